This design comes from an exercise in tuning for small area and a short achievable clock period on the open sky130 flow, not from production work. At most, simulation tests tie the RTL to the original design; equivalence was not proved. Order is by start time. A run may have started before the one above it ended, and the first run may already hold edits. Some runs may be left out. An edit can pass the tests and still lose a function that they never use. Only the layout flow was run in run 2; the RTL was not checked for function there.

File: design.v
module rfid_f32div (
    input  wire [24:0] n,
    input  wire [31:0] d,
    output reg  [31:0] q
);
    wire        sn = n[24];
    wire        sd = d[31];
    wire [23:0] an = sn ? (~n[23:0] + 24'd1) : n[23:0];
    wire [31:0] ad = sd ? (~d + 32'd1) : d;
    function [4:0] lzc24(input [23:0] v);
        integer i;
        begin
            lzc24 = 5'd24;
            for (i = 0; i < 24; i = i + 1)
                if (v[i]) lzc24 = 5'd23 - i[4:0];
        end
    endfunction
    function [5:0] lzc32(input [31:0] v);
        integer i;
        begin
            lzc32 = 6'd32;
            for (i = 0; i < 32; i = i + 1)
                if (v[i]) lzc32 = 6'd31 - i[5:0];
        end
    endfunction
    wire [4:0]  lz_n = lzc24(an);
    wire [23:0] ma   = an << lz_n;
    wire [5:0]  en   = 6'd23 - {1'b0, lz_n};
    wire [5:0]  lz_d  = lzc32(ad);
    wire [31:0] nd    = ad << lz_d;
    wire        d_g   = nd[7];
    wire        d_s   = |nd[6:0];
    wire        d_inc = d_g & (d_s | nd[8]);
    wire [24:0] md_r  = {1'b0, nd[31:8]} + {24'd0, d_inc};
    wire [23:0] md    = md_r[24] ? 24'h800000 : md_r[23:0];
    wire [5:0]  ed    = (6'd31 - lz_d) + {5'd0, md_r[24]};
    reg [25:0] qq;
    reg [24:0] r;
    integer k;
    always @* begin
        r = {1'b0, ma};
        for (k = 25; k >= 0; k = k - 1) begin
            if (r >= {1'b0, md}) begin
                qq[k] = 1'b1;
                r = r - {1'b0, md};
            end else begin
                qq[k] = 1'b0;
            end
            if (k != 0) r = {r[23:0], 1'b0};
        end
    end
    wire        hi    = qq[25];
    wire [23:0] mq    = hi ? qq[25:2] : qq[24:1];
    wire        q_g   = hi ? qq[1] : qq[0];
    wire        q_s   = hi ? (qq[0] | (|r)) : (|r);
    wire        q_inc = q_g & (q_s | mq[0]);
    wire [24:0] mq_r  = {1'b0, mq} + {24'd0, q_inc};
    wire [8:0]  bexp  = {3'd0, en} - {3'd0, ed} + (hi ? 9'd127 : 9'd126)
                        + {8'd0, mq_r[24]};
    always @* begin
        if (an == 24'd0)
            q = {sd, 31'd0};
        else
            q = {sn ^ sd, bexp[7:0], mq_r[22:0]};
    end
endmodule
module rfid_core (
    input  wire        clk,
    input  wire        reset,               
    input  wire        rx_valid,
    input  wire [7:0]  rx_data,
    input  wire [31:0] now_ms,
    input  wire        adc_dout,
    input  wire [31:0] cfg_debounce_ms,
    input  wire [31:0] cfg_sentinel_tag,
    input  wire [31:0] cfg_scale_divisor,   
    input  wire [31:0] cfg_weight_period_ms,
    input  wire [31:0] cfg_ready_timeout_ms,
    input  wire        cfg_timeout_en,
    output wire        rx_accept,
    output wire        adc_sck,
    output reg         feed_valid,
    output reg  [1:0]  feed_result,
    output reg         decoded_valid,
    output reg  [31:0] decoded_tag,
    output reg  [7:0]  decoded_version,
    output reg         decoded_ok,
    output reg  [2:0]  diag,
    output reg         scan_valid,
    output reg  [31:0] scan_tag,
    output reg  [31:0] scan_weight,
    output reg         disp_valid,
    output reg  [1:0]  disp_kind,
    output reg  [1:0]  disp_state,
    output reg  [23:0] disp_raw,
    output reg  [31:0] disp_grams
);
    localparam [1:0] M_BOOT = 2'd0, M_READY = 2'd1, M_ADC = 2'd2;
    localparam [1:0] P_STARTUP = 2'd0, P_TARE = 2'd1, P_REFRESH = 2'd2;
    localparam [1:0] S_IDLE = 2'd0, S_ACC = 2'd1, S_EXP = 2'd2;
    localparam [1:0] FR_INCOMPLETE = 2'd0, FR_FRAME = 2'd1,
                     FR_OVERFLOW = 2'd2, FR_MALFORMED = 2'd3;
    localparam [2:0] D_NONE = 3'd0, D_OVERFLOW = 3'd1, D_MALFORMED = 3'd2,
                     D_INVHEX = 3'd3, D_CHECKSUM = 3'd4, D_TIMEOUT = 3'd5;
    localparam [1:0] DK_READY = 2'd0, DK_STATE = 2'd1, DK_WEIGHT = 2'd2;
    localparam [7:0] START_MARKER = 8'h02, END_MARKER = 8'h03;
    localparam [31:0] WINDOW_MS = 32'd2000;
    reg [1:0]  mode;
    reg [1:0]  adc_purpose;
    reg [5:0]  adc_phase;        
    reg [31:0] adc_wait_start;
    reg [23:0] adc_shift;
    reg [7:0]  buf_mem [0:13];
    reg [3:0]  cursor;
    reg [1:0]  sess_state;
    reg [31:0] session_start_time;
    reg [31:0] last_byte_time;
    reg        cap_valid;
    reg [31:0] cap_tag;
    reg [23:0] tare_offset;
    reg [23:0] sample_raw;
    reg [31:0] sample_grams;
    reg [31:0] last_refresh_time;
    reg [1:0]  n_mode;
    reg [1:0]  n_adc_purpose;
    reg [5:0]  n_adc_phase;
    reg [31:0] n_adc_wait_start;
    reg [23:0] n_adc_shift;
    reg        buf_we;
    reg [3:0]  buf_wa;
    reg [3:0]  n_cursor;
    reg [1:0]  n_sess_state;
    reg [31:0] n_session_start_time;
    reg [31:0] n_last_byte_time;
    reg        n_cap_valid;
    reg [31:0] n_cap_tag;
    reg [23:0] n_tare_offset;
    reg [23:0] n_sample_raw;
    reg [31:0] n_sample_grams;
    reg [31:0] n_last_refresh_time;
    assign rx_accept = !reset && (mode == M_READY);
    assign adc_sck   = !reset && (mode == M_ADC) && adc_phase[0];
    function [4:0] hexval(input [7:0] c);
        begin
            if (c >= "0" && c <= "9")      hexval = {1'b1, c[3:0]};
            else if (c >= "A" && c <= "F") hexval = {1'b1, c[3:0] + 4'd9};
            else if (c >= "a" && c <= "f") hexval = {1'b1, c[3:0] + 4'd9};
            else                           hexval = 5'd0;
        end
    endfunction
    reg [4:0]  hx [1:12];
    reg [7:0]  hcell [0:4];
    reg [7:0]  fold;
    reg        ok_v, ok_t, ok_c, hex_ok;
    reg [7:0]  dec_ver;
    reg [31:0] dec_tag;
    reg [7:0]  dec_cs;
    reg        dec_ok;
    integer    j;
    always @* begin
        for (j = 1; j <= 12; j = j + 1)
            hx[j] = hexval(buf_mem[j]);
        for (j = 0; j < 5; j = j + 1)
            hcell[j] = (hx[1+2*j][4] && hx[2+2*j][4]) ?
                      {hx[1+2*j][3:0], hx[2+2*j][3:0]} : 8'd0;
        fold = hcell[0] ^ hcell[1] ^ hcell[2] ^ hcell[3] ^ hcell[4];
        ok_v = hx[1][4] && hx[2][4];
        ok_t = hx[3][4] && hx[4][4] && hx[5][4] && hx[6][4] &&
               hx[7][4] && hx[8][4] && hx[9][4] && hx[10][4];
        ok_c = hx[11][4] && hx[12][4];
        hex_ok  = ok_v && ok_t && ok_c;
        dec_ver = ok_v ? {hx[1][3:0], hx[2][3:0]} : 8'd0;
        dec_tag = ok_t ? {hx[3][3:0], hx[4][3:0], hx[5][3:0], hx[6][3:0],
                          hx[7][3:0], hx[8][3:0], hx[9][3:0], hx[10][3:0]} : 32'd0;
        dec_cs  = ok_c ? {hx[11][3:0], hx[12][3:0]} : 8'd0;
        dec_ok  = hex_ok && (fold == dec_cs);
    end
    wire [23:0] adc_raw  = adc_shift ^ 24'h800000;
    wire [23:0] tare_eff = (adc_purpose == P_STARTUP) ? adc_raw : tare_offset;
    wire [24:0] diff     = {1'b0, adc_raw} - {1'b0, tare_eff};
    wire [31:0] weight;
    rfid_f32div u_div (
        .n (diff),
        .d (cfg_scale_divisor),
        .q (weight)
    );
    reg [3:0] cur;
    reg       tare_req;
    always @* begin
        n_mode               = mode;
        n_adc_purpose        = adc_purpose;
        n_adc_phase          = adc_phase;
        n_adc_wait_start     = adc_wait_start;
        n_adc_shift          = adc_shift;
        buf_we               = 1'b0;
        buf_wa               = cursor;
        n_cursor             = cursor;
        n_sess_state         = sess_state;
        n_session_start_time = session_start_time;
        n_last_byte_time     = last_byte_time;
        n_cap_valid          = cap_valid;
        n_cap_tag            = cap_tag;
        n_tare_offset        = tare_offset;
        n_sample_raw         = sample_raw;
        n_sample_grams       = sample_grams;
        n_last_refresh_time  = last_refresh_time;
        feed_valid      = 1'b0;
        feed_result     = FR_INCOMPLETE;
        decoded_valid   = 1'b0;
        decoded_tag     = 32'd0;
        decoded_version = 8'd0;
        decoded_ok      = 1'b0;
        diag            = D_NONE;
        scan_valid      = 1'b0;
        scan_tag        = 32'd0;
        scan_weight     = 32'd0;
        disp_valid      = 1'b0;
        disp_kind       = DK_READY;
        disp_state      = S_IDLE;
        disp_raw        = 24'd0;
        disp_grams      = 32'd0;
        cur      = 4'd0;
        tare_req = 1'b0;
        if (!reset) begin
            case (mode)
            M_BOOT: begin
                n_mode           = M_ADC;
                n_adc_purpose    = P_STARTUP;
                n_adc_phase      = 6'd0;
                n_adc_wait_start = now_ms;
                n_adc_shift      = 24'd0;
            end
            M_ADC: begin
                if (adc_phase == 6'd0) begin
                    if (!adc_dout) begin
                        n_adc_phase = 6'd1;
                    end else if (cfg_timeout_en &&
                                 (now_ms - adc_wait_start) > cfg_ready_timeout_ms) begin
                        diag   = D_TIMEOUT;
                        n_mode = M_READY;
                        if (adc_purpose == P_STARTUP) begin
                            n_last_refresh_time = now_ms;
                            disp_valid = 1'b1;
                            disp_kind  = DK_READY;
                        end
                    end
                end else if (adc_phase[0]) begin
                    if (adc_phase != 6'd49)
                        n_adc_shift = {adc_shift[22:0], adc_dout};
                    n_adc_phase = adc_phase + 6'd1;
                end else if (adc_phase != 6'd50) begin
                    n_adc_phase = adc_phase + 6'd1;
                end else begin
                    n_mode = M_READY;
                    case (adc_purpose)
                    P_STARTUP: begin
                        n_tare_offset       = adc_raw;
                        n_sample_raw        = adc_raw;
                        n_sample_grams      = weight;
                        n_last_refresh_time = now_ms;
                        disp_valid = 1'b1;
                        disp_kind  = DK_READY;
                    end
                    P_TARE: begin
                        n_tare_offset = adc_raw;
                    end
                    default: begin
                        n_sample_raw   = adc_raw;
                        n_sample_grams = weight;
                        disp_valid = 1'b1;
                        disp_kind  = DK_WEIGHT;
                        disp_raw   = adc_raw;
                        disp_grams = weight;
                    end
                    endcase
                end
            end
            default: begin
                if (rx_valid) begin
                    if (sess_state == S_IDLE) begin
                        n_sess_state         = S_ACC;
                        n_session_start_time = now_ms;
                        n_cap_valid          = 1'b0;
                        disp_valid = 1'b1;
                        disp_kind  = DK_STATE;
                        disp_state = S_ACC;
                    end
                    n_last_byte_time = now_ms;
                    feed_valid = 1'b1;
                    cur = (rx_data == START_MARKER) ? 4'd0 : cursor;
                    if (cur >= 4'd14) begin
                        n_cursor    = 4'd0;
                        diag        = D_OVERFLOW;
                        feed_result = FR_OVERFLOW;
                    end else begin
                        buf_we = 1'b1;
                        buf_wa = cur;
                        if (rx_data == END_MARKER) begin
                            n_cursor = 4'd0;
                            if (cur == 4'd13) begin
                                feed_result = FR_FRAME;
                                if (buf_mem[0] == START_MARKER) begin
                                    decoded_valid   = 1'b1;
                                    decoded_tag     = dec_tag;
                                    decoded_version = dec_ver;
                                    decoded_ok      = dec_ok;
                                    if (!hex_ok)
                                        diag = D_INVHEX;
                                    else if (fold != dec_cs)
                                        diag = D_CHECKSUM;
                                    if (dec_ok && n_sess_state == S_ACC) begin
                                        if (dec_tag == cfg_sentinel_tag)
                                            tare_req = 1'b1;
                                        else begin
                                            n_cap_valid = 1'b1;
                                            n_cap_tag   = dec_tag;
                                        end
                                    end
                                end else begin
                                    diag = D_MALFORMED;
                                end
                            end else begin
                                diag        = D_MALFORMED;
                                feed_result = FR_MALFORMED;
                            end
                        end else begin
                            n_cursor    = cur + 4'd1;
                            feed_result = FR_INCOMPLETE;
                        end
                    end
                end
                if (n_sess_state == S_ACC &&
                    (now_ms - n_session_start_time) > WINDOW_MS) begin
                    n_sess_state = S_EXP;
                    disp_valid = 1'b1;
                    disp_kind  = DK_STATE;
                    disp_state = S_EXP;
                    if (n_cap_valid && n_cap_tag != cfg_sentinel_tag) begin
                        scan_valid  = 1'b1;
                        scan_tag    = n_cap_tag;
                        scan_weight = sample_grams;
                    end
                end else if (n_sess_state == S_EXP &&
                             (now_ms - n_last_byte_time) > cfg_debounce_ms) begin
                    n_sess_state = S_IDLE;
                    n_cap_valid  = 1'b0;
                    disp_valid = 1'b1;
                    disp_kind  = DK_STATE;
                    disp_state = S_IDLE;
                end
                if (tare_req) begin
                    n_mode           = M_ADC;
                    n_adc_purpose    = P_TARE;
                    n_adc_phase      = 6'd0;
                    n_adc_wait_start = now_ms;
                    n_adc_shift      = 24'd0;
                end else if ((now_ms - last_refresh_time) >= cfg_weight_period_ms) begin
                    n_last_refresh_time = now_ms;
                    n_mode           = M_ADC;
                    n_adc_purpose    = P_REFRESH;
                    n_adc_phase      = 6'd0;
                    n_adc_wait_start = now_ms;
                    n_adc_shift      = 24'd0;
                end
            end
            endcase
        end
    end
    always @(posedge clk) begin
        if (reset) begin
            mode         <= M_BOOT;
            cursor       <= 4'd0;
            sess_state   <= S_IDLE;
            cap_valid    <= 1'b0;
            tare_offset  <= 24'd0;
            sample_raw   <= 24'd0;
            sample_grams <= 32'd0;
        end else begin
            mode         <= n_mode;
            cursor       <= n_cursor;
            sess_state   <= n_sess_state;
            cap_valid    <= n_cap_valid;
            tare_offset  <= n_tare_offset;
            sample_raw   <= n_sample_raw;
            sample_grams <= n_sample_grams;
        end
    end
    always @(posedge clk) begin
        if (!reset) begin
            adc_purpose        <= n_adc_purpose;
            adc_phase          <= n_adc_phase;
            adc_wait_start     <= n_adc_wait_start;
            adc_shift          <= n_adc_shift;
            session_start_time <= n_session_start_time;
            last_byte_time     <= n_last_byte_time;
            cap_tag            <= n_cap_tag;
            last_refresh_time  <= n_last_refresh_time;
            if (buf_we)
                buf_mem[buf_wa] <= rx_data;
        end
    end
endmodule
File: run.sh
#!/bin/bash
# synth_recipe.tcl (not shown) runs the flow's synth.tcl, then flattens the netlist and writes it again
# the make line also repeats each setting of config.mk as NAME=value (left out here)
make -C /OpenROAD-flow-scripts/flow DESIGN_CONFIG=/design/flow/config.mk WORK_HOME=/design/flow/orfs CLKGATE_MAP_FILE= SYNTH_SCRIPT=/design/flow/synth_recipe.tcl finish
File: config.mk
export PLATFORM = sky130hd
export DESIGN_NAME = rfid_core
export DESIGN_NICKNAME = rfid_core
export VERILOG_FILES = /design/flow/design.v
export SDC_FILE = /design/flow/constraint.sdc
export NUM_CORES = 4
export LEC_CHECK = 0
export CAP_MARGIN = 20
export CORE_MARGIN = 2
export CORE_UTILIZATION = 40
export SLEW_MARGIN = 20
File: constraint.sdc
create_clock -name core_clock -period 200.0 [get_ports {clk}]
set_input_delay 40.0000 -clock core_clock [delete_from_list [all_inputs] [get_ports {clk}]]
set_output_delay 40.0000 -clock core_clock [all_outputs]
set_load 0.01 [all_outputs]
==> results.txt, run 1 <==
status timing/DRC/antenna clean; WP buf/inv 29; post-synthesis sequential area ratio 14.0%; share of cells above drive strength 1 8.65%; top-count cell post-synth a21oi_1; hold crit path type flip-flop to flip-flop; CP startpoint cfg_scale_divisor[1]; Synth Register Bits 361; latest clock arrival within the worst-skew pair 0.64 ns; Total Routing Usage GR 29.7%; Tcrit/Tclk final 96.4%; WS Path Type primary input to primary output; ys async rst share 0%; CP max stage delay 0.69 ns; cell taking the most area after synthesis ha_1; slew at the pin closest to its max-slew limit 1.16 ns; Final Non-Filler Cells 12337; synth warn 4; fin. max-slew vios 0; hold depth 2; Max-slew headroom 22.1%; clock transition at the registers of the reported paths 0.06 ns; final wirelength 288000 microns; Post-synth EDFFs 296; cts bufs inserted 42; placed cell count 12191; die height 430 microns; CP dominant cell by count a21oi_1; Initial Utilization 40.2%; Post-Syn Area 0.0727 sq mm; initial drt markers 6889; critical-path maximum fanout 46; DRC Markers 0; Port Buffers 380; detailed-route via count 75353; Top delay family on crit path compound AO/OA/AOI/OAI gates; nets 11034; post-route ant nets 0; endpoints failing setup 0; f_max 0.00519 GHz; Die Span X 430 microns; WL per Instance 23.4 microns; Clock Skews 0.0254 ns; TritonRoute pass-1 iters 8; largest family of logic cells by synthesized area compound AO/OA/AOI/OAI gates; H-tree Lvls 2; max cap viols 0; Hold Fails Final Rpt 0; area delta synth->final 13.4%; Congestion Overflow GR 0; root buf cell clkbuf_16; critical path depth 549; Ports 381; Area contributors post-synth ha_1 16%, edfxtp_1 12%, xnor2_1 7.6%; CP max-delay cell a211oi_2; mux cell area share after synthesis 7.95%; CTS Sinks 361; via/cell ratio 6.11; Critical Path AT 152.84 ns; CTS hold repair buffers 0; Final GP Congestion 1.03; Die Area 0.185 sq mm; Final Critical Period 192.84 ns; first-pass GRT wire length 433000 microns; Hold Startpoint sample_grams[1]; adder-cell share of the synthesized area 15.8%; Crit path required time 160.00 ns; post-synthesis cell type count 133; Post-DP HPWL 228000 microns; largest net degree at the start of global routing 62; syn nets 10711; post-synth top area share 15.5%; R2R depth 550; clk buf depth 3; CP endpoint kind primary output; post-synthesis simple-gate area fraction 19.3%; flop-to-flop setup slack 85.62 ns; Post-synth top cells 950 x a21oi_1, 902 x ha_1, 770 x nor2_1; Critical Path Sink disp_grams[28]; xor and xnor area share after synthesis 10.8%; ys flop type edfxtp_1; crit start category primary input; antenna violations before repair 26; # rows 156; FF-to-FF Start adc_purpose[1]; FF-to-FF End sample_grams[29]; CTS tree built; Syn Inst Count 9595; Core Region 0.181 sq mm; syn avg cell area 7.58 sq um; complex-gate fraction of the synthesized area 26.6%; number of global-route vias before repair 71529; hold path endpoint sample_grams[1]
==> layout make-up <==
cell class	instances	area (sq um)
diodes	16	40.0
well taps	2370	2970
flip-flops and latches	361	10200
repair buffers	624	5660
clock inverters	17	219
multi-input cells	8167	59400
clock buffers	60	1230
fillers	18005	98300
inverters	722	2740
==> kinds of logic after synthesis <==
logic type,Yosys count
simple gates,2870
xor+xnor,894
compound gates,2949
mux,542
flops,361
fa+ha+maj,911
buf+inv,1068
==> sequential cells by signal (all words and copies together), names as in the netlist, 32 cells and up <==
register            cells
buf_mem               104
adc_wait_start         32
cap_tag                32
last_byte_time         32
last_refresh_time      32
sample_grams           32
session_start_time     32
==> layer usage <==
metal	global-route usage, %	wire [microns]	vias up
li1	-	-	35795
met1	39.8	127000	36071
met2	47.8	128000	2864
met3	3.97	19700	603
met4	12.3	13500	20
met5	0	148	-
==> metrics by stage <==
step           setup WS (ns)  TNS (ns)  utilization [%]  hold slack (ns)  cell area, sq um
2_1_floorplan           7.95         0                -            0.427             72700
3_3_place_gp            2.68         0             44.2            0.436             79800
3_5_place_dp           0.465         0             44.2            0.442             79900
4_1_cts                0.151         0             45.0            0.450             81300
5_1_grt               -0.360    -0.876             45.6            0.468             82400
6_report                7.16         0             45.6            0.448             82400
==> cells in the final DEF (no fill, tap or decap), types with 26 or more instances in the layout <==
master,count
o21ai_1,31
clkbuf_16,43
xnor2_1,619
mux2_2,237
a21o_1,303
o21ai_0,480
a31oi_1,71
xor2_1,260
o21bai_1,278
a211oi_1,64
edfxtp_1,296
nor2_1,757
nand3_1,173
o221ai_1,26
nand2_1,723
nand4_1,153
and3_1,89
o22ai_1,35
dfxtp_1,65
mux2i_1,288
a21oi_1,931
nor3_1,227
or3_1,75
clkdlybuf4s50_1,373
and2_1,109
o31ai_1,38
ha_1,902
inv_1,708
a22oi_1,26
nor4_1,71
o211ai_1,60
or2_2,43
buf_4,241
nor2b_1,123
nand2b_1,117
o21a_1,150
==> timing repair <==
item,in CTS,in global routing
pin swaps,0,18
resized for setup,1,143
setup buffers,0,52
cloned,0,1
setup endpoints to repair,2,31
endpoints found under the hold margin,0,0
Power of run 1 is not shown: the default activity estimate is doubtful for this run.
==> run 2: changes to the inputs <==
==> design.v (replaced) <==
module rfid_f32div (
    input  wire [25:0] ws_i,
    input  wire [25:0] wc_i,
    input  wire [23:0] nd,
    output wire [25:0] ws_o,
    output wire [25:0] wc_o,
    output wire [7:0]  qp,      
    output wire [7:0]  qm       
);
    wire [26:0] ndx = {3'b111, nd};
    wire [25:0] s  [0:8];
    wire [25:0] c  [0:8];
    assign s[0] = ws_i;
    assign c[0] = wc_i;
    genvar k;
    generate
        for (k = 0; k < 8; k = k + 1) begin : row
            wire [26:0] ys  = {s[k], 1'b0};
            wire [26:0] yc  = {c[k], 1'b0};
            wire [3:0]  est = ys[26:23] + yc[26:23];
            wire        pos = ~est[3];
            wire        neg = est[3] & ~(&est[2:0]);
            wire [26:0] op  = ({27{pos}} & ndx) | ({27{neg}} & ~ndx);
            wire [26:0] sm  = ys ^ yc ^ op;
            wire [26:0] cy  = (ys & yc) | (ys & op) | (yc & op);
            assign s[k+1] = sm[25:0];
            assign c[k+1] = {cy[24:0], neg};
            assign qp[7-k] = pos;
            assign qm[7-k] = neg;
        end
    endgenerate
    assign ws_o = s[8];
    assign wc_o = c[8];
endmodule
module rfid_core (
    input  wire        clk,
    input  wire        reset,               
    input  wire        rx_valid,
    input  wire [7:0]  rx_data,
    input  wire [31:0] now_ms,
    input  wire        adc_dout,
    input  wire [31:0] cfg_debounce_ms,
    input  wire [31:0] cfg_sentinel_tag,
    input  wire [31:0] cfg_scale_divisor,   
    input  wire [31:0] cfg_weight_period_ms,
    input  wire [31:0] cfg_ready_timeout_ms,
    input  wire        cfg_timeout_en,
    output wire        rx_accept,
    output wire        adc_sck,
    output reg         feed_valid,
    output reg  [1:0]  feed_result,
    output reg         decoded_valid,
    output wire [31:0] decoded_tag,
    output wire [7:0]  decoded_version,
    output wire        decoded_ok,
    output reg  [2:0]  diag,
    output reg         scan_valid,
    output wire [31:0] scan_tag,
    output wire [31:0] scan_weight,
    output reg         disp_valid,
    output reg  [1:0]  disp_kind,
    output reg  [1:0]  disp_state,
    output wire [23:0] disp_raw,
    output wire [31:0] disp_grams
);
    localparam [1:0] M_BOOT = 2'd0, M_READY = 2'd1, M_ADC = 2'd2;
    localparam [1:0] P_STARTUP = 2'd0, P_TARE = 2'd1, P_REFRESH = 2'd2;
    localparam [1:0] S_IDLE = 2'd0, S_ACC = 2'd1, S_EXP = 2'd2;
    localparam [1:0] FR_INCOMPLETE = 2'd0, FR_FRAME = 2'd1,
                     FR_OVERFLOW = 2'd2, FR_MALFORMED = 2'd3;
    localparam [2:0] D_NONE = 3'd0, D_OVERFLOW = 3'd1, D_MALFORMED = 3'd2,
                     D_INVHEX = 3'd3, D_CHECKSUM = 3'd4, D_TIMEOUT = 3'd5;
    localparam [1:0] DK_READY = 2'd0, DK_STATE = 2'd1, DK_WEIGHT = 2'd2;
    localparam [7:0] START_MARKER = 8'h02, END_MARKER = 8'h03;
    localparam [31:0] WINDOW_MS = 32'd2000;
    reg [1:0]  mode;
    reg [1:0]  adc_purpose;
    reg [5:0]  adc_phase;        
    reg [23:0] adc_shift;
    reg [3:0]  cursor;
    reg        start_f;          
    reg [39:0] hexsr;            
    reg [7:0]  fold;             
    reg        ok_v, ok_t, ok_a;   
    reg [1:0]  sess_state;
    reg [31:0] session_start_time;
    reg [31:0] last_byte_time;    
    reg        cap_valid;
    reg [31:0] cap_tag;
    reg [23:0] tare_offset;
    reg [31:0] sample_grams;
    reg [31:0] last_refresh_time;  
    reg [31:0] dx;
    reg [4:0]  ed;
    reg        d_done;
    reg [25:0] ws, wc;
    reg [15:0] qph, qmh;
    reg [4:0]  lz;
    reg        hi, sn, nz;
    reg [1:0]  n_mode;
    reg [1:0]  n_adc_purpose;
    reg [5:0]  n_adc_phase;
    reg [23:0] n_adc_shift;
    reg [3:0]  n_cursor;
    reg        n_start_f;
    reg [39:0] n_hexsr;
    reg [7:0]  n_fold;
    reg        n_ok_v, n_ok_t, n_ok_a;
    reg [1:0]  n_sess_state;
    reg [31:0] n_session_start_time;
    reg [31:0] n_last_byte_time;
    reg        n_cap_valid;
    reg [31:0] n_cap_tag;
    reg [23:0] n_tare_offset;
    reg [31:0] n_sample_grams;
    reg [31:0] n_last_refresh_time;
    assign rx_accept = !reset && (mode == M_READY);
    assign adc_sck   = !reset && (mode == M_ADC) && adc_phase[0];
    function [4:0] hexval(input [7:0] c);
        begin
            if (c >= "0" && c <= "9")      hexval = {1'b1, c[3:0]};
            else if (c >= "A" && c <= "F") hexval = {1'b1, c[3:0] + 4'd9};
            else if (c >= "a" && c <= "f") hexval = {1'b1, c[3:0] + 4'd9};
            else                           hexval = 5'd0;
        end
    endfunction
    function [4:0] lzc24(input [23:0] v);
        integer i;
        begin
            lzc24 = 5'd24;
            for (i = 0; i < 24; i = i + 1)
                if (v[i]) lzc24 = 5'd23 - i[4:0];
        end
    endfunction
    wire       is_start = (rx_data == START_MARKER);
    wire       is_end   = (rx_data == END_MARKER);
    wire [4:0] hx       = hexval(rx_data);
    wire [3:0] cur      = is_start ? 4'd0 : cursor;
    wire       fold_ok = (fold == 8'd0);
    wire       dec_ok  = ok_a && fold_ok;
    wire       sent_eq = (hexsr[31:0] == cfg_sentinel_tag);
    assign decoded_tag     = ok_t ? hexsr[31:0] : 32'd0;
    assign decoded_version = ok_v ? hexsr[39:32] : 8'd0;
    assign decoded_ok      = dec_ok;
    wire [31:0] el_sess    = now_ms - session_start_time;
    wire [31:0] el_byte    = now_ms - last_byte_time;
    wire [31:0] el_refresh = now_ms - last_refresh_time;
    wire [31:0] el_wait    = (adc_purpose == P_TARE) ? el_byte : el_refresh;
    wire [23:0] adc_raw = adc_shift ^ 24'h800000;
    wire        sd      = cfg_scale_divisor[31];
    wire [23:0] nd      = dx[31:8];
    wire [23:0] raw_in  = {adc_shift[22:0], adc_dout} ^ 24'h800000;
    wire [24:0] n_in    = {1'b0, raw_in} - {1'b0, tare_offset};
    wire        sn_in   = n_in[24];
    wire [23:0] an_in   = sn_in ? (~n_in[23:0] + 24'd1) : n_in[23:0];
    wire [4:0]  lz_in   = lzc24(an_in);
    wire [23:0] ma_in   = an_in << lz_in;
    wire [24:0] cmp_in  = {1'b0, ma_in} + {1'b1, nd};    
    wire        hi_in   = ~cmp_in[24];
    wire [24:0] a_in    = hi_in ? {1'b0, ma_in} : {ma_in, 1'b0};
    wire [25:0] ws_o, wc_o;
    wire [7:0]  qp, qm;
    rfid_f32div u_div (
        .ws_i (ws), .wc_i (wc), .nd (nd),
        .ws_o (ws_o), .wc_o (wc_o), .qp (qp), .qm (qm)
    );
    wire [25:0] wsum  = ws_o + wc_o;
    wire        wneg  = wsum[25];
    wire [23:0] qlo   = {qph, qp} + ~{qmh, qm} + {23'd0, ~wneg};
    wire [24:0] mq_r  = {1'b0, 1'b1, qlo[23:1]} + {24'd0, qlo[0]};
    wire [7:0]  bexp  = 8'd149 - {3'd0, lz} - {3'd0, ed} + {7'd0, hi}
                        + {7'd0, mq_r[24]};
    wire [31:0] weight = nz ? {sn ^ sd, bexp, mq_r[22:0]} : {sd, 31'd0};
    assign disp_raw    = adc_raw;
    assign disp_grams  = weight;
    assign scan_weight = sample_grams;
    reg capture, tare_req;
    reg [31:0] scan_tag_r;
    assign scan_tag = scan_tag_r;
    always @* begin
        n_mode               = mode;
        n_adc_purpose        = adc_purpose;
        n_adc_phase          = adc_phase;
        n_adc_shift          = adc_shift;
        n_cursor             = cursor;
        n_start_f            = start_f;
        n_hexsr              = hexsr;
        n_fold               = fold;
        n_ok_v               = ok_v;
        n_ok_t               = ok_t;
        n_ok_a               = ok_a;
        n_sess_state         = sess_state;
        n_session_start_time = session_start_time;
        n_last_byte_time     = last_byte_time;
        n_cap_valid          = cap_valid;
        n_cap_tag            = cap_tag;
        n_tare_offset        = tare_offset;
        n_sample_grams       = sample_grams;
        n_last_refresh_time  = last_refresh_time;
        feed_valid    = 1'b0;
        feed_result   = FR_INCOMPLETE;
        decoded_valid = 1'b0;
        diag          = D_NONE;
        scan_valid    = 1'b0;
        disp_valid    = 1'b0;
        disp_kind     = DK_READY;
        disp_state    = S_IDLE;
        capture  = 1'b0;
        tare_req = 1'b0;
        scan_tag_r = cap_tag;
        if (!reset) begin
            case (mode)
            M_BOOT: begin
                n_mode              = M_ADC;
                n_adc_purpose       = P_STARTUP;
                n_adc_phase         = 6'd0;
                n_last_refresh_time = now_ms;
            end
            M_ADC: begin
                if (adc_phase == 6'd0) begin
                    if (!adc_dout) begin
                        n_adc_phase = 6'd1;
                    end else if (cfg_timeout_en && el_wait > cfg_ready_timeout_ms) begin
                        diag   = D_TIMEOUT;
                        n_mode = M_READY;
                        if (adc_purpose == P_STARTUP) begin
                            n_last_refresh_time = now_ms;
                            disp_valid = 1'b1;
                            disp_kind  = DK_READY;
                        end
                    end
                end else if (adc_phase[0]) begin
                    if (adc_phase != 6'd49)
                        n_adc_shift = {adc_shift[22:0], adc_dout};
                    n_adc_phase = adc_phase + 6'd1;
                end else if (adc_phase != 6'd50) begin
                    n_adc_phase = adc_phase + 6'd1;
                end else begin
                    n_mode = M_READY;
                    case (adc_purpose)
                    P_STARTUP: begin
                        n_tare_offset       = adc_raw;
                        n_sample_grams      = {sd, 31'd0};
                        n_last_refresh_time = now_ms;
                        disp_valid = 1'b1;
                        disp_kind  = DK_READY;
                    end
                    P_TARE: begin
                        n_tare_offset = adc_raw;
                    end
                    default: begin
                        n_sample_grams = weight;
                        disp_valid = 1'b1;
                        disp_kind  = DK_WEIGHT;
                    end
                    endcase
                end
            end
            default: begin
                if (rx_valid) begin
                    if (sess_state == S_IDLE) begin
                        n_sess_state         = S_ACC;
                        n_session_start_time = now_ms;
                        n_cap_valid          = 1'b0;
                        disp_valid = 1'b1;
                        disp_kind  = DK_STATE;
                        disp_state = S_ACC;
                    end
                    n_last_byte_time = now_ms;
                    feed_valid = 1'b1;
                    if (cur >= 4'd14) begin
                        n_cursor    = 4'd0;
                        diag        = D_OVERFLOW;
                        feed_result = FR_OVERFLOW;
                    end else if (is_end) begin
                        n_cursor = 4'd0;
                        if (cur == 4'd13) begin
                            feed_result = FR_FRAME;
                            if (start_f) begin
                                decoded_valid = 1'b1;
                                if (!ok_a)
                                    diag = D_INVHEX;
                                else if (!fold_ok)
                                    diag = D_CHECKSUM;
                                if (dec_ok && sess_state != S_EXP) begin
                                    if (sent_eq)
                                        tare_req = 1'b1;
                                    else
                                        capture = 1'b1;
                                end
                            end else begin
                                diag = D_MALFORMED;
                            end
                        end else begin
                            diag        = D_MALFORMED;
                            feed_result = FR_MALFORMED;
                        end
                    end else begin
                        n_cursor    = cur + 4'd1;
                        feed_result = FR_INCOMPLETE;
                        if (cur == 4'd0) begin
                            n_start_f = is_start;
                            n_fold    = 8'd0;
                            n_ok_v    = 1'b1;
                            n_ok_t    = 1'b1;
                            n_ok_a    = 1'b1;
                        end else if (cur <= 4'd12) begin
                            n_fold = {fold[3:0], fold[7:4] ^ hx[3:0]};
                            n_ok_a = ok_a & hx[4];
                            if (cur <= 4'd2)
                                n_ok_v = ok_v & hx[4];
                            else if (cur <= 4'd10)
                                n_ok_t = ok_t & hx[4];
                            if (cur <= 4'd10)
                                n_hexsr = {hexsr[35:0], hx[3:0]};
                        end
                    end
                end
                if (capture) begin
                    n_cap_valid = 1'b1;
                    n_cap_tag   = hexsr[31:0];
                    scan_tag_r  = hexsr[31:0];
                end
                if (sess_state == S_ACC && el_sess > WINDOW_MS) begin
                    n_sess_state = S_EXP;
                    disp_valid = 1'b1;
                    disp_kind  = DK_STATE;
                    disp_state = S_EXP;
                    if (n_cap_valid)
                        scan_valid = 1'b1;
                end else if (sess_state == S_EXP && !rx_valid &&
                             el_byte > cfg_debounce_ms) begin
                    n_sess_state = S_IDLE;
                    n_cap_valid  = 1'b0;
                    disp_valid = 1'b1;
                    disp_kind  = DK_STATE;
                    disp_state = S_IDLE;
                end
                if (tare_req) begin
                    n_mode        = M_ADC;
                    n_adc_purpose = P_TARE;
                    n_adc_phase   = 6'd0;
                end else if (el_refresh >= cfg_weight_period_ms) begin
                    n_last_refresh_time = now_ms;
                    n_mode        = M_ADC;
                    n_adc_purpose = P_REFRESH;
                    n_adc_phase   = 6'd0;
                end
            end
            endcase
        end
    end
    always @(posedge clk) begin
        if (reset) begin
            mode         <= M_BOOT;
            cursor       <= 4'd0;
            sess_state   <= S_IDLE;
            cap_valid    <= 1'b0;
            tare_offset  <= 24'd0;
            sample_grams <= 32'd0;
        end else begin
            mode         <= n_mode;
            cursor       <= n_cursor;
            sess_state   <= n_sess_state;
            cap_valid    <= n_cap_valid;
            tare_offset  <= n_tare_offset;
            sample_grams <= n_sample_grams;
        end
    end
    always @(posedge clk) begin
        adc_purpose        <= n_adc_purpose;
        adc_phase          <= n_adc_phase;
        adc_shift          <= n_adc_shift;
        start_f            <= n_start_f;
        hexsr              <= n_hexsr;
        fold               <= n_fold;
        ok_v               <= n_ok_v;
        ok_t               <= n_ok_t;
        ok_a               <= n_ok_a;
        session_start_time <= n_session_start_time;
        last_byte_time     <= n_last_byte_time;
        cap_tag            <= n_cap_tag;
        last_refresh_time  <= n_last_refresh_time;
    end
    wire        d_inc = dx[7] & ((|dx[6:0]) | dx[8]);
    wire [23:0] d_neg = ~dx[31:8] + {23'd0, ~d_inc};
    always @(posedge clk) begin
        if (reset) begin
            dx     <= sd ? (~cfg_scale_divisor + 32'd1) : cfg_scale_divisor;
            ed     <= 5'd31;
            d_done <= 1'b0;
        end else if (!d_done) begin
            if (!dx[31]) begin
                dx <= {dx[30:0], 1'b0};
                ed <= ed - 5'd1;
            end else begin
                d_done <= 1'b1;
                if ((&dx[31:8]) & d_inc) begin
                    dx[31:8] <= 24'h800000;
                    ed       <= ed + 5'd1;
                end else begin
                    dx[31:8] <= d_neg;
                end
            end
        end
    end
    always @(posedge clk) begin
        if (adc_phase == 6'd47) begin
            ws <= {1'b0, a_in};
            wc <= {2'b11, nd};
            lz <= lz_in;
            hi <= hi_in;
            sn <= sn_in;
            nz <= (an_in != 24'd0) && (adc_purpose != P_STARTUP);
        end else begin
            ws <= ws_o;
            wc <= wc_o;
        end
        qph <= {qph[7:0], qp};
        qmh <= {qmh[7:0], qm};
    end
endmodule
==> run 2 against run 1 <==
Maximum frequency grew 120%; first-iteration DRC count fell by 67%; cell count is 51% lower; synthesized cell count down 53%; hold slack worse by 0.098 ns; die area down 47%; cell area shrank 46%; global-route usage shrank 5.9 points; area after synthesis fell by 48%; highest routed layer unchanged.
==> results.txt, run 2 <==
status timing/DRC/antenna clean; # resized after CTS 0; Post-synth EDFFs 220; clk buf depth 3; CP max stage delay 0.80 ns; cts bufs inserted 50; first-pass GRT wire length 184000 microns; Area contributors post-synth edfxtp_1 17%, ha_1 11%, fa_1 10%; clock transition at the registers of the reported paths 0.06 ns; syn avg cell area 8.50 sq um; Hold Fails Final Rpt 0; Initial Utilization 40.2%; antenna violations before repair 11; Port Buffers 380; largest net degree at the start of global routing 76; Ports 381; Synth Register Bits 407; FF-to-FF Start wc[22]; post-synth top area share 17.4%; ys async rst share 0%; slew at the pin closest to its max-slew limit 1.15 ns; top-count cell post-synth inv_1; TritonRoute pass-1 iters 6; detailed-route via count 32425; Syn Inst Count 4469; Post-DP HPWL 92100 microns; Tcrit/Tclk final 44.4%; metal2 WL 54900 microns; fin. max-slew vios 0; Hold Startpoint qmh[1]; final wirelength 117000 microns; crit start category primary input; commonest non-fill, non-tap cell in the layout inv_1; # rows 113; critical-path maximum fanout 5; most frequent cells in the layout 503 x inv_1, 406 x nor2_1, 399 x nand2_1; Top delay family on crit path compound AO/OA/AOI/OAI gates; max cap viols 0; Final Critical Period 88.76 ns; WL per Instance 19.4 microns; uppermost routed layer met5; root buf cell clkbuf_16; Clock Skews 0.0301 ns; cell taking the most area after synthesis edfxtp_1; fill count 9159; endpoints failing setup 0; post-route ant nets 0; syn nets 5203; CP max-delay cell a2111oi_0; initial drt markers 2305; share of cells above drive strength 1 5.56%; Post-synth top cells 503 x inv_1, 411 x nor2_1, 399 x nand2_1; Post-CTS Setup Inserts 0; CTS tree built; via/cell ratio 5.36; nets 5479; CTS hold repair buffers 0; hold crit path type flip-flop to flip-flop; WS Path Type primary input to primary output; WP buf/inv 4; Post-Route Setup TNS 0 ns; Die Span X 312 microns; area delta synth->final 17.6%; Die Area 0.0975 sq mm; CP endpoint kind primary output; RSZ-0062 raised after global routing no; number of global-route vias before repair 31696; most flop-heavy register hexsr; CTS Sinks 407; metal1 wirelength 52500 microns; synth warn 2; Critical Path AT 48.76 ns; Final GP Congestion 0.924; max FFs per register 40; ys flop type edfxtp_1; Congestion Overflow GR 0; latest clock arrival within the worst-skew pair 0.65 ns; Max-slew headroom 22.8%; Crit path required time 160.00 ns; DRC Markers 0; Core Region 0.0946 sq mm; Total Routing Usage GR 23.8%; post-synthesis cell type count 109; die height 312 microns; post-synthesis sequential area ratio 27.2%; CP startpoint now_ms[0]; H-tree Lvls 2; Post-Syn Area 0.0380 sq mm; met3 WL post-DR 6910 microns; f_max 0.0113 GHz
-- run 2: cell types whose count changed after synthesis, sizes merged, moves of 183 or more --
cell	delta
inv	-216
fa	+184
o21ai	-273
nand2	-340
o21bai	-264
xnor2	-432
mux2	-198
ha	-566
xor2	-183
a21oi	-558
mux2i	-249
a21o	-232
nor2	-365
-- run 2: final cells by class --
type | instances | area [sq um] | share of cell area, %
multi-input combinational | 3346 | 24900 | 55.8
sequential | 407 | 10300 | 23.2
clock buffer | 65 | 1360 | 3.04
timing repair buffer | 434 | 4200 | 9.40
inverter | 506 | 1900 | 4.25
tap | 1265 | 1580 | 3.54
antenna | 1 | 2.50 | 0.00560
clock inverter | 29 | 377 | 0.842
-- run 2: through the flow --
step,std cells,instance area [sq um],hold slack [ns],setup slack (ns),util (%)
floorplan,4469,38000,0.331,113.77,-
global placement,5958,43000,0.336,111.51,45.4
detailed placement,5958,43000,0.337,111.35,45.4
CTS,6052,44700,0.352,111.34,47.2
global route,6052,44700,0.362,110.51,47.3
finish,6053,44700,0.350,111.24,47.3
-- run 2: final timing paths --
path / cells after the start / end / slack, ns
setup / recovery: 37 / disp_valid / 111.24
hold / removal: 0 / qmh[9] / 0.35
setup reg to reg: 130 / sample_grams[25] / 168.28
hold reg to reg: 0 / qmh[9] / 0.35
-- run 2: metal layers --
metal | vias up | global-route usage (%)
met5 | - | 0
met4 | 16 | 6.38
met3 | 161 | 4.15
met2 | 885 | 39.5
met1 | 15380 | 31.8
li1 | 15983 | -
-- run 2: cells by family after synthesis --
logic type	count (synthesis)	share of synthesized area, %
DFF	407	27.2
xor gates and xnor gates	279	6.49
buffers and inverters	716	7.36
and+or+nand+nor	1403	17.8
muxes	96	2.76
AOI/OAI and AO/OA	1039	17.2
adders and majority gates	529	21.2
-- run 2: worst reg2reg max path, delay by kind of cell (launching register included) --
kind            cells  cell delay, ns
fa+ha+maj          22            8.53
xor+xnor           11            2.30
flops               1            0.35
buf+inv            19            4.16
compound gates     40            7.89
simple gates       38            8.41
Power of run 2 is not shown: default switching activity piles up to over one toggle a cycle in this logic, so the estimate is an artifact.
==> run 3: changes to the inputs <==
--- a/design.v
+++ b/design.v
@@ -33,4 +33,39 @@
     assign wc_o = c[8];
 endmodule
+module rfid_add #(parameter W = 8) (
+    input  wire [W-1:0] a,
+    input  wire [W-1:0] b,
+    input  wire         ci,
+    output wire [W-1:0] s,
+    output wire         co
+);
+    wire [W:0] c;
+    assign c[0] = ci;
+    genvar i;
+    generate
+        for (i = 0; i < W; i = i + 1) begin : bit_
+            assign s[i]   = a[i] ^ b[i] ^ c[i];
+            assign c[i+1] = (a[i] & b[i]) | (a[i] & c[i]) | (b[i] & c[i]);
+        end
+    endgenerate
+    assign co = c[W];
+endmodule
+module rfid_inc #(parameter W = 8) (
+    input  wire [W-1:0] a,
+    input  wire         ci,
+    output wire [W-1:0] s,
+    output wire         co
+);
+    wire [W:0] c;
+    assign c[0] = ci;
+    genvar i;
+    generate
+        for (i = 0; i < W; i = i + 1) begin : bit_
+            assign s[i]   = a[i] ^ c[i];
+            assign c[i+1] = a[i] & c[i];
+        end
+    endgenerate
+    assign co = c[W];
+endmodule
 module rfid_core (
     input  wire        clk,
@@ -143,19 +178,31 @@
     assign decoded_version = ok_v ? hexsr[39:32] : 8'd0;
     assign decoded_ok      = dec_ok;
-    wire [31:0] el_sess    = now_ms - session_start_time;
-    wire [31:0] el_byte    = now_ms - last_byte_time;
-    wire [31:0] el_refresh = now_ms - last_refresh_time;
-    wire [31:0] el_wait    = (adc_purpose == P_TARE) ? el_byte : el_refresh;
+    wire [31:0] t_base = (mode == M_READY) ?
+                         ((sess_state == S_ACC) ? session_start_time : last_byte_time) :
+                         ((adc_purpose == P_TARE) ? last_byte_time : last_refresh_time);
+    wire [31:0] t_lim  = (mode == M_READY) ? cfg_debounce_ms : cfg_ready_timeout_ms;
+    wire [31:0] el     = now_ms - t_base;
+    wire        el_win = el > WINDOW_MS;
+    wire        el_lim = el > t_lim;
+    wire [31:0] el_refresh;
+    wire        rf_c0, rf_due;
+    wire [31:0] nlr = ~last_refresh_time;
+    wire [31:0] nwp = ~cfg_weight_period_ms;
+    rfid_add #(32) u_elr (.a (now_ms), .b (nlr), .ci (1'b1), .s (el_refresh), .co (rf_c0));
+    rfid_add #(32) u_rfc (.a (el_refresh), .b (nwp), .ci (1'b1), .s (), .co (rf_due));
     wire [23:0] adc_raw = adc_shift ^ 24'h800000;
     wire        sd      = cfg_scale_divisor[31];
     wire [23:0] nd      = dx[31:8];
     wire [23:0] raw_in  = {adc_shift[22:0], adc_dout} ^ 24'h800000;
-    wire [24:0] n_in    = {1'b0, raw_in} - {1'b0, tare_offset};
-    wire        sn_in   = n_in[24];
-    wire [23:0] an_in   = sn_in ? (~n_in[23:0] + 24'd1) : n_in[23:0];
+    wire [23:0] n_in;
+    wire        n_c;
+    rfid_add #(24) u_nin (.a (raw_in), .b (~tare_offset), .ci (1'b1), .s (n_in), .co (n_c));
+    wire        sn_in   = ~n_c;
+    wire [23:0] an_in;
+    rfid_inc #(24) u_abs (.a (n_in ^ {24{sn_in}}), .ci (sn_in), .s (an_in), .co ());
     wire [4:0]  lz_in   = lzc24(an_in);
     wire [23:0] ma_in   = an_in << lz_in;
-    wire [24:0] cmp_in  = {1'b0, ma_in} + {1'b1, nd};    
-    wire        hi_in   = ~cmp_in[24];
+    wire        hi_in;                                  
+    rfid_add #(24) u_cmp (.a (ma_in), .b (nd), .ci (1'b0), .s (), .co (hi_in));
     wire [24:0] a_in    = hi_in ? {1'b0, ma_in} : {ma_in, 1'b0};
     wire [25:0] ws_o, wc_o;
@@ -165,10 +212,14 @@
         .ws_o (ws_o), .wc_o (wc_o), .qp (qp), .qm (qm)
     );
-    wire [25:0] wsum  = ws_o + wc_o;
-    wire        wneg  = wsum[25];
-    wire [23:0] qlo   = {qph, qp} + ~{qmh, qm} + {23'd0, ~wneg};
-    wire [24:0] mq_r  = {1'b0, 1'b1, qlo[23:1]} + {24'd0, qlo[0]};
+    wire        w_c;
+    rfid_add #(25) u_wsg (.a (ws_o[24:0]), .b (wc_o[24:0]), .ci (1'b0), .s (), .co (w_c));
+    wire        wneg  = ws_o[25] ^ wc_o[25] ^ w_c;
+    wire [23:0] qlo;
+    rfid_add #(24) u_q (.a ({qph, qp}), .b (~{qmh, qm}), .ci (~wneg), .s (qlo), .co ());
+    wire [23:0] mq_r;
+    wire        mq_c;
+    rfid_inc #(24) u_rnd (.a ({1'b1, qlo[23:1]}), .ci (qlo[0]), .s (mq_r), .co (mq_c));
     wire [7:0]  bexp  = 8'd149 - {3'd0, lz} - {3'd0, ed} + {7'd0, hi}
-                        + {7'd0, mq_r[24]};
+                        + {7'd0, mq_c};
     wire [31:0] weight = nz ? {sn ^ sd, bexp, mq_r[22:0]} : {sd, 31'd0};
     assign disp_raw    = adc_raw;
@@ -221,5 +272,5 @@
                     if (!adc_dout) begin
                         n_adc_phase = 6'd1;
-                    end else if (cfg_timeout_en && el_wait > cfg_ready_timeout_ms) begin
+                    end else if (cfg_timeout_en && el_lim) begin
                         diag   = D_TIMEOUT;
                         n_mode = M_READY;
@@ -322,5 +373,5 @@
                     scan_tag_r  = hexsr[31:0];
                 end
-                if (sess_state == S_ACC && el_sess > WINDOW_MS) begin
+                if (sess_state == S_ACC && el_win) begin
                     n_sess_state = S_EXP;
                     disp_valid = 1'b1;
@@ -329,6 +380,5 @@
                     if (n_cap_valid)
                         scan_valid = 1'b1;
-                end else if (sess_state == S_EXP && !rx_valid &&
-                             el_byte > cfg_debounce_ms) begin
+                end else if (sess_state == S_EXP && !rx_valid && el_lim) begin
                     n_sess_state = S_IDLE;
                     n_cap_valid  = 1'b0;
@@ -341,5 +391,5 @@
                     n_adc_purpose = P_TARE;
                     n_adc_phase   = 6'd0;
-                end else if (el_refresh >= cfg_weight_period_ms) begin
+                end else if (rf_due) begin
                     n_last_refresh_time = now_ms;
                     n_mode        = M_ADC;
@@ -384,8 +434,11 @@
     end
     wire        d_inc = dx[7] & ((|dx[6:0]) | dx[8]);
-    wire [23:0] d_neg = ~dx[31:8] + {23'd0, ~d_inc};
+    wire [23:0] d_neg;
+    rfid_inc #(24) u_dng (.a (~dx[31:8]), .ci (~d_inc), .s (d_neg), .co ());
+    wire [31:0] d_abs;
+    rfid_inc #(32) u_dab (.a (cfg_scale_divisor ^ {32{sd}}), .ci (sd), .s (d_abs), .co ());
     always @(posedge clk) begin
         if (reset) begin
-            dx     <= sd ? (~cfg_scale_divisor + 32'd1) : cfg_scale_divisor;
+            dx     <= d_abs;
             ed     <= 5'd31;
             d_done <= 1'b0;
==> flow/run.sh (new file) <==
#!/bin/bash
# Standard layout, with plain buf_1 cells as the port buffers.
set -euo pipefail
export BUFFER_PORTS_ARGS="-buffer_cell sky130_fd_sc_hd__buf_1"
bash standard.sh > standard_flow.log 2>&1
==> standard.sh (new file) <==
#!/bin/bash
# synth_recipe.tcl (not shown) runs the flow's synth.tcl, then flattens the netlist and writes it again
# the make line also repeats each setting of config.mk as NAME=value (left out here)
make -C /OpenROAD-flow-scripts/flow DESIGN_CONFIG=/design/flow/config.mk WORK_HOME=/design/flow/orfs CLKGATE_MAP_FILE= SYNTH_SCRIPT=/design/flow/synth_recipe.tcl "${@:-finish}"
--- a/config.mk
+++ b/config.mk
@@ -8,4 +8,5 @@
 export CAP_MARGIN = 20
 export CORE_MARGIN = 2
-export CORE_UTILIZATION = 40
+export CORE_UTILIZATION = 60
+export CTS_BUF_LIST = sky130_fd_sc_hd__clkbuf_4
 export SLEW_MARGIN = 20
removed: run.sh
==> run 3 against run 2 <==
Non-clock buffer count is 15 lower; critical path depth stayed put; routed wire length shrank 18%; area after synthesis fell by 12%; clock skew is 0.033 ns higher; highest routed layer unchanged; maximum frequency increased by 3.0%; synthesized cell count is 20% lower; cell count decreased by 22%.
==> results.txt, run 3 <==
Clock Skews 0.0630 ns; WL per Instance 20.3 microns; ys flop type edfxtp_1; FF-to-FF End sample_grams[28]; adder-cell share of the synthesized area 24.4%; top-count cell post-synth inv_1; Tcrit/Tclk final 43.1%; hold path endpoint qmh[12]; Synth Register Bits 407; Initial Utilization 60.6%; Post-synth top cells 344 x inv_1, 334 x nor2_1, 291 x nand2_1; Post-DP HPWL 73200 microns; uppermost routed layer met5; CP dominant cell by count o21ai_0; nets 4558; R2R depth 123; Post-Route Setup TNS 0 ns; largest net degree at the start of global routing 84; max cap viols 0; WP buf/inv 5; Post-Syn Area 0.0333 sq mm; fin. max-slew vios 0; hold crit path type flip-flop to flip-flop; WS Path Type primary input to primary output; final wirelength 96100 microns; ys async rst share 0%; root buf cell clkbuf_4; # rows 86; syn avg cell area 9.31 sq um; number of global-route vias before repair 27467; Critical Path AT 46.14 ns; post-synthesis sequential area ratio 31.1%; cts bufs inserted 110; cell taking the most area after synthesis edfxtp_1; complex-gate fraction of the synthesized area 14.9%; area delta synth->final 9.59%; post-synthesis cell type count 98; slew at the pin closest to its max-slew limit 1.11 ns; Max-slew headroom 25.1%; f_max 0.0116 GHz; FF-to-FF Start wc[24]; clk buf depth 3; initial drt markers 2480; Top delay family on crit path compound AO/OA/AOI/OAI gates; crit start category primary input; TritonRoute pass-1 iters 6; CP max stage delay 0.44 ns; antenna violations before repair 9; CP max-delay cell fa_1; Final Critical Period 86.15 ns; metal1 wirelength 41100 microns; Port Buffers 380; met3 WL post-DR 7850 microns; Area contributors post-synth edfxtp_1 20%, fa_1 15%, dfxtp_1 11%; Final GP Congestion 0.980; Die Area 0.0574 sq mm; detailed-route via count 28182; first-pass GRT wire length 149000 microns; most flop-heavy register hexsr; commonest non-fill, non-tap cell in the layout buf_1; CTS Sinks 407; mux cell area share after synthesis 3.45%; latest clock arrival within the worst-skew pair 0.91 ns; die height 240 microns; xor and xnor area share after synthesis 4.66%; largest family of logic cells by synthesized area adder cells; post-synth top area share 19.8%; post-route ant nets 0; Post-synth EDFFs 220; Total Routing Usage GR 33.1%; endpoints failing setup 0; Syn Inst Count 3578; CP endpoint kind primary output; Hold Startpoint qmh[4]; synth warn 2; max FFs per register 40; post-synthesis simple-gate area fraction 14.6%; Ports 381; via/cell ratio 5.96; metal2 WL 45000 microns; status timing/DRC/antenna clean; syn nets 4258; critical-path maximum fanout 4; H-tree Lvls 3; CTS tree built; # resized after CTS 0; CTS hold repair buffers 0; Post-CTS Setup Inserts 0; clock transition at the registers of the reported paths 0.06 ns; RSZ-0062 raised after global routing no; Congestion Overflow GR 0; Crit path required time 160.00 ns; DRC Markers 0; Core Region 0.0550 sq mm; Hold Fails Final Rpt 0; Die Span X 240 microns; hold depth 0; most frequent cells in the layout 378 x buf_1, 344 x inv_1, 333 x nor2_1; share of cells above drive strength 1 7.58%; flop-to-flop setup slack 163.05 ns
[run 3: changes by cell type in the layout (fill, tap and decap cells not counted), sizes merged, moves of 64 or more]
| cell | delta |
|---|---|
| inv | -157 |
| clkbuf | +82 |
| buf | +361 |
| fa | +64 |
| a21oi | -134 |
| xnor2 | -135 |
| nand2 | -109 |
| clkdlybuf4s50 | -378 |
| ha | -118 |
| nor2 | -75 |
[run 3: how the worst max path moves through the flow]
| stage | to | from | slack (ns) | depth (start not counted) |
|---|---|---|---|---|
| 2_1_floorplan | disp_valid | now_ms[0] | 114.88 | 35 |
| 3_3_place_gp | disp_valid | now_ms[0] | 113.96 | 37 |
| 3_5_place_dp | disp_valid | now_ms[0] | 113.90 | 37 |
| 4_1_cts | disp_valid | now_ms[0] | 113.88 | 37 |
| 5_1_grt | disp_valid | now_ms[0] | 113.26 | 36 |
| 6_report | disp_valid | now_ms[0] | 113.86 | 37 |
[run 3: layout make-up]
type | instances | area (sq um)
Antenna cell | 8 | 20.0
Clock buffer | 145 | 1090
Clock inverter | 59 | 283
Fill cell | 4638 | 18500
Inverter | 348 | 1310
Multi-Input combinational cell | 2592 | 20800
Sequential cell | 407 | 10300
Tap cell | 748 | 936
Timing Repair Buffer | 419 | 1750
[run 3: per-stage QoR]
step           instance area, sq um  std cells  utilization, %  hold slack, ns  worst slack, ns
6_report                      36500       4726            66.4           0.357           113.86
5_1_grt                       36500       4724            66.3           0.367           113.26
4_1_cts                       36500       4718            66.3           0.359           113.88
3_5_place_dp                  35100       4514            63.8           0.345           113.90
3_3_place_gp                  35000       4512            63.7           0.341           113.96
2_1_floorplan                 33300       3578               -           0.331           114.88
[run 3: cell families after synthesis]
kind of cell,count (synthesis)
AO/OA/AOI/OAI,779
XOR/XNOR,174
adder cells (fa/ha/maj),500
buffers and inverters,579
flip-flops,407
multiplexers,109
AND/OR/NAND/NOR,1030
[run 3: per-layer routing]
metal	vias to the layer above	GRT usage, %
li1	13064	-
met1	13685	46.5
met2	1240	52.8
met3	181	5.83
met4	12	9.32
met5	-	0
Power of run 3 is left out for the same reason.
==> run 4: changes to the inputs <==
==> run.sh (new file) <==
#!/bin/bash
# synth_recipe.tcl (not shown) runs the flow's synth.tcl, then flattens the netlist and writes it again
# the make line also repeats each setting of config.mk as NAME=value (left out here)
make -C /OpenROAD-flow-scripts/flow DESIGN_CONFIG=/design/flow/config.mk WORK_HOME=/design/flow/orfs CLKGATE_MAP_FILE= SYNTH_SCRIPT=/design/flow/synth_recipe.tcl finish
removed: flow/run.sh
removed: standard.sh
==> run 4 against run 3 <==
Still clean; die area stayed put; sequential cell count did not move; routed wire length is 2.5% higher; synthesized cell count is the same; maximum frequency down 0.85%; global-route usage up 0.97 points; cell count decreased by 0.25%; hold slack got worse by 0.033 ns; via count increased by 0.74%; worst setup slack got worse by 0.73 ns; critical path type unchanged.
==> results.txt, run 4 <==
status timing/DRC/antenna clean; initial drt markers 2890; Post-synth top cells 344 x inv_1, 334 x nor2_1, 291 x nand2_1; most frequent cells in the layout 378 x clkdlybuf4s50_1, 343 x inv_1, 333 x nor2_1; latest clock arrival within the worst-skew pair 0.92 ns; CP max stage delay 0.51 ns; Hold Startpoint qmh[2]; hold path endpoint qmh[10]; Total Routing Usage GR 34.1%; Crit path required time 160.00 ns; Post-CTS Setup Inserts 0; nets 4557; Synth Register Bits 407; ys async rst share 0%; Max-slew headroom 26.8%; cts bufs inserted 108; post-synthesis sequential area ratio 31.1%; via/cell ratio 6.02; FF-to-FF End sample_grams[28]; post-synthesis cell type count 98; Die Area 0.0574 sq mm; endpoints failing setup 0; Post-Route Setup TNS 0 ns; max cap viols 0; Area contributors post-synth edfxtp_1 20%, fa_1 15%, dfxtp_1 11%; post-route ant nets 0; clk buf depth 3; post-synth top area share 19.8%; max FFs per register 40; f_max 0.0115 GHz; RSZ-0062 raised after global routing no; most flop-heavy register hexsr; hold depth 0; Final GP Congestion 1.04; # resized after CTS 0; Hold Fails Final Rpt 0; CP max-delay cell clkdlybuf4s50_1; R2R depth 120; area delta synth->final 16.8%; commonest non-fill, non-tap cell in the layout clkdlybuf4s50_1; final wirelength 98500 microns; WS Path Type primary input to primary output; Congestion Overflow GR 0; syn avg cell area 9.31 sq um; antenna violations before repair 9; CTS Sinks 407; WL per Instance 20.9 microns; critical-path maximum fanout 4; post-route cell area 0.0389 sq mm; slew at the pin closest to its max-slew limit 1.09 ns; share of cells above drive strength 1 7.95%; DRC Markers 0; detailed-route via count 28391; Initial Utilization 60.6%; clock transition at the registers of the reported paths 0.07 ns; H-tree Lvls 3; # rows 86; flop-to-flop setup slack 162.59 ns; Clock Skews 0.127 ns; Syn Inst Count 3578; Tcrit/Tclk final 43.4%; area of placed instances 0.0374 sq mm; Die Span X 240 microns; Port Buffers 380; ys flop type edfxtp_1; Final Critical Period 86.88 ns; top-count cell post-synth inv_1; Post-Syn Area 0.0333 sq mm; die height 240 microns; CTS tree built; crit start category primary input; fin. max-slew vios 0; largest net degree at the start of global routing 117; CP endpoint kind primary output; Post-synth EDFFs 220; Ports 381; synth warn 2; Core Region 0.0550 sq mm; first-pass GRT wire length 153000 microns; cell taking the most area after synthesis edfxtp_1; Critical Path AT 46.88 ns; TritonRoute pass-1 iters 9; hold crit path type flip-flop to flip-flop; CTS hold repair buffers 0; syn nets 4258; root buf cell clkbuf_4; CP dominant cell by count o21ai_0; number of global-route vias before repair 28202; Post-DP HPWL 75100 microns; FF-to-FF Start wc[24]
[run 4: cell counts after synthesis]
No cell type changed its count.
[run 4: area by class of cell]
cell class                 count  area, sq um
clock inverter                27          149
inverter                     348         1310
antenna                        3         7.51
sequential                   407        10300
timing repair buffer         420         4110
clock buffer                 169         1270
multi-input combinational   2592        20800
fill                        4276        16100
tap                          748          936
[run 4: logic make-up after synthesis]
kind of cell             share of synthesized area (%)
AO/OA/AOI/OAI                                     14.9
XOR/XNOR                                          4.66
adder cells (fa/ha/maj)                           24.4
buffers and inverters                             6.85
flip-flops                                        31.1
multiplexers                                      3.45
AND/OR/NAND/NOR                                   14.6
[run 4: worst max path at each step]
| stage | from | to | depth (start not counted) |
|---|---|---|---|
| after global routing | now_ms[0] | disp_valid | 37 |
| after floorplan | now_ms[0] | disp_valid | 35 |
| after CTS | now_ms[0] | disp_valid | 37 |
| after global placement | now_ms[0] | disp_valid | 37 |
| after detailed placement | now_ms[0] | disp_valid | 37 |
| final | now_ms[0] | disp_valid | 37 |
[run 4: critical path, delay by kind of cell]
kind                     cells  cell delay [ns]
AND/OR/NAND/NOR              8             0.83
buffers and inverters        5             1.19
AO/OA/AOI/OAI               21             3.99
adder cells (fa/ha/maj)      3             0.87
[run 4: routing by layer]
layer	vias up	part of all wire (%)	GRT usage [%]
met4	12	2.6	10.9
met3	210	8.9	6.79
met1	13785	41	46.7
met2	1348	47	54.5
met5	-	0.084	0
li1	13036	-	-
[run 4: per-stage QoR]
| stage | hold slack (ns) | std cells | util, % | setup WS, ns |
|---|---|---|---|---|
| finish | 0.324 | 4714 | 70.7 | 113.12 |
| floorplan | 0.331 | 3578 | - | 114.88 |
| global placement | 0.339 | 4514 | 68.1 | 113.17 |
| CTS | 0.334 | 4710 | 70.6 | 113.15 |
| detailed placement | 0.343 | 4514 | 68.1 | 113.18 |
| global route | 0.337 | 4712 | 70.7 | 112.46 |
Power of run 4 is left out for the same reason.
==> run 5: changes to the inputs <==
==> flow/run.sh (new file) <==
#!/bin/bash
# Standard layout, with plain buf_1 cells as the port buffers and no CTS
# dummy loads.
set -euo pipefail
export BUFFER_PORTS_ARGS="-buffer_cell sky130_fd_sc_hd__buf_1"
export CTS_ARGS="-sink_clustering_enable -repair_clock_nets -dont_use_dummy_load -buf_list sky130_fd_sc_hd__clkbuf_4"
bash standard.sh > standard_flow.log 2>&1
==> standard.sh (new file) <==
#!/bin/bash
# synth_recipe.tcl (not shown) runs the flow's synth.tcl, then flattens the netlist and writes it again
# the make line also repeats each setting of config.mk as NAME=value (left out here)
make -C /OpenROAD-flow-scripts/flow DESIGN_CONFIG=/design/flow/config.mk WORK_HOME=/design/flow/orfs CLKGATE_MAP_FILE= SYNTH_SCRIPT=/design/flow/synth_recipe.tcl "${@:-finish}"
removed: run.sh
==> run 5 against run 4 <==
Core utilization decreased by 5.3 points; routed wire length decreased by 3.2%; still clean; register-to-register slack improved by 0.52 ns; critical path type unchanged; synthesized cell count unchanged; count of clock-buffer cells in the layout decreased by 59; cell area decreased by 7.6%; die area unchanged; global-route usage decreased by 1.2 points; worst setup slack improved by 0.75 ns; critical endpoint unchanged; largest cell class unchanged; area after synthesis unchanged; maximum frequency increased by 0.87%.
==> results.txt, run 5 <==
largest net degree at the start of global routing 84; Total Routing Usage GR 32.9%; Synth Register Bits 407; WP buf/inv 5; post-route ant nets 0; nets 4558; register area 0.0103 sq mm; WHS 0.346 ns; RSZ-0062 raised after global routing no; # rows 86; Ports 381; most flop-heavy register hexsr; Congestion Overflow GR 0; clk buf depth 3; CP endpoint kind primary output; share of cells above drive strength 1 6.35%; cell taking the most area after synthesis edfxtp_1; Post-synth EDFFs 220; synth warn 2; detailed-route via count 27946; clock transition at the registers of the reported paths 0.06 ns; Post-DP HPWL 73200 microns; post-route cell area 0.0359 sq mm; max cap viols 0; post-synthesis sequential area ratio 31.1%; Die Area 0.0574 sq mm; Syn Inst Count 3578; CP dominant cell by count o21ai_0; latest clock arrival within the worst-skew pair 0.88 ns; WL per Instance 20.6 microns; TritonRoute pass-1 iters 8; cts bufs inserted 110; area delta synth->final 7.95%; initial drt markers 2386; CTS tree built; root buf cell clkbuf_4; final wirelength 95300 microns; DRC Markers 0; f_max 0.0116 GHz; WS Path Type primary input to primary output; Crit path required time 160.00 ns; fin util 65.4%; die height 240 microns; Post-Route Setup TNS 0 ns; Top delay family on crit path compound AO/OA/AOI/OAI gates; Multi-input gate area 0.0208 sq mm; via/cell ratio 6.03; max FFs per register 40; Die Span X 240 microns; ys async rst share 0%; crit start category primary input; Tcrit/Tclk final 43.1%; Post-Syn Area 0.0333 sq mm; slew at the pin closest to its max-slew limit 1.10 ns; CP max stage delay 0.43 ns; commonest non-fill, non-tap cell in the layout buf_1; most frequent cells in the layout 378 x buf_1, 344 x inv_1, 333 x nor2_1; syn avg cell area 9.31 sq um; endpoints failing setup 0; Final GP Congestion 0.980; Hold Fails Final Rpt 0; post-synth top area share 19.8%; Final Critical Period 86.13 ns; Max-slew headroom 26.1%; ys flop type edfxtp_1; Post-CTS Setup Inserts 0; Clock Skews 0.103 ns; CTS Sinks 407; critical-path maximum fanout 4; area of placed instances 0.0351 sq mm; Initial Utilization 60.6%; syn nets 4258; fill count 4690; hold crit path type flip-flop to flip-flop; Core Region 0.0550 sq mm; # resized after CTS 0; Post-synth top cells 344 x inv_1, 334 x nor2_1, 291 x nand2_1; fin. max-slew vios 0; post-synthesis cell type count 98; H-tree Lvls 3; top-count cell post-synth inv_1; status timing/DRC/antenna clean; CP max-delay cell fa_1; Area contributors post-synth edfxtp_1 20%, fa_1 15%, dfxtp_1 11%; first-pass GRT wire length 148000 microns; Critical Path AT 46.13 ns; antenna violations before repair 10; Port Buffers 380; number of global-route vias before repair 27282; CTS hold repair buffers 0
[run 5: metal layers]
metal / vias up / track usage, % / routed length, microns
li1: 12983 / - / -
met1: 13559 / 46.4 / 40800
met2: 1216 / 52.3 / 44700
met3: 176 / 5.52 / 7620
met4: 12 / 9.55 / 2060
met5: - / 0 / 75
[run 5: cells by family (layout without fill, tap and decap cells)]
| family | count (synthesis) | in the layout | share of synthesized area [%] |
|---|---|---|---|
| flip-flops | 407 | 407 | 31.1 |
| XOR/XNOR | 174 | 174 | 4.66 |
| multiplexers | 109 | 109 | 3.45 |
| other | 0 | 8 | 0 |
| buffers and inverters | 579 | 877 | 6.85 |
| AND/OR/NAND/NOR | 1030 | 1030 | 14.6 |
| AO/OA/AOI/OAI | 779 | 779 | 14.9 |
| adder cells (fa/ha/maj) | 500 | 500 | 24.4 |
[run 5: metrics by stage]
step	setup slack [ns]	std cells
after floorplan	114.88	3578
after global placement	113.96	4512
after detailed placement	113.90	4514
after CTS	113.88	4624
after global routing	113.26	4630
final	113.87	4632
[run 5: final cells by class]
cell class                      count  share of cell area, %
Antenna cell                        8                 0.0557
Clock buffer                      110                   2.30
Inverter                          348                   3.63
Multi-Input combinational cell   2592                   57.7
Sequential cell                   407                   28.8
Tap cell                          748                   2.60
Timing Repair Buffer              419                   4.87
[run 5: final timing paths]
kind | from | endpoint | slack [ns] | cells past startpoint
setup / recovery | now_ms[0] | disp_valid | 113.87 | 37
hold / removal | qmh[1] | qmh[9] | 0.35 | 0
setup reg to reg | ws[24] | sample_grams[28] | 163.11 | 123
hold reg to reg | qmh[1] | qmh[9] | 0.35 | 0
Power of run 5 is left out for the same reason.
==> run 6: changes to the inputs <==
--- a/design.v
+++ b/design.v
@@ -1,35 +1,977 @@
 module rfid_f32div (
-    input  wire [25:0] ws_i,
-    input  wire [25:0] wc_i,
+    input  wire [24:0] ws_i,
+    input  wire [24:0] wc_i,
     input  wire [23:0] nd,
-    output wire [25:0] ws_o,
-    output wire [25:0] wc_o,
+    input  wire [2:0]  di,      
+    output wire [24:0] ws_o,
+    output wire [24:0] wc_o,
     output wire [7:0]  qp,      
     output wire [7:0]  qm       
 );
-    wire [26:0] ndx = {3'b111, nd};
-    wire [25:0] s  [0:8];
-    wire [25:0] c  [0:8];
+    wire [26:0] n1 = {3'b111, nd};         
+    wire [26:0] n2 = {n1[25:0], 1'b0};     
+    function [3:0] sel4(input [2:0] di, input [6:0] e);   
+        begin
+            case ({di, e})
+            10'd3: sel4 = 4'b0100;
+            10'd4: sel4 = 4'b0100;
+            10'd5: sel4 = 4'b0100;
+            10'd6: sel4 = 4'b0100;
+            10'd7: sel4 = 4'b0100;
+            10'd8: sel4 = 4'b0100;
+            10'd9: sel4 = 4'b0100;
+            10'd10: sel4 = 4'b0100;
+            10'd11: sel4 = 4'b0100;
+            10'd12: sel4 = 4'b1000;
+            10'd13: sel4 = 4'b1000;
+            10'd14: sel4 = 4'b1000;
+            10'd15: sel4 = 4'b1000;
+            10'd16: sel4 = 4'b1000;
+            10'd17: sel4 = 4'b1000;
+            10'd18: sel4 = 4'b1000;
+            10'd19: sel4 = 4'b1000;
+            10'd20: sel4 = 4'b1000;
+            10'd21: sel4 = 4'b1000;
+            10'd22: sel4 = 4'b1000;
+            10'd23: sel4 = 4'b1000;
+            10'd24: sel4 = 4'b1000;
+            10'd25: sel4 = 4'b1000;
+            10'd26: sel4 = 4'b1000;
+            10'd27: sel4 = 4'b1000;
+            10'd28: sel4 = 4'b1000;
+            10'd29: sel4 = 4'b1000;
+            10'd30: sel4 = 4'b1000;
+            10'd31: sel4 = 4'b1000;
+            10'd32: sel4 = 4'b1000;
+            10'd33: sel4 = 4'b1000;
+            10'd34: sel4 = 4'b1000;
+            10'd35: sel4 = 4'b1000;
+            10'd36: sel4 = 4'b1000;
+            10'd37: sel4 = 4'b1000;
+            10'd38: sel4 = 4'b1000;
+            10'd39: sel4 = 4'b1000;
+            10'd40: sel4 = 4'b1000;
+            10'd41: sel4 = 4'b1000;
+            10'd42: sel4 = 4'b1000;
+            10'd43: sel4 = 4'b1000;
+            10'd44: sel4 = 4'b1000;
+            10'd45: sel4 = 4'b1000;
+            10'd46: sel4 = 4'b1000;
+            10'd47: sel4 = 4'b1000;
+            10'd48: sel4 = 4'b1000;
+            10'd49: sel4 = 4'b1000;
+            10'd50: sel4 = 4'b1000;
+            10'd51: sel4 = 4'b1000;
+            10'd52: sel4 = 4'b1000;
+            10'd53: sel4 = 4'b1000;
+            10'd54: sel4 = 4'b1000;
+            10'd55: sel4 = 4'b1000;
+            10'd56: sel4 = 4'b1000;
+            10'd57: sel4 = 4'b1000;
+            10'd58: sel4 = 4'b1000;
+            10'd59: sel4 = 4'b1000;
+            10'd60: sel4 = 4'b1000;
+            10'd61: sel4 = 4'b1000;
+            10'd62: sel4 = 4'b1000;
+            10'd63: sel4 = 4'b1000;
+            10'd64: sel4 = 4'b0001;
+            10'd65: sel4 = 4'b0001;
+            10'd66: sel4 = 4'b0001;
+            10'd67: sel4 = 4'b0001;
+            10'd68: sel4 = 4'b0001;
+            10'd69: sel4 = 4'b0001;
+            10'd70: sel4 = 4'b0001;
+            10'd71: sel4 = 4'b0001;
+            10'd72: sel4 = 4'b0001;
+            10'd73: sel4 = 4'b0001;
+            10'd74: sel4 = 4'b0001;
+            10'd75: sel4 = 4'b0001;
+            10'd76: sel4 = 4'b0001;
+            10'd77: sel4 = 4'b0001;
+            10'd78: sel4 = 4'b0001;
+            10'd79: sel4 = 4'b0001;
+            10'd80: sel4 = 4'b0001;
+            10'd81: sel4 = 4'b0001;
+            10'd82: sel4 = 4'b0001;
+            10'd83: sel4 = 4'b0001;
+            10'd84: sel4 = 4'b0001;
+            10'd85: sel4 = 4'b0001;
+            10'd86: sel4 = 4'b0001;
+            10'd87: sel4 = 4'b0001;
+            10'd88: sel4 = 4'b0001;
+            10'd89: sel4 = 4'b0001;
+            10'd90: sel4 = 4'b0001;
+            10'd91: sel4 = 4'b0001;
+            10'd92: sel4 = 4'b0001;
+            10'd93: sel4 = 4'b0001;
+            10'd94: sel4 = 4'b0001;
+            10'd95: sel4 = 4'b0001;
+            10'd96: sel4 = 4'b0001;
+            10'd97: sel4 = 4'b0001;
+            10'd98: sel4 = 4'b0001;
+            10'd99: sel4 = 4'b0001;
+            10'd100: sel4 = 4'b0001;
+            10'd101: sel4 = 4'b0001;
+            10'd102: sel4 = 4'b0001;
+            10'd103: sel4 = 4'b0001;
+            10'd104: sel4 = 4'b0001;
+            10'd105: sel4 = 4'b0001;
+            10'd106: sel4 = 4'b0001;
+            10'd107: sel4 = 4'b0001;
+            10'd108: sel4 = 4'b0001;
+            10'd109: sel4 = 4'b0001;
+            10'd110: sel4 = 4'b0001;
+            10'd111: sel4 = 4'b0001;
+            10'd112: sel4 = 4'b0001;
+            10'd113: sel4 = 4'b0001;
+            10'd114: sel4 = 4'b0001;
+            10'd115: sel4 = 4'b0010;
+            10'd116: sel4 = 4'b0010;
+            10'd117: sel4 = 4'b0010;
+            10'd118: sel4 = 4'b0010;
+            10'd119: sel4 = 4'b0010;
+            10'd120: sel4 = 4'b0010;
+            10'd121: sel4 = 4'b0010;
+            10'd122: sel4 = 4'b0010;
+            10'd132: sel4 = 4'b0100;
+            10'd133: sel4 = 4'b0100;
+            10'd134: sel4 = 4'b0100;
+            10'd135: sel4 = 4'b0100;
+            10'd136: sel4 = 4'b0100;
+            10'd137: sel4 = 4'b0100;
+            10'd138: sel4 = 4'b0100;
+            10'd139: sel4 = 4'b0100;
+            10'd140: sel4 = 4'b0100;
+            10'd141: sel4 = 4'b0100;
+            10'd142: sel4 = 4'b1000;
+            10'd143: sel4 = 4'b1000;
+            10'd144: sel4 = 4'b1000;
+            10'd145: sel4 = 4'b1000;
+            10'd146: sel4 = 4'b1000;
+            10'd147: sel4 = 4'b1000;
+            10'd148: sel4 = 4'b1000;
+            10'd149: sel4 = 4'b1000;
+            10'd150: sel4 = 4'b1000;
+            10'd151: sel4 = 4'b1000;
+            10'd152: sel4 = 4'b1000;
+            10'd153: sel4 = 4'b1000;
+            10'd154: sel4 = 4'b1000;
+            10'd155: sel4 = 4'b1000;
+            10'd156: sel4 = 4'b1000;
+            10'd157: sel4 = 4'b1000;
+            10'd158: sel4 = 4'b1000;
+            10'd159: sel4 = 4'b1000;
+            10'd160: sel4 = 4'b1000;
+            10'd161: sel4 = 4'b1000;
+            10'd162: sel4 = 4'b1000;
+            10'd163: sel4 = 4'b1000;
+            10'd164: sel4 = 4'b1000;
+            10'd165: sel4 = 4'b1000;
+            10'd166: sel4 = 4'b1000;
+            10'd167: sel4 = 4'b1000;
+            10'd168: sel4 = 4'b1000;
+            10'd169: sel4 = 4'b1000;
+            10'd170: sel4 = 4'b1000;
+            10'd171: sel4 = 4'b1000;
+            10'd172: sel4 = 4'b1000;
+            10'd173: sel4 = 4'b1000;
+            10'd174: sel4 = 4'b1000;
+            10'd175: sel4 = 4'b1000;
+            10'd176: sel4 = 4'b1000;
+            10'd177: sel4 = 4'b1000;
+            10'd178: sel4 = 4'b1000;
+            10'd179: sel4 = 4'b1000;
+            10'd180: sel4 = 4'b1000;
+            10'd181: sel4 = 4'b1000;
+            10'd182: sel4 = 4'b1000;
+            10'd183: sel4 = 4'b1000;
+            10'd184: sel4 = 4'b1000;
+            10'd185: sel4 = 4'b1000;
+            10'd186: sel4 = 4'b1000;
+            10'd187: sel4 = 4'b1000;
+            10'd188: sel4 = 4'b1000;
+            10'd189: sel4 = 4'b1000;
+            10'd190: sel4 = 4'b1000;
+            10'd191: sel4 = 4'b1000;
+            10'd192: sel4 = 4'b0001;
+            10'd193: sel4 = 4'b0001;
+            10'd194: sel4 = 4'b0001;
+            10'd195: sel4 = 4'b0001;
+            10'd196: sel4 = 4'b0001;
+            10'd197: sel4 = 4'b0001;
+            10'd198: sel4 = 4'b0001;
+            10'd199: sel4 = 4'b0001;
+            10'd200: sel4 = 4'b0001;
+            10'd201: sel4 = 4'b0001;
+            10'd202: sel4 = 4'b0001;
+            10'd203: sel4 = 4'b0001;
+            10'd204: sel4 = 4'b0001;
+            10'd205: sel4 = 4'b0001;
+            10'd206: sel4 = 4'b0001;
+            10'd207: sel4 = 4'b0001;
+            10'd208: sel4 = 4'b0001;
+            10'd209: sel4 = 4'b0001;
+            10'd210: sel4 = 4'b0001;
+            10'd211: sel4 = 4'b0001;
+            10'd212: sel4 = 4'b0001;
+            10'd213: sel4 = 4'b0001;
+            10'd214: sel4 = 4'b0001;
+            10'd215: sel4 = 4'b0001;
+            10'd216: sel4 = 4'b0001;
+            10'd217: sel4 = 4'b0001;
+            10'd218: sel4 = 4'b0001;
+            10'd219: sel4 = 4'b0001;
+            10'd220: sel4 = 4'b0001;
+            10'd221: sel4 = 4'b0001;
+            10'd222: sel4 = 4'b0001;
+            10'd223: sel4 = 4'b0001;
+            10'd224: sel4 = 4'b0001;
+            10'd225: sel4 = 4'b0001;
+            10'd226: sel4 = 4'b0001;
+            10'd227: sel4 = 4'b0001;
+            10'd228: sel4 = 4'b0001;
+            10'd229: sel4 = 4'b0001;
+            10'd230: sel4 = 4'b0001;
+            10'd231: sel4 = 4'b0001;
+            10'd232: sel4 = 4'b0001;
+            10'd233: sel4 = 4'b0001;
+            10'd234: sel4 = 4'b0001;
+            10'd235: sel4 = 4'b0001;
+            10'd236: sel4 = 4'b0001;
+            10'd237: sel4 = 4'b0001;
+            10'd238: sel4 = 4'b0001;
+            10'd239: sel4 = 4'b0001;
+            10'd240: sel4 = 4'b0001;
+            10'd241: sel4 = 4'b0010;
+            10'd242: sel4 = 4'b0010;
+            10'd243: sel4 = 4'b0010;
+            10'd244: sel4 = 4'b0010;
+            10'd245: sel4 = 4'b0010;
+            10'd246: sel4 = 4'b0010;
+            10'd247: sel4 = 4'b0010;
+            10'd248: sel4 = 4'b0010;
+            10'd249: sel4 = 4'b0010;
+            10'd260: sel4 = 4'b0100;
+            10'd261: sel4 = 4'b0100;
+            10'd262: sel4 = 4'b0100;
+            10'd263: sel4 = 4'b0100;
+            10'd264: sel4 = 4'b0100;
+            10'd265: sel4 = 4'b0100;
+            10'd266: sel4 = 4'b0100;
+            10'd267: sel4 = 4'b0100;
+            10'd268: sel4 = 4'b0100;
+            10'd269: sel4 = 4'b0100;
+            10'd270: sel4 = 4'b0100;
+            10'd271: sel4 = 4'b1000;
+            10'd272: sel4 = 4'b1000;
+            10'd273: sel4 = 4'b1000;
+            10'd274: sel4 = 4'b1000;
+            10'd275: sel4 = 4'b1000;
+            10'd276: sel4 = 4'b1000;
+            10'd277: sel4 = 4'b1000;
+            10'd278: sel4 = 4'b1000;
+            10'd279: sel4 = 4'b1000;
+            10'd280: sel4 = 4'b1000;
+            10'd281: sel4 = 4'b1000;
+            10'd282: sel4 = 4'b1000;
+            10'd283: sel4 = 4'b1000;
+            10'd284: sel4 = 4'b1000;
+            10'd285: sel4 = 4'b1000;
+            10'd286: sel4 = 4'b1000;
+            10'd287: sel4 = 4'b1000;
+            10'd288: sel4 = 4'b1000;
+            10'd289: sel4 = 4'b1000;
+            10'd290: sel4 = 4'b1000;
+            10'd291: sel4 = 4'b1000;
+            10'd292: sel4 = 4'b1000;
+            10'd293: sel4 = 4'b1000;
+            10'd294: sel4 = 4'b1000;
+            10'd295: sel4 = 4'b1000;
+            10'd296: sel4 = 4'b1000;
+            10'd297: sel4 = 4'b1000;
+            10'd298: sel4 = 4'b1000;
+            10'd299: sel4 = 4'b1000;
+            10'd300: sel4 = 4'b1000;
+            10'd301: sel4 = 4'b1000;
+            10'd302: sel4 = 4'b1000;
+            10'd303: sel4 = 4'b1000;
+            10'd304: sel4 = 4'b1000;
+            10'd305: sel4 = 4'b1000;
+            10'd306: sel4 = 4'b1000;
+            10'd307: sel4 = 4'b1000;
+            10'd308: sel4 = 4'b1000;
+            10'd309: sel4 = 4'b1000;
+            10'd310: sel4 = 4'b1000;
+            10'd311: sel4 = 4'b1000;
+            10'd312: sel4 = 4'b1000;
+            10'd313: sel4 = 4'b1000;
+            10'd314: sel4 = 4'b1000;
+            10'd315: sel4 = 4'b1000;
+            10'd316: sel4 = 4'b1000;
+            10'd317: sel4 = 4'b1000;
+            10'd318: sel4 = 4'b1000;
+            10'd319: sel4 = 4'b1000;
+            10'd320: sel4 = 4'b0001;
+            10'd321: sel4 = 4'b0001;
+            10'd322: sel4 = 4'b0001;
+            10'd323: sel4 = 4'b0001;
+            10'd324: sel4 = 4'b0001;
+            10'd325: sel4 = 4'b0001;
+            10'd326: sel4 = 4'b0001;
+            10'd327: sel4 = 4'b0001;
+            10'd328: sel4 = 4'b0001;
+            10'd329: sel4 = 4'b0001;
+            10'd330: sel4 = 4'b0001;
+            10'd331: sel4 = 4'b0001;
+            10'd332: sel4 = 4'b0001;
+            10'd333: sel4 = 4'b0001;
+            10'd334: sel4 = 4'b0001;
+            10'd335: sel4 = 4'b0001;
+            10'd336: sel4 = 4'b0001;
+            10'd337: sel4 = 4'b0001;
+            10'd338: sel4 = 4'b0001;
+            10'd339: sel4 = 4'b0001;
+            10'd340: sel4 = 4'b0001;
+            10'd341: sel4 = 4'b0001;
+            10'd342: sel4 = 4'b0001;
+            10'd343: sel4 = 4'b0001;
+            10'd344: sel4 = 4'b0001;
+            10'd345: sel4 = 4'b0001;
+            10'd346: sel4 = 4'b0001;
+            10'd347: sel4 = 4'b0001;
+            10'd348: sel4 = 4'b0001;
+            10'd349: sel4 = 4'b0001;
+            10'd350: sel4 = 4'b0001;
+            10'd351: sel4 = 4'b0001;
+            10'd352: sel4 = 4'b0001;
+            10'd353: sel4 = 4'b0001;
+            10'd354: sel4 = 4'b0001;
+            10'd355: sel4 = 4'b0001;
+            10'd356: sel4 = 4'b0001;
+            10'd357: sel4 = 4'b0001;
+            10'd358: sel4 = 4'b0001;
+            10'd359: sel4 = 4'b0001;
+            10'd360: sel4 = 4'b0001;
+            10'd361: sel4 = 4'b0001;
+            10'd362: sel4 = 4'b0001;
+            10'd363: sel4 = 4'b0001;
+            10'd364: sel4 = 4'b0001;
+            10'd365: sel4 = 4'b0001;
+            10'd366: sel4 = 4'b0001;
+            10'd367: sel4 = 4'b0001;
+            10'd368: sel4 = 4'b0010;
+            10'd369: sel4 = 4'b0010;
+            10'd370: sel4 = 4'b0010;
+            10'd371: sel4 = 4'b0010;
+            10'd372: sel4 = 4'b0010;
+            10'd373: sel4 = 4'b0010;
+            10'd374: sel4 = 4'b0010;
+            10'd375: sel4 = 4'b0010;
+            10'd376: sel4 = 4'b0010;
+            10'd377: sel4 = 4'b0010;
+            10'd388: sel4 = 4'b0100;
+            10'd389: sel4 = 4'b0100;
+            10'd390: sel4 = 4'b0100;
+            10'd391: sel4 = 4'b0100;
+            10'd392: sel4 = 4'b0100;
+            10'd393: sel4 = 4'b0100;
+            10'd394: sel4 = 4'b0100;
+            10'd395: sel4 = 4'b0100;
+            10'd396: sel4 = 4'b0100;
+            10'd397: sel4 = 4'b0100;
+            10'd398: sel4 = 4'b0100;
+            10'd399: sel4 = 4'b0100;
+            10'd400: sel4 = 4'b1000;
+            10'd401: sel4 = 4'b1000;
+            10'd402: sel4 = 4'b1000;
+            10'd403: sel4 = 4'b1000;
+            10'd404: sel4 = 4'b1000;
+            10'd405: sel4 = 4'b1000;
+            10'd406: sel4 = 4'b1000;
+            10'd407: sel4 = 4'b1000;
+            10'd408: sel4 = 4'b1000;
+            10'd409: sel4 = 4'b1000;
+            10'd410: sel4 = 4'b1000;
+            10'd411: sel4 = 4'b1000;
+            10'd412: sel4 = 4'b1000;
+            10'd413: sel4 = 4'b1000;
+            10'd414: sel4 = 4'b1000;
+            10'd415: sel4 = 4'b1000;
+            10'd416: sel4 = 4'b1000;
+            10'd417: sel4 = 4'b1000;
+            10'd418: sel4 = 4'b1000;
+            10'd419: sel4 = 4'b1000;
+            10'd420: sel4 = 4'b1000;
+            10'd421: sel4 = 4'b1000;
+            10'd422: sel4 = 4'b1000;
+            10'd423: sel4 = 4'b1000;
+            10'd424: sel4 = 4'b1000;
+            10'd425: sel4 = 4'b1000;
+            10'd426: sel4 = 4'b1000;
+            10'd427: sel4 = 4'b1000;
+            10'd428: sel4 = 4'b1000;
+            10'd429: sel4 = 4'b1000;
+            10'd430: sel4 = 4'b1000;
+            10'd431: sel4 = 4'b1000;
+            10'd432: sel4 = 4'b1000;
+            10'd433: sel4 = 4'b1000;
+            10'd434: sel4 = 4'b1000;
+            10'd435: sel4 = 4'b1000;
+            10'd436: sel4 = 4'b1000;
+            10'd437: sel4 = 4'b1000;
+            10'd438: sel4 = 4'b1000;
+            10'd439: sel4 = 4'b1000;
+            10'd440: sel4 = 4'b1000;
+            10'd441: sel4 = 4'b1000;
+            10'd442: sel4 = 4'b1000;
+            10'd443: sel4 = 4'b1000;
+            10'd444: sel4 = 4'b1000;
+            10'd445: sel4 = 4'b1000;
+            10'd446: sel4 = 4'b1000;
+            10'd447: sel4 = 4'b1000;
+            10'd448: sel4 = 4'b0001;
+            10'd449: sel4 = 4'b0001;
+            10'd450: sel4 = 4'b0001;
+            10'd451: sel4 = 4'b0001;
+            10'd452: sel4 = 4'b0001;
+            10'd453: sel4 = 4'b0001;
+            10'd454: sel4 = 4'b0001;
+            10'd455: sel4 = 4'b0001;
+            10'd456: sel4 = 4'b0001;
+            10'd457: sel4 = 4'b0001;
+            10'd458: sel4 = 4'b0001;
+            10'd459: sel4 = 4'b0001;
+            10'd460: sel4 = 4'b0001;
+            10'd461: sel4 = 4'b0001;
+            10'd462: sel4 = 4'b0001;
+            10'd463: sel4 = 4'b0001;
+            10'd464: sel4 = 4'b0001;
+            10'd465: sel4 = 4'b0001;
+            10'd466: sel4 = 4'b0001;
+            10'd467: sel4 = 4'b0001;
+            10'd468: sel4 = 4'b0001;
+            10'd469: sel4 = 4'b0001;
+            10'd470: sel4 = 4'b0001;
+            10'd471: sel4 = 4'b0001;
+            10'd472: sel4 = 4'b0001;
+            10'd473: sel4 = 4'b0001;
+            10'd474: sel4 = 4'b0001;
+            10'd475: sel4 = 4'b0001;
+            10'd476: sel4 = 4'b0001;
+            10'd477: sel4 = 4'b0001;
+            10'd478: sel4 = 4'b0001;
+            10'd479: sel4 = 4'b0001;
+            10'd480: sel4 = 4'b0001;
+            10'd481: sel4 = 4'b0001;
+            10'd482: sel4 = 4'b0001;
+            10'd483: sel4 = 4'b0001;
+            10'd484: sel4 = 4'b0001;
+            10'd485: sel4 = 4'b0001;
+            10'd486: sel4 = 4'b0001;
+            10'd487: sel4 = 4'b0001;
+            10'd488: sel4 = 4'b0001;
+            10'd489: sel4 = 4'b0001;
+            10'd490: sel4 = 4'b0001;
+            10'd491: sel4 = 4'b0001;
+            10'd492: sel4 = 4'b0001;
+            10'd493: sel4 = 4'b0001;
+            10'd494: sel4 = 4'b0010;
+            10'd495: sel4 = 4'b0010;
+            10'd496: sel4 = 4'b0010;
+            10'd497: sel4 = 4'b0010;
+            10'd498: sel4 = 4'b0010;
+            10'd499: sel4 = 4'b0010;
+            10'd500: sel4 = 4'b0010;
+            10'd501: sel4 = 4'b0010;
+            10'd502: sel4 = 4'b0010;
+            10'd503: sel4 = 4'b0010;
+            10'd504: sel4 = 4'b0010;
+            10'd517: sel4 = 4'b0100;
+            10'd518: sel4 = 4'b0100;
+            10'd519: sel4 = 4'b0100;
+            10'd520: sel4 = 4'b0100;
+            10'd521: sel4 = 4'b0100;
+            10'd522: sel4 = 4'b0100;
+            10'd523: sel4 = 4'b0100;
+            10'd524: sel4 = 4'b0100;
+            10'd525: sel4 = 4'b0100;
+            10'd526: sel4 = 4'b0100;
+            10'd527: sel4 = 4'b0100;
+            10'd528: sel4 = 4'b0100;
+            10'd529: sel4 = 4'b0100;
+            10'd530: sel4 = 4'b1000;
+            10'd531: sel4 = 4'b1000;
+            10'd532: sel4 = 4'b1000;
+            10'd533: sel4 = 4'b1000;
+            10'd534: sel4 = 4'b1000;
+            10'd535: sel4 = 4'b1000;
+            10'd536: sel4 = 4'b1000;
+            10'd537: sel4 = 4'b1000;
+            10'd538: sel4 = 4'b1000;
+            10'd539: sel4 = 4'b1000;
+            10'd540: sel4 = 4'b1000;
+            10'd541: sel4 = 4'b1000;
+            10'd542: sel4 = 4'b1000;
+            10'd543: sel4 = 4'b1000;
+            10'd544: sel4 = 4'b1000;
+            10'd545: sel4 = 4'b1000;
+            10'd546: sel4 = 4'b1000;
+            10'd547: sel4 = 4'b1000;
+            10'd548: sel4 = 4'b1000;
+            10'd549: sel4 = 4'b1000;
+            10'd550: sel4 = 4'b1000;
+            10'd551: sel4 = 4'b1000;
+            10'd552: sel4 = 4'b1000;
+            10'd553: sel4 = 4'b1000;
+            10'd554: sel4 = 4'b1000;
+            10'd555: sel4 = 4'b1000;
+            10'd556: sel4 = 4'b1000;
+            10'd557: sel4 = 4'b1000;
+            10'd558: sel4 = 4'b1000;
+            10'd559: sel4 = 4'b1000;
+            10'd560: sel4 = 4'b1000;
+            10'd561: sel4 = 4'b1000;
+            10'd562: sel4 = 4'b1000;
+            10'd563: sel4 = 4'b1000;
+            10'd564: sel4 = 4'b1000;
+            10'd565: sel4 = 4'b1000;
+            10'd566: sel4 = 4'b1000;
+            10'd567: sel4 = 4'b1000;
+            10'd568: sel4 = 4'b1000;
+            10'd569: sel4 = 4'b1000;
+            10'd570: sel4 = 4'b1000;
+            10'd571: sel4 = 4'b1000;
+            10'd572: sel4 = 4'b1000;
+            10'd573: sel4 = 4'b1000;
+            10'd574: sel4 = 4'b1000;
+            10'd575: sel4 = 4'b1000;
+            10'd576: sel4 = 4'b0001;
+            10'd577: sel4 = 4'b0001;
+            10'd578: sel4 = 4'b0001;
+            10'd579: sel4 = 4'b0001;
+            10'd580: sel4 = 4'b0001;
+            10'd581: sel4 = 4'b0001;
+            10'd582: sel4 = 4'b0001;
+            10'd583: sel4 = 4'b0001;
+            10'd584: sel4 = 4'b0001;
+            10'd585: sel4 = 4'b0001;
+            10'd586: sel4 = 4'b0001;
+            10'd587: sel4 = 4'b0001;
+            10'd588: sel4 = 4'b0001;
+            10'd589: sel4 = 4'b0001;
+            10'd590: sel4 = 4'b0001;
+            10'd591: sel4 = 4'b0001;
+            10'd592: sel4 = 4'b0001;
+            10'd593: sel4 = 4'b0001;
+            10'd594: sel4 = 4'b0001;
+            10'd595: sel4 = 4'b0001;
+            10'd596: sel4 = 4'b0001;
+            10'd597: sel4 = 4'b0001;
+            10'd598: sel4 = 4'b0001;
+            10'd599: sel4 = 4'b0001;
+            10'd600: sel4 = 4'b0001;
+            10'd601: sel4 = 4'b0001;
+            10'd602: sel4 = 4'b0001;
+            10'd603: sel4 = 4'b0001;
+            10'd604: sel4 = 4'b0001;
+            10'd605: sel4 = 4'b0001;
+            10'd606: sel4 = 4'b0001;
+            10'd607: sel4 = 4'b0001;
+            10'd608: sel4 = 4'b0001;
+            10'd609: sel4 = 4'b0001;
+            10'd610: sel4 = 4'b0001;
+            10'd611: sel4 = 4'b0001;
+            10'd612: sel4 = 4'b0001;
+            10'd613: sel4 = 4'b0001;
+            10'd614: sel4 = 4'b0001;
+            10'd615: sel4 = 4'b0001;
+            10'd616: sel4 = 4'b0001;
+            10'd617: sel4 = 4'b0001;
+            10'd618: sel4 = 4'b0001;
+            10'd619: sel4 = 4'b0001;
+            10'd620: sel4 = 4'b0010;
+            10'd621: sel4 = 4'b0010;
+            10'd622: sel4 = 4'b0010;
+            10'd623: sel4 = 4'b0010;
+            10'd624: sel4 = 4'b0010;
+            10'd625: sel4 = 4'b0010;
+            10'd626: sel4 = 4'b0010;
+            10'd627: sel4 = 4'b0010;
+            10'd628: sel4 = 4'b0010;
+            10'd629: sel4 = 4'b0010;
+            10'd630: sel4 = 4'b0010;
+            10'd631: sel4 = 4'b0010;
+            10'd645: sel4 = 4'b0100;
+            10'd646: sel4 = 4'b0100;
+            10'd647: sel4 = 4'b0100;
+            10'd648: sel4 = 4'b0100;
+            10'd649: sel4 = 4'b0100;
+            10'd650: sel4 = 4'b0100;
+            10'd651: sel4 = 4'b0100;
+            10'd652: sel4 = 4'b0100;
+            10'd653: sel4 = 4'b0100;
+            10'd654: sel4 = 4'b0100;
+            10'd655: sel4 = 4'b0100;
+            10'd656: sel4 = 4'b0100;
+            10'd657: sel4 = 4'b0100;
+            10'd658: sel4 = 4'b0100;
+            10'd659: sel4 = 4'b1000;
+            10'd660: sel4 = 4'b1000;
+            10'd661: sel4 = 4'b1000;
+            10'd662: sel4 = 4'b1000;
+            10'd663: sel4 = 4'b1000;
+            10'd664: sel4 = 4'b1000;
+            10'd665: sel4 = 4'b1000;
+            10'd666: sel4 = 4'b1000;
+            10'd667: sel4 = 4'b1000;
+            10'd668: sel4 = 4'b1000;
+            10'd669: sel4 = 4'b1000;
+            10'd670: sel4 = 4'b1000;
+            10'd671: sel4 = 4'b1000;
+            10'd672: sel4 = 4'b1000;
+            10'd673: sel4 = 4'b1000;
+            10'd674: sel4 = 4'b1000;
+            10'd675: sel4 = 4'b1000;
+            10'd676: sel4 = 4'b1000;
+            10'd677: sel4 = 4'b1000;
+            10'd678: sel4 = 4'b1000;
+            10'd679: sel4 = 4'b1000;
+            10'd680: sel4 = 4'b1000;
+            10'd681: sel4 = 4'b1000;
+            10'd682: sel4 = 4'b1000;
+            10'd683: sel4 = 4'b1000;
+            10'd684: sel4 = 4'b1000;
+            10'd685: sel4 = 4'b1000;
+            10'd686: sel4 = 4'b1000;
+            10'd687: sel4 = 4'b1000;
+            10'd688: sel4 = 4'b1000;
+            10'd689: sel4 = 4'b1000;
+            10'd690: sel4 = 4'b1000;
+            10'd691: sel4 = 4'b1000;
+            10'd692: sel4 = 4'b1000;
+            10'd693: sel4 = 4'b1000;
+            10'd694: sel4 = 4'b1000;
+            10'd695: sel4 = 4'b1000;
+            10'd696: sel4 = 4'b1000;
+            10'd697: sel4 = 4'b1000;
+            10'd698: sel4 = 4'b1000;
+            10'd699: sel4 = 4'b1000;
+            10'd700: sel4 = 4'b1000;
+            10'd701: sel4 = 4'b1000;
+            10'd702: sel4 = 4'b1000;
+            10'd703: sel4 = 4'b1000;
+            10'd704: sel4 = 4'b0001;
+            10'd705: sel4 = 4'b0001;
+            10'd706: sel4 = 4'b0001;
+            10'd707: sel4 = 4'b0001;
+            10'd708: sel4 = 4'b0001;
+            10'd709: sel4 = 4'b0001;
+            10'd710: sel4 = 4'b0001;
+            10'd711: sel4 = 4'b0001;
+            10'd712: sel4 = 4'b0001;
+            10'd713: sel4 = 4'b0001;
+            10'd714: sel4 = 4'b0001;
+            10'd715: sel4 = 4'b0001;
+            10'd716: sel4 = 4'b0001;
+            10'd717: sel4 = 4'b0001;
+            10'd718: sel4 = 4'b0001;
+            10'd719: sel4 = 4'b0001;
+            10'd720: sel4 = 4'b0001;
+            10'd721: sel4 = 4'b0001;
+            10'd722: sel4 = 4'b0001;
+            10'd723: sel4 = 4'b0001;
+            10'd724: sel4 = 4'b0001;
+            10'd725: sel4 = 4'b0001;
+            10'd726: sel4 = 4'b0001;
+            10'd727: sel4 = 4'b0001;
+            10'd728: sel4 = 4'b0001;
+            10'd729: sel4 = 4'b0001;
+            10'd730: sel4 = 4'b0001;
+            10'd731: sel4 = 4'b0001;
+            10'd732: sel4 = 4'b0001;
+            10'd733: sel4 = 4'b0001;
+            10'd734: sel4 = 4'b0001;
+            10'd735: sel4 = 4'b0001;
+            10'd736: sel4 = 4'b0001;
+            10'd737: sel4 = 4'b0001;
+            10'd738: sel4 = 4'b0001;
+            10'd739: sel4 = 4'b0001;
+            10'd740: sel4 = 4'b0001;
+            10'd741: sel4 = 4'b0001;
+            10'd742: sel4 = 4'b0001;
+            10'd743: sel4 = 4'b0001;
+            10'd744: sel4 = 4'b0001;
+            10'd745: sel4 = 4'b0001;
+            10'd746: sel4 = 4'b0001;
+            10'd747: sel4 = 4'b0010;
+            10'd748: sel4 = 4'b0010;
+            10'd749: sel4 = 4'b0010;
+            10'd750: sel4 = 4'b0010;
+            10'd751: sel4 = 4'b0010;
+            10'd752: sel4 = 4'b0010;
+            10'd753: sel4 = 4'b0010;
+            10'd754: sel4 = 4'b0010;
+            10'd755: sel4 = 4'b0010;
+            10'd756: sel4 = 4'b0010;
+            10'd757: sel4 = 4'b0010;
+            10'd758: sel4 = 4'b0010;
+            10'd759: sel4 = 4'b0010;
+            10'd773: sel4 = 4'b0100;
+            10'd774: sel4 = 4'b0100;
+            10'd775: sel4 = 4'b0100;
+            10'd776: sel4 = 4'b0100;
+            10'd777: sel4 = 4'b0100;
+            10'd778: sel4 = 4'b0100;
+            10'd779: sel4 = 4'b0100;
+            10'd780: sel4 = 4'b0100;
+            10'd781: sel4 = 4'b0100;
+            10'd782: sel4 = 4'b0100;
+            10'd783: sel4 = 4'b0100;
+            10'd784: sel4 = 4'b0100;
+            10'd785: sel4 = 4'b0100;
+            10'd786: sel4 = 4'b0100;
+            10'd787: sel4 = 4'b0100;
+            10'd788: sel4 = 4'b1000;
+            10'd789: sel4 = 4'b1000;
+            10'd790: sel4 = 4'b1000;
+            10'd791: sel4 = 4'b1000;
+            10'd792: sel4 = 4'b1000;
+            10'd793: sel4 = 4'b1000;
+            10'd794: sel4 = 4'b1000;
+            10'd795: sel4 = 4'b1000;
+            10'd796: sel4 = 4'b1000;
+            10'd797: sel4 = 4'b1000;
+            10'd798: sel4 = 4'b1000;
+            10'd799: sel4 = 4'b1000;
+            10'd800: sel4 = 4'b1000;
+            10'd801: sel4 = 4'b1000;
+            10'd802: sel4 = 4'b1000;
+            10'd803: sel4 = 4'b1000;
+            10'd804: sel4 = 4'b1000;
+            10'd805: sel4 = 4'b1000;
+            10'd806: sel4 = 4'b1000;
+            10'd807: sel4 = 4'b1000;
+            10'd808: sel4 = 4'b1000;
+            10'd809: sel4 = 4'b1000;
+            10'd810: sel4 = 4'b1000;
+            10'd811: sel4 = 4'b1000;
+            10'd812: sel4 = 4'b1000;
+            10'd813: sel4 = 4'b1000;
+            10'd814: sel4 = 4'b1000;
+            10'd815: sel4 = 4'b1000;
+            10'd816: sel4 = 4'b1000;
+            10'd817: sel4 = 4'b1000;
+            10'd818: sel4 = 4'b1000;
+            10'd819: sel4 = 4'b1000;
+            10'd820: sel4 = 4'b1000;
+            10'd821: sel4 = 4'b1000;
+            10'd822: sel4 = 4'b1000;
+            10'd823: sel4 = 4'b1000;
+            10'd824: sel4 = 4'b1000;
+            10'd825: sel4 = 4'b1000;
+            10'd826: sel4 = 4'b1000;
+            10'd827: sel4 = 4'b1000;
+            10'd828: sel4 = 4'b1000;
+            10'd829: sel4 = 4'b1000;
+            10'd830: sel4 = 4'b1000;
+            10'd831: sel4 = 4'b1000;
+            10'd832: sel4 = 4'b0001;
+            10'd833: sel4 = 4'b0001;
+            10'd834: sel4 = 4'b0001;
+            10'd835: sel4 = 4'b0001;
+            10'd836: sel4 = 4'b0001;
+            10'd837: sel4 = 4'b0001;
+            10'd838: sel4 = 4'b0001;
+            10'd839: sel4 = 4'b0001;
+            10'd840: sel4 = 4'b0001;
+            10'd841: sel4 = 4'b0001;
+            10'd842: sel4 = 4'b0001;
+            10'd843: sel4 = 4'b0001;
+            10'd844: sel4 = 4'b0001;
+            10'd845: sel4 = 4'b0001;
+            10'd846: sel4 = 4'b0001;
+            10'd847: sel4 = 4'b0001;
+            10'd848: sel4 = 4'b0001;
+            10'd849: sel4 = 4'b0001;
+            10'd850: sel4 = 4'b0001;
+            10'd851: sel4 = 4'b0001;
+            10'd852: sel4 = 4'b0001;
+            10'd853: sel4 = 4'b0001;
+            10'd854: sel4 = 4'b0001;
+            10'd855: sel4 = 4'b0001;
+            10'd856: sel4 = 4'b0001;
+            10'd857: sel4 = 4'b0001;
+            10'd858: sel4 = 4'b0001;
+            10'd859: sel4 = 4'b0001;
+            10'd860: sel4 = 4'b0001;
+            10'd861: sel4 = 4'b0001;
+            10'd862: sel4 = 4'b0001;
+            10'd863: sel4 = 4'b0001;
+            10'd864: sel4 = 4'b0001;
+            10'd865: sel4 = 4'b0001;
+            10'd866: sel4 = 4'b0001;
+            10'd867: sel4 = 4'b0001;
+            10'd868: sel4 = 4'b0001;
+            10'd869: sel4 = 4'b0001;
+            10'd870: sel4 = 4'b0001;
+            10'd871: sel4 = 4'b0001;
+            10'd872: sel4 = 4'b0001;
+            10'd873: sel4 = 4'b0010;
+            10'd874: sel4 = 4'b0010;
+            10'd875: sel4 = 4'b0010;
+            10'd876: sel4 = 4'b0010;
+            10'd877: sel4 = 4'b0010;
+            10'd878: sel4 = 4'b0010;
+            10'd879: sel4 = 4'b0010;
+            10'd880: sel4 = 4'b0010;
+            10'd881: sel4 = 4'b0010;
+            10'd882: sel4 = 4'b0010;
+            10'd883: sel4 = 4'b0010;
+            10'd884: sel4 = 4'b0010;
+            10'd885: sel4 = 4'b0010;
+            10'd886: sel4 = 4'b0010;
+            10'd902: sel4 = 4'b0100;
+            10'd903: sel4 = 4'b0100;
+            10'd904: sel4 = 4'b0100;
+            10'd905: sel4 = 4'b0100;
+            10'd906: sel4 = 4'b0100;
+            10'd907: sel4 = 4'b0100;
+            10'd908: sel4 = 4'b0100;
+            10'd909: sel4 = 4'b0100;
+            10'd910: sel4 = 4'b0100;
+            10'd911: sel4 = 4'b0100;
+            10'd912: sel4 = 4'b0100;
+            10'd913: sel4 = 4'b0100;
+            10'd914: sel4 = 4'b0100;
+            10'd915: sel4 = 4'b0100;
+            10'd916: sel4 = 4'b0100;
+            10'd917: sel4 = 4'b0100;
+            10'd918: sel4 = 4'b1000;
+            10'd919: sel4 = 4'b1000;
+            10'd920: sel4 = 4'b1000;
+            10'd921: sel4 = 4'b1000;
+            10'd922: sel4 = 4'b1000;
+            10'd923: sel4 = 4'b1000;
+            10'd924: sel4 = 4'b1000;
+            10'd925: sel4 = 4'b1000;
+            10'd926: sel4 = 4'b1000;
+            10'd927: sel4 = 4'b1000;
+            10'd928: sel4 = 4'b1000;
+            10'd929: sel4 = 4'b1000;
+            10'd930: sel4 = 4'b1000;
+            10'd931: sel4 = 4'b1000;
+            10'd932: sel4 = 4'b1000;
+            10'd933: sel4 = 4'b1000;
+            10'd934: sel4 = 4'b1000;
+            10'd935: sel4 = 4'b1000;
+            10'd936: sel4 = 4'b1000;
+            10'd937: sel4 = 4'b1000;
+            10'd938: sel4 = 4'b1000;
+            10'd939: sel4 = 4'b1000;
+            10'd940: sel4 = 4'b1000;
+            10'd941: sel4 = 4'b1000;
+            10'd942: sel4 = 4'b1000;
+            10'd943: sel4 = 4'b1000;
+            10'd944: sel4 = 4'b1000;
+            10'd945: sel4 = 4'b1000;
+            10'd946: sel4 = 4'b1000;
+            10'd947: sel4 = 4'b1000;
+            10'd948: sel4 = 4'b1000;
+            10'd949: sel4 = 4'b1000;
+            10'd950: sel4 = 4'b1000;
+            10'd951: sel4 = 4'b1000;
+            10'd952: sel4 = 4'b1000;
+            10'd953: sel4 = 4'b1000;
+            10'd954: sel4 = 4'b1000;
+            10'd955: sel4 = 4'b1000;
+            10'd956: sel4 = 4'b1000;
+            10'd957: sel4 = 4'b1000;
+            10'd958: sel4 = 4'b1000;
+            10'd959: sel4 = 4'b1000;
+            10'd960: sel4 = 4'b0001;
+            10'd961: sel4 = 4'b0001;
+            10'd962: sel4 = 4'b0001;
+            10'd963: sel4 = 4'b0001;
+            10'd964: sel4 = 4'b0001;
+            10'd965: sel4 = 4'b0001;
+            10'd966: sel4 = 4'b0001;
+            10'd967: sel4 = 4'b0001;
+            10'd968: sel4 = 4'b0001;
+            10'd969: sel4 = 4'b0001;
+            10'd970: sel4 = 4'b0001;
+            10'd971: sel4 = 4'b0001;
+            10'd972: sel4 = 4'b0001;
+            10'd973: sel4 = 4'b0001;
+            10'd974: sel4 = 4'b0001;
+            10'd975: sel4 = 4'b0001;
+            10'd976: sel4 = 4'b0001;
+            10'd977: sel4 = 4'b0001;
+            10'd978: sel4 = 4'b0001;
+            10'd979: sel4 = 4'b0001;
+            10'd980: sel4 = 4'b0001;
+            10'd981: sel4 = 4'b0001;
+            10'd982: sel4 = 4'b0001;
+            10'd983: sel4 = 4'b0001;
+            10'd984: sel4 = 4'b0001;
+            10'd985: sel4 = 4'b0001;
+            10'd986: sel4 = 4'b0001;
+            10'd987: sel4 = 4'b0001;
+            10'd988: sel4 = 4'b0001;
+            10'd989: sel4 = 4'b0001;
+            10'd990: sel4 = 4'b0001;
+            10'd991: sel4 = 4'b0001;
+            10'd992: sel4 = 4'b0001;
+            10'd993: sel4 = 4'b0001;
+            10'd994: sel4 = 4'b0001;
+            10'd995: sel4 = 4'b0001;
+            10'd996: sel4 = 4'b0001;
+            10'd997: sel4 = 4'b0001;
+            10'd998: sel4 = 4'b0001;
+            10'd999: sel4 = 4'b0010;
+            10'd1000: sel4 = 4'b0010;
+            10'd1001: sel4 = 4'b0010;
+            10'd1002: sel4 = 4'b0010;
+            10'd1003: sel4 = 4'b0010;
+            10'd1004: sel4 = 4'b0010;
+            10'd1005: sel4 = 4'b0010;
+            10'd1006: sel4 = 4'b0010;
+            10'd1007: sel4 = 4'b0010;
+            10'd1008: sel4 = 4'b0010;
+            10'd1009: sel4 = 4'b0010;
+            10'd1010: sel4 = 4'b0010;
+            10'd1011: sel4 = 4'b0010;
+            10'd1012: sel4 = 4'b0010;
+            10'd1013: sel4 = 4'b0010;
+            default: sel4 = 4'b0000;
+            endcase
+        end
+    endfunction
+    wire [24:0] s  [0:4];
+    wire [24:0] c  [0:4];
     assign s[0] = ws_i;
     assign c[0] = wc_i;
     genvar k;
     generate
-        for (k = 0; k < 8; k = k + 1) begin : row
-            wire [26:0] ys  = {s[k], 1'b0};
-            wire [26:0] yc  = {c[k], 1'b0};
-            wire [3:0]  est = ys[26:23] + yc[26:23];
-            wire        pos = ~est[3];
-            wire        neg = est[3] & ~(&est[2:0]);
-            wire [26:0] op  = ({27{pos}} & ndx) | ({27{neg}} & ~ndx);
-            wire [26:0] sm  = ys ^ yc ^ op;
-            wire [26:0] cy  = (ys & yc) | (ys & op) | (yc & op);
-            assign s[k+1] = sm[25:0];
-            assign c[k+1] = {cy[24:0], neg};
-            assign qp[7-k] = pos;
-            assign qm[7-k] = neg;
+        for (k = 0; k < 4; k = k + 1) begin : row
+            wire [26:0] ys  = {s[k], 2'b00};
+            wire [26:0] yc  = {c[k], 2'b00};
+            wire [6:0]  est = ys[26:20] + yc[26:20];
+            wire [3:0]  dg  = sel4(di, est);
+            wire        p2 = dg[3];
+            wire        p1 = dg[2];
+            wire        q1 = dg[1];
+            wire        q2 = dg[0];
+            wire [26:0] op = ({27{p1}} & n1) | ({27{p2}} & n2) |
+                             ({27{q1}} & ~n1) | ({27{q2}} & ~n2);
+            wire [26:0] sm = ys ^ yc ^ op;
+            wire [26:0] cy = (ys & yc) | (ys & op) | (yc & op);
+            assign s[k+1] = sm[24:0];
+            assign c[k+1] = {cy[23:0], q1 | q2};
+            assign qp[7-2*k -: 2] = {p2, p1};
+            assign qm[7-2*k -: 2] = {q2, q1};
         end
     endgenerate
-    assign ws_o = s[8];
-    assign wc_o = c[8];
+    assign ws_o = s[4];
+    assign wc_o = c[4];
 endmodule
 module rfid_add #(parameter W = 8) (
@@ -129,5 +1071,5 @@
     reg [4:0]  ed;
     reg        d_done;
-    reg [25:0] ws, wc;
+    reg [24:0] ws, wc;
     reg [15:0] qph, qmh;
     reg [4:0]  lz;
@@ -160,12 +1102,4 @@
         end
     endfunction
-    function [4:0] lzc24(input [23:0] v);
-        integer i;
-        begin
-            lzc24 = 5'd24;
-            for (i = 0; i < 24; i = i + 1)
-                if (v[i]) lzc24 = 5'd23 - i[4:0];
-        end
-    endfunction
     wire       is_start = (rx_data == START_MARKER);
     wire       is_end   = (rx_data == END_MARKER);
@@ -201,18 +1135,30 @@
     wire [23:0] an_in;
     rfid_inc #(24) u_abs (.a (n_in ^ {24{sn_in}}), .ci (sn_in), .s (an_in), .co ());
-    wire [4:0]  lz_in   = lzc24(an_in);
-    wire [23:0] ma_in   = an_in << lz_in;
+    wire        nz16    = ~|an_in[23:8];
+    wire [23:0] nm16    = nz16 ? {an_in[7:0], 16'd0} : an_in;
+    wire        nz8     = ~|nm16[23:16];
+    wire [23:0] nm8     = nz8 ? {nm16[15:0], 8'd0} : nm16;
+    wire        nz4     = ~|nm8[23:20];
+    wire [23:0] nm4     = nz4 ? {nm8[19:0], 4'd0} : nm8;
+    wire        nz2     = ~|nm4[23:22];
+    wire [23:0] nm2     = nz2 ? {nm4[21:0], 2'd0} : nm4;
+    wire        nz1     = ~nm2[23];
+    wire [23:0] ma_in   = nz1 ? {nm2[22:0], 1'b0} : nm2;
+    wire [4:0]  lz_in   = {nz16, nz8, nz4, nz2, nz1};
     wire        hi_in;                                  
     rfid_add #(24) u_cmp (.a (ma_in), .b (nd), .ci (1'b0), .s (), .co (hi_in));
     wire [24:0] a_in    = hi_in ? {1'b0, ma_in} : {ma_in, 1'b0};
-    wire [25:0] ws_o, wc_o;
+    wire        q0_in   = {a_in[24:18], 1'b0} >= ({2'b00, ~nd[23:18]} + {1'b0, ~nd[23:18], 1'b0});
+    wire [4:0]  md_top  = 5'd16 - ({1'b0, nd[23:20]} + {4'd0, |nd[19:0]});
+    wire        div_ld = (adc_phase == 6'd47);
+    wire [24:0] ws_o, wc_o;
     wire [7:0]  qp, qm;
     rfid_f32div u_div (
-        .ws_i (ws), .wc_i (wc), .nd (nd),
+        .ws_i (ws), .wc_i (wc), .nd (nd), .di (md_top[2:0]),
         .ws_o (ws_o), .wc_o (wc_o), .qp (qp), .qm (qm)
     );
     wire        w_c;
-    rfid_add #(25) u_wsg (.a (ws_o[24:0]), .b (wc_o[24:0]), .ci (1'b0), .s (), .co (w_c));
-    wire        wneg  = ws_o[25] ^ wc_o[25] ^ w_c;
+    rfid_add #(24) u_wsg (.a (ws_o[23:0]), .b (wc_o[23:0]), .ci (1'b0), .s (), .co (w_c));
+    wire        wneg  = ws_o[24] ^ wc_o[24] ^ w_c;
     wire [23:0] qlo;
     rfid_add #(24) u_q (.a ({qph, qp}), .b (~{qmh, qm}), .ci (~wneg), .s (qlo), .co ());
@@ -459,7 +1405,7 @@
     end
     always @(posedge clk) begin
-        if (adc_phase == 6'd47) begin
-            ws <= {1'b0, a_in};
-            wc <= {2'b11, nd};
+        if (div_ld) begin
+            ws <= a_in;
+            wc <= q0_in ? {nd, 1'b0} : {1'b1, nd};
             lz <= lz_in;
             hi <= hi_in;
==> run 6 against run 5 <==
First-iteration DRC count grew 18%; non-clock buffer count grew 26; clock skew grew 0.0041 ns; critical path depth shrank 4; synthesized cell count grew 0.81%; area after synthesis shrank 1.3%; global-route usage grew 1.7 points; via count grew 4.4%; core utilization grew 0.42 points; worst setup slack lost 0.83 ns; critical endpoint unchanged; largest cell class unchanged; highest routed layer unchanged.
==> results.txt, run 6 <==
status timing/DRC/antenna clean; number of global-route vias before repair 28157; first-pass GRT wire length 155000 microns; Initial Utilization 60.8%; most frequent cells in the layout 378 x buf_1, 320 x nand2_1, 304 x inv_1; initial drt markers 2812; Area contributors post-synth edfxtp_1 20%, dfxtp_1 11%, fa_1 10%; FF-to-FF End sample_grams[28]; H-tree Lvls 3; Post-synth top cells 321 x nand2_1, 304 x inv_1, 298 x nor2_1; Final Critical Period 86.96 ns; share of cells above drive strength 1 7.19%; Synth Register Bits 405; WP buf/inv 5; latest clock arrival within the worst-skew pair 0.86 ns; Ports 381; fin. max-slew vios 0; commonest non-fill, non-tap cell in the layout buf_1; Total Routing Usage GR 34.6%; crit start category primary input; f_max 0.0115 GHz; post-synth top area share 20.1%; slew at the pin closest to its max-slew limit 1.19 ns; CP dominant cell by count a21oi_1; Tcrit/Tclk final 43.5%; hold path endpoint qmh[12]; ys flop type edfxtp_1; Post-CTS Setup Inserts 0; Syn Inst Count 3607; CTS hold repair buffers 0; Post-DP HPWL 74500 microns; Post-synth EDFFs 220; Hold Startpoint qmh[4]; CTS tree built; post-route ant nets 0; Post-Route Setup TNS 0 ns; CTS Sinks 405; endpoints failing setup 0; synth warn 2; Crit path required time 160.00 ns; TritonRoute pass-1 iters 6; hold crit path type flip-flop to flip-flop; CP endpoint kind primary output; post-synthesis sequential area ratio 31.4%; CP max-delay cell nor4_1; RSZ-0062 raised after global routing no; syn nets 4213; final wirelength 99900 microns; top-count cell post-synth nand2_1; fill count 4551; register area 0.0103 sq mm; Max-slew headroom 21.0%; cell taking the most area after synthesis edfxtp_1; Post-Syn Area 0.0329 sq mm; nets 4529; WL per Instance 21.6 microns; die height 238 microns; Core Region 0.0540 sq mm; largest net degree at the start of global routing 84; Hold Fails Final Rpt 0; R2R depth 113; hold depth 0; Die Span X 238 microns; # resized after CTS 0; WS Path Type primary input to primary output; most flop-heavy register hexsr; Die Area 0.0567 sq mm; Final GP Congestion 0.980; CP max stage delay 0.41 ns; flop-to-flop setup slack 168.50 ns; ys async rst share 0%; Critical Path AT 46.96 ns; antenna violations before repair 7; DRC Markers 0; Clock Skews 0.107 ns; Top delay family on crit path compound AO/OA/AOI/OAI gates; Port Buffers 380; max FFs per register 40; # rows 85; detailed-route via count 29170; root buf cell clkbuf_4; cts bufs inserted 107; post-synthesis cell type count 97; critical-path maximum fanout 5; FF-to-FF Start dx[27]; max cap viols 0; via/cell ratio 6.32; Multi-input gate area 0.0205 sq mm; Congestion Overflow GR 0; clk buf depth 3; syn avg cell area 9.11 sq um; area delta synth->final 8.16%; clock transition at the registers of the reported paths 0.06 ns
run 6: per-stage QoR:
stage          hold WS (ns)  setup slack [ns]  instance area, sq um  util (%)  std cells
2_1_floorplan         0.331            114.65                 32900         -       3607
3_3_place_gp          0.336            113.34                 34700      64.2       4509
3_5_place_dp          0.339            113.15                 34700      64.2       4509
4_1_cts               0.327            113.12                 35500      65.7       4616
5_1_grt               0.320            112.59                 35500      65.8       4618
6_report              0.314            113.04                 35500      65.8       4618
run 6: how the worst max path moves through the flow:
stage                    from           end  slack, ns  cells after the start
CTS                 now_ms[0]    disp_valid     113.12                     33
global placement    now_ms[0]    disp_valid     113.34                     33
detailed placement  now_ms[0]    disp_valid     113.15                     33
global route        now_ms[0]  disp_kind[0]     112.59                     33
floorplan           now_ms[0]    disp_valid     114.65                     31
finish              now_ms[0]    disp_valid     113.04                     33
run 6: logic make-up (layout without fill, tap and decap cells):
kind of cell	after synthesis	after routing	synth area share, %
compound gates	935	935	19.6
xor+xnor	171	171	4.65
fa+ha+maj	421	421	19.7
buf+inv	548	862	6.64
flops	405	405	31.4
mux	107	107	3.46
other cells	0	1	0
simple gates	1020	1020	14.5
run 6: final cells by class:
class / instances / area share (%)
diodes: 1 / 0.00704
clock buffers: 107 / 2.26
inverters: 310 / 3.27
multi-input cells: 2654 / 57.5
flip-flops and latches: 405 / 29.0
well taps: 696 / 2.45
repair buffers: 445 / 5.46
run 6: metal layers:
metal / wire [microns] / up-vias / global-route usage (%)
met4: 3330 / 12 / 12.0
met1: 41800 / 13964 / 47.5
li1: - / 13518 / -
met3: 8510 / 239 / 6.25
met5: 72 / - / 0
met2: 46200 / 1437 / 55.4
Power of run 6 is left out for the same reason.
==> run 7: changes to the inputs <==
--- a/design.v
+++ b/design.v
@@ -1071,8 +1071,11 @@
     reg [4:0]  ed;
     reg        d_done;
-    reg [24:0] ws, wc;
+    reg [24:0] wc;
+    wire [24:0] ws = sample_grams[24:0];   
     reg [15:0] qph, qmh;
-    reg [4:0]  lz;
-    reg        hi, sn, nz;
+    wire [4:0] lz = dx[7:3];
+    wire       hi = dx[2];
+    wire       sn = dx[1];
+    wire       nz = dx[0];
     reg [1:0]  n_mode;
     reg [1:0]  n_adc_purpose;
@@ -1227,10 +1230,10 @@
                         end
                     end
-                end else if (adc_phase[0]) begin
-                    if (adc_phase != 6'd49)
-                        n_adc_shift = {adc_shift[22:0], adc_dout};
-                    n_adc_phase = adc_phase + 6'd1;
                 end else if (adc_phase != 6'd50) begin
+                    if (adc_phase[0] && adc_phase != 6'd49)
+                        n_adc_shift = {adc_shift[22:0], adc_dout};
                     n_adc_phase = adc_phase + 6'd1;
+                    if (adc_phase >= 6'd47 && adc_purpose != P_TARE)
+                        n_sample_grams[24:0] = div_ld ? a_in : ws_o;
                 end else begin
                     n_mode = M_READY;
@@ -1402,16 +1405,13 @@
                 end
             end
+        end else if (div_ld) begin
+            dx[7:0] <= {lz_in, hi_in, sn_in,
+                        (an_in != 24'd0) && (adc_purpose != P_STARTUP)};
         end
     end
     always @(posedge clk) begin
         if (div_ld) begin
-            ws <= a_in;
             wc <= q0_in ? {nd, 1'b0} : {1'b1, nd};
-            lz <= lz_in;
-            hi <= hi_in;
-            sn <= sn_in;
-            nz <= (an_in != 24'd0) && (adc_purpose != P_STARTUP);
         end else begin
-            ws <= ws_o;
             wc <= wc_o;
         end
==> run 7 against run 6 <==
Still clean; maximum frequency increased by 1.4%; register-to-register slack lost 1.6 ns; core utilization is 0.54 points lower; synthesized cell count decreased by 0.91%; cell area fell by 1.6%; area after synthesis decreased by 1.4%; worst setup slack better by 1.2 ns; global-route usage is 1.6 points higher; critical path depth shrank 4; highest routed layer unchanged.
==> results.txt, run 7 <==
ys flop type edfxtp_1; Initial Utilization 60.4%; number of global-route vias before repair 28744; synth warn 2; Post-Route Setup TNS 0 ns; status timing/DRC/antenna clean; Clock Skews 0.0905 ns; Ports 381; Crit path required time 160.00 ns; WL per Instance 22.5 microns; most frequent cells in the layout 378 x buf_1, 298 x nor2_1, 286 x inv_1, 286 x nand2_1, 235 x ha_1; # resized after CTS 0; fin. max-slew vios 0; Port Buffers 380; nets 4487; Core Region 0.0536 sq mm; H-tree Lvls 3; clock transition at the registers of the reported paths 0.06 ns; worst setup margin 114.20 ns; CTS tree built; Post-DP HPWL 77700 microns; Total Routing Usage GR 36.2%; initial drt markers 3266; post-place setup slack 114.36 ns; fill count 4549; Max-slew headroom 25.6%; endpoints failing setup 0; share of cells above drive strength 1 7.40%; commonest non-fill, non-tap cell in the layout buf_1; detailed-route via count 29209; ys async rst share 0%; root buf cell clkbuf_4; die height 236 microns; Critical Path Sink disp_valid; f_max 0.0117 GHz; Tcrit/Tclk final 42.9%; Synth Register Bits 372; WS Path Type primary input to primary output; Final GP Congestion 0.996; hold crit path type flip-flop to flip-flop; post-synthesis sequential area ratio 29.5%; first-pass GRT wire length 159000 microns; antenna violations before repair 14; Area contributors post-synth edfxtp_1 20%, fa_1 10%, dfxtp_1 9.9%; slew at the pin closest to its max-slew limit 1.12 ns; Post-Syn Area 0.0324 sq mm; Post-CTS Setup Inserts 0; RSZ-0062 raised after global routing no; syn avg cell area 9.06 sq um; cell taking the most area after synthesis edfxtp_1; syn nets 4181; CP max-delay cell o21ai_0; CP max stage delay 0.42 ns; Hold Fails Final Rpt 0; most flop-heavy register hexsr; flop-to-flop setup slack 166.95 ns; post-synth top area share 19.7%; max FFs per register 40; latest clock arrival within the worst-skew pair 0.86 ns; Final Critical Period 85.80 ns; FF-to-FF End sample_grams[27]; clk buf depth 3; post-synthesis cell type count 112; CTS Sinks 372; DRC Markers 0; # rows 85; largest net degree at the start of global routing 99; crit start category primary input; CTS hold repair buffers 0; R2R depth 114; Critical Path AT 45.80 ns; max cap viols 0; Syn Inst Count 3574; top-count cell post-synth nor2_1; CP endpoint kind primary output; Post-synth EDFFs 212; post-route ant nets 0; Die Span X 236 microns; final wirelength 103000 microns; via/cell ratio 6.37; Die Area 0.0559 sq mm; Congestion Overflow GR 0; critical-path maximum fanout 4; FF-to-FF Start dx[27]; TritonRoute pass-1 iters 8; CP startpoint now_ms[0]; Post-synth top cells 302 x nor2_1, 286 x inv_1, 286 x nand2_1; cts bufs inserted 102; area delta synth->final 7.96%
-- run 7: cell count changes after synthesis, sizes merged, moves of 10 or more --
cell / before / now
xnor2: 56 / 67
nor2b: 33 / 43
a221oi: 25 / 39
dfxtp: 185 / 160
nand2: 322 / 287
a22o: 17 / 36
buf: 55 / 75
inv: 308 / 287
a21oi: 194 / 218
clkbuf: 183 / 166
o221a: 22 / 1
o31ai: 33 / 15
-- run 7: critical path: cells and delay by family --
family,cells,cell delay [ns]
AO/OA/AOI/OAI,16,3.63
buffers and inverters,4,0.45
XOR/XNOR,1,0.13
adder cells (fa/ha/maj),3,0.88
AND/OR/NAND/NOR,5,0.72
-- run 7: kinds of logic after synthesis --
group                    share of synthesized area, %
AND/OR/NAND/NOR                                  15.2
multiplexers                                     3.97
flip-flops                                       29.5
XOR/XNOR                                         4.75
AO/OA/AOI/OAI                                    19.6
buffers and inverters                            6.76
adder cells (fa/ha/maj)                          20.1
-- run 7: stage by stage --
step | hold WS (ns) | instance area, sq um | util, % | instances
finish | 0.348 | 35000 | 65.2 | 4583
global route | 0.355 | 35000 | 65.2 | 4581
CTS | 0.346 | 34900 | 65.2 | 4574
detailed placement | 0.341 | 34200 | 63.7 | 4472
global placement | 0.341 | 34200 | 63.7 | 4472
floorplan | 0.331 | 32400 | - | 3574
-- run 7: cell type report --
class                   instances  area (sq um)  share of cell area [%]
multi-input cells            2672         20800                    59.3
well taps                     696           871                    2.49
clock buffers                 102           766                    2.19
flip-flops and latches        372          9570                    27.4
repair buffers                443          1900                    5.45
diodes                          9          22.5                  0.0644
inverters                     289          1080                    3.10
-- run 7: worst min-delay path by stage --
stage / start / end / slack [ns] / cells after the start
after CTS: qmh[2] / qmh[10] / 0.35 / 0
after floorplan: qmh[2] / qmh[10] / 0.33 / 0
after global placement: qmh[1] / qmh[9] / 0.34 / 0
final: qmh[2] / qmh[10] / 0.35 / 0
after global routing: qmh[2] / qmh[10] / 0.36 / 0
after detailed placement: qmh[3] / qmh[11] / 0.34 / 0
-- run 7: layer usage --
layer | track usage (%) | wire length (microns) | share of wire [%]
met2 | 59.8 | 48700 | 47
met5 | 0 | 55 | 0.053
met3 | 8.38 | 9650 | 9.4
met1 | 45.7 | 40600 | 39
met4 | 15.4 | 4030 | 3.9
Power of run 7 is left out for the same reason.
==> run 8: changes to the inputs <==
==> flow/run.sh (replaced) <==
#!/bin/bash
# Standard layout, with plain buf_1 cells as the port buffers, and a clock
# tree of clkbuf_4/clkbuf_8 with larger sink clusters and no dummy loads.
set -euo pipefail
export BUFFER_PORTS_ARGS="-buffer_cell sky130_fd_sc_hd__buf_1"
export CTS_ARGS="-sink_clustering_enable -repair_clock_nets -dont_use_dummy_load -sink_clustering_size 12 -sink_clustering_max_diameter 60 -buf_list {sky130_fd_sc_hd__clkbuf_4 sky130_fd_sc_hd__clkbuf_8}"
bash standard.sh > standard_flow.log 2>&1
--- a/config.mk
+++ b/config.mk
@@ -9,4 +9,4 @@
 export CORE_MARGIN = 2
 export CORE_UTILIZATION = 60
-export CTS_BUF_LIST = sky130_fd_sc_hd__clkbuf_4
+export CTS_BUF_LIST = sky130_fd_sc_hd__clkbuf_4 sky130_fd_sc_hd__clkbuf_8
 export SLEW_MARGIN = 20
==> run 8 against run 7 <==
Core utilization decreased by 0.34 points; critical path type unchanged; clock skew down 0.022 ns; critical path depth did not move; hold slack gained 0.0090 ns; sequential cell count stayed put; synthesized cell count unchanged; first-iteration DRC count fell by 2.0%; non-clock buffer count stayed put; largest cell class unchanged; worst setup slack improved by 0.045 ns.
==> results.txt, run 8 <==
Critical Path Sink disp_valid; post-synthesis sequential area ratio 29.5%; endpoints failing setup 0; ys flop type edfxtp_1; largest net degree at the start of global routing 99; synth warn 2; adder-cell share of the synthesized area 20.1%; f_max 0.0117 GHz; CTS hold repair buffers 0; Syn Inst Count 3574; clk buf depth 3; Port Buffers 380; Post-synth top cells 302 x nor2_1, 286 x inv_1, 286 x nand2_1; FF-to-FF Start dx[27]; antenna violations before repair 13; Synth Register Bits 372; syn nets 4181; CTS tree built; Crit path required time 160.00 ns; fill count 4567; DRC Markers 0; mux cell area share after synthesis 3.97%; post-synth top area share 19.7%; Final Critical Period 85.75 ns; Die Area 0.0559 sq mm; top-count cell post-synth nor2_1; Initial Utilization 60.4%; # resized after CTS 0; Area contributors post-synth edfxtp_1 20%, fa_1 10%, dfxtp_1 9.9%; Max-slew headroom 26.1%; Congestion Overflow GR 0; Hold Fails Final Rpt 0; max cap viols 0; WS Path Type primary input to primary output; H-tree Lvls 2; number of global-route vias before repair 28285; nets 4427; Ports 381; status timing/DRC/antenna clean; WL per Instance 22.5 microns; Final GP Congestion 0.996; crit start category primary input; post-synthesis simple-gate area fraction 15.2%; detailed-route via count 28984; die height 236 microns; most flop-heavy register hexsr; Critical Path AT 45.75 ns; Total Routing Usage GR 35.8%; cts bufs inserted 42; complex-gate fraction of the synthesized area 19.6%; final wirelength 102000 microns; max FFs per register 40; CP max stage delay 0.40 ns; CP startpoint now_ms[0]; R2R depth 116; Post-Route Setup TNS 0 ns; Post-DP HPWL 77700 microns; largest family of logic cells by synthesized area adder cells; CTS Sinks 372; FF-to-FF End sample_grams[27]; slew at the pin closest to its max-slew limit 1.11 ns; Die Span X 236 microns; post-route ant nets 0; ys async rst share 0%; syn avg cell area 9.06 sq um; flop-to-flop setup slack 166.90 ns; fin. max-slew vios 0; TritonRoute pass-1 iters 7; share of cells above drive strength 1 5.95%; root buf cell clkbuf_8; initial drt markers 3202; Tcrit/Tclk final 42.9%; Post-synth EDFFs 212; via/cell ratio 6.40; Core Region 0.0536 sq mm; critical-path maximum fanout 4; clock transition at the registers of the reported paths 0.08 ns; most frequent cells in the layout 378 x buf_1, 298 x nor2_1, 286 x inv_1, 286 x nand2_1, 235 x ha_1; cell taking the most area after synthesis edfxtp_1; RSZ-0062 raised after global routing no; commonest non-fill, non-tap cell in the layout buf_1; # rows 85; Post-CTS Setup Inserts 0; post-synthesis cell type count 112; first-pass GRT wire length 158000 microns; CP endpoint kind primary output; area delta synth->final 7.40%; hold crit path type flip-flop to flip-flop; Clock Skews 0.0686 ns; hold depth 0; Post-Syn Area 0.0324 sq mm; latest clock arrival within the worst-skew pair 0.65 ns; CP max-delay cell fa_1; xor and xnor area share after synthesis 4.75%
run 8: worst min-delay path by stage:
stage	startpoint	endpoint	slack, ns
2_1_floorplan	qmh[2]	qmh[10]	0.33
3_3_place_gp	qmh[1]	qmh[9]	0.34
3_5_place_dp	qmh[3]	qmh[11]	0.34
4_1_cts	qmh[0]	qmh[8]	0.35
5_1_grt	qmh[0]	qmh[8]	0.35
6_report	qmh[3]	qmh[11]	0.36
run 8: final cells by class:
class | count | area (sq um) | share of cell area [%]
multi-input combinational | 2672 | 20800 | 59.7
sequential | 372 | 9570 | 27.5
timing repair buffer | 443 | 1900 | 5.47
inverter | 289 | 1080 | 3.12
tap | 696 | 871 | 2.50
clock buffer | 42 | 578 | 1.66
antenna | 12 | 30.0 | 0.0863
run 8: worst max-delay path: cells and delay by family:
family	cells	cell delay [ns]
AO/OA/AOI/OAI	16	3.56
adder cells (fa/ha/maj)	3	0.88
XOR/XNOR	1	0.13
AND/OR/NAND/NOR	5	0.73
buffers and inverters	4	0.45
run 8: routing by layer:
layer  share of wire, %  wire length, microns  vias up  global-route usage (%)
met5              0.026                    27        -                       0
met2                 47                 47900     1556                    59.1
met4                4.2                  4290        4                    14.6
li1                   -                     -    13248                       -
met1                 39                 40200    13903                    45.9
met3                9.4                  9580      273                    7.49
run 8: kinds of logic (layout without fill, tap and decap cells):
group	after synthesis	in the layout
flip-flops	372	372
other	0	12
XOR/XNOR	174	174
buffers and inverters	530	774
adder cells (fa/ha/maj)	426	426
AND/OR/NAND/NOR	1022	1022
multiplexers	118	118
AO/OA/AOI/OAI	932	932
run 8: through the flow:
stage | hold WS [ns] | std cells | util, % | instance area, sq um | worst slack (ns)
floorplan | 0.331 | 3574 | - | 32400 | 115.46
global placement | 0.341 | 4472 | 63.7 | 34200 | 114.53
global route | 0.351 | 4520 | 64.9 | 34800 | 113.67
finish | 0.357 | 4526 | 64.9 | 34800 | 114.25
CTS | 0.353 | 4514 | 64.8 | 34700 | 114.34
detailed placement | 0.341 | 4472 | 63.7 | 34200 | 114.36
Power of run 8 is left out for the same reason.
==> run 9: changes to the inputs <==
--- a/design.v
+++ b/design.v
@@ -1031,11 +1031,11 @@
     output wire [7:0]  decoded_version,
     output wire        decoded_ok,
-    output reg  [2:0]  diag,
-    output reg         scan_valid,
+    output wire [2:0]  diag,
+    output wire        scan_valid,
     output wire [31:0] scan_tag,
     output wire [31:0] scan_weight,
-    output reg         disp_valid,
-    output reg  [1:0]  disp_kind,
-    output reg  [1:0]  disp_state,
+    output wire        disp_valid,
+    output wire [1:0]  disp_kind,
+    output wire [1:0]  disp_state,
     output wire [23:0] disp_raw,
     output wire [31:0] disp_grams
@@ -1176,4 +1176,6 @@
     assign scan_weight = sample_grams;
     reg capture, tare_req;
+    reg [2:0] diag_f;            
+    reg       dv_st;             
     reg [31:0] scan_tag_r;
     assign scan_tag = scan_tag_r;
@@ -1201,9 +1203,6 @@
         feed_result   = FR_INCOMPLETE;
         decoded_valid = 1'b0;
-        diag          = D_NONE;
-        scan_valid    = 1'b0;
-        disp_valid    = 1'b0;
-        disp_kind     = DK_READY;
-        disp_state    = S_IDLE;
+        diag_f        = D_NONE;
+        dv_st         = 1'b0;
         capture  = 1'b0;
         tare_req = 1'b0;
@@ -1222,11 +1221,7 @@
                         n_adc_phase = 6'd1;
                     end else if (cfg_timeout_en && el_lim) begin
-                        diag   = D_TIMEOUT;
                         n_mode = M_READY;
-                        if (adc_purpose == P_STARTUP) begin
+                        if (adc_purpose == P_STARTUP)
                             n_last_refresh_time = now_ms;
-                            disp_valid = 1'b1;
-                            disp_kind  = DK_READY;
-                        end
                     end
                 end else if (adc_phase != 6'd50) begin
@@ -1243,6 +1238,5 @@
                         n_sample_grams      = {sd, 31'd0};
                         n_last_refresh_time = now_ms;
-                        disp_valid = 1'b1;
-                        disp_kind  = DK_READY;
+                        dv_st = 1'b1;
                     end
                     P_TARE: begin
@@ -1251,6 +1245,5 @@
                     default: begin
                         n_sample_grams = weight;
-                        disp_valid = 1'b1;
-                        disp_kind  = DK_WEIGHT;
+                        dv_st = 1'b1;
                     end
                     endcase
@@ -1263,7 +1256,5 @@
                         n_session_start_time = now_ms;
                         n_cap_valid          = 1'b0;
-                        disp_valid = 1'b1;
-                        disp_kind  = DK_STATE;
-                        disp_state = S_ACC;
+                        dv_st = 1'b1;
                     end
                     n_last_byte_time = now_ms;
@@ -1271,5 +1262,5 @@
                     if (cur >= 4'd14) begin
                         n_cursor    = 4'd0;
-                        diag        = D_OVERFLOW;
+                        diag_f      = D_OVERFLOW;
                         feed_result = FR_OVERFLOW;
                     end else if (is_end) begin
@@ -1280,7 +1271,7 @@
                                 decoded_valid = 1'b1;
                                 if (!ok_a)
-                                    diag = D_INVHEX;
+                                    diag_f = D_INVHEX;
                                 else if (!fold_ok)
-                                    diag = D_CHECKSUM;
+                                    diag_f = D_CHECKSUM;
                                 if (dec_ok && sess_state != S_EXP) begin
                                     if (sent_eq)
@@ -1290,8 +1281,8 @@
                                 end
                             end else begin
-                                diag = D_MALFORMED;
+                                diag_f = D_MALFORMED;
                             end
                         end else begin
-                            diag        = D_MALFORMED;
+                            diag_f      = D_MALFORMED;
                             feed_result = FR_MALFORMED;
                         end
@@ -1324,15 +1315,7 @@
                 if (sess_state == S_ACC && el_win) begin
                     n_sess_state = S_EXP;
-                    disp_valid = 1'b1;
-                    disp_kind  = DK_STATE;
-                    disp_state = S_EXP;
-                    if (n_cap_valid)
-                        scan_valid = 1'b1;
                 end else if (sess_state == S_EXP && !rx_valid && el_lim) begin
                     n_sess_state = S_IDLE;
                     n_cap_valid  = 1'b0;
-                    disp_valid = 1'b1;
-                    disp_kind  = DK_STATE;
-                    disp_state = S_IDLE;
                 end
                 if (tare_req) begin
@@ -1350,4 +1333,19 @@
         end
     end
+    wire m_ready = !reset && (mode != M_BOOT) && (mode != M_ADC);
+    wire m_adc   = !reset && (mode == M_ADC);
+    wire ev_win  = m_ready && (sess_state == S_ACC) && el_win;
+    wire ev_lim  = (m_ready && (sess_state == S_EXP) && !rx_valid) ||
+                   (m_adc && (adc_phase == 6'd0) && adc_dout && cfg_timeout_en);
+    wire ev_tmo  = m_adc && (adc_phase == 6'd0) && adc_dout && cfg_timeout_en && el_lim;
+    assign disp_valid = dv_st || ev_win || (ev_lim && el_lim &&
+                        (m_ready || (adc_purpose == P_STARTUP)));
+    assign scan_valid = ev_win && (cap_valid || capture);
+    assign diag       = diag_f | {ev_tmo, 1'b0, ev_tmo};
+    assign disp_kind  = (mode == M_ADC) ?
+                        (((adc_purpose == P_STARTUP) || (adc_purpose == P_TARE)) ? DK_READY : DK_WEIGHT) :
+                        DK_STATE;
+    assign disp_state = (sess_state == S_IDLE) ? S_ACC :
+                        ((sess_state == S_ACC) ? S_EXP : S_IDLE);
     always @(posedge clk) begin
         if (reset) begin
==> flow/run.sh (replaced) <==
#!/bin/bash
# Standard layout, with plain buf_1 cells as the port buffers and no CTS
# dummy loads.
set -euo pipefail
export BUFFER_PORTS_ARGS="-buffer_cell sky130_fd_sc_hd__buf_1"
export CTS_ARGS="-sink_clustering_enable -repair_clock_nets -dont_use_dummy_load -buf_list sky130_fd_sc_hd__clkbuf_4"
bash standard.sh > standard_flow.log 2>&1
--- a/config.mk
+++ b/config.mk
@@ -9,4 +9,4 @@
 export CORE_MARGIN = 2
 export CORE_UTILIZATION = 60
-export CTS_BUF_LIST = sky130_fd_sc_hd__clkbuf_4 sky130_fd_sc_hd__clkbuf_8
+export CTS_BUF_LIST = sky130_fd_sc_hd__clkbuf_4
 export SLEW_MARGIN = 20
==> run 9 against run 8 <==
Cell count rose by 0.99%; core utilization rose by 1.1 points; first-iteration DRC count fell by 7.5%; sequential share of layout area barely moved; critical path depth did not move; synthesized cell count fell by 0.42%; die area fell by 1.1%; largest cell class unchanged.
==> results.txt, run 9 <==
# resized after CTS 0; f_max 0.0115 GHz; synth warn 2; Clock Skews 0.107 ns; endpoints failing setup 0; Core Region 0.0527 sq mm; status timing/DRC/antenna clean; register area 0.00957 sq mm; Post-DP HPWL 78000 microns; CP max stage delay 0.59 ns; H-tree Lvls 3; CP endpoint kind primary output; WL per Instance 22.8 microns; most flop-heavy register hexsr; number of global-route vias before repair 28595; initial drt markers 2963; CP max-delay cell a2111oi_0; slew at the pin closest to its max-slew limit 1.12 ns; Post-synth top cells 298 x nand2_1, 293 x inv_1, 286 x nor2_1; CTS hold repair buffers 0; syn avg cell area 9.00 sq um; fin. max-slew vios 0; # rows 84; Area contributors post-synth edfxtp_1 20%, fa_1 10%, dfxtp_1 10%; Hold Fails Final Rpt 0; critical path depth 29; Max-slew headroom 25.6%; fill count 4434; Post-Syn Area 0.0320 sq mm; R2R depth 111; post-synthesis cell type count 97; Multi-input gate area 0.0205 sq mm; DRC Markers 0; CTS Sinks 372; WP buf/inv 3; cell taking the most area after synthesis edfxtp_1; first-pass GRT wire length 162000 microns; Initial Utilization 60.8%; Synth Register Bits 372; Die Area 0.0553 sq mm; Final GP Congestion 0.988; max FFs per register 40; most frequent cells in the layout 378 x buf_1, 297 x nand2_1, 293 x inv_1; hold crit path type flip-flop to flip-flop; Post-CTS Setup Inserts 0; Syn Inst Count 3559; final wirelength 104000 microns; post-synthesis sequential area ratio 29.9%; largest net degree at the start of global routing 74; Critical Path AT 46.58 ns; Port Buffers 380; post-route ant nets 0; Post-Route Setup TNS 0 ns; TritonRoute pass-1 iters 6; Post-synth EDFFs 212; Congestion Overflow GR 0; ys async rst share 0%; share of cells above drive strength 1 7.26%; RSZ-0062 raised after global routing no; ys flop type edfxtp_1; crit start category primary input; top-count cell post-synth nand2_1; clk buf depth 3; Die Span X 235 microns; WS Path Type primary input to primary output; via/cell ratio 6.45; cts bufs inserted 102; detailed-route via count 29501; Total Routing Usage GR 37.1%; CTS tree built; latest clock arrival within the worst-skew pair 0.89 ns; post-synth top area share 19.9%; critical-path maximum fanout 6; Crit path required time 160.00 ns; clock transition at the registers of the reported paths 0.07 ns; syn nets 4166; hold depth 0; Tcrit/Tclk final 43.3%; antenna violations before repair 14; max cap viols 0; Final Critical Period 86.58 ns; Ports 381; root buf cell clkbuf_4; area delta synth->final 8.42%; commonest non-fill, non-tap cell in the layout buf_1; Top delay family on crit path compound AO/OA/AOI/OAI gates; nets 4482; die height 235 microns
## run 9: kinds of logic (layout without fill, tap and decap cells)
kind of cell | count (synthesis) | after routing | share of synthesized area [%]
other cells | 0 | 10 | 0
xor+xnor | 174 | 174 | 4.85
fa+ha+maj | 423 | 423 | 20.3
buf+inv | 526 | 840 | 6.60
simple gates | 998 | 998 | 14.7
flops | 372 | 372 | 29.9
compound gates | 954 | 954 | 20.0
mux | 112 | 112 | 3.73
## run 9: worst paths after layout
check / slack [ns] / end / startpoint
worst max-delay path: 113.42 / disp_valid / now_ms[1]
worst min-delay path: 0.34 / qmh[14] / qmh[6]
worst max register to register: 167.88 / sample_grams[24] / dx[27]
worst min register to register: 0.34 / qmh[14] / qmh[6]
## run 9: worst reg2reg max path, delay by kind of cell (launching register included)
kind            cells  cell delay (ns)
xor+xnor            5             1.31
buf+inv            18             3.76
flops               1             0.37
compound gates     28             6.32
simple gates       19             4.27
fa+ha+maj          41            15.93
## run 9: through the flow
step           hold slack, ns  setup slack, ns  instances  util [%]  instance area [sq um]
6_report                0.339           113.42       4571      66.0                  34700
3_3_place_gp            0.338           113.77       4459      64.4                  33900
2_1_floorplan           0.331           114.97       3559         -                  32000
4_1_cts                 0.335           113.58       4561      65.9                  34700
5_1_grt                 0.350           112.87       4571      66.0                  34700
3_5_place_dp            0.339           113.62       4459      64.4                  33900
## run 9: area by class of cell
cell class	instances	area share (%)
Multi-Input combinational cell	2661	59.0
Tap cell	688	2.48
Timing Repair Buffer	443	5.48
Clock buffer	102	2.20
Inverter	295	3.19
Sequential cell	372	27.5
Antenna cell	10	0.0720
## run 9: layer usage
layer  vias to the layer above  global-route usage (%)  wire (microns)
met5                         -                   0.433              30
met4                         4                    19.3            5450
met3                       304                    7.82           11000
met2                      1755                    55.6           45700
met1                     14082                    50.5           42200
li1                      13356                       -               -
Power of run 9 is left out for the same reason.
==> run 10: changes to the inputs <==
==> flow/run.sh (replaced) <==
#!/bin/bash
# Standard layout, with plain buf_1 cells as the port buffers, and a clock
# tree of clkbuf_4/clkbuf_8 with larger sink clusters and no dummy loads.
set -euo pipefail
export BUFFER_PORTS_ARGS="-buffer_cell sky130_fd_sc_hd__buf_1"
export CTS_ARGS="-sink_clustering_enable -repair_clock_nets -dont_use_dummy_load -sink_clustering_size 12 -sink_clustering_max_diameter 60 -buf_list {sky130_fd_sc_hd__clkbuf_4 sky130_fd_sc_hd__clkbuf_8}"
bash standard.sh > standard_flow.log 2>&1
--- a/config.mk
+++ b/config.mk
@@ -9,4 +9,4 @@
 export CORE_MARGIN = 2
 export CORE_UTILIZATION = 60
-export CTS_BUF_LIST = sky130_fd_sc_hd__clkbuf_4
+export CTS_BUF_LIST = sky130_fd_sc_hd__clkbuf_4 sky130_fd_sc_hd__clkbuf_8
 export SLEW_MARGIN = 20
==> run 10 against run 9 <==
Register-to-register slack improved by 0.03 ns; critical path depth did not move; non-clock buffer count did not move; maximum frequency barely moved; clock skew fell by 0.022 ns; cell area fell by 0.49%; sequential cell count did not move; sequential share of layout area rose by 0.14 points; area after synthesis did not move; hold slack got worse by 0.011 ns.
==> results.txt, run 10 <==
status timing/DRC/antenna clean; register area 0.00957 sq mm; Post-Syn Area 0.0320 sq mm; die height 235 microns; top-count cell post-synth nand2_1; mux cell area share after synthesis 3.73%; cell taking the most area after synthesis edfxtp_1; share of cells above drive strength 1 5.82%; adder-cell share of the synthesized area 20.3%; post-place setup slack 113.62 ns; CTS Sinks 372; commonest non-fill, non-tap cell in the layout buf_1; CTS hold repair buffers 0; first-pass GRT wire length 161000 microns; Final Critical Period 86.63 ns; Critical Path AT 46.63 ns; area of placed instances 0.0339 sq mm; final wirelength 104000 microns; fill count 4424; Post-synth EDFFs 212; Final GP Congestion 0.988; Final Non-Filler Cells 4513; largest net degree at the start of global routing 74; fin. max-slew vios 0; CP max stage delay 0.61 ns; largest family of logic cells by synthesized area adder cells; WS Path Type primary input to primary output; f_max 0.0115 GHz; cts bufs inserted 43; Critical Path Sink disp_valid; Die Span X 235 microns; syn nets 4166; FF-to-FF End sample_grams[24]; WP buf/inv 3; endpoints failing setup 0; clk buf depth 3; Port Buffers 380; post-route cell area 0.0346 sq mm; worst setup margin 113.37 ns; post-route ant nets 0; Initial Utilization 60.8%; DRC Markers 0; Synth Register Bits 372; synth warn 2; most frequent cells in the layout 378 x buf_1, 297 x nand2_1, 293 x inv_1; syn avg cell area 9.00 sq um; Crit path required time 160.00 ns; crit start category primary input; Congestion Overflow GR 0; CP startpoint now_ms[1]; Die Area 0.0553 sq mm; post-synth top area share 19.9%; antenna violations before repair 14; critical-path maximum fanout 6; Max-slew headroom 28.2%; Hold Fails Final Rpt 0; H-tree Lvls 2; CTS tree built; WL per Instance 23.0 microns; CP max-delay cell a2111oi_0; xor and xnor area share after synthesis 4.85%; Post-CTS Setup Inserts 0; TritonRoute pass-1 iters 6; root buf cell clkbuf_8; max FFs per register 40; ys async rst share 0%; number of global-route vias before repair 28033; slew at the pin closest to its max-slew limit 1.07 ns; area delta synth->final 7.89%; flop-to-flop setup slack 167.91 ns; RSZ-0062 raised after global routing no; Multi-input gate area 0.0205 sq mm; via/cell ratio 6.46; # rows 84; CP endpoint kind primary output; critical path depth 29; Area contributors post-synth edfxtp_1 20%, fa_1 10%, dfxtp_1 10%; max cap viols 0; nets 4423; clock transition at the registers of the reported paths 0.08 ns; Syn Inst Count 3559; Clock Skews 0.0851 ns; most flop-heavy register hexsr; FF-to-FF Start dx[27]; Ports 381; complex-gate fraction of the synthesized area 20.0%; Core Region 0.0527 sq mm; Top delay family on crit path compound AO/OA/AOI/OAI gates; latest clock arrival within the worst-skew pair 0.66 ns; ys flop type edfxtp_1; Total Routing Usage GR 36.7%; Post-DP HPWL 78000 microns; Post-Route Setup TNS 0 ns; post-synthesis simple-gate area fraction 14.7%; post-synthesis sequential area ratio 29.9%; Post-synth top cells 298 x nand2_1, 293 x inv_1, 286 x nor2_1; Tcrit/Tclk final 43.3%; detailed-route via count 29138; post-synthesis cell type count 97; initial drt markers 3291; hold crit path type flip-flop to flip-flop; R2R depth 111; # resized after CTS 0; placed cell count 4459
## run 10: how the worst min path moves through the flow
| stage | to | slack [ns] | cells after the start | startpoint |
|---|---|---|---|---|
| floorplan | qmh[10] | 0.33 | 0 | qmh[2] |
| global placement | qmh[13] | 0.34 | 0 | qmh[5] |
| detailed placement | qmh[10] | 0.34 | 0 | qmh[2] |
| CTS | qmh[8] | 0.32 | 0 | qmh[0] |
| global route | qmh[8] | 0.32 | 0 | qmh[0] |
| finish | qmh[8] | 0.33 | 0 | qmh[0] |
## run 10: per-layer routing
metal  vias to the layer above  global-route usage, %  part of all wire, %
li1                      13197                      -                    -
met1                     13917                   50.8                   41
met2                      1724                   55.5                   44
met3                       296                   7.21                   10
met4                         4                   17.5                  5.3
met5                         -                      0                0.025
## run 10: logic make-up (layout without fill, tap and decap cells)
group | Yosys count | after routing
AO/OA/AOI/OAI | 954 | 954
flip-flops | 372 | 372
AND/OR/NAND/NOR | 998 | 998
multiplexers | 112 | 112
XOR/XNOR | 174 | 174
adder cells (fa/ha/maj) | 423 | 423
buffers and inverters | 526 | 781
other | 0 | 11
## run 10: layout make-up
class	count	share of cell area (%)
Antenna cell	11	0.0796
Clock buffer	43	1.71
Inverter	295	3.20
Multi-Input combinational cell	2661	59.3
Sequential cell	372	27.7
Tap cell	688	2.49
Timing Repair Buffer	443	5.51
## run 10: through the flow
stage / util [%] / hold WS [ns]
floorplan: - / 0.331
global placement: 64.4 / 0.338
detailed placement: 64.4 / 0.339
CTS: 65.6 / 0.316
global route: 65.6 / 0.322
finish: 65.6 / 0.327
Power of run 10 is left out for the same reason.

==> port drivers added, routing unchanged <==
Ports are ideal in the flow. The routed layouts listed here were re-timed in OpenROAD.
Step 1 (the two cells are an assumption about what drives the block):
set clk [get_ports {clk}]
set_driving_cell -lib_cell sky130_fd_sc_hd__clkbuf_16 $clk
set_driving_cell -lib_cell sky130_fd_sc_hd__buf_2 [delete_from_list [all_inputs] $clk]
Step 2 moves the port delays by t, midway between the first and last clock arrival at a register: inputs arrive t later, outputs are due t later. That takes back most of the time a late clock gives input paths.
Three values: ideal, step 1, step 2; two values: the first two.
run	t, ns	setup WS [ns]	worst setup path at the end	worst register clock-pin slew, ns	pins driven straight from the clock port
run 1	0.692	7.157 / 7.096 / 7.096	input to output	0.07 / 0.07	1
run 2	0.708	111.243 / 111.214 / 111.214	input to output	0.07 / 0.07	1
run 3	0.934	113.855 / 113.812 / 113.812	input to output	0.08 / 0.08	1
run 4	0.918	113.120 / 113.065 / 113.065	input to output	0.08 / 0.08	1
run 5	0.887	113.867 / 113.824 / 113.824	input to output	0.07 / 0.07	1
run 6	0.867	113.041 / 112.991 / 112.991	input to output	0.07 / 0.07	1
run 7	0.881	114.202 / 114.166 / 114.166	input to output	0.07 / 0.07	1
run 8	0.681	114.247 / 114.216 / 114.216	input to output	0.09 / 0.09	1
run 9	0.891	113.416 / 113.393 / 113.393	input to output	0.07 / 0.07	1
run 10	0.678	113.373 / 113.350 / 113.350	input to output	0.09 / 0.09	1
After both steps every run listed still meets setup and hold. For run 1, which loses most, drivers alone change the setup slack by -0.061 ns; drivers and shift together by -0.061 ns.
